Context: an optimization exercise on an open-source flow, tuned for small area, a short achievable clock period and few clock cycles. The choices shown serve that exercise and are no tape-out recipe.
RTL that was checked went through simulation tests only; none was proved equivalent to the original.
Runs are listed by start time; runs that overlapped did not see each other's results, and the first one shown may already differ from the original design.
The series may have gaps, and a smaller design here may also do less where the tests do not look.
The RTL of run 4 was laid out without a check of its function.
No activity file was given, so power comes from the tool's default toggle rates.

===== design/flow/config.mk =====
export PLATFORM = sky130hd
export DESIGN_NAME = pgs_hdec
export DESIGN_NICKNAME = pgs_hdec
export VERILOG_FILES = /design/flow/design.v
export SDC_FILE = /design/flow/constraint.sdc
export NUM_CORES = 4
export LEC_CHECK = 0
export CAP_MARGIN = 20
export CORE_MARGIN = 2
export CORE_UTILIZATION = 40
export SLEW_MARGIN = 20

===== design/flow/constraint.sdc =====
create_clock -name core_clock -period 7.0 [get_ports {clk}]
set_input_delay 1.4000 -clock core_clock [delete_from_list [all_inputs] [get_ports {clk}]]
set_output_delay 1.4000 -clock core_clock [all_outputs]
set_load 0.01 [all_outputs]

===== design/flow/design.v =====
module pgs_hdec #(
    parameter NMAX = 32                  
) (
    input  wire        clk,
    input  wire        rst,              
    input  wire        start,
    input  wire [31:0] dec_off,
    input  wire [15:0] dec_runs,
    input  wire [15:0] dec_len,
    input  wire [12:0] clen,
    output wire        busy,
    output reg         done,
    output reg  [3:0]  err,
    output reg  [12:0] dec_end,
    output wire        mem_req,
    output wire [11:0] mem_addr,
    input  wire        mem_ack,
    input  wire [7:0]  mem_rdata,
    output reg         dbuf_we,
    output reg  [4:0]  dbuf_addr,
    output reg  [23:0] dbuf_wdata
);
    localparam NNODE = 2 * NMAX - 1;
    localparam [3:0] E_OK        = 4'd0,
                     E_BAD_OPND  = 4'd10,
                     E_TRUNC     = 4'd11,
                     E_BAD_TREE  = 4'd12,
                     E_BAD_START = 4'd13;
    localparam [2:0] S_IDLE  = 3'd0,
                     S_TREE  = 3'd1,
                     S_CODE  = 3'd2,
                     S_START = 3'd3,
                     S_WRITE = 3'd4,
                     S_LAST  = 3'd5;
    reg [2:0]  state;
    reg [11:0] base;          
    reg        far;           
    reg [12:0] addr;          
    reg [4:0]  tl;            
    reg [5:0]  idx;           
    reg [5:0]  lv;            
    reg [5:0]  inn;           
    reg [5:0]  top;           
    reg        node_leaf[0:NNODE-1];
    reg [5:0]  node_val [0:NNODE-1];   
    reg        single;        
    reg [5:0]  cur;           
    reg [4:0]  lc;            
    reg [2:0]  bp;            
    reg [5:0]  r;             
    reg [9:0]  runpos [0:NMAX-1];      
    reg [7:0]  prev_st;
    reg        bad_st;
    reg [NMAX-1:0] bmap;      
    reg [4:0]  p;
    reg [4:0]  fr;            
    reg [2:0]  fs;            
    reg [1:0]  cnt;           
    reg        full;          
    reg [31:0] w;
    assign busy     = (state != S_IDLE);
    assign mem_req  = busy;
    assign mem_addr = addr[11:0];
    wire ack = mem_ack;
    wire [7:0] rd = mem_rdata;
    wire [12:0] wlast  = addr + {11'd0, ~tl[4:3]};                
    wire [5:0]  tl24   = {1'b0, tl} + 6'd24;
    wire [12:0] wlast2 = wlast + {10'd0, tl24[5], 2'b00};          
    wire tword_ok = !far && (wlast  < clen);
    wire cword_ok = !far && (wlast2 < clen);
    wire tbit = rd[~tl[2:0]];
    wire byte_ok = !far && (addr < clen);
    wire cbit = rd[bp];
    wire [5:0] rv   = node_val[cur];
    wire [5:0] cur1 = cur + 6'd1;
    wire leaf_l = node_leaf[cur1];
    wire leaf_r = node_leaf[rv];
    wire [5:0] rdiff = rv - cur;
    wire [5:0] nxt  = cbit ? rv : cur1;
    wire [4:0] lnx  = cbit ? lc + rdiff[5:1] : lc;
    wire nleaf = cbit ? leaf_r : leaf_l;
    wire [9:0] tcol = {lnx, 4'd0} + {1'b0, lnx, 3'd0} + {4'd0, nxt} + 10'd1;
    wire st_bad = ((r == 6'd0) ? (rd != 8'd0) : (rd <= prev_st)) || ({8'd0, rd} >= dec_len);
    wire last_run = (r + 6'd1 == dec_runs[5:0]);
    wire [31:0] wn = {w[23:0], rd};
    wire [1:0]  nb1 = (fs == 3'd0) ? 2'd2 : 2'd3;    
    wire        arrive = !full && ack;
    wire        last_byte = arrive && (cnt == nb1);
    wire [2:0]  shamt = 3'd0 - fs;
    wire [31:0] wsrc = full ? w : wn;
    wire [31:0] wsh  = wsrc >> shamt;
    wire        bnd = bmap[p];
    wire        avail = full || last_byte;
    wire        adv = !bnd || avail;                    
    wire [9:0]  npos = runpos[fr + 5'd1];
    always @(posedge clk) begin
        if (rst) begin
            state   <= S_IDLE;
            done    <= 1'b0;
            err     <= E_OK;
            dec_end <= 13'd0;
            dbuf_we <= 1'b0;
        end else begin
            done    <= 1'b0;
            dbuf_we <= 1'b0;
            case (state)
            S_IDLE: begin
                if (start) begin
                    base   <= dec_off[11:0];
                    far    <= |dec_off[31:12];
                    addr   <= {1'b0, dec_off[11:0]};
                    tl     <= 5'd0;
                    idx    <= 6'd0;
                    lv     <= 6'd0;
                    inn    <= 6'd0;
                    bmap   <= {NMAX{1'b0}};
                    if (dec_len == 16'd0 || dec_len > NMAX ||
                        dec_runs == 16'd0 || dec_runs > dec_len) begin
                        err  <= E_BAD_OPND;
                        done <= 1'b1;
                    end else begin
                        state <= S_TREE;
                    end
                end
            end
            S_TREE: begin
                if (!tword_ok) begin
                    err   <= E_TRUNC;
                    done  <= 1'b1;
                    state <= S_IDLE;
                end else if (ack) begin
                    if (tbit) begin
                        if (!cword_ok) begin
                            err   <= E_TRUNC;
                            done  <= 1'b1;
                            state <= S_IDLE;
                        end else begin
                            node_leaf[idx] <= 1'b1;
                            lv  <= lv + 6'd1;
                            idx <= idx + 6'd1;
                            tl  <= tl + 5'd25;
                            addr <= addr + ((tl[2:0] == 3'd7) ? 13'd4 : 13'd3);
                            if (lv == inn) begin
                                addr   <= addr - {11'd0, tl[4:3]} + ((tl[4:3] == 2'd0) ? 13'd4 : 13'd8);
                                single <= (idx == 6'd0);
                                cur    <= 6'd0;
                                lc     <= 5'd0;
                                bp     <= 3'd0;
                                r      <= 6'd0;
                                bad_st <= 1'b0;
                                state  <= (idx == 6'd0) ? S_START : S_CODE;
                            end else begin
                                node_val[top] <= idx + 6'd1;
                                top <= node_val[top];
                            end
                        end
                    end else begin
                        if (inn == dec_len[5:0] - 6'd1) begin
                            err   <= E_BAD_TREE;
                            done  <= 1'b1;
                            state <= S_IDLE;
                        end else begin
                            node_leaf[idx] <= 1'b0;
                            node_val[idx]  <= top;
                            top  <= idx;
                            inn  <= inn + 6'd1;
                            idx  <= idx + 6'd1;
                            tl   <= tl + 5'd1;
                            if (tl[2:0] == 3'd7)
                                addr <= addr + 13'd1;
                        end
                    end
                end
            end
            S_CODE: begin
                if (!byte_ok) begin
                    err   <= E_TRUNC;
                    done  <= 1'b1;
                    state <= S_IDLE;
                end else if (ack) begin
                    bp <= bp + 3'd1;
                    if (bp == 3'd7)
                        addr <= addr + 13'd1;
                    if (nleaf) begin
                        runpos[r[4:0]] <= tcol;
                        cur <= 6'd0;
                        lc  <= 5'd0;
                        r   <= r + 6'd1;
                        if (last_run) begin
                            r     <= 6'd0;
                            addr  <= addr + 13'd1;
                            state <= S_START;
                        end
                    end else begin
                        cur <= nxt;
                        lc  <= lnx;
                    end
                end
            end
            S_START: begin
                if (!byte_ok) begin
                    err   <= E_TRUNC;
                    done  <= 1'b1;
                    state <= S_IDLE;
                end else if (ack) begin
                    addr    <= addr + 13'd1;
                    prev_st <= rd;
                    bmap[rd[4:0]] <= 1'b1;
                    if (st_bad)
                        bad_st <= 1'b1;
                    r <= r + 6'd1;
                    if (last_run) begin
                        if (bad_st || st_bad) begin
                            err   <= E_BAD_START;
                            done  <= 1'b1;
                            state <= S_IDLE;
                        end else begin
                            dec_end <= addr + 13'd1;
                            p     <= 5'd0;
                            fr    <= 5'd0;
                            cnt   <= 2'd0;
                            full  <= 1'b0;
                            if (single) begin
                                fs   <= 3'd1;
                                addr <= {1'b0, base};
                            end else begin
                                fs   <= runpos[0][2:0];
                                addr <= {1'b0, base} + {6'd0, runpos[0][9:3]};
                            end
                            state <= S_WRITE;
                        end
                    end
                end
            end
            S_WRITE: begin
                if (arrive) begin
                    w    <= wn;
                    cnt  <= cnt + 2'd1;
                    addr <= addr + 13'd1;
                    if (last_byte)
                        full <= 1'b1;
                end
                if (adv) begin
                    dbuf_we   <= 1'b1;
                    dbuf_addr <= p;
                    p <= p + 5'd1;
                    if (p == dec_len[4:0] - 5'd1)
                        state <= S_LAST;
                end
                if (bnd && avail) begin
                    dbuf_wdata <= wsh[23:0];
                    if (!single) begin
                        fr   <= fr + 5'd1;
                        fs   <= npos[2:0];
                        addr <= {1'b0, base} + {6'd0, npos[9:3]};
                        cnt  <= 2'd0;
                        full <= 1'b0;
                    end
                end
            end
            S_LAST: begin
                err   <= E_OK;
                done  <= 1'b1;
                state <= S_IDLE;
            end
            default: state <= S_IDLE;
            endcase
        end
    end
endmodule

===== design/flow/run.sh =====
#!/bin/bash
# synth_recipe.tcl (not shown) runs the flow's synth.tcl, then flattens the netlist and writes it again
# the make line also repeats each setting of config.mk as NAME=value (left out here)
make -C /OpenROAD-flow-scripts/flow DESIGN_CONFIG=/design/flow/config.mk WORK_HOME=/design/flow/orfs CLKGATE_MAP_FILE= SYNTH_SCRIPT=/design/flow/synth_recipe.tcl finish

==> summary.txt, run 1 <==
Status - no timing/DRC/antenna violations
Net Count, Synth - 3851
Max stage delay on crit path - 0.58 ns
Area taken by flip-flops and latches - 29300 um^2
WP data required - 7.50 ns
Total CTS buffers - 99
Main synth FF type - edfxtp_1
Die H - 363 um
Via count - 32959
Worst relative slew slack - 29.0%
Post-synth ARST share - 0%
Core footprint - 128000 um^2
Gate count of the mapped netlist - 3602
Synth Cell Area - 51500 um^2
GRT Util Overall - 21.5%
Critical path peak fanout - 32
Area of the multi-input gates - 20800 um^2
Flops & latches, synth - 988
Hold Crit Class - flop to flop
Reg power frac - 53.1%
Die area - 132000 um^2
Root Buffer Master - clkbuf_16
Synth area leader - edfxtp_1
CTS Sinks - 988
DRT iter0 DRCs - 3367
Post-detailed-routing wire length - 143000 um
Layout Nets - 4160
Avg Inst Size Synth - 14.3 um^2
HPWL after DPL - 101000 um
Leak - 20.7 nW
FILL cells - 11133
CTS clk-pin slew, worst paths - 0.06 ns
H-Tree Level Count - 3
Top cells by count, synth - edfxtp_1 (954), nor2_1 (423), mux4_2 (336)
Startpoint Class - flop
Total power draw - 12.3 mW
Clock Path Buffers - 3
Starting density of the core - 40.3%
DRT antenna net count - 0
Number of hold violations in the final report - 0
Final Setup Violations - 0
CP delay by family, top - adder cells
Max Freq - 0.151 GHz
Hold Worst Slack - 0.470 ns
Crit-path slowest cell - dfxtp_4
Critical Path AT - 7.11 ns
Fin crit period - 6.61 ns
Largest cells by area after synthesis - edfxtp_1 (56%), mux4_2 (15%), ha_1 (3.7%)
First-pass GRT wire length - 212000 um
Post-route clock period utilization - 94.5%
Skew-Pair Late Insertion Delay - 0.74 ns
VDD IR-drop max - 0.000179 V
Vias/cell - 5.83
Reg2reg setup slack - 0.39 ns
EDFF count, synth - 954
Yosys warns - 1
Port Buffer Count - 150
Largest net degree at the start of global routing - 65
Global route overflow - 0
# Max-Cap Violations - 0
Comb pwr share - 4.7%
Crit Path Class - flop to flop
Worst slew pin tran - 1.06 ns
Clock share of power - 42.2%
Top-area cell type share of the netlist area - 55.7%
Synth unique cells - 93
Switching Fraction - 21.9%
Die W - 363 um
CTS tree - done
Rows - 131
Register area share after synthesis - 57.0%
Final design utilization - 46.7%
Area grow syn2layout - 15.9%
I/O Pins - 151
Vias in the first global route - 32854
Critical Path Sink Type - flop
Drt pass-1 iters - 6
Post-route worst setup slack - 0.386 ns
Pre-CTS WS - 0.344 ns
Share of layout cells above drive strength 1 - 21.7%
CP bufs+invs - 5
Int Pwr - 9.62 mW
P_sw - 2.69 mW
Drt drc - 0
Setup Skew - 0.0384 ns
Pwr dens - 206 nW/um^2
Post-DR wirelength/cell - 25.2 um
Slew Limit Fails - 0
Initial antenna violation count - 5
GPL Wtd Cong - 0.907
Top-count cell post-synth - edfxtp_1
-- per-layer routing --
metal	part of all wire, %	up-vias	routed length (um)	GRT usage, %
met2	48	1353	69100	35.6
li1	-	14634	-	-
met4	2.7	4	3900	6.72
met5	0.013	-	18	0
met1	41	16770	59000	28.9
met3	7.6	198	10800	3.75
-- repair_timing --
item                                   in CTS  in global routing
setup buffers                               0                  5
resized for setup                           0                  4
setup endpoints to repair                   0                 85
endpoints found under the hold margin       0                  0
hold buffers                                0                  0
-- area by class of cell --
class | instances | area share [%]
clock inverter | 60 | 0.849
timing repair buffer | 425 | 6.27
clock buffer | 119 | 4.43
tap | 1662 | 3.49
antenna | 5 | 0.0210
sequential | 988 | 49.2
inverter | 149 | 0.942
multi-input combinational | 2248 | 34.8
-- cells in the final DEF, fill, tap and decap left out, types with 22 or more instances in the layout --
master / count
nand2b_1: 22
nor3_1: 51
o211ai_1: 24
mux2i_1: 146
clkdlybuf4s50_1: 150
edfxtp_1: 954
inv_1: 140
clkbuf_16: 103
nand3_1: 69
nand2_1: 153
xor2_1: 46
a31oi_1: 23
xnor2_1: 100
ha_1: 150
mux4_2: 336
a21oi_1: 149
buf_4: 261
clkinv_1: 27
dfxtp_1: 28
nor2b_1: 28
a21o_1: 39
nand4_1: 22
nor2_1: 421
o21ai_0: 79
nor4_1: 26
mux2_2: 56
-- per-stage QoR --
stage,area (um^2),std cells,TNS [ns]
2_1_floorplan,51500,3602,0
3_3_place_gp,56400,5464,0
3_5_place_dp,56400,5465,0
4_1_cts,59500,5644,0
5_1_grt,59700,5654,-0.0148
6_report,59700,5656,0
-- final timing paths --
kind	startpoint	end	cells past startpoint
worst max-delay path	flop	runpos[8][9]	27
worst min-delay path	w[1]	w[9]	0
worst max register to register	flop	runpos[8][9]	27
worst min register to register	w[1]	w[9]	0
-- flip-flops by register name, summed over array words and instances, names as in the netlist, 8 cells and up, named ones only --
| name | cells |
|---|---|
| node_leaf | 63 |
| dec_end | 13 |
| base | 12 |
| prev_st | 8 |
| node_val | 378 |
| dbuf_wdata | 24 |
| bmap | 32 |
| runpos | 320 |
| w | 31 |
| addr | 13 |
-- power groups by stage --
stage	clock (mW)	combinational, mW	sequential, mW
detailed placement	0	0.571	6.66
finish	5.19	0.581	6.54
CTS	5.29	0.575	6.54
global route	5.51	0.638	6.54
floorplan	0	0.325	6.66
global placement	0	0.563	6.66
-- worst register-to-register path: stages (launching register included) --
cell and delay (ns):
dfxtp_4 0.58, buf_12 0.26, mux2_2 0.35, o2bb2ai_1 0.12, nor4b_1 0.56, nor3b_2 0.13, o21ai_2 0.19, and2_1 0.18
fa_1 0.42, inv_1 0.07, ha_1 0.16, inv_1 0.06, fa_1 0.40, inv_1 0.07, a21o_1 0.10, a21oi_1 0.07
xnor2_1 0.14, xnor2_1 0.27, nor3b_1 0.09, o21a_1 0.11, nor4_1 0.36, xnor2_1 0.20, ha_1 0.27, ha_1 0.33
o21a_1 0.36, o21ai_0 0.13, nand2b_1 0.08, buf_4 0.30
-- cells by family after synthesis --
group           count (synthesis)  synth area share, %
flops                         988                 57.0
simple gates                  895                 7.94
mux                           546                 19.1
compound gates                493                 6.27
buf+inv                       367                 3.10
fa+ha+maj                     160                 4.02
xor+xnor                      153                 2.60
Testbench counts, summed over its fixed seeds: cycles 73,503.
==> run 2, diff against run 1 <==
==> design/flow/design.v (replaced) <==
module pgs_hdec #(
    parameter NMAX = 32                  
) (
    input  wire        clk,
    input  wire        rst,              
    input  wire        start,
    input  wire [31:0] dec_off,
    input  wire [15:0] dec_runs,
    input  wire [15:0] dec_len,
    input  wire [12:0] clen,
    output wire        busy,
    output reg         done,
    output reg  [3:0]  err,
    output reg  [12:0] dec_end,
    output wire        mem_req,
    output wire [11:0] mem_addr,
    input  wire        mem_ack,
    input  wire [7:0]  mem_rdata,
    output reg         dbuf_we,
    output reg  [4:0]  dbuf_addr,
    output reg  [23:0] dbuf_wdata
);
    localparam NINT = NMAX - 1;          
    localparam [3:0] E_OK        = 4'd0,
                     E_BAD_OPND  = 4'd10,
                     E_TRUNC     = 4'd11,
                     E_BAD_TREE  = 4'd12,
                     E_BAD_START = 4'd13;
    localparam [2:0] S_IDLE  = 3'd0,
                     S_TREE  = 3'd1,
                     S_CODE  = 3'd2,
                     S_START = 3'd3,
                     S_WRITE = 3'd4,
                     S_LAST  = 3'd5;
    reg [2:0]  state;
    reg [11:0] base;          
    reg        far;           
    reg [12:0] addr;          
    reg [12:0] wla;           
    reg        okw0, okw1;    
    reg        oka0, oka1;    
    reg [4:0]  tl;            
    reg [5:0]  lv;            
    reg [5:0]  inn;           
    reg [4:0]  top;           
    reg [4:0]  pj;            
    reg        pset;          
    reg [4:0]  lsz [0:NINT-1];    
    reg        rint[0:NINT-1];    
    reg        single;        
    reg [4:0]  wj;            
    reg [4:0]  wl;            
    reg [2:0]  bp;            
    reg [7:0]  cb;            
    reg        cbv;           
    reg [5:0]  r;             
    reg        wmore;         
    reg        emit;          
    reg [5:0]  rr;            
    reg [12:0] raddr;         
    reg [2:0]  rbp;
    reg        sv;
    reg [4:0]  sj;
    reg [4:0]  sl;
    reg        tv;
    reg [9:0]  tq;            
    reg [12:0] faddr;
    reg [2:0]  fs;            
    reg [1:0]  cnt;           
    reg        fv;            
    reg        full;          
    reg [31:0] w;
    reg        cnv;           
    reg [23:0] cn;
    reg [7:0]  prev_st;
    reg        bad_st;
    reg [NMAX-1:0] bmap;      
    reg [4:0]  p;
    assign busy    = (state != S_IDLE);
    assign mem_req = busy;
    wire ack = mem_ack;
    wire [7:0] rd = mem_rdata;
    wire tword_ok = okw0;
    wire cword_ok = (tl >= 5'd8) ? okw1 : okw0;    
    wire tbit = rd[~tl[2:0]];
    wire [12:0] wla4 = wla + 13'd4;
    wire [12:0] o2 = (tl >= 5'd8) ? wla + 13'd1 : wla - 13'd3;
    wire [12:0] addr2 = addr + 13'd2;
    wire last_run = (r + 6'd1 == dec_runs[5:0]);
    wire walking = (state == S_CODE) ||
                   (state == S_WRITE && wmore && !sv);
    wire wneed = walking && !cbv;             
    wire byte_ok = oka0;
    wire [7:0] cbyte = cbv ? cb : rd;
    wire cbit = cbyte[bp];
    wire step = walking && (cbv || ack);
    wire [4:0] a  = lsz[wj];
    wire       ri = rint[wj];
    wire [4:0] wj1 = wj + 5'd1;
    wire [4:0] wjn = cbit ? wj1 + a : wj1;
    wire [4:0] wln = cbit ? wl + a + 5'd1 : wl;
    wire       hit = cbit ? !ri : (a == 5'd0);
    wire st_bad = ((r == 6'd0) ? (rd != 8'd0) : (rd <= prev_st)) || ({8'd0, rd} >= dec_len);
    wire        fgrant = (state == S_CODE || state == S_WRITE) && !wneed;
    assign mem_addr = fgrant ? faddr[11:0] : addr[11:0];
    wire [31:0] wn = {w[23:0], rd};
    wire [1:0]  nb1 = (fs == 3'd0) ? 2'd2 : 2'd3;    
    wire        arrive = fv && fgrant && ack;
    wire        last_byte = arrive && (cnt == nb1);
    wire [2:0]  shamt = 3'd0 - fs;
    wire [31:0] wsrc = full ? w : wn;
    wire [31:0] wsh  = wsrc >> shamt;
    wire        bnd = bmap[p];
    wire        wr_phase = (state == S_WRITE);
    wire        take = wr_phase && bnd && cnv && !single;      
    wire        move = (full || last_byte) && (!cnv || take);    
    wire        wbusy = (fv && !last_byte) || ((full || last_byte) && !move);
    wire        fload = tv && !wbusy;
    wire        tload = sv && (!tv || fload);
    wire [9:0]  tcol = {1'b0, sl, 4'd0} + {2'b0, sl, 3'd0} + {5'd0, sl} + {5'd0, sj} + 10'd1;
    always @(posedge clk) begin
        if (rst) begin
            state   <= S_IDLE;
            done    <= 1'b0;
            err     <= E_OK;
            dec_end <= 13'd0;
            dbuf_we <= 1'b0;
        end else begin
            done    <= 1'b0;
            dbuf_we <= 1'b0;
            if (tload) begin
                tq <= tcol;
                tv <= 1'b1;
                sv <= 1'b0;
            end else if (fload) begin
                tv <= 1'b0;
            end
            if (arrive) begin
                w     <= wn;
                cnt   <= cnt + 2'd1;
                faddr <= faddr + 13'd1;
                if (last_byte)
                    fv <= 1'b0;
            end
            if (move) begin
                cn   <= wsh[23:0];
                cnv  <= 1'b1;
                full <= 1'b0;
            end else begin
                if (last_byte)
                    full <= 1'b1;
                if (take)
                    cnv <= 1'b0;
            end
            if (fload) begin
                faddr <= {1'b0, base} + {6'd0, tq[9:3]};
                fs    <= tq[2:0];
                cnt   <= 2'd0;
                fv    <= 1'b1;
            end
            if (step && (state == S_WRITE || byte_ok)) begin
                bp <= bp + 3'd1;
                cb <= cbyte;
                cbv <= (bp != 3'd7);
                if (bp == 3'd7) begin
                    addr <= addr + 13'd1;
                    oka0 <= oka1;
                    oka1 <= !far && (addr2 < clen);
                end
                if (hit) begin
                    wj <= 5'd0;
                    wl <= 5'd0;
                    r  <= r + 6'd1;
                    if (state == S_WRITE && last_run)
                        wmore <= 1'b0;
                    if (state == S_WRITE || (emit && (!sv || tload))) begin
                        sv <= 1'b1;
                        sj <= wjn;
                        sl <= wln;
                    end
                    if (state == S_CODE) begin
                        if (emit && (!sv || tload)) begin
                            rr    <= r + 6'd1;
                            raddr <= (bp == 3'd7) ? addr + 13'd1 : addr;
                            rbp   <= bp + 3'd1;
                        end else begin
                            emit  <= 1'b0;
                        end
                    end
                end else begin
                    wj <= wjn;
                    wl <= wln;
                end
            end
            case (state)
            S_IDLE: begin
                if (start) begin
                    base   <= dec_off[11:0];
                    far    <= |dec_off[31:12];
                    addr   <= {1'b0, dec_off[11:0]};
                    wla    <= {1'b0, dec_off[11:0]} + 13'd7;
                    okw0   <= ~|dec_off[31:12] && ({1'b0, dec_off[11:0]} + 13'd3 < clen);
                    okw1   <= ~|dec_off[31:12] && ({1'b0, dec_off[11:0]} + 13'd7 < clen);
                    cnv    <= 1'b0;
                    tl     <= 5'd0;
                    lv     <= 6'd0;
                    inn    <= 6'd0;
                    pset   <= 1'b0;
                    bmap   <= {NMAX{1'b0}};
                    sv     <= 1'b0;
                    tv     <= 1'b0;
                    fv     <= 1'b0;
                    full   <= 1'b0;
                    if (dec_len == 16'd0 || dec_len > NMAX ||
                        dec_runs == 16'd0 || dec_runs > dec_len) begin
                        err  <= E_BAD_OPND;
                        done <= 1'b1;
                    end else begin
                        state <= S_TREE;
                    end
                end
            end
            S_TREE: begin
                if (!tword_ok) begin
                    err   <= E_TRUNC;
                    done  <= 1'b1;
                    state <= S_IDLE;
                end else if (ack) begin
                    if (tbit) begin
                        if (!cword_ok) begin
                            err   <= E_TRUNC;
                            done  <= 1'b1;
                            state <= S_IDLE;
                        end else begin
                            lv   <= lv + 6'd1;
                            tl   <= tl + 5'd25;
                            addr <= addr + ((tl[2:0] == 3'd7) ? 13'd4 : 13'd3);
                            if (tl >= 5'd7) begin
                                wla  <= wla4;
                                okw0 <= okw1;
                                okw1 <= !far && (wla4 < clen);
                            end
                            if (lv == inn) begin
                                addr   <= o2;
                                oka0   <= !far && (o2 < clen);
                                oka1   <= !far && (o2 + 13'd1 < clen);
                                single <= (inn == 6'd0);
                                wj     <= 5'd0;
                                wl     <= 5'd0;
                                bp     <= 3'd0;
                                cbv    <= 1'b0;
                                emit   <= 1'b1;
                                r      <= 6'd0;
                                bad_st <= 1'b0;
                                if (inn == 6'd0) begin
                                    sv    <= 1'b1;
                                    sj    <= 5'd0;
                                    sl    <= 5'd0;
                                    state <= S_START;
                                end else begin
                                    state <= S_CODE;
                                end
                            end else begin
                                lsz[top]  <= inn[4:0] - top - 5'd1;
                                rint[top] <= 1'b0;
                                top  <= lsz[top];
                                pj   <= top;
                                pset <= 1'b1;
                            end
                        end
                    end else begin
                        if (inn == dec_len[5:0] - 6'd1) begin
                            err   <= E_BAD_TREE;
                            done  <= 1'b1;
                            state <= S_IDLE;
                        end else begin
                            lsz[inn[4:0]] <= top;
                            if (pset)
                                rint[pj] <= 1'b1;
                            pset <= 1'b0;
                            top  <= inn[4:0];
                            inn  <= inn + 6'd1;
                            tl   <= tl + 5'd1;
                            if (tl[2:0] == 3'd7)
                                addr <= addr + 13'd1;
                            if (tl == 5'd31) begin
                                wla  <= wla4;
                                okw0 <= okw1;
                                okw1 <= !far && (wla4 < clen);
                            end
                        end
                    end
                end
            end
            S_CODE: begin
                if (!cbv && !byte_ok) begin
                    err   <= E_TRUNC;
                    done  <= 1'b1;
                    state <= S_IDLE;
                end else if (step && hit && last_run) begin
                    r     <= 6'd0;
                    addr  <= addr + 13'd1;
                    oka0  <= oka1;
                    oka1  <= !far && (addr2 < clen);
                    state <= S_START;
                end
            end
            S_START: begin
                if (!byte_ok) begin
                    err   <= E_TRUNC;
                    done  <= 1'b1;
                    state <= S_IDLE;
                end else if (ack) begin
                    addr    <= addr + 13'd1;
                    oka0    <= oka1;
                    oka1    <= !far && (addr2 < clen);
                    prev_st <= rd;
                    bmap[rd[4:0]] <= 1'b1;
                    if (st_bad)
                        bad_st <= 1'b1;
                    r <= r + 6'd1;
                    if (last_run) begin
                        if (bad_st || st_bad) begin
                            err   <= E_BAD_START;
                            done  <= 1'b1;
                            state <= S_IDLE;
                        end else begin
                            dec_end <= addr + 13'd1;
                            p     <= 5'd0;
                            addr  <= raddr;
                            bp    <= rbp;
                            cbv   <= 1'b0;
                            wj    <= 5'd0;
                            wl    <= 5'd0;
                            r     <= rr;
                            wmore <= !single && (dec_runs[5:0] != rr);
                            state <= S_WRITE;
                        end
                    end
                end
            end
            S_WRITE: begin
                if (!bnd || cnv) begin
                    dbuf_we   <= 1'b1;
                    dbuf_addr <= p;
                    p <= p + 5'd1;
                    if (p == dec_len[4:0] - 5'd1)
                        state <= S_LAST;
                end
                if (bnd && cnv)
                    dbuf_wdata <= cn;
            end
            S_LAST: begin
                err   <= E_OK;
                done  <= 1'b1;
                state <= S_IDLE;
            end
            default: state <= S_IDLE;
            endcase
        end
    end
endmodule
--- a/design/flow/config.mk
+++ b/design/flow/config.mk
@@ -8,4 +8,5 @@
 export CAP_MARGIN = 20
 export CORE_MARGIN = 2
 export CORE_UTILIZATION = 40
+export SETUP_SLACK_MARGIN = 3
 export SLEW_MARGIN = 20
==> run 2 against run 1 <==
  * Utilization up 2.1 points
  * Global-route usage up 2.4 points
  * Power down 37%
  * Area after synthesis down 38%
  * First-iteration DRC count down 34%
  * Register-to-register slack better by 2.7 ns
  * Die area down 38%
  * Flip-flop and latch count down 474
  * Cell count down 27%
  * Clock skew down 0.0015 ns
  * Sequential share of layout area down 9.9 points
  * Largest cell class is now multi-input gates
  * Highest routed layer unchanged
==> summary.txt, run 2 <==
Via count - 24463 (-26%)
Yosys warns - 1 (unchanged)
VDD IR-drop max - 0.000257 V (+44%)
Setup Skew - 0.0369 ns (-0.00153 ns)
Die H - 287 um (-21%)
Met2 WL post-DR - 47700 um (-31%)
Crit-path slowest cell - mux4_2
Top-area cell type share of the netlist area - 45.3% (-10 points)
Pwr dens - 200 nW/um^2 (-3.2%)
Core footprint - 79000 um^2 (-38%)
Synth area leader - edfxtp_1
Port Buffer Count - 150 (unchanged)
Top cells by count, synth - edfxtp_1 (482), nor2_1 (297), nand2_1 (203)
Global route overflow - 0 (unchanged)
Pre-CTS WS - 0.987 ns (+0.644 ns)
Vias/cell - 5.97 (+2.4%)
RSZ-0062 raised after global routing - true
Highest metal used - met5
Max reg flops - 155 (-59%)
DRT antenna net count - 0 (unchanged)
CTS Sinks - 514 (-48%)
Most frequent cells in the layout - edfxtp_1 (482), nor2_1 (255), nand2_1 (191), ha_1 (171), a21oi_1 (134)
I/O Pins - 151 (unchanged)
Drt drc - 0 (unchanged)
Gate count of the mapped netlist - 2793 (-22%)
Post-route clock period utilization - 56.7% (-38 points)
Total CTS buffers - 58 (-41%)
Fin crit period - 3.97 ns (-2.64 ns)
Vias in the first global route - 24274 (-26%)
Crit Path Class - input port to flop
Largest cells by area after synthesis - edfxtp_1 (45%), mux4_2 (8.5%), ha_1 (6.8%)
Total power draw - 7.70 mW (-37%)
Post-route insts no fill - 4101 (-27%)
Register area share after synthesis - 47.3% (-9.7 points)
Leak - 13.9 nW (-33%)
Die area - 82200 um^2 (-38%)
Rows - 103 (-21%)
Die W - 287 um (-21%)
Post-route worst setup slack - 3.03 ns (+2.64 ns)
Root Buffer Master - clkbuf_16
Share of layout cells above drive strength 1 - 19.9% (-1.7 points)
M1 WL - 41000 um (-30%)
Area grow syn2layout - 20.6%
Top reg by flops - lsz
Max Freq - 0.252 GHz (+67%)
WP data required - 7.38 ns (-0.12 ns)
Skew-Pair Late Insertion Delay - 0.64 ns (-0.10 ns)
GRT Util Overall - 23.9% (+2.4 points)
Synth unique cells - 91 (-2.2%)
CTS clk-pin slew, worst paths - 0.06 ns (about the same)
Critical path peak fanout - 9 (-72%)
FILL cells - 6984 (-37%)
Post-detailed-routing wire length - 100000 um (-30%)
CP delay by family, top - compound AO/OA/AOI/OAI gates
Drt pass-1 iters - 7 (+1)
Critical Path AT - 4.35 ns (-2.76 ns)
DRT iter0 DRCs - 2213 (-34%)
CP bufs+invs - 2 (-3)
Startpoint Class - input port
Post-DR wirelength/cell - 24.4 um (-3.3%)
Area of the multi-input gates - 16800 um^2 (-19%)
Crit-path cells - dlygate4sd2_1 > buf_6 > mux4_2 > mux2i_4 > mux2_4 > nand4_1 > o21ba_4 > o31a_4 > or4_4 > a221o_1
Worst relative slew slack - 31.3% (+2.3 points)
First-pass GRT wire length - 151000 um (-29%)
Placed cell count - 3880 (-29%)
Critical Path Sink Type - flop
Max stage delay on crit path - 0.50 ns (-0.08 ns)
Layout Nets - 3272 (-21%)
Number of hold violations in the final report - 0 (unchanged)
H-Tree Level Count - 2 (-1)
HPWL after DPL - 70600 um (-30%)
GPL Wtd Cong - 0.952 (+5.0%)
Synth Cell Area - 32000 um^2 (-38%)
Initial antenna violation count - 2 (-3)
Top-count cell post-synth - edfxtp_1
Flops & latches, synth - 514 (-48%)
Final Setup Violations - 0 (unchanged)
Largest net degree at the start of global routing - 55 (-15%)
Status - no timing/DRC/antenna violations
Slew Limit Fails - 0 (unchanged)
Placed Area - 34700 um^2 (-38%)
Commonest non-fill, non-tap cell in the layout - edfxtp_1
# Max-Cap Violations - 0 (unchanged)
EDFF count, synth - 482 (-49%)
Hold Crit Class - flop to flop
Net Count, Synth - 3064 (-20%)
Post-synth ARST share - 0% (unchanged)
WL met3 - 7240 um (-33%)
Design area - 38600 um^2 (-35%)
Worst slew pin tran - 1.03 ns (-0.0340 ns)
Setup TNS Final - 0 ns (unchanged)
Clock Path Buffers - 3 (unchanged)
Main synth FF type - edfxtp_1
CTS tree - done
Starting density of the core - 40.5% (+0.17 points)
Avg Inst Size Synth - 11.4 um^2 (-20%)
Area taken by flip-flops and latches - 15100 um^2 (-48%)
-- run 2: cell types whose count changed after synthesis, sizes merged, moves of 15 or more --
cell	delta
buf	-36
a21oi	-16
ha	+22
mux2i	-35
mux2	-21
xor2	+41
nor2	-126
nand2	+48
inv	-31
clkbuf	-26
mux4	-216
o22ai	+15
o21ai	+29
edfxtp	-472
-- run 2: path summary, 6_finish.rpt --
check	start	end	slack, ns	depth (start not counted)
setup / recovery	mem_rdata[6]	oka0	3.03	10
hold / removal	tq[2]	fs[2]	0.42	0
setup reg to reg	tl[4]	oka1	3.09	17
hold reg to reg	tq[2]	fs[2]	0.42	0
-- run 2: cell type report --
cell class / instances / share of cell area [%]
flip-flops and latches: 514 / 39.3
repair inverters: 1 / 0.0130
inverters: 114 / 1.14
repair buffers: 300 / 7.33
clock inverters: 40 / 1.19
clock buffers: 68 / 3.97
diodes: 2 / 0.0130
well taps: 1050 / 3.41
multi-input cells: 2012 / 43.7
-- run 2: metrics by stage --
step / utilization (%) / hold WS (ns)
floorplan: - / 0.400
global placement: 43.9 / 0.402
detailed placement: 43.9 / 0.405
CTS: 48.2 / 0.417
global route: 48.8 / 0.427
finish: 48.8 / 0.418
-- run 2: where the power goes --
part	switching (mW)	internal [mW]	total, mW
combinational	0.583	0.434	1.02
clock	1.32	1.87	3.19
sequential	0.0806	3.41	3.49
total	1.98	5.72	7.70
-- run 2: metal layers --
metal | global-route usage, % | vias to the layer above
met2 | 39.4 | 1103
met3 | 3.51 | 243
li1 | - | 10965
met1 | 32.0 | 12148
met5 | 0 | -
met4 | 9.13 | 4
-- run 2: logic make-up after synthesis --
group | synth area share (%)
XOR/XNOR | 5.72
buffers and inverters | 3.41
AO/OA/AOI/OAI | 10.6
adder cells (fa/ha/maj) | 7.36
flip-flops | 47.3
AND/OR/NAND/NOR | 12.1
multiplexers | 13.6
-- run 2: repair_timing --
item	4_1_cts	5_1_grt
hold buffers	0	0
setup buffers	70	32
gates cloned	6	0
pin swaps	27	14
resized for setup	236	70
setup endpoints to repair	498	367
Testbench counts for the RTL of run 2, summed over its fixed seeds: cycles 69,128.
==> run 3, diff against run 2 <==
--- a/design/flow/design.v
+++ b/design/flow/design.v
@@ -16,9 +16,9 @@
     output wire [11:0] mem_addr,
     input  wire        mem_ack,
     input  wire [7:0]  mem_rdata,
-    output reg         dbuf_we,
-    output reg  [4:0]  dbuf_addr,
-    output reg  [23:0] dbuf_wdata
+    output wire        dbuf_we,
+    output wire [4:0]  dbuf_addr,
+    output wire [23:0] dbuf_wdata
 );
     localparam NINT = NMAX - 1;          
     localparam [3:0] E_OK        = 4'd0,
@@ -30,12 +30,12 @@
                      S_TREE  = 3'd1,
                      S_CODE  = 3'd2,
                      S_START = 3'd3,
-                     S_WRITE = 3'd4,
-                     S_LAST  = 3'd5;
+                     S_WRITE = 3'd4;
     reg [2:0]  state;
     reg [11:0] base;          
     reg        far;           
     reg [12:0] addr;          
+    reg        ga;            
     reg [12:0] wla;           
     reg        okw0, okw1;    
     reg        oka0, oka1;    
@@ -47,6 +47,11 @@
     reg        pset;          
     reg [4:0]  lsz [0:NINT-1];    
     reg        rint[0:NINT-1];    
+    reg        lw_en;
+    reg [4:0]  lw_a, lw_d;
+    reg        rw_en;
+    reg [4:0]  rw_a;
+    reg        rw_d;
     reg        single;        
     reg [4:0]  wj;            
     reg [4:0]  wl;            
@@ -75,7 +80,9 @@
     reg [7:0]  prev_st;
     reg        bad_st;
     reg [NMAX-1:0] bmap;      
-    reg [4:0]  p;
+    reg [4:0]  p;             
+    reg        bnd;           
+    reg [23:0] cur;           
     assign busy    = (state != S_IDLE);
     assign mem_req = busy;
     wire ack = mem_ack;
@@ -93,7 +100,7 @@
     wire byte_ok = oka0;
     wire [7:0] cbyte = cbv ? cb : rd;
     wire cbit = cbyte[bp];
-    wire step = walking && (cbv || ack);
+    wire step = walking && (cbv || (ga && ack));
     wire [4:0] a  = lsz[wj];
     wire       ri = rint[wj];
     wire [4:0] wj1 = wj + 5'd1;
@@ -101,22 +108,30 @@
     wire [4:0] wln = cbit ? wl + a + 5'd1 : wl;
     wire       hit = cbit ? !ri : (a == 5'd0);
     wire st_bad = ((r == 6'd0) ? (rd != 8'd0) : (rd <= prev_st)) || ({8'd0, rd} >= dec_len);
-    wire        fgrant = (state == S_CODE || state == S_WRITE) && !wneed;
-    assign mem_addr = fgrant ? faddr[11:0] : addr[11:0];
+    assign mem_addr = ga ? addr[11:0] : faddr[11:0];
     wire [31:0] wn = {w[23:0], rd};
     wire [1:0]  nb1 = (fs == 3'd0) ? 2'd2 : 2'd3;    
-    wire        arrive = fv && fgrant && ack;
+    wire        arrive = fv && !ga && ack;
     wire        last_byte = arrive && (cnt == nb1);
     wire [2:0]  shamt = 3'd0 - fs;
     wire [31:0] wsrc = full ? w : wn;
     wire [31:0] wsh  = wsrc >> shamt;
-    wire        bnd = bmap[p];
+    wire [4:0]  p1 = p + 5'd1;
+    wire        wr_now = (state == S_WRITE) && (!bnd || cnv);
+    assign dbuf_we    = wr_now;
+    assign dbuf_addr  = p;
+    assign dbuf_wdata = bnd ? cn : cur;
     wire        wr_phase = (state == S_WRITE);
     wire        take = wr_phase && bnd && cnv && !single;      
     wire        move = (full || last_byte) && (!cnv || take);    
     wire        wbusy = (fv && !last_byte) || ((full || last_byte) && !move);
     wire        fload = tv && !wbusy;
     wire        tload = sv && (!tv || fload);
+    wire        link_fw = lw_en && (lw_a == top);
+    wire [4:0]  link = link_fw ? lw_d : lsz[top];
+    wire        ga_next = (walking && !cbv && !(ga && ack)) ||
+                          (step && bp == 3'd7 && !(hit && (state == S_WRITE || last_run))) ||
+                          (state == S_WRITE && wmore && sv && tload && !cbv);
     wire [9:0]  tcol = {1'b0, sl, 4'd0} + {2'b0, sl, 3'd0} + {5'd0, sl} + {5'd0, sj} + 10'd1;
     always @(posedge clk) begin
         if (rst) begin
@@ -124,10 +139,16 @@
             done    <= 1'b0;
             err     <= E_OK;
             dec_end <= 13'd0;
-            dbuf_we <= 1'b0;
         end else begin
             done    <= 1'b0;
-            dbuf_we <= 1'b0;
+            lw_en   <= 1'b0;
+            rw_en   <= 1'b0;
+            if (lw_en)
+                lsz[lw_a] <= lw_d;
+            if (rw_en)
+                rint[rw_a] <= rw_d;
+            if (state == S_CODE || state == S_WRITE)
+                ga <= ga_next;
             if (tload) begin
                 tq <= tcol;
                 tv <= 1'b1;
@@ -198,6 +219,7 @@
                     base   <= dec_off[11:0];
                     far    <= |dec_off[31:12];
                     addr   <= {1'b0, dec_off[11:0]};
+                    ga     <= 1'b1;
                     wla    <= {1'b0, dec_off[11:0]} + 13'd7;
                     okw0   <= ~|dec_off[31:12] && ({1'b0, dec_off[11:0]} + 13'd3 < clen);
                     okw1   <= ~|dec_off[31:12] && ({1'b0, dec_off[11:0]} + 13'd7 < clen);
@@ -261,9 +283,13 @@
                                     state <= S_CODE;
                                 end
                             end else begin
-                                lsz[top]  <= inn[4:0] - top - 5'd1;
-                                rint[top] <= 1'b0;
-                                top  <= lsz[top];
+                                lw_en <= 1'b1;
+                                lw_a  <= top;
+                                lw_d  <= inn[4:0] - top - 5'd1;
+                                rw_en <= 1'b1;
+                                rw_a  <= top;
+                                rw_d  <= 1'b0;
+                                top  <= link;
                                 pj   <= top;
                                 pset <= 1'b1;
                             end
@@ -274,9 +300,12 @@
                             done  <= 1'b1;
                             state <= S_IDLE;
                         end else begin
-                            lsz[inn[4:0]] <= top;
-                            if (pset)
-                                rint[pj] <= 1'b1;
+                            lw_en <= 1'b1;
+                            lw_a  <= inn[4:0];
+                            lw_d  <= top;
+                            rw_en <= pset;
+                            rw_a  <= pj;
+                            rw_d  <= 1'b1;
                             pset <= 1'b0;
                             top  <= inn[4:0];
                             inn  <= inn + 6'd1;
@@ -300,6 +329,7 @@
                 end else if (step && hit && last_run) begin
                     r     <= 6'd0;
                     addr  <= addr + 13'd1;
+                    ga    <= 1'b1;
                     oka0  <= oka1;
                     oka1  <= !far && (addr2 < clen);
                     state <= S_START;
@@ -327,6 +357,7 @@
                         end else begin
                             dec_end <= addr + 13'd1;
                             p     <= 5'd0;
+                            bnd   <= 1'b1;
                             addr  <= raddr;
                             bp    <= rbp;
                             cbv   <= 1'b0;
@@ -334,26 +365,24 @@
                             wl    <= 5'd0;
                             r     <= rr;
                             wmore <= !single && (dec_runs[5:0] != rr);
+                            ga    <= !single && (dec_runs[5:0] != rr);
                             state <= S_WRITE;
                         end
                     end
                 end
             end
             S_WRITE: begin
-                if (!bnd || cnv) begin
-                    dbuf_we   <= 1'b1;
-                    dbuf_addr <= p;
-                    p <= p + 5'd1;
-                    if (p == dec_len[4:0] - 5'd1)
-                        state <= S_LAST;
+                if (wr_now) begin
+                    p   <= p1;
+                    bnd <= bmap[p1];
+                    if (bnd)
+                        cur <= cn;
+                    if (p == dec_len[4:0] - 5'd1) begin
+                        err   <= E_OK;
+                        done  <= 1'b1;
+                        state <= S_IDLE;
+                    end
                 end
-                if (bnd && cnv)
-                    dbuf_wdata <= cn;
-            end
-            S_LAST: begin
-                err   <= E_OK;
-                done  <= 1'b1;
-                state <= S_IDLE;
             end
             default: state <= S_IDLE;
             endcase
==> run 3 against run 2 <==
  * Synthesized cell count up 4.4%
  * Maximum frequency shrank 1.3%
  * Wire length decreased by 2.7%
  * Die area up 1.7%
  * Via count grew 0.25%
  * Sequential power grew 3%
  * Critical path type unchanged
==> summary.txt, run 3 <==
Clock Path Buffers - 3 (unchanged)
CTS Sinks - 528 (+2.7%)
Setup TNS Final - 0 ns (unchanged)
Flops & latches, synth - 528 (+2.7%)
Startpoint Class - input port
Synth area leader - edfxtp_1
Worst slew pin tran - 1.05 ns (+0.0251 ns)
Largest net degree at the start of global routing - 48 (-13%)
Main synth FF type - edfxtp_1
Status - no timing/DRC/antenna violations
CTS clk-pin slew, worst paths - 0.06 ns (about the same)
Yosys warns - 1 (unchanged)
Top cells by count, synth - edfxtp_1 (497), nor2_1 (352), nand2_1 (205)
DRT iter0 DRCs - 2407 (+8.8%)
Leak - 14.1 nW (+1.1%)
Via count - 24524 (+0.25%)
Max Freq - 0.249 GHz (-1.3%)
RSZ-0062 raised after global routing - true
Crit Path Class - input port to flop
Net Count, Synth - 3185 (+3.9%)
Hold Crit Class - flop to flop
Vias/cell - 5.85 (-1.9%)
Post-DR wirelength/cell - 23.2 um (-4.8%)
Core footprint - 80500 um^2 (+2.0%)
VDD IR-drop max - 0.000188 V (-27%)
First-pass GRT wire length - 147000 um (-2.9%)
EDFF count, synth - 497 (+3.1%)
Hold_buf cts - 0 (unchanged)
GRT Util Overall - 22.8% (-1.1 points)
Crit path top cell by count - mux4_2
Pre-CTS WS - 1.00 ns (+0.0157 ns)
Post-detailed-routing wire length - 97400 um (-2.7%)
Crit-path slowest cell - mux4_2
Top-area cell type share of the netlist area - 45.9% (+0.60 points)
Die H - 289 um (+0.87%)
Layout Nets - 3351 (+2.4%)
CTS tree - done
Final Setup Violations - 0 (unchanged)
Synthesized-area fraction occupied by adder cells - 7.17% (-0.20 points)
Worst relative slew slack - 29.7% (-1.6 points)
Starting density of the core - 40.4% (-0.076 points)
Port Buffer Count - 150 (unchanged)
Die area - 83600 um^2 (+1.7%)
Die W - 289 um (+0.87%)
Global route overflow - 0 (unchanged)
Initial antenna violation count - 2 (unchanged)
H-Tree Level Count - 2 (unchanged)
Vias in the first global route - 24001 (-1.1%)
GPL Wtd Cong - 0.920 (-3.4%)
Top-count cell post-synth - edfxtp_1
Pwr dens - 207 nW/um^2 (+3.5%)
Root Buffer Master - clkbuf_16
Total CTS buffers - 58 (unchanged)
Drt pass-1 iters - 6 (-1)
Skew-Pair Late Insertion Delay - 0.67 ns (+0.03 ns)
Synth unique cells - 87 (-4.4%)
Fin crit period - 4.02 ns (+0.0507 ns)
Post-route clock period utilization - 57.5% (+0.72 points)
Avg Inst Size Synth - 11.2 um^2 (-2.5%)
Post-synth ARST share - 0% (unchanged)
Max stage delay on crit path - 0.52 ns (+0.02 ns)
Gate count of the mapped netlist - 2915 (+4.4%)
Post-synthesis mux area share - 13.4% (-0.20 points)
Rows - 104 (+0.97%)
HPWL after DPL - 68600 um (-2.9%)
Synth Cell Area - 32500 um^2 (+1.8%)
Xor-xnor portion of the synthesized cell area - 5.78% (+0.058 points)
Setup Skew - 0.0636 ns (+0.0266 ns)
Top reg by flops - lsz
Critical path peak fanout - 3 (-6)
Most frequent cells in the layout - edfxtp_1 (497), nor2_1 (345), nand2_1 (200), a21oi_1 (170), ha_1 (170)
Commonest non-fill, non-tap cell in the layout - edfxtp_1
I/O Pins - 151 (unchanged)
Share of layout cells above drive strength 1 - 15.6% (-4.4 points)
Slew Limit Fails - 0 (unchanged)
Final design utilization - 47.6% (-1.2 points)
Critical Path AT - 4.39 ns (+0.04 ns)
WP data required - 7.36 ns (-0.02 ns)
Simple logic cell fraction of the synthesized area - 12.2% (+0.13 points)
Largest family of logic cells by synthesized area - multiplexers
DRT antenna net count - 0 (unchanged)
Drt drc - 0 (unchanged)
# Max-Cap Violations - 0 (unchanged)
Post-route worst setup slack - 2.98 ns (-0.0507 ns)
Compound-cell area share of the yosys netlist - 10.1% (-0.43 points)
Number of hold violations in the final report - 0 (unchanged)
Critical Path Sink Type - flop
Area grow syn2layout - 17.8%
Max reg flops - 155 (unchanged)
Crit-path cells - buf_2 > buf_8 > mux4_2 > mux4_2 > or4b_4 > o21a_4 > buf_4 > or4_4 > a31oi_1 > o21ai_1 > a32o_1
Register area share after synthesis - 47.8% (+0.50 points)
Largest cells by area after synthesis - edfxtp_1 (46%), ha_1 (6.6%), mux4_2 (6.6%)
-- run 3: per-layer routing --
metal	wire, um	vias up	part of all wire, %	GRT usage (%)
met5	10	-	0.010	0
met3	7570	211	7.8	3.62
met2	45500	1092	47	36.7
met4	3850	2	3.9	9.06
li1	-	11172	-	-
met1	40400	12047	42	30.9
-- run 3: metrics by stage --
stage	instances	total power, mW	hold slack, ns	cell area [um^2]
after CTS	4160	7.94	0.424	37900
after global placement	3999	4.56	0.403	35100
after detailed placement	3999	4.58	0.412	35100
after global routing	4190	8.22	0.428	38300
after floorplan	2915	4.25	0.400	32600
final	4191	7.92	0.420	38300
-- run 3: what timing repair did --
action,in CTS,in global routing
gates cloned,2,1
endpoints found under the setup margin,175,63
setup buffers,50,25
pin swaps,16,16
gates resized for setup,105,52
endpoints found under the hold margin,0,0
-- run 3: critical path: cells and delay by family --
family | cells | cell delay (ns)
simple gates | 2 | 0.94
compound gates | 4 | 0.70
mux | 2 | 0.98
buf+inv | 3 | 0.36
-- run 3: layout make-up --
type,instances,area [um^2]
flip-flops and latches,528,15600
repair inverters,1,7.51
clock inverters,35,490
well taps,1060,1330
diodes,1,2.50
repair buffers,272,2550
inverters,131,495
multi-input cells,2089,16300
fillers,7227,42200
clock buffers,74,1570
-- run 3: kinds of logic after synthesis --
group / after synthesis
simple gates: 862
flops: 528
compound gates: 523
mux: 309
buf+inv: 299
xor+xnor: 213
fa+ha+maj: 181
-- run 3: power breakdown --
| group | internal, mW | leakage [nW] | switching [mW] | total (mW) |
|---|---|---|---|---|
| combinational | 0.444 | 8.25 | 0.581 | 1.02 |
| sequential | 3.50 | 4.83 | 0.0770 | 3.58 |
| clock | 1.96 | 1.01 | 1.36 | 3.32 |
-- run 3: path summary, 6_finish.rpt --
check          startpoint       end  slack (ns)  cells past startpoint
max          mem_rdata[4]  addr[12]        2.98                     11
min                 tq[0]     fs[0]        0.42                      0
max reg2reg         tl[3]      oka1        3.07                     14
min reg2reg         tq[0]     fs[0]        0.42                      0
Testbench counts for the RTL of run 3, summed over its fixed seeds: cycles 68,069.
==> run 4, diff against run 3 <==
--- a/design/flow/design.v
+++ b/design/flow/design.v
@@ -36,10 +36,9 @@
     reg        far;           
     reg [12:0] addr;          
     reg        ga;            
-    reg [12:0] wla;           
-    reg        okw0, okw1;    
     reg        oka0, oka1;    
     reg [4:0]  tl;            
+    reg        okw0, okw1;    
     reg [5:0]  lv;            
     reg [5:0]  inn;           
     reg [4:0]  top;           
@@ -73,31 +72,32 @@
     reg [2:0]  fs;            
     reg [1:0]  cnt;           
     reg        fv;            
+    reg [23:0] acc;           
     reg        full;          
-    reg [31:0] w;
     reg        cnv;           
     reg [23:0] cn;
-    reg [7:0]  prev_st;
+    reg [4:0]  prev_st;
     reg        bad_st;
     reg [NMAX-1:0] bmap;      
     reg [4:0]  p;             
     reg        bnd;           
     reg [23:0] cur;           
-    assign busy    = (state != S_IDLE);
-    assign mem_req = busy;
+    assign busy     = (state != S_IDLE);
+    assign mem_req  = busy;
+    assign mem_addr = ga ? addr[11:0] : faddr[11:0];
     wire ack = mem_ack;
     wire [7:0] rd = mem_rdata;
-    wire tword_ok = okw0;
-    wire cword_ok = (tl >= 5'd8) ? okw1 : okw0;    
+    wire [12:0] addr2 = addr + 13'd2;
     wire tbit = rd[~tl[2:0]];
+    wire cword_ok = (tl >= 5'd8) ? okw1 : okw0;     
+    wire [12:0] wla  = raddr;
     wire [12:0] wla4 = wla + 13'd4;
-    wire [12:0] o2 = (tl >= 5'd8) ? wla + 13'd1 : wla - 13'd3;
-    wire [12:0] addr2 = addr + 13'd2;
+    wire [12:0] o2   = (tl >= 5'd8) ? wla + 13'd1 : wla - 13'd3;
+    wire        link_fw = lw_en && (lw_a == top);
+    wire [4:0]  link = link_fw ? lw_d : lsz[top];
     wire last_run = (r + 6'd1 == dec_runs[5:0]);
     wire walking = (state == S_CODE) ||
                    (state == S_WRITE && wmore && !sv);
-    wire wneed = walking && !cbv;             
-    wire byte_ok = oka0;
     wire [7:0] cbyte = cbv ? cb : rd;
     wire cbit = cbyte[bp];
     wire step = walking && (cbv || (ga && ack));
@@ -107,32 +107,28 @@
     wire [4:0] wjn = cbit ? wj1 + a : wj1;
     wire [4:0] wln = cbit ? wl + a + 5'd1 : wl;
     wire       hit = cbit ? !ri : (a == 5'd0);
-    wire st_bad = ((r == 6'd0) ? (rd != 8'd0) : (rd <= prev_st)) || ({8'd0, rd} >= dec_len);
-    assign mem_addr = ga ? addr[11:0] : faddr[11:0];
-    wire [31:0] wn = {w[23:0], rd};
-    wire [1:0]  nb1 = (fs == 3'd0) ? 2'd2 : 2'd3;    
-    wire        arrive = fv && !ga && ack;
-    wire        last_byte = arrive && (cnt == nb1);
-    wire [2:0]  shamt = 3'd0 - fs;
-    wire [31:0] wsrc = full ? w : wn;
-    wire [31:0] wsh  = wsrc >> shamt;
-    wire [4:0]  p1 = p + 5'd1;
+    wire st_bad = ((r == 6'd0) ? (rd != 8'd0) : (rd <= {3'd0, prev_st})) || ({8'd0, rd} >= dec_len);
     wire        wr_now = (state == S_WRITE) && (!bnd || cnv);
     assign dbuf_we    = wr_now;
     assign dbuf_addr  = p;
     assign dbuf_wdata = bnd ? cn : cur;
-    wire        wr_phase = (state == S_WRITE);
-    wire        take = wr_phase && bnd && cnv && !single;      
-    wire        move = (full || last_byte) && (!cnv || take);    
-    wire        wbusy = (fv && !last_byte) || ((full || last_byte) && !move);
-    wire        fload = tv && !wbusy;
+    wire [4:0]  p1 = p + 5'd1;
+    wire        take = wr_now && bnd && !single;           
+    wire        arrive = fv && !ga && ack;
+    wire [1:0]  nb1 = (fs == 3'd0) ? 2'd2 : 2'd3;        
+    wire        last_in = arrive && (cnt == nb1);
+    wire        move = (full || last_in) && (!cnv || take);  
+    wire        abusy = (fv && !last_in) || ((full || last_in) && !move);
+    wire        fload = tv && !abusy;
     wire        tload = sv && (!tv || fload);
-    wire        link_fw = lw_en && (lw_a == top);
-    wire [4:0]  link = link_fw ? lw_d : lsz[top];
+    wire [9:0]  tcol = {1'b0, sl, 4'd0} + {2'b0, sl, 3'd0} + {5'd0, sl} + {5'd0, sj} + 10'd1;
+    wire [31:0] cat = {acc, rd};
+    wire [38:0] catsh = {7'd0, cat} << fs;
+    wire [23:0] color = (fs == 3'd0) ? cat[23:0] : catsh[31:8];
+    wire        emit_now = emit && (!sv || tload);
     wire        ga_next = (walking && !cbv && !(ga && ack)) ||
                           (step && bp == 3'd7 && !(hit && (state == S_WRITE || last_run))) ||
-                          (state == S_WRITE && wmore && sv && tload && !cbv);
-    wire [9:0]  tcol = {1'b0, sl, 4'd0} + {2'b0, sl, 3'd0} + {5'd0, sl} + {5'd0, sj} + 10'd1;
+                          (state == S_WRITE && wmore && tload && !cbv);
     always @(posedge clk) begin
         if (rst) begin
             state   <= S_IDLE;
@@ -149,39 +145,42 @@
                 rint[rw_a] <= rw_d;
             if (state == S_CODE || state == S_WRITE)
                 ga <= ga_next;
-            if (tload) begin
-                tq <= tcol;
-                tv <= 1'b1;
-                sv <= 1'b0;
-            end else if (fload) begin
-                tv <= 1'b0;
-            end
             if (arrive) begin
-                w     <= wn;
                 cnt   <= cnt + 2'd1;
                 faddr <= faddr + 13'd1;
-                if (last_byte)
-                    fv <= 1'b0;
+                if (last_in) begin
+                    acc  <= color;
+                    fv   <= 1'b0;
+                end else begin
+                    acc <= cat[23:0];
+                end
             end
             if (move) begin
-                cn   <= wsh[23:0];
+                cn   <= full ? acc : color;
                 cnv  <= 1'b1;
                 full <= 1'b0;
             end else begin
-                if (last_byte)
+                if (last_in)
                     full <= 1'b1;
                 if (take)
                     cnv <= 1'b0;
             end
+            if (tload) begin
+                tq <= tcol;
+                tv <= 1'b1;
+                sv <= 1'b0;
+            end else if (fload) begin
+                tv <= 1'b0;
+            end
             if (fload) begin
                 faddr <= {1'b0, base} + {6'd0, tq[9:3]};
                 fs    <= tq[2:0];
                 cnt   <= 2'd0;
                 fv    <= 1'b1;
             end
-            if (step && (state == S_WRITE || byte_ok)) begin
-                bp <= bp + 3'd1;
-                cb <= cbyte;
+            if (step && (state == S_WRITE || oka0)) begin
+                bp  <= bp + 3'd1;
+                cb  <= cbyte;
                 cbv <= (bp != 3'd7);
                 if (bp == 3'd7) begin
                     addr <= addr + 13'd1;
@@ -194,13 +193,13 @@
                     r  <= r + 6'd1;
                     if (state == S_WRITE && last_run)
                         wmore <= 1'b0;
-                    if (state == S_WRITE || (emit && (!sv || tload))) begin
+                    if (state == S_WRITE || emit_now) begin
                         sv <= 1'b1;
                         sj <= wjn;
                         sl <= wln;
                     end
                     if (state == S_CODE) begin
-                        if (emit && (!sv || tload)) begin
+                        if (emit_now) begin
                             rr    <= r + 6'd1;
                             raddr <= (bp == 3'd7) ? addr + 13'd1 : addr;
                             rbp   <= bp + 3'd1;
@@ -220,10 +219,9 @@
                     far    <= |dec_off[31:12];
                     addr   <= {1'b0, dec_off[11:0]};
                     ga     <= 1'b1;
-                    wla    <= {1'b0, dec_off[11:0]} + 13'd7;
+                    raddr  <= {1'b0, dec_off[11:0]} + 13'd7;
                     okw0   <= ~|dec_off[31:12] && ({1'b0, dec_off[11:0]} + 13'd3 < clen);
                     okw1   <= ~|dec_off[31:12] && ({1'b0, dec_off[11:0]} + 13'd7 < clen);
-                    cnv    <= 1'b0;
                     tl     <= 5'd0;
                     lv     <= 6'd0;
                     inn    <= 6'd0;
@@ -233,6 +231,7 @@
                     tv     <= 1'b0;
                     fv     <= 1'b0;
                     full   <= 1'b0;
+                    cnv    <= 1'b0;
                     if (dec_len == 16'd0 || dec_len > NMAX ||
                         dec_runs == 16'd0 || dec_runs > dec_len) begin
                         err  <= E_BAD_OPND;
@@ -243,7 +242,7 @@
                 end
             end
             S_TREE: begin
-                if (!tword_ok) begin
+                if (!okw0) begin
                     err   <= E_TRUNC;
                     done  <= 1'b1;
                     state <= S_IDLE;
@@ -258,9 +257,9 @@
                             tl   <= tl + 5'd25;
                             addr <= addr + ((tl[2:0] == 3'd7) ? 13'd4 : 13'd3);
                             if (tl >= 5'd7) begin
-                                wla  <= wla4;
-                                okw0 <= okw1;
-                                okw1 <= !far && (wla4 < clen);
+                                raddr <= wla4;
+                                okw0  <= okw1;
+                                okw1  <= !far && (wla4 < clen);
                             end
                             if (lv == inn) begin
                                 addr   <= o2;
@@ -289,9 +288,9 @@
                                 rw_en <= 1'b1;
                                 rw_a  <= top;
                                 rw_d  <= 1'b0;
-                                top  <= link;
-                                pj   <= top;
-                                pset <= 1'b1;
+                                top   <= link;
+                                pj    <= top;
+                                pset  <= 1'b1;
                             end
                         end
                     end else begin
@@ -306,23 +305,23 @@
                             rw_en <= pset;
                             rw_a  <= pj;
                             rw_d  <= 1'b1;
-                            pset <= 1'b0;
-                            top  <= inn[4:0];
-                            inn  <= inn + 6'd1;
-                            tl   <= tl + 5'd1;
+                            pset  <= 1'b0;
+                            top   <= inn[4:0];
+                            inn   <= inn + 6'd1;
+                            tl    <= tl + 5'd1;
                             if (tl[2:0] == 3'd7)
                                 addr <= addr + 13'd1;
                             if (tl == 5'd31) begin
-                                wla  <= wla4;
-                                okw0 <= okw1;
-                                okw1 <= !far && (wla4 < clen);
+                                raddr <= wla4;
+                                okw0  <= okw1;
+                                okw1  <= !far && (wla4 < clen);
                             end
                         end
                     end
                 end
             end
             S_CODE: begin
-                if (!cbv && !byte_ok) begin
+                if (!cbv && !oka0) begin
                     err   <= E_TRUNC;
                     done  <= 1'b1;
                     state <= S_IDLE;
@@ -336,7 +335,7 @@
                 end
             end
             S_START: begin
-                if (!byte_ok) begin
+                if (!oka0) begin
                     err   <= E_TRUNC;
                     done  <= 1'b1;
                     state <= S_IDLE;
@@ -344,7 +343,7 @@
                     addr    <= addr + 13'd1;
                     oka0    <= oka1;
                     oka1    <= !far && (addr2 < clen);
-                    prev_st <= rd;
+                    prev_st <= rd[4:0];
                     bmap[rd[4:0]] <= 1'b1;
                     if (st_bad)
                         bad_st <= 1'b1;
--- a/design/flow/config.mk
+++ b/design/flow/config.mk
@@ -8,5 +8,8 @@
 export CAP_MARGIN = 20
 export CORE_MARGIN = 2
 export CORE_UTILIZATION = 40
+export CTS_BUF_LIST = sky130_fd_sc_hd__clkbuf_16
+export CTS_CLUSTER_DIAMETER = 100
+export CTS_CLUSTER_SIZE = 30
 export SETUP_SLACK_MARGIN = 3
 export SLEW_MARGIN = 20
==> run 4 against run 3 <==
  * Power fell by 7.2%
  * Critical path type is now flop to flop
  * Flip-flop and latch count fell by 23
  * Design area fell by 2.4%
  * Sequential share of layout area fell by 0.83 points
  * Worst hold slack improved by 0.018 ns
  * Maximum frequency rose by 0.49%
  * Die area fell by 0.13%
  * First-iteration DRC count rose by 8.8%
==> summary.txt, run 4 <==
First-pass GRT wire length - 159000 um (+8.2%)
Drt pass-1 iters - 6 (unchanged)
Top-count cell post-synth - edfxtp_1
DRT antenna net count - 0 (unchanged)
Most frequent cells in the layout - edfxtp_1 (474), nand2_1 (310), nor2_1 (300), a21oi_1 (175), ha_1 (166)
VDD IR-drop max - 0.000163 V (-13%)
GRT Util Overall - 25.0% (+2.2 points)
Crit path top cell by count - buf_4
Worst Hold End - fs[2]
Yosys warns - 1 (unchanged)
Die area - 83500 um^2 (-0.13%)
Layout Nets - 3439 (+2.6%)
Placed cell count - 4108 (+2.7%)
Fin crit period - 4.00 ns (-0.0196 ns)
Reg2reg setup slack - 3.00 ns (-0.07 ns)
Setup Skew - 0.0423 ns (-0.0212 ns)
Synth Cell Area - 32500 um^2 (-0.13%)
Final design utilization - 46.5% (-1.1 points)
HP Start - tq[2]
Hold depth - 0 (unchanged)
Max reg flops - 155 (unchanged)
Critical path peak fanout - 7 (+4)
Max stage delay on crit path - 0.60 ns (+0.08 ns)
Drt drc - 0 (unchanged)
R2R depth - 14 (unchanged)
Hold Crit Class - flop to flop
Worst slew pin tran - 1.04 ns (-0.0167 ns)
Synth unique cells - 84 (-3.4%)
Clock Path Buffers - 3 (unchanged)
Die H - 289 um (about the same)
Synth area leader - edfxtp_1
Largest cells by area after synthesis - edfxtp_1 (44%), mux4_2 (6.8%), ha_1 (6.5%)
Reg2reg start - raddr[4]
EDFF count, synth - 474 (-4.6%)
I/O Pins - 151 (unchanged)
CTS clk-pin slew, worst paths - 0.12 ns (+0.06 ns)
WP data required - 7.45 ns (+0.09 ns)
Share of layout cells above drive strength 1 - 14.9% (-0.61 points)
Commonest non-fill, non-tap cell in the layout - edfxtp_1
Register area share after synthesis - 45.7% (-2.1 points)
Post-synth ARST share - 0% (unchanged)
Critical Path Sink Type - flop
Reg power frac - 49.1% (+3.9 points)
Pwr dens - 197 nW/um^2 (-4.9%)
CTS Sinks - 505 (-4.4%)
Port Buffer Count - 150 (unchanged)
Int Pwr - 4.94 mW (-16%)
Post-DR wirelength/cell - 25.2 um (+8.5%)
Starting density of the core - 40.4% (about the same)
Critical Path AT - 4.45 ns (+0.06 ns)
Root Buffer Master - clkbuf_16
Final Setup Violations - 0 (unchanged)
Startpoint Class - flop
GPL Wtd Cong - 0.959 (+4.3%)
H-Tree Level Count - 1 (-1)
Vias in the first global route - 25009 (+4.2%)
Slew Limit Fails - 0 (unchanged)
Gate count of the mapped netlist - 3026 (+3.8%)
Core footprint - 80400 um^2 (-0.16%)
Top-area cell type share of the netlist area - 43.8% (-2.1 points)
Via count - 25666 (+4.7%)
Post-route clock period utilization - 57.2% (-0.28 points)
Crit Path Class - flop to flop
FILL cells - 7364 (+1.9%)
Die W - 289 um (about the same)
Skew-Pair Late Insertion Delay - 0.62 ns (-0.05 ns)
Area taken by flip-flops and latches - 14900 um^2 (-4.4%)
Comb pwr share - 26.4% (+14 points)
DRT iter0 DRCs - 2620 (+8.8%)
Avg Inst Size Synth - 10.7 um^2 (-3.8%)
P_sw - 2.41 mW (+20%)
Area grow syn2layout - 15.0%
Status - no timing/DRC/antenna violations
CTS tree - done
CP delay by family, top - compound AO/OA/AOI/OAI gates
Crit-path cells - or4_1 > o31a_1 > o21ai_1 > mux2i_1 > xor2_2 > buf_4 > buf_4 > xor2_1 > ha_1 > a21oi_1 > nor2b_1 > o21ai_2 > nand3_1 > o221ai_1
Leak - 13.7 nW (-3.0%)
HPWL after DPL - 76100 um (+11%)
Switching Fraction - 32.8% (+7.3 points)
Top reg by flops - lsz
CP bufs+invs - 2 (-1)
Main synth FF type - edfxtp_1
Area of the multi-input gates - 17100 um^2 (+5.0%)
Total CTS buffers - 25 (-57%)
Vias/cell - 6.04 (+3.2%)
RSZ-0062 raised after global routing - true
Flops & latches, synth - 505 (-4.4%)
Global route overflow - 0 (unchanged)
Clock share of power - 24.5% (-17 points)
Crit-path slowest cell - or4_1
Post-detailed-routing wire length - 107000 um (+10%)
Setup TNS Final - 0 ns (unchanged)
Top cells by count, synth - edfxtp_1 (474), nand2_1 (313), nor2_1 (305)
# Max-Cap Violations - 0 (unchanged)
Max Freq - 0.250 GHz (+0.49%)
Worst relative slew slack - 30.4% (+0.62 points)
Net Count, Synth - 3292 (+3.4%)
Post-route insts no fill - 4252 (+1.5%)
Number of hold violations in the final report - 0 (unchanged)
Initial antenna violation count - 4 (+2)
Largest net degree at the start of global routing - 53 (+10%)
Reg2reg end - oka1
Rows - 104 (unchanged)
==> run 4: power groups by stage <==
stage | Combinational [mW] | Sequential [mW] | Clock [mW]
floorplan | 1.19 | 3.54 | 0
global placement | 1.65 | 3.69 | 0
detailed placement | 1.68 | 3.69 | 0
CTS | 1.83 | 3.61 | 1.84
global route | 2.10 | 3.62 | 1.93
finish | 1.94 | 3.61 | 1.80
==> run 4: how the worst max path moves through the flow <==
stage                  from        to  slack, ns  cells past startpoint
2_1_floorplan  mem_rdata[7]  raddr[7]       3.03                      8
3_3_place_gp   mem_rdata[1]  raddr[1]       1.55                     11
3_5_place_dp   mem_rdata[0]   addr[8]       1.42                     12
4_1_cts        mem_rdata[4]  addr[11]       2.95                     11
5_1_grt            raddr[4]      oka1       2.86                     12
6_report           raddr[4]      oka1       3.00                     14
==> run 4: metal layers <==
layer  share of wire [%]  GRT usage [%]  vias to the layer above
li1                    -              -                    11542
met1                  42           34.5                    12738
met2                  47           40.4                     1187
met3                 8.5           4.17                      191
met4                 3.0           7.44                        8
met5               0.051              0                        -
==> run 4: kinds of logic (layout without fill, tap and decap cells) <==
group                    after synthesis  count (layout)  synth area share [%]
other                                  0               1                     0
buffers and inverters                293             455                  3.57
flip-flops                           505             505                  45.7
AND/OR/NAND/NOR                      956             957                  13.6
AO/OA/AOI/OAI                        621             622                  11.9
multiplexers                         263             264                  12.4
adder cells (fa/ha/maj)              177             177                  7.02
XOR/XNOR                             211             211                  5.86
==> run 4: worst register-to-register path, stage by stage (launching register included) <==
cell and delay, ns:
edfxtp_1 0.56, or4_1 0.61, o31a_1 0.26, o21ai_1 0.31, mux2i_1 0.32, xor2_2 0.09, buf_4 0.18, buf_4 0.13
xor2_1 0.15, ha_1 0.30, a21oi_1 0.21, nor2b_1 0.09, o21ai_2 0.27, nand3_1 0.15, o221ai_1 0.20
==> run 4: metrics by stage <==
stage	total power, mW	hold WS (ns)	instance area [um^2]	setup slack (ns)
2_1_floorplan	4.73	0.400	32500	3.03
3_3_place_gp	5.34	0.410	35100	1.55
3_5_place_dp	5.38	0.413	35100	1.42
4_1_cts	7.28	0.442	36700	2.95
5_1_grt	7.65	0.453	37400	2.86
6_report	7.35	0.439	37400	3.00
==> run 4: layout make-up <==
type	instances	area share, %
multi-input combinational	2231	45.8
sequential	505	39.8
timing repair buffer	296	7.43
tap	1060	3.55
clock buffer	25	1.67
inverter	114	1.17
clock inverter	20	0.566
antenna	1	0.00669
==> run 4: repair_timing <==
action,in CTS,in global routing
pin swaps,9,15
hold buffers,0,0
gates cloned,6,2
resized for setup,113,81
setup buffers,46,42
setup endpoints to repair,160,107
==> run 5, diff against run 4 <==
--- a/design/flow/design.v
+++ b/design/flow/design.v
@@ -42,18 +42,13 @@
     reg [5:0]  lv;            
     reg [5:0]  inn;           
     reg [4:0]  top;           
-    reg [4:0]  pj;            
-    reg        pset;          
     reg [4:0]  lsz [0:NINT-1];    
-    reg        rint[0:NINT-1];    
     reg        lw_en;
     reg [4:0]  lw_a, lw_d;
-    reg        rw_en;
-    reg [4:0]  rw_a;
-    reg        rw_d;
     reg        single;        
     reg [4:0]  wj;            
     reg [4:0]  wl;            
+    reg [4:0]  wsz;           
     reg [2:0]  bp;            
     reg [7:0]  cb;            
     reg        cbv;           
@@ -72,7 +67,7 @@
     reg [2:0]  fs;            
     reg [1:0]  cnt;           
     reg        fv;            
-    reg [23:0] acc;           
+    reg [31:0] acc;           
     reg        full;          
     reg        cnv;           
     reg [23:0] cn;
@@ -102,11 +97,12 @@
     wire cbit = cbyte[bp];
     wire step = walking && (cbv || (ga && ack));
     wire [4:0] a  = lsz[wj];
-    wire       ri = rint[wj];
+    wire [4:0] rsz = wsz - a;                         
     wire [4:0] wj1 = wj + 5'd1;
     wire [4:0] wjn = cbit ? wj1 + a : wj1;
     wire [4:0] wln = cbit ? wl + a + 5'd1 : wl;
-    wire       hit = cbit ? !ri : (a == 5'd0);
+    wire [4:0] wszn = (cbit ? rsz : a) - 5'd1;
+    wire       hit = cbit ? (a == wsz) : (a == 5'd0);
     wire st_bad = ((r == 6'd0) ? (rd != 8'd0) : (rd <= {3'd0, prev_st})) || ({8'd0, rd} >= dec_len);
     wire        wr_now = (state == S_WRITE) && (!bnd || cnv);
     assign dbuf_we    = wr_now;
@@ -122,9 +118,9 @@
     wire        fload = tv && !abusy;
     wire        tload = sv && (!tv || fload);
     wire [9:0]  tcol = {1'b0, sl, 4'd0} + {2'b0, sl, 3'd0} + {5'd0, sl} + {5'd0, sj} + 10'd1;
-    wire [31:0] cat = {acc, rd};
-    wire [38:0] catsh = {7'd0, cat} << fs;
-    wire [23:0] color = (fs == 3'd0) ? cat[23:0] : catsh[31:8];
+    wire [14:0] rdsh = {7'd0, rd} << fs;
+    wire [31:0] accn = {acc[23:0], 8'd0} | {17'd0, rdsh};
+    wire [23:0] color = (fs == 3'd0) ? accn[23:0] : accn[31:8];
     wire        emit_now = emit && (!sv || tload);
     wire        ga_next = (walking && !cbv && !(ga && ack)) ||
                           (step && bp == 3'd7 && !(hit && (state == S_WRITE || last_run))) ||
@@ -138,25 +134,22 @@
         end else begin
             done    <= 1'b0;
             lw_en   <= 1'b0;
-            rw_en   <= 1'b0;
             if (lw_en)
                 lsz[lw_a] <= lw_d;
-            if (rw_en)
-                rint[rw_a] <= rw_d;
             if (state == S_CODE || state == S_WRITE)
                 ga <= ga_next;
             if (arrive) begin
                 cnt   <= cnt + 2'd1;
                 faddr <= faddr + 13'd1;
                 if (last_in) begin
-                    acc  <= color;
-                    fv   <= 1'b0;
+                    acc[23:0] <= color;
+                    fv <= 1'b0;
                 end else begin
-                    acc <= cat[23:0];
+                    acc <= accn;
                 end
             end
             if (move) begin
-                cn   <= full ? acc : color;
+                cn   <= full ? acc[23:0] : color;
                 cnv  <= 1'b1;
                 full <= 1'b0;
             end else begin
@@ -188,8 +181,9 @@
                     oka1 <= !far && (addr2 < clen);
                 end
                 if (hit) begin
-                    wj <= 5'd0;
-                    wl <= 5'd0;
+                    wj  <= 5'd0;
+                    wl  <= 5'd0;
+                    wsz <= inn[4:0] - 5'd1;
                     r  <= r + 6'd1;
                     if (state == S_WRITE && last_run)
                         wmore <= 1'b0;
@@ -208,8 +202,9 @@
                         end
                     end
                 end else begin
-                    wj <= wjn;
-                    wl <= wln;
+                    wj  <= wjn;
+                    wl  <= wln;
+                    wsz <= wszn;
                 end
             end
             case (state)
@@ -225,7 +220,6 @@
                     tl     <= 5'd0;
                     lv     <= 6'd0;
                     inn    <= 6'd0;
-                    pset   <= 1'b0;
                     bmap   <= {NMAX{1'b0}};
                     sv     <= 1'b0;
                     tv     <= 1'b0;
@@ -268,6 +262,7 @@
                                 single <= (inn == 6'd0);
                                 wj     <= 5'd0;
                                 wl     <= 5'd0;
+                                wsz    <= inn[4:0] - 5'd1;
                                 bp     <= 3'd0;
                                 cbv    <= 1'b0;
                                 emit   <= 1'b1;
@@ -285,12 +280,7 @@
                                 lw_en <= 1'b1;
                                 lw_a  <= top;
                                 lw_d  <= inn[4:0] - top - 5'd1;
-                                rw_en <= 1'b1;
-                                rw_a  <= top;
-                                rw_d  <= 1'b0;
                                 top   <= link;
-                                pj    <= top;
-                                pset  <= 1'b1;
                             end
                         end
                     end else begin
@@ -302,10 +292,6 @@
                             lw_en <= 1'b1;
                             lw_a  <= inn[4:0];
                             lw_d  <= top;
-                            rw_en <= pset;
-                            rw_a  <= pj;
-                            rw_d  <= 1'b1;
-                            pset  <= 1'b0;
                             top   <= inn[4:0];
                             inn   <= inn + 6'd1;
                             tl    <= tl + 5'd1;
@@ -362,6 +348,7 @@
                             cbv   <= 1'b0;
                             wj    <= 5'd0;
                             wl    <= 5'd0;
+                            wsz   <= inn[4:0] - 5'd1;
                             r     <= rr;
                             wmore <= !single && (dec_runs[5:0] != rr);
                             ga    <= !single && (dec_runs[5:0] != rr);
--- a/design/flow/config.mk
+++ b/design/flow/config.mk
@@ -9,7 +9,7 @@
 export CORE_MARGIN = 2
 export CORE_UTILIZATION = 40
 export CTS_BUF_LIST = sky130_fd_sc_hd__clkbuf_16
-export CTS_CLUSTER_DIAMETER = 100
-export CTS_CLUSTER_SIZE = 30
+export CTS_CLUSTER_DIAMETER = 80
+export CTS_CLUSTER_SIZE = 24
 export SETUP_SLACK_MARGIN = 3
 export SLEW_MARGIN = 20
==> run 5 against run 4 <==
  * Flip-flop and latch count shrank 39
  * Combinational power shrank 15%
  * Clock skew grew 0.010 ns
  * Count of clock-buffer cells in the layout grew 7
  * Sequential power shrank 9.1%
  * Setup slack lost 0.18 ns
  * Critical endpoint is now raddr[5]
  * Largest cell class unchanged
  * Largest power group unchanged
  * Highest routed layer unchanged
==> summary.txt, run 5 <==
Hold Crit Class - flop to flop
RSZ-0062 raised after global routing - true
I/O Pins - 151 (unchanged)
Clock Path Buffers - 3 (unchanged)
Vias/cell - 6.03 (-0.11%)
Core footprint - 74700 um^2 (-7.1%)
Post-detailed-routing wire length - 96300 um (-10%)
Final design utilization - 47.7% (+1.3 points)
Startpoint Class - input port
Gate count of the mapped netlist - 2758 (-8.9%)
Setup Skew - 0.0526 ns (+0.0103 ns)
Vias in the first global route - 23119 (-7.6%)
Setup TNS Final - 0 ns (unchanged)
Xor-xnor portion of the synthesized cell area - 6.47% (+0.61 points)
Die area - 77900 um^2 (-6.7%)
# Max-Cap Violations - 0 (unchanged)
Worst slew pin tran - 1.07 ns (+0.0344 ns)
EDFF count, synth - 435 (-8.2%)
Initial antenna violation count - 3 (-1)
Synth unique cells - 89 (+6.0%)
WP data required - 7.38 ns (-0.07 ns)
Share of layout cells above drive strength 1 - 18.1% (+3.2 points)
Global route overflow - 0 (unchanged)
GPL Wtd Cong - 0.951 (-0.89%)
Starting density of the core - 40.5% (+0.13 points)
DRT iter0 DRCs - 2855 (+9.0%)
Skew-Pair Late Insertion Delay - 0.67 ns (+0.05 ns)
CTS clk-pin slew, worst paths - 0.09 ns (-0.03 ns)
Flops & latches, synth - 466 (-7.7%)
Avg Inst Size Synth - 11.0 um^2 (+2.2%)
Layout Nets - 3203 (-6.9%)
DRT antenna net count - 0 (unchanged)
Critical Path AT - 4.56 ns (+0.11 ns)
Post-synth ARST share - 0% (unchanged)
Number of hold violations in the final report - 0 (unchanged)
Pwr dens - 196 nW/um^2 (-0.32%)
GRT Util Overall - 24.1% (-0.90 points)
Hold_buf cts - 0 (unchanged)
Die H - 279 um (-3.4%)
Drt pass-1 iters - 6 (unchanged)
Synth Cell Area - 30300 um^2 (-6.8%)
Synthesized-area fraction occupied by adder cells - 7.73% (+0.70 points)
Synth area leader - edfxtp_1
Rows - 100 (-3.8%)
Simple logic cell fraction of the synthesized area - 12.0% (-1.6 points)
H-Tree Level Count - 1 (unchanged)
Final Setup Violations - 0 (unchanged)
Post-route clock period utilization - 59.7% (+2.5 points)
Largest family of logic cells by synthesized area - compound AO/OA/AOI/OAI gates
Yosys warns - 1 (unchanged)
Net Count, Synth - 3028 (-8.0%)
Most frequent cells in the layout - edfxtp_1 (435), nor2_1 (269), nand2_1 (183), a21oi_1 (174), ha_1 (167)
Largest net degree at the start of global routing - 55 (+3.8%)
Area grow syn2layout - 17.8%
Reg2reg setup slack - 2.88 ns (-0.12 ns)
Top-area cell type share of the netlist area - 43.1% (-0.66 points)
Max reg flops - 155 (unchanged)
Worst relative slew slack - 28.6% (-1.8 points)
Slew Limit Fails - 0 (unchanged)
Critical path peak fanout - 20 (+13)
Root Buffer Master - clkbuf_16
Register area share after synthesis - 45.2% (-0.52 points)
Main synth FF type - edfxtp_1
HPWL after DPL - 69300 um (-8.9%)
CTS tree - done
Via count - 23685 (-7.7%)
Compound-cell area share of the yosys netlist - 12.6% (+0.64 points)
Status - no timing/DRC/antenna violations
Drt drc - 0 (unchanged)
Post-synthesis mux area share - 12.3% (-0.047 points)
Commonest non-fill, non-tap cell in the layout - edfxtp_1
CTS Sinks - 466 (-7.7%)
Top cells by count, synth - edfxtp_1 (435), nor2_1 (282), nand2_1 (188)
Largest cells by area after synthesis - edfxtp_1 (43%), ha_1 (7.1%), mux4_2 (6.6%)
Port Buffer Count - 150 (unchanged)
Critical Path Sink Type - flop
Fin crit period - 4.18 ns (+0.176 ns)
Top reg by flops - lsz
VDD IR-drop max - 0.000169 V (+3.6%)
Top-count cell post-synth - edfxtp_1
First-pass GRT wire length - 145000 um (-8.7%)
Leak - 13.1 nW (-4.1%)
Max Freq - 0.239 GHz (-4.2%)
Die W - 279 um (-3.4%)
Post-DR wirelength/cell - 24.5 um (-2.7%)
Total CTS buffers - 31 (+24%)
Crit Path Class - input port to flop
-- run 5: cell families (layout without fill, tap and decap cells) --
kind of cell	Yosys count	in the layout
flops	466	466
fa+ha+maj	181	181
other cells	0	1
buf+inv	279	479
compound gates	592	592
xor+xnor	217	217
mux	251	251
simple gates	772	772
-- run 5: timing repair --
item                                    CTS  global route
resized for setup                       139            81
setup buffers                            63            41
pin swaps                                25            47
hold endpoints to repair                  0             0
cloned                                    1             2
endpoints found under the setup margin  162            84
-- run 5: metrics by stage --
step                worst slack (ns)  total power, mW  hold slack [ns]  instance area, um^2  instances
floorplan                       2.93             4.27            0.400                30400       2758
global placement                1.42             4.74            0.417                32700       3757
detailed placement              1.23             4.77            0.417                32700       3758
CTS                             2.86             6.92            0.419                34900       3880
global route                    2.75             7.25            0.437                35700       3927
finish                          2.82             6.99            0.433                35700       3928
-- run 5: final timing paths --
path / from / end / cells past startpoint
worst min register to register: tq[1] / fs[1] / 0
worst max-delay path: mem_rdata[3] / raddr[5] / 11
worst min-delay path: tq[1] / fs[1] / 0
worst max register to register: flop / raddr[5] / 16
-- run 5: cell type report --
type | count | area, um^2
clock buffers | 32 | 801
multi-input cells | 2013 | 16300
well taps | 969 | 1210
diodes | 1 | 2.50
clock inverters | 26 | 284
inverters | 117 | 459
flip-flops and latches | 466 | 13700
repair buffers | 304 | 2940
fillers | 6740 | 39000
-- run 5: where the power goes --
part / internal (mW) / switching, mW / total [mW]
sequential: 3.14 / 0.146 / 3.28
clock: 0.930 / 1.13 / 2.06
combinational: 0.716 / 0.929 / 1.65
total: 4.79 / 2.20 / 6.99
-- run 5: layer usage --
layer / GRT usage (%) / vias to the layer above / routed length, um / share of wire (%)
li1: - / 10666 / - / -
met1: 33.6 / 11712 / 41200 / 43
met2: 38.8 / 1084 / 44500 / 46
met3: 3.19 / 219 / 7120 / 7.4
met4: 7.76 / 4 / 3450 / 3.6
met5: 0 / - / 23 / 0.024
-- run 5: worst max-delay path: stages --
cell and delay (ns):
clkdlybuf4s50_1 0.44, buf_8 0.18, mux4_2 0.46, mux4_2 0.55
clkinv_4 0.08, nand2_4 0.09, o32a_4 0.34, buf_12 0.14
nor2_4 0.26, mux2_4 0.33, a221o_1 0.29
Testbench counts for the RTL of run 5, summed over its fixed seeds: cycles 68,069.
==> run 6, diff against run 5 <==
--- a/design/flow/design.v
+++ b/design/flow/design.v
@@ -37,14 +37,9 @@
     reg [12:0] addr;          
     reg        ga;            
     reg        oka0, oka1;    
-    reg [4:0]  tl;            
-    reg        okw0, okw1;    
-    reg [5:0]  lv;            
     reg [5:0]  inn;           
-    reg [4:0]  top;           
     reg [4:0]  lsz [0:NINT-1];    
     reg        lw_en;
-    reg [4:0]  lw_a, lw_d;
     reg        single;        
     reg [4:0]  wj;            
     reg [4:0]  wl;            
@@ -83,13 +78,13 @@
     wire ack = mem_ack;
     wire [7:0] rd = mem_rdata;
     wire [12:0] addr2 = addr + 13'd2;
-    wire tbit = rd[~tl[2:0]];
-    wire cword_ok = (tl >= 5'd8) ? okw1 : okw0;     
+    wire tbit = rd[~p[2:0]];
+    wire cword_ok = (p >= 5'd8) ? oka1 : oka0;     
     wire [12:0] wla  = raddr;
     wire [12:0] wla4 = wla + 13'd4;
-    wire [12:0] o2   = (tl >= 5'd8) ? wla + 13'd1 : wla - 13'd3;
-    wire        link_fw = lw_en && (lw_a == top);
-    wire [4:0]  link = link_fw ? lw_d : lsz[top];
+    wire [12:0] o2   = (p >= 5'd8) ? wla + 13'd1 : wla - 13'd3;
+    wire        link_fw = lw_en && (sj == wj);
+    wire [4:0]  link = link_fw ? sl : lsz[wj];
     wire last_run = (r + 6'd1 == dec_runs[5:0]);
     wire walking = (state == S_CODE) ||
                    (state == S_WRITE && wmore && !sv);
@@ -135,7 +130,7 @@
             done    <= 1'b0;
             lw_en   <= 1'b0;
             if (lw_en)
-                lsz[lw_a] <= lw_d;
+                lsz[sj] <= sl;
             if (state == S_CODE || state == S_WRITE)
                 ga <= ga_next;
             if (arrive) begin
@@ -215,10 +210,10 @@
                     addr   <= {1'b0, dec_off[11:0]};
                     ga     <= 1'b1;
                     raddr  <= {1'b0, dec_off[11:0]} + 13'd7;
-                    okw0   <= ~|dec_off[31:12] && ({1'b0, dec_off[11:0]} + 13'd3 < clen);
-                    okw1   <= ~|dec_off[31:12] && ({1'b0, dec_off[11:0]} + 13'd7 < clen);
-                    tl     <= 5'd0;
-                    lv     <= 6'd0;
+                    oka0   <= ~|dec_off[31:12] && ({1'b0, dec_off[11:0]} + 13'd3 < clen);
+                    oka1   <= ~|dec_off[31:12] && ({1'b0, dec_off[11:0]} + 13'd7 < clen);
+                    p     <= 5'd0;
+                    r     <= 6'd0;
                     inn    <= 6'd0;
                     bmap   <= {NMAX{1'b0}};
                     sv     <= 1'b0;
@@ -236,7 +231,7 @@
                 end
             end
             S_TREE: begin
-                if (!okw0) begin
+                if (!oka0) begin
                     err   <= E_TRUNC;
                     done  <= 1'b1;
                     state <= S_IDLE;
@@ -247,15 +242,15 @@
                             done  <= 1'b1;
                             state <= S_IDLE;
                         end else begin
-                            lv   <= lv + 6'd1;
-                            tl   <= tl + 5'd25;
-                            addr <= addr + ((tl[2:0] == 3'd7) ? 13'd4 : 13'd3);
-                            if (tl >= 5'd7) begin
+                            r   <= r + 6'd1;
+                            p   <= p + 5'd25;
+                            addr <= addr + ((p[2:0] == 3'd7) ? 13'd4 : 13'd3);
+                            if (p >= 5'd7) begin
                                 raddr <= wla4;
-                                okw0  <= okw1;
-                                okw1  <= !far && (wla4 < clen);
+                                oka0  <= oka1;
+                                oka1  <= !far && (wla4 < clen);
                             end
-                            if (lv == inn) begin
+                            if (r == inn) begin
                                 addr   <= o2;
                                 oka0   <= !far && (o2 < clen);
                                 oka1   <= !far && (o2 + 13'd1 < clen);
@@ -278,9 +273,9 @@
                                 end
                             end else begin
                                 lw_en <= 1'b1;
-                                lw_a  <= top;
-                                lw_d  <= inn[4:0] - top - 5'd1;
-                                top   <= link;
+                                sj  <= wj;
+                                sl  <= inn[4:0] - wj - 5'd1;
+                                wj   <= link;
                             end
                         end
                     end else begin
@@ -290,17 +285,17 @@
                             state <= S_IDLE;
                         end else begin
                             lw_en <= 1'b1;
-                            lw_a  <= inn[4:0];
-                            lw_d  <= top;
-                            top   <= inn[4:0];
+                            sj  <= inn[4:0];
+                            sl  <= wj;
+                            wj   <= inn[4:0];
                             inn   <= inn + 6'd1;
-                            tl    <= tl + 5'd1;
-                            if (tl[2:0] == 3'd7)
+                            p    <= p + 5'd1;
+                            if (p[2:0] == 3'd7)
                                 addr <= addr + 13'd1;
-                            if (tl == 5'd31) begin
+                            if (p == 5'd31) begin
                                 raddr <= wla4;
-                                okw0  <= okw1;
-                                okw1  <= !far && (wla4 < clen);
+                                oka0  <= oka1;
+                                oka1  <= !far && (wla4 < clen);
                             end
                         end
                     end
==> run 6 against run 5 <==
  * Still clean
  * First-iteration DRC count shrank 13%
  * Count of clock-buffer cells in the layout grew 5
  * Via count is 2.8% lower
  * Clock skew decreased by 0.020 ns
  * Cell count decreased by 1.8%
  * Synthesized cell count fell by 1.8%
  * Die area is 6.4% lower
  * Flip-flop and latch count decreased by 33
  * Sequential share of layout area decreased by 1.0 points
  * Design area down 4.4%
  * Largest power group unchanged
  * Highest routed layer is now met4
==> summary.txt, run 6 <==
Starting density of the core - 40.4% (-0.092 points)
Largest net degree at the start of global routing - 42 (-24%)
Register area share after synthesis - 45.0% (-0.20 points)
Critical Path Sink - raddr[11]
Hold_buf cts - 0 (unchanged)
VDD IR-drop max - 0.000134 V (-21%)
Commonest non-fill, non-tap cell in the layout - edfxtp_1
Pwr dens - 192 nW/um^2 (-2.0%)
FILL cells - 6332 (-6.1%)
Critical Path Sink Type - flop
Die H - 270 um (-3.2%)
I/O Pins - 151 (unchanged)
Reg2reg end - raddr[11]
Int Pwr - 4.55 mW (-4.9%)
RSZ-0062 raised after global routing - true
H-Tree Level Count - 2 (+1)
Drt pass-1 iters - 6 (unchanged)
Status - no timing/DRC/antenna violations
Switching Fraction - 30.5% (-1.0 points)
Setup TNS Final - 0 ns (unchanged)
Vias/cell - 5.97 (-1.0%)
Flops & latches, synth - 433 (-7.1%)
Initial antenna violation count - 0 (-3)
P_sw - 2.00 mW (-9.4%)
Top-count cell post-synth - edfxtp_1
Avg Inst Size Synth - 10.5 um^2 (-4.7%)
Rows - 97 (-3.0%)
Net Count, Synth - 2985 (-1.4%)
Synth Cell Area - 28300 um^2 (-6.5%)
Drt drc - 0 (unchanged)
Final Setup Violations - 0 (unchanged)
CTS Sinks - 433 (-7.1%)
CTS clk-pin slew, worst paths - 0.09 ns (about the same)
Share of layout cells above drive strength 1 - 17.1% (-0.98 points)
Fin crit period - 4.20 ns (+0.0222 ns)
Post-route insts no fill - 3857 (-1.8%)
DRT iter0 DRCs - 2479 (-13%)
Top-area cell type share of the netlist area - 43.1% (about the same)
Max Freq - 0.238 GHz (-0.53%)
HPWL after DPL - 64800 um (-6.5%)
Root Buffer Master - clkbuf_16
Synth area leader - edfxtp_1
Core footprint - 70000 um^2 (-6.2%)
Layout Nets - 3171 (-1.0%)
Slew Limit Fails - 0 (unchanged)
Crit Path Class - flop to flop
Post-route clock period utilization - 60.0% (+0.32 points)
Largest family of logic cells by synthesized area - compound AO/OA/AOI/OAI gates
Yosys warns - 1 (unchanged)
Clock Path Buffers - 3 (unchanged)
R2R depth - 16 (unchanged)
Total CTS buffers - 34 (+9.7%)
Skew-Pair Late Insertion Delay - 0.59 ns (-0.08 ns)
Critical Path AT - 4.53 ns (-0.03 ns)
Reg2reg setup slack - 2.80 ns (-0.08 ns)
Simple logic cell fraction of the synthesized area - 12.6% (+0.65 points)
Gate count of the mapped netlist - 2707 (-1.8%)
Top reg by flops - lsz
Hold Crit Class - flop to flop
Max reg flops - 155 (unchanged)
Post-synthesis mux area share - 9.40% (-2.9 points)
Leak - 12.6 nW (-4.2%)
Reg power frac - 45.8% (-1.2 points)
DRT antenna net count - 0 (unchanged)
Number of hold violations in the final report - 0 (unchanged)
GRT Util Overall - 24.5% (+0.41 points)
Vias in the first global route - 22835 (-1.2%)
Comb pwr share - 21.2% (-2.3 points)
Worst slew pin tran - 1.18 ns (+0.109 ns)
Die W - 270 um (-3.2%)
Post-DR wirelength/cell - 23.8 um (-3.1%)
Critical path peak fanout - 12 (-40%)
# Max-Cap Violations - 0 (unchanged)
Synth unique cells - 88 (-1.1%)
EDFF count, synth - 407 (-6.4%)
Diodes inserted - 0 (-1)
CTS tree - done
Clock share of power - 33.0% (+3.5 points)
Most frequent cells in the layout - edfxtp_1 (407), nor2_1 (245), nand2_1 (188), a21oi_1 (169), ha_1 (167)
Post-detailed-routing wire length - 91600 um (-4.9%)
Via count - 23019 (-2.8%)
Placed cell count - 3699 (-1.6%)
Worst relative slew slack - 21.1% (-7.4 points)
Global route overflow - 0 (unchanged)
Xor-xnor portion of the synthesized cell area - 6.57% (+0.11 points)
Largest cells by area after synthesis - edfxtp_1 (43%), ha_1 (7.9%), xnor2_1 (3.7%)
Port Buffer Count - 150 (unchanged)
First-pass GRT wire length - 139000 um (-3.9%)
Synthesized-area fraction occupied by adder cells - 8.61% (+0.89 points)
Setup Skew - 0.0329 ns (-0.0197 ns)
Compound-cell area share of the yosys netlist - 13.9% (+1.4 points)
Post-synth ARST share - 0% (unchanged)
WP data required - 7.33 ns (-0.05 ns)
GPL Wtd Cong - 0.957 (+0.68%)
Main synth FF type - edfxtp_1
Die area - 73000 um^2 (-6.4%)
Startpoint Class - flop
Area grow syn2layout - 20.4%
Top cells by count, synth - edfxtp_1 (407), nor2_1 (258), nand2_1 (198)
-- run 6: cell types whose count changed in the layout (fill, tap and decap cells not counted), moves of 9 or more --
| cell | change |
|---|---|
| and2_1 | -9 |
| o22ai_2 | +11 |
| o21ai_0 | +18 |
| o21ai_1 | -10 |
| xor2_1 | -18 |
| nor2b_1 | +10 |
| mux4_2 | -58 |
| nor2_1 | -24 |
| mux2i_1 | +20 |
| edfxtp_1 | -28 |
| nand4_1 | +10 |
| a21o_1 | -17 |
| a221o_1 | -10 |
-- run 6: timing repair --
item,4_1_cts,5_1_grt
cloned,4,1
setup buffers,71,22
pin swaps,38,48
endpoints found under the setup margin,145,94
resized for setup,152,101
-- run 6: area by class of cell --
type	instances	area [um^2]	area share (%)
multi-input cells	1997	15500	45.6
flip-flops and latches	433	12700	37.4
repair buffers	298	2890	8.47
well taps	940	1180	3.45
clock buffers	37	926	2.72
inverters	129	494	1.45
clock inverters	23	315	0.925
-- run 6: kinds of logic after synthesis --
group           Yosys count
simple gates            763
compound gates          623
flops                   433
buf+inv                 278
mux                     215
xor+xnor                206
fa+ha+maj               189
-- run 6: worst min path at each step --
stage	cells past startpoint	end	from	slack, ns
2_1_floorplan	0	fs[0]	tq[0]	0.40
5_1_grt	0	fs[1]	tq[1]	0.44
3_5_place_dp	0	fs[2]	tq[2]	0.41
3_3_place_gp	0	fs[2]	tq[2]	0.42
6_report	0	fs[2]	tq[2]	0.43
4_1_cts	0	fs[2]	tq[2]	0.43
-- run 6: worst max-delay path, stage by stage, from the launching register on --
cell,delay (ns)
dfxtp_4,0.37
buf_4,0.14
buf_12,0.14
or2_2,0.33
o22a_1,0.23
a21oi_1,0.33
nor3_4,0.09
buf_12,0.15
ha_4,0.26
nand4_1,0.12
or3_1,0.33
mux2_4,0.32
o21a_4,0.16
buf_12,0.13
or4_4,0.57
a21oi_2,0.18
o21ai_1,0.08
-- run 6: power groups by stage --
stage	combinational, mW	sequential [mW]	clock (mW)
floorplan	0.827	2.99	0
global placement	1.15	3.06	0
detailed placement	1.18	3.06	0
CTS	1.34	3.00	2.21
global route	1.52	3.00	2.29
finish	1.39	3.00	2.16
-- run 6: metrics by stage --
| stage | utilization [%] | worst slack (ns) | power (mW) | hold slack, ns | instance area, um^2 |
|---|---|---|---|---|---|
| 2_1_floorplan | - | 2.82 | 3.82 | 0.400 | 28500 |
| 3_3_place_gp | 44.2 | 1.42 | 4.21 | 0.418 | 30900 |
| 3_5_place_dp | 44.2 | 1.29 | 4.24 | 0.412 | 30900 |
| 4_1_cts | 47.9 | 2.91 | 6.54 | 0.434 | 33600 |
| 5_1_grt | 48.7 | 2.73 | 6.82 | 0.440 | 34100 |
| 6_report | 48.7 | 2.80 | 6.55 | 0.433 | 34100 |
-- run 6: layer usage --
metal | share of wire (%) | GRT usage (%) | vias to the layer above
met4 | 3.9 | 9.21 | 0
li1 | - | - | 10440
met1 | 41 | 32.8 | 11284
met2 | 48 | 40.4 | 1079
met3 | 7.1 | 3.28 | 216
met5 | 0 | 0 | -
Testbench counts for the RTL of run 6, summed over its fixed seeds: cycles 68,069.
==> run 7, diff against run 6 <==
--- a/design/flow/design.v
+++ b/design/flow/design.v
@@ -79,6 +79,7 @@
     wire [7:0] rd = mem_rdata;
     wire [12:0] addr2 = addr + 13'd2;
     wire tbit = rd[~p[2:0]];
+    wire pair = (p[2:0] != 3'd7) && rd[~(p[2:0] + 3'd1)] && ((p >= 5'd7) ? oka1 : oka0);
     wire cword_ok = (p >= 5'd8) ? oka1 : oka0;     
     wire [12:0] wla  = raddr;
     wire [12:0] wla4 = wla + 13'd4;
@@ -283,6 +284,19 @@
                             err   <= E_BAD_TREE;
                             done  <= 1'b1;
                             state <= S_IDLE;
+                        end else if (pair) begin
+                            lw_en <= 1'b1;
+                            sj    <= inn[4:0];
+                            sl    <= 5'd0;
+                            inn   <= inn + 6'd1;
+                            r     <= r + 6'd1;
+                            p     <= p + 5'd26;
+                            addr  <= addr + ((p[2:0] >= 3'd6) ? 13'd4 : 13'd3);
+                            if (p >= 5'd6) begin
+                                raddr <= wla4;
+                                oka0  <= oka1;
+                                oka1  <= !far && (wla4 < clen);
+                            end
                         end else begin
                             lw_en <= 1'b1;
                             sj  <= inn[4:0];
--- a/design/flow/config.mk
+++ b/design/flow/config.mk
@@ -7,7 +7,7 @@
 export LEC_CHECK = 0
 export CAP_MARGIN = 20
 export CORE_MARGIN = 2
-export CORE_UTILIZATION = 40
+export CORE_UTILIZATION = 55
 export CTS_BUF_LIST = sky130_fd_sc_hd__clkbuf_16
 export CTS_CLUSTER_DIAMETER = 80
 export CTS_CLUSTER_SIZE = 24
==> run 7 against run 6 <==
  * Global-route usage up 11 points
  * Die area down 25%
  * Utilization up 18 points
  * Power up 2.2%
  * Register-to-register slack worse by 0.23 ns
  * Critical endpoint is now oka1
  * Highest routed layer is now met5
==> summary.txt, run 7 <==
Initial antenna violation count - 2 (+2)
GPL Wtd Cong - 1.01 (+5.2%)
CTS tree - done
Reg2reg start - addr[3]
Reg power frac - 44.9% (-0.9 points)
Switching Fraction - 31.8% (+1.3 points)
Crit. Startpoint - addr[3]
Final Setup Violations - 0 (unchanged)
WP data required - 7.50 ns (+0.17 ns)
Register area share after synthesis - 44.1% (-0.92 points)
Clock share of power - 30.1% (-2.9 points)
Worst slew pin tran - 1.32 ns (+0.142 ns)
H-Tree Level Count - 1 (-1)
Status - no timing/DRC/antenna violations
Critical Path Sink Type - flop
HPWL after DPL - 69100 um (+6.7%)
DRT iter0 DRCs - 2741 (+11%)
Commonest non-fill, non-tap cell in the layout - edfxtp_1
Skew-Pair Late Insertion Delay - 0.63 ns (+0.04 ns)
Port Buffer Count - 150 (unchanged)
Clock Path Buffers - 3 (unchanged)
CTS Sinks - 433 (unchanged)
Top-area cell type share of the netlist area - 42.3% (-0.88 points)
Hold_buf cts - 0 (unchanged)
EDFF count, synth - 407 (unchanged)
Vias in the first global route - 23200 (+1.6%)
# Max-Cap Violations - 0 (unchanged)
Leak - 12.9 nW (+3.2%)
Die area - 54400 um^2 (-25%)
Diodes inserted - 0 (unchanged)
Die H - 233 um (-14%)
Avg Inst Size Synth - 10.4 um^2 (-0.41%)
Post-detailed-routing wire length - 98700 um (+7.7%)
RSZ-0062 raised after global routing - true
Pwr dens - 192 nW/um^2 (about the same)
Area grow syn2layout - 20.4% (about the same)
Critical Path AT - 4.93 ns (+0.40 ns)
Gate count of the mapped netlist - 2775 (+2.5%)
Fin crit period - 4.43 ns (+0.231 ns)
Starting density of the core - 55.4% (+15 points)
Post-DR wirelength/cell - 26.7 um (+12%)
P_sw - 2.13 mW (+6.5%)
Top-count cell post-synth - edfxtp_1
Critical path peak fanout - 18 (+6)
Placed cell count - 3516 (-4.9%)
Core footprint - 52200 um^2 (-25%)
First-pass GRT wire length - 145000 um (+4.2%)
HP Start - tq[0]
Drt drc - 0 (unchanged)
Max Freq - 0.226 GHz (-5.2%)
Post-route insts no fill - 3703 (-4.0%)
Top cells by count, synth - edfxtp_1 (407), nor2_1 (272), nand2_1 (199)
Comb pwr share - 25.1% (+3.9 points)
Rows - 84 (-13%)
Synth unique cells - 86 (-2.3%)
Total CTS buffers - 30 (-12%)
Max reg flops - 155 (unchanged)
Layout Nets - 3275 (+3.3%)
Crit Path Class - flop to flop
Top reg by flops - lsz
Setup Skew - 0.0289 ns (-0.00398 ns)
Synth Cell Area - 28900 um^2 (+2.1%)
CTS clk-pin slew, worst paths - 0.09 ns (about the same)
Synth area leader - edfxtp_1
Via count - 24486 (+6.4%)
I/O Pins - 151 (unchanged)
Most frequent cells in the layout - edfxtp_1 (407), nor2_1 (257), nand2_1 (185), ha_1 (172), a21oi_1 (163)
Number of hold violations in the final report - 0 (unchanged)
Flops & latches, synth - 433 (unchanged)
Worst relative slew slack - 11.4% (-9.7 points)
Largest net degree at the start of global routing - 62 (+48%)
Yosys warns - 1 (unchanged)
Setup TNS Final - 0 ns (unchanged)
Share of layout cells above drive strength 1 - 19.1% (+2.0 points)
Post-synth ARST share - 0% (unchanged)
Largest cells by area after synthesis - edfxtp_1 (42%), ha_1 (8.0%), xnor2_1 (3.7%)
Die W - 233 um (-14%)
Drt pass-1 iters - 6 (unchanged)
GRT Util Overall - 35.4% (+11 points)
Net Count, Synth - 3059 (+2.5%)
Root Buffer Master - clkbuf_16
Post-route clock period utilization - 63.3% (+3.3 points)
Main synth FF type - edfxtp_1
VDD IR-drop max - 0.000172 V (+28%)
DRT antenna net count - 0 (unchanged)
Int Pwr - 4.56 mW (+0.24%)
Vias/cell - 6.61 (+11%)
Startpoint Class - flop
Hold Crit Class - flop to flop
Global route overflow - 0 (unchanged)
Slew Limit Fails - 0 (unchanged)
## run 7: worst max-delay path, stage by stage (launching register included)
cell and delay [ns]:
edfxtp_1 0.34, buf_4 0.31, nand2_1 0.19, nor2_1 0.36
nand2_1 0.22, nor2_1 0.18, xor2_1 0.19, ha_1 0.28
a21o_1 0.17, a211o_1 0.35, or3_1 0.36, o21ai_0 0.63
mux2i_1 0.19, a21oi_1 0.19, o31a_1 0.18, a311o_1 0.13
## run 7: path summary, 6_finish.rpt
path,to,slack [ns],cells past startpoint
worst max-delay path,oka1,2.57,15
worst min register to register,fs[0],0.43,0
worst min-delay path,fs[0],0.43,0
worst max register to register,oka1,2.57,15
## run 7: kinds of logic (layout without fill, tap and decap cells)
| kind of cell | after synthesis | count (layout) | share of synthesized area, % |
|---|---|---|---|
| simple gates | 785 | 785 | 12.7 |
| compound gates | 655 | 655 | 14.8 |
| flops | 433 | 433 | 44.1 |
| buf+inv | 281 | 521 | 3.76 |
| xor+xnor | 224 | 224 | 6.98 |
| mux | 202 | 202 | 9.00 |
| fa+ha+maj | 195 | 195 | 8.72 |
## run 7: per-stage QoR
| step | utilization [%] | hold slack (ns) | power, mW | setup slack (ns) | cell area (um^2) |
|---|---|---|---|---|---|
| final | 66.6 | 0.426 | 6.69 | 2.57 | 34800 |
| after global routing | 66.6 | 0.444 | 6.91 | 2.43 | 34800 |
| after CTS | 64.5 | 0.433 | 6.54 | 2.63 | 33700 |
| after detailed placement | 59.9 | 0.408 | 4.41 | 1.45 | 31300 |
| after global placement | 59.9 | 0.402 | 4.38 | 1.41 | 31300 |
| after floorplan | - | 0.400 | 3.94 | 2.97 | 29100 |
## run 7: power groups by stage
| stage | registers, mW | logic, mW | clock network, mW |
|---|---|---|---|
| after floorplan | 3.00 | 0.935 | 0 |
| after global placement | 3.08 | 1.30 | 0 |
| after detailed placement | 3.08 | 1.33 | 0 |
| after CTS | 3.00 | 1.52 | 2.02 |
| after global routing | 3.01 | 1.79 | 2.10 |
| final | 3.00 | 1.68 | 2.01 |
## run 7: layout make-up
cell class              count  area, um^2
flip-flops and latches    433       12800
multi-input cells        2061       16400
repair buffers            341        3210
fillers                  3984       17400
clock buffers              30         751
clock inverters            26         348
well taps                 688         861
inverters                 124         478
## run 7: timing repair
action                     CTS  global route
gates cloned                 2             3
setup buffers               68            58
resized for setup          159           145
pin swaps                   51            69
setup endpoints to repair  136           112
## run 7: per-layer routing
metal  global-route usage, %  share of wire [%]  vias to the layer above
met2                    56.3                 46                     1394
met4                    17.3                6.1                        4
li1                        -                  -                    10807
met1                    47.1                 39                    11946
met3                    5.88                9.1                      335
met5                       0              0.066                        -
Testbench counts for the RTL of run 7, summed over its fixed seeds: cycles 65,667.
==> run 8, diff against run 7 <==
--- a/design/flow/design.v
+++ b/design/flow/design.v
@@ -33,7 +33,6 @@
                      S_WRITE = 3'd4;
     reg [2:0]  state;
     reg [11:0] base;          
-    reg        far;           
     reg [12:0] addr;          
     reg        ga;            
     reg        oka0, oka1;    
@@ -66,7 +65,6 @@
     reg        full;          
     reg        cnv;           
     reg [23:0] cn;
-    reg [4:0]  prev_st;
     reg        bad_st;
     reg [NMAX-1:0] bmap;      
     reg [4:0]  p;             
@@ -99,7 +97,7 @@
     wire [4:0] wln = cbit ? wl + a + 5'd1 : wl;
     wire [4:0] wszn = (cbit ? rsz : a) - 5'd1;
     wire       hit = cbit ? (a == wsz) : (a == 5'd0);
-    wire st_bad = ((r == 6'd0) ? (rd != 8'd0) : (rd <= {3'd0, prev_st})) || ({8'd0, rd} >= dec_len);
+    wire st_bad = ((r == 6'd0) ? (rd != 8'd0) : (rd <= {3'd0, p})) || ({8'd0, rd} >= dec_len);
     wire        wr_now = (state == S_WRITE) && (!bnd || cnv);
     assign dbuf_we    = wr_now;
     assign dbuf_addr  = p;
@@ -174,7 +172,7 @@
                 if (bp == 3'd7) begin
                     addr <= addr + 13'd1;
                     oka0 <= oka1;
-                    oka1 <= !far && (addr2 < clen);
+                    oka1 <= (addr2 < clen);
                 end
                 if (hit) begin
                     wj  <= 5'd0;
@@ -207,7 +205,6 @@
             S_IDLE: begin
                 if (start) begin
                     base   <= dec_off[11:0];
-                    far    <= |dec_off[31:12];
                     addr   <= {1'b0, dec_off[11:0]};
                     ga     <= 1'b1;
                     raddr  <= {1'b0, dec_off[11:0]} + 13'd7;
@@ -249,12 +246,12 @@
                             if (p >= 5'd7) begin
                                 raddr <= wla4;
                                 oka0  <= oka1;
-                                oka1  <= !far && (wla4 < clen);
+                                oka1  <= (wla4 < clen);
                             end
                             if (r == inn) begin
                                 addr   <= o2;
-                                oka0   <= !far && (o2 < clen);
-                                oka1   <= !far && (o2 + 13'd1 < clen);
+                                oka0   <= (o2 < clen);
+                                oka1   <= (o2 + 13'd1 < clen);
                                 single <= (inn == 6'd0);
                                 wj     <= 5'd0;
                                 wl     <= 5'd0;
@@ -295,7 +292,7 @@
                             if (p >= 5'd6) begin
                                 raddr <= wla4;
                                 oka0  <= oka1;
-                                oka1  <= !far && (wla4 < clen);
+                                oka1  <= (wla4 < clen);
                             end
                         end else begin
                             lw_en <= 1'b1;
@@ -309,7 +306,7 @@
                             if (p == 5'd31) begin
                                 raddr <= wla4;
                                 oka0  <= oka1;
-                                oka1  <= !far && (wla4 < clen);
+                                oka1  <= (wla4 < clen);
                             end
                         end
                     end
@@ -325,7 +322,7 @@
                     addr  <= addr + 13'd1;
                     ga    <= 1'b1;
                     oka0  <= oka1;
-                    oka1  <= !far && (addr2 < clen);
+                    oka1  <= (addr2 < clen);
                     state <= S_START;
                 end
             end
@@ -337,8 +334,8 @@
                 end else if (ack) begin
                     addr    <= addr + 13'd1;
                     oka0    <= oka1;
-                    oka1    <= !far && (addr2 < clen);
-                    prev_st <= rd[4:0];
+                    oka1    <= (addr2 < clen);
+                    p <= rd[4:0];
                     bmap[rd[4:0]] <= 1'b1;
                     if (st_bad)
                         bad_st <= 1'b1;
--- a/design/flow/config.mk
+++ b/design/flow/config.mk
@@ -7,7 +7,7 @@
 export LEC_CHECK = 0
 export CAP_MARGIN = 20
 export CORE_MARGIN = 2
-export CORE_UTILIZATION = 55
+export CORE_UTILIZATION = 40
 export CTS_BUF_LIST = sky130_fd_sc_hd__clkbuf_16
 export CTS_CLUSTER_DIAMETER = 80
 export CTS_CLUSTER_SIZE = 24
==> run 8 against run 7 <==
  * Still clean on timing, DRC and antenna
  * Die area increased by 36%
  * Flip-flop and latch count decreased by 6
  * Maximum frequency rose by 8.4%
  * Utilization fell by 18 points
  * Clock skew is 0.015 ns higher
  * Combinational power fell by 6%
  * Register-to-register slack better by 0.34 ns
  * Clock power shrank 3%
  * Critical endpoint unchanged
  * Largest cell class unchanged
  * Largest power group unchanged
  * Highest routed layer unchanged
==> summary.txt, run 8 <==
Met2 WL post-DR - 43300 um (-4.3%)
Hold_buf cts - 0 (unchanged)
P_sw - 2.00 mW (-5.8%)
Post-synth ARST share - 0% (unchanged)
Top cells by count, synth - edfxtp_1 (401), nor2_1 (279), nand2_1 (219)
EDFF count, synth - 401 (-1.5%)
Clock share of power - 30.0% (about the same)
Worst relative slew slack - 33.9% (+23 points)
Post-route clock period utilization - 58.4% (-4.9 points)
Fin crit period - 4.09 ns (-0.344 ns)
# Max-Cap Violations - 0 (unchanged)
Root Buffer Master - clkbuf_16
CTS tree - done
Placed cell count - 3801 (+8.1%)
Clock Path Buffers - 3 (unchanged)
Area grow syn2layout - 19.6%
Number of hold violations in the final report - 0 (unchanged)
Avg Inst Size Synth - 10.3 um^2 (-1.5%)
Commonest non-fill, non-tap cell in the layout - edfxtp_1
Pwr dens - 188 nW/um^2 (-1.9%)
M1 WL - 41800 um (+9.1%)
Die H - 272 um (+17%)
Post-route worst setup slack - 2.91 ns (+0.344 ns)
Synth area leader - edfxtp_1
Global route overflow - 0 (unchanged)
Critical Path AT - 4.59 ns (-0.34 ns)
Reg2reg setup slack - 2.91 ns (+0.34 ns)
Most frequent cells in the layout - edfxtp_1 (401), nor2_1 (269), nand2_1 (209), a21oi_1 (188), ha_1 (166)
Max reg flops - 155 (unchanged)
VDD IR-drop max - 0.000226 V (+32%)
Critical path peak fanout - 6 (-12)
Placed Area - 31400 um^2 (+0.20%)
First-pass GRT wire length - 146000 um (+0.59%)
Reg2reg start - raddr[1]
Int Pwr - 4.47 mW (-2.0%)
Total CTS buffers - 29 (-3.3%)
Post-route insts no fill - 3969 (+7.2%)
Share of layout cells above drive strength 1 - 17.9% (-1.2 points)
DRT iter0 DRCs - 2916 (+6.4%)
I/O Pins - 151 (unchanged)
WP data required - 7.51 ns (about the same)
Synth unique cells - 83 (-3.5%)
Via count - 24047 (-1.8%)
Startpoint Class - flop
WL met3 - 9060 um (+1.2%)
Critical Path Sink Type - flop
Status - no timing/DRC/antenna violations
Pre-CTS WS - 1.19 ns (-0.255 ns)
GPL Wtd Cong - 0.943 (-6.4%)
Register area share after synthesis - 43.7% (-0.33 points)
Reg2reg end - oka1
Setup Skew - 0.0441 ns (+0.0152 ns)
Synth Cell Area - 28700 um^2 (-0.67%)
Starting density of the core - 40.3% (-15 points)
Main synth FF type - edfxtp_1
Core footprint - 71200 um^2 (+36%)
Vias/cell - 6.06 (-8.4%)
Vias in the first global route - 23248 (+0.21%)
Design area - 34400 um^2 (-1.3%)
CTS clk-pin slew, worst paths - 0.11 ns (+0.02 ns)
Largest cells by area after synthesis - edfxtp_1 (42%), ha_1 (8.0%), xnor2_1 (4.1%)
Max Freq - 0.245 GHz (+8.4%)
Gate count of the mapped netlist - 2797 (+0.79%)
Highest metal used - met5
Rows - 98 (+17%)
HPWL after DPL - 68800 um (-0.47%)
Comb pwr share - 24.3% (-0.8 points)
Yosys warns - 1 (unchanged)
Switching Fraction - 31.0% (-0.86 points)
FILL cells - 6387 (+60%)
Skew-Pair Late Insertion Delay - 0.63 ns (about the same)
R2R depth - 17 (+2)
Final design utilization - 48.2% (-18 points)
Port Buffer Count - 150 (unchanged)
Top reg by flops - lsz
Initial antenna violation count - 3 (+1)
Drt drc - 0 (unchanged)
Die W - 272 um (+17%)
Post-detailed-routing wire length - 97400 um (-1.3%)
Critical Path Sink - oka1
Setup TNS Final - 0 ns (unchanged)
Reg power frac - 45.6% (+0.7 points)
Final Setup Violations - 0 (unchanged)
Hold Crit Class - flop to flop
RSZ-0062 raised after global routing - true
CTS Sinks - 427 (-1.4%)
Die area - 74000 um^2 (+36%)
Layout Nets - 3281 (+0.18%)
Leak - 12.8 nW (-1.5%)
Net Count, Synth - 3080 (+0.69%)
Top-count cell post-synth - edfxtp_1
Worst slew pin tran - 0.988 ns (-0.335 ns)
Top-area cell type share of the netlist area - 41.9% (-0.34 points)
Drt pass-1 iters - 6 (unchanged)
DRT antenna net count - 0 (unchanged)
Crit. Startpoint - raddr[1]
Crit Path Class - flop to flop
Largest net degree at the start of global routing - 46 (-26%)
Post-DR wirelength/cell - 24.5 um (-7.9%)
H-Tree Level Count - 1 (unchanged)
GRT Util Overall - 25.6% (-9.8 points)
Flops & latches, synth - 427 (-1.4%)
Slew Limit Fails - 0 (unchanged)
==> run 8: cell types whose count changed after synthesis, sizes merged, moves of 7 or more <==
| cell | before | now |
|---|---|---|
| o21ai | 127 | 139 |
| xor2 | 98 | 88 |
| o21bai | 6 | 13 |
| and2 | 9 | 18 |
| nand2b | 20 | 28 |
| xnor2 | 122 | 135 |
| nor3 | 62 | 49 |
| nor2b | 17 | 25 |
| and3 | 18 | 34 |
| or2 | 15 | 5 |
| a21oi | 178 | 207 |
| nand2 | 199 | 219 |
| nor2 | 272 | 279 |
==> run 8: critical path, stage by stage (launching register included) <==
cell	delay (ns)
edfxtp_1	0.61
ha_1	0.34
a211oi_2	0.25
o21bai_1	0.13
a21oi_2	0.20
buf_4	0.16
xnor2_4	0.15
and3_4	0.23
and3_4	0.19
xor2_1	0.16
ha_1	0.26
a21o_1	0.19
a211oi_2	0.22
a21oi_1	0.11
o2111ai_1	0.19
a31oi_1	0.09
a211oi_2	0.29
a211o_1	0.19
==> run 8: worst min-delay path by stage <==
stage,to,start,slack [ns],depth (start not counted)
CTS,fs[2],tq[2],0.43,0
global placement,fs[2],tq[2],0.41,0
detailed placement,fs[2],tq[2],0.40,0
finish,fs[2],tq[2],0.43,0
floorplan,fs[0],tq[0],0.40,0
global route,fs[2],tq[2],0.43,0
==> run 8: cell families after synthesis <==
family | after synthesis | synth area share, %
adders and majority gates | 194 | 8.74
AOI/OAI and AO/OA | 652 | 14.4
buffers and inverters | 285 | 3.96
DFF | 427 | 43.7
xor gates and xnor gates | 226 | 7.04
and+or+nand+nor | 814 | 13.2
muxes | 199 | 8.91
==> run 8: layout make-up <==
type,count,area [um^2],share of cell area (%)
repair buffers,329,3090,8.98
well taps,950,1190,3.46
clock inverters,22,312,0.907
multi-input cells,2087,16000,46.6
diodes,1,2.50,0.00728
clock buffers,29,726,2.11
inverters,124,474,1.38
flip-flops and latches,427,12600,36.6
==> run 8: power groups by stage <==
stage / logic (mW) / clock network, mW / registers, mW
3_3_place_gp: 1.27 / 0 / 3.02
2_1_floorplan: 0.898 / 0 / 2.96
3_5_place_dp: 1.31 / 0 / 3.02
5_1_grt: 1.70 / 2.07 / 2.96
6_report: 1.58 / 1.94 / 2.95
4_1_cts: 1.46 / 1.97 / 2.95
==> run 8: through the flow <==
stage	hold slack [ns]	total power, mW
2_1_floorplan	0.400	3.86
3_3_place_gp	0.409	4.29
3_5_place_dp	0.405	4.33
4_1_cts	0.426	6.38
5_1_grt	0.435	6.73
6_report	0.433	6.47
==> run 8: what timing repair did <==
action,CTS,global route
pin swaps,46,51
gates resized for setup,150,145
setup buffers,76,33
endpoints found under the setup margin,136,100
gates cloned,4,1
==> run 8: per-layer routing <==
layer	vias up	global-route usage, %
li1	10783	-
met1	11882	36.2
met2	1167	39.6
met3	213	5.27
met4	2	7.76
met5	-	0
Testbench counts for the RTL of run 8, summed over its fixed seeds: cycles 65,667.
==> run 9, diff against run 8 <==
==> design/flow/design.v: back to that of run 6 <==
--- a/design/flow/config.mk
+++ b/design/flow/config.mk
@@ -7,7 +7,7 @@
 export LEC_CHECK = 0
 export CAP_MARGIN = 20
 export CORE_MARGIN = 2
-export CORE_UTILIZATION = 40
+export CORE_UTILIZATION = 55
 export CTS_BUF_LIST = sky130_fd_sc_hd__clkbuf_16
 export CTS_CLUSTER_DIAMETER = 80
 export CTS_CLUSTER_SIZE = 24
==> run 9 against run 8 <==
  * Design area is 2.2% lower
  * Synthesized cell count down 3.2%
  * Critical path depth unchanged
  * Register-to-register slack worse by 0.05 ns
  * Count of clock-buffer cells in the layout stayed put
==> summary.txt, run 9 <==
Pre-CTS WS - 1.45 ns (+0.253 ns)
Startpoint Class - flop
Pwr dens - 187 nW/um^2 (-0.85%)
WP data required - 7.34 ns (-0.17 ns)
Avg Inst Size Synth - 10.5 um^2 (+1.9%)
Core footprint - 51100 um^2 (-28%)
Die H - 231 um (-15%)
Reg2reg setup slack - 2.86 ns (-0.05 ns)
Synth Cell Area - 28300 um^2 (-1.4%)
Skew-Pair Late Insertion Delay - 0.63 ns (about the same)
Post-synth ARST share - 0% (unchanged)
Area grow syn2layout - 18.6%
Rows - 83 (-15%)
Critical Path Sink Type - flop
I/O Pins - 151 (unchanged)
Share of layout cells above drive strength 1 - 16.8% (-1.1 points)
Setup TNS Final - 0 ns (unchanged)
VDD IR-drop max - 0.000200 V (-11%)
Crit Path Class - flop to flop
HP Start - tq[1]
Post-DR wirelength/cell - 24.8 um (+1.2%)
Starting density of the core - 55.4% (+15 points)
CTS tree - done
Fin crit period - 4.14 ns (+0.0484 ns)
Worst slew pin tran - 1.04 ns (+0.0571 ns)
Slew Limit Fails - 0 (unchanged)
Most frequent cells in the layout - edfxtp_1 (407), nor2_1 (247), nand2_1 (190), ha_1 (173), a21oi_1 (165)
Drt pass-1 iters - 7 (+1)
CTS clk-pin slew, worst paths - 0.10 ns (about the same)
Post-detailed-routing wire length - 89700 um (-7.9%)
Top-area cell type share of the netlist area - 43.1% (+1.2 points)
H-Tree Level Count - 1 (unchanged)
Die area - 53300 um^2 (-28%)
HPWL after DPL - 62700 um (-8.8%)
Top cells by count, synth - edfxtp_1 (407), nor2_1 (258), nand2_1 (198)
Top-count cell post-synth - edfxtp_1
Hold Crit Class - flop to flop
Net Count, Synth - 2985 (-3.1%)
GRT Util Overall - 32.8% (+7.1 points)
Flops & latches, synth - 433 (+1.4%)
Synth area leader - edfxtp_1
Placed Area - 30600 um^2 (-2.4%)
First-pass GRT wire length - 134000 um (-7.8%)
Top reg by flops - lsz
EDFF count, synth - 407 (+1.5%)
Yosys warns - 1 (unchanged)
RSZ-0062 raised after global routing - true
Max reg flops - 155 (unchanged)
Port Buffer Count - 150 (unchanged)
Synth unique cells - 88 (+6.0%)
Root Buffer Master - clkbuf_16
GPL Wtd Cong - 0.984 (+4.4%)
# Max-Cap Violations - 0 (unchanged)
Reg2reg end - addr[10]
Worst Hold End - fs[1]
Register area share after synthesis - 45.0% (+1.3 points)
Vias/cell - 6.45 (+6.5%)
Post-route clock period utilization - 59.1% (+0.69 points)
Die W - 231 um (-15%)
R2R depth - 17 (unchanged)
Number of hold violations in the final report - 0 (unchanged)
Largest net degree at the start of global routing - 43 (-6.5%)
Status - no timing/DRC/antenna violations
Critical Path AT - 4.48 ns (-0.11 ns)
Initial antenna violation count - 0 (-3)
Hold depth - 0 (unchanged)
Design area - 33600 um^2 (-2.2%)
Post-route worst setup slack - 2.86 ns (-0.0484 ns)
Vias in the first global route - 22396 (-3.7%)
Max Freq - 0.242 GHz (-1.2%)
FILL cells - 4064 (-36%)
Final Setup Violations - 0 (unchanged)
DRT iter0 DRCs - 2486 (-15%)
Critical path peak fanout - 7 (+1)
Worst relative slew slack - 30.1% (-3.9 points)
Via count - 23277 (-3.2%)
Gate count of the mapped netlist - 2707 (-3.2%)
Commonest non-fill, non-tap cell in the layout - edfxtp_1
Global route overflow - 0 (unchanged)
Total power draw - 6.28 mW (-3.0%)
DRT antenna net count - 0 (unchanged)
Total CTS buffers - 29 (unchanged)
Setup Skew - 0.0264 ns (-0.0177 ns)
Main synth FF type - edfxtp_1
Largest cells by area after synthesis - edfxtp_1 (43%), ha_1 (7.9%), xnor2_1 (3.7%)
Layout Nets - 3183 (-3.0%)
CTS Sinks - 433 (+1.4%)
Leak - 12.5 nW (-1.6%)
Clock Path Buffers - 3 (unchanged)
Drt drc - 0 (unchanged)
run 9: cells by family (layout without fill, tap and decap cells):
family	Yosys count	after routing	synth area share (%)
AOI/OAI and AO/OA	623	623	13.9
xor gates and xnor gates	206	206	6.57
adders and majority gates	189	189	8.61
buffers and inverters	278	498	3.87
DFF	433	433	45.0
muxes	215	216	9.40
other	0	1	0
and+or+nand+nor	763	763	12.6
run 9: area by class of cell:
type | instances | area [um^2] | area share (%)
tap | 680 | 851 | 2.53
antenna | 1 | 2.50 | 0.00745
multi-input combinational | 1997 | 15500 | 46.1
clock inverter | 25 | 269 | 0.800
sequential | 433 | 12800 | 37.9
inverter | 129 | 508 | 1.51
clock buffer | 29 | 726 | 2.16
timing repair buffer | 315 | 3010 | 8.95
run 9: worst max-delay path by stage:
stage	slack, ns	endpoint
floorplan	2.82	oka1
global placement	1.58	raddr[8]
detailed placement	1.45	raddr[1]
CTS	2.86	raddr[0]
global route	2.78	oka1
finish	2.86	addr[10]
run 9: repair_timing:
action                                  4_1_cts  5_1_grt
gates cloned                                  3        1
hold buffers                                  0        0
gates resized for setup                     114      124
endpoints found under the setup margin      130      115
pin swaps                                    35       65
setup buffers                                71       39
run 9: report_power, final:
group          internal, mW  switching [mW]  leakage, nW
sequential             2.90          0.0985         3.98
combinational         0.621           0.794         8.07
clock                 0.827            1.04        0.496
run 9: per-stage QoR:
step / hold WS [ns] / instances / util, %
floorplan: 0.400 / 2707 / -
CTS: 0.427 / 3568 / 64.1
global placement: 0.403 / 3440 / 59.9
global route: 0.446 / 3608 / 65.8
finish: 0.427 / 3609 / 65.8
detailed placement: 0.407 / 3440 / 59.9
run 9: critical path, stage by stage, from the launching register on:
cell and delay (ns):
dfxtp_2 0.35, buf_12 0.14, buf_8 0.13, buf_4 0.15
buf_4 0.18, mux2i_1 0.15, a32oi_1 0.34, nand3_2 0.19
ha_1 0.38, nand4_1 0.16, or3_1 0.33, mux2_4 0.31
buf_6 0.14, o32ai_4 0.40, buf_6 0.17, o21ai_1 0.06
xor2_1 0.16, o211ai_1 0.10
run 9: metal layers:
layer / share of wire, % / routed length (um) / GRT usage [%] / up-vias
li1: - / - / - / 10459
met1: 42 / 37400 / 45.3 / 11415
met2: 46 / 41600 / 53.3 / 1171
met3: 7.8 / 6970 / 3.96 / 232
met4: 4.1 / 3660 / 11.8 / 0
met5: 0 / 0 / 0 / -
Testbench counts for the RTL of run 9, summed over its fixed seeds: cycles 68,069.
==> run 10, diff against run 9 <==
==> design/flow/design.v: back to that of run 8 <==
==> run 10 against run 9 <==
  * Clock power increased by 2%
  * Sequential share of layout area decreased by 0.91 points
  * Largest power group unchanged
  * Via count increased by 3.8%
  * Setup slack improved by 0.012 ns
  * Utilization increased by 0.14 points
  * Wire length increased by 7.6%
  * Sequential power about the same
  * Register-to-register slack improved by 0.09 ns
==> summary.txt, run 10 <==
Status - no timing/DRC/antenna violations
Root Buffer Master - clkbuf_16
Register area share after synthesis - 43.7% (-1.3 points)
Crit-path slowest cell - dlygate4sd2_1
Most frequent cells in the layout - edfxtp_1 (401), nor2_1 (268), nand2_1 (210), a21oi_1 (187), ha_1 (170)
Top-area cell type share of the netlist area - 41.9% (-1.2 points)
Critical Path Sink Type - flop
Vias in the first global route - 23221 (+3.7%)
Starting density of the core - 55.8% (+0.33 points)
Pwr dens - 189 nW/um^2 (+1.0%)
Main synth FF type - edfxtp_1
Hold Crit Class - flop to flop
Die W - 233 um (+0.69%)
CTS tree - done
CP bufs+invs - 1 (-5)
Drt drc - 0 (unchanged)
EDFF count, synth - 401 (-1.5%)
Share of layout cells above drive strength 1 - 17.0% (+0.23 points)
CP delay by family, top - compound AO/OA/AOI/OAI gates
RSZ-0062 raised after global routing - true
Port Buffer Count - 150 (unchanged)
Avg Inst Size Synth - 10.3 um^2 (-1.9%)
Global route overflow - 0 (unchanged)
Synth Cell Area - 28700 um^2 (+1.4%)
Crit Path Class - input port to flop
Fin crit period - 4.13 ns (-0.0117 ns)
Placed cell count - 3521 (+2.4%)
First-pass GRT wire length - 144000 um (+6.9%)
Layout Nets - 3271 (+2.8%)
VDD IR-drop max - 0.000208 V (+3.7%)
Largest net degree at the start of global routing - 58 (+35%)
Number of hold violations in the final report - 0 (unchanged)
Initial antenna violation count - 2 (+2)
Total CTS buffers - 29 (unchanged)
Area grow syn2layout - 18.2%
Leak - 12.7 nW (+1.4%)
GRT Util Overall - 35.1% (+2.4 points)
Max reg flops - 155 (unchanged)
DRT iter0 DRCs - 3055 (+23%)
Critical path peak fanout - 9 (+2)
Yosys warns - 1 (unchanged)
Synth unique cells - 83 (-5.7%)
Synth area leader - edfxtp_1
Post-synth ARST share - 0% (unchanged)
Hold_buf cts - 0 (unchanged)
Largest cells by area after synthesis - edfxtp_1 (42%), ha_1 (8.0%), xnor2_1 (4.1%)
Top reg by flops - lsz
Via count - 24165 (+3.8%)
Post-detailed-routing wire length - 96400 um (+7.6%)
Setup TNS Final - 0 ns (unchanged)
Vias/cell - 6.54 (+1.5%)
Startpoint Class - input port
Worst relative slew slack - 29.5% (-0.56 points)
Top-count cell post-synth - edfxtp_1
Slew Limit Fails - 0 (unchanged)
Post-DR wirelength/cell - 26.1 um (+5.1%)
Setup Skew - 0.0240 ns (-0.00244 ns)
Post-route insts no fill - 3693 (+2.3%)
HPWL after DPL - 68100 um (+8.5%)
Core footprint - 51500 um^2 (+0.81%)
Rows - 83 (unchanged)
Clock Path Buffers - 3 (unchanged)
Top cells by count, synth - edfxtp_1 (401), nor2_1 (279), nand2_1 (219)
Max Freq - 0.242 GHz (+0.28%)
Gate count of the mapped netlist - 2797 (+3.3%)
Post-route clock period utilization - 58.9% (-0.17 points)
Crit-path cells - dlygate4sd2_1 > nor3_2 > nand3b_1 > xnor2_1 > ha_1 > a2111oi_0 > o21ai_0 > a31o_2 > a21oi_1 > o211ai_1 > o22ai_1 > a211o_1
CTS clk-pin slew, worst paths - 0.09 ns (about the same)
Hold Worst Slack - 0.427 ns (+0.000174 ns)
DRT antenna net count - 0 (unchanged)
I/O Pins - 151 (unchanged)
Worst slew pin tran - 1.05 ns (+0.00971 ns)
GPL Wtd Cong - 0.999 (+1.5%)
Max stage delay on crit path - 0.49 ns (+0.09 ns)
Critical Path AT - 4.62 ns (+0.14 ns)
H-Tree Level Count - 1 (unchanged)
# Max-Cap Violations - 0 (unchanged)
CTS Sinks - 427 (-1.4%)
WP data required - 7.50 ns (+0.16 ns)
Commonest non-fill, non-tap cell in the layout - edfxtp_1
Drt pass-1 iters - 6 (-1)
Final Setup Violations - 0 (unchanged)
Net Count, Synth - 3080 (+3.2%)
Die H - 233 um (+0.69%)
Die area - 54100 um^2 (+1.4%)
Flops & latches, synth - 427 (-1.4%)
Skew-Pair Late Insertion Delay - 0.63 ns (about the same)
==> run 10: cell count changes after synthesis, moves of 8 or more <==
cell and change:
nand2_1 +21, xnor2_1 +14, mux2i_1 -20, nor2_1 +21, and3_1 +8, o21bai_1 +9
a22oi_1 -9, a21o_1 +9, a21oi_1 +26
==> run 10: cell type report <==
cell class	instances	area, um^2
Clock buffer	30	751
Tap cell	680	851
Antenna cell	2	5.00
Sequential cell	427	12600
Fill cell	4088	17600
Multi-Input combinational cell	2087	16000
Timing Repair Buffer	319	3050
Inverter	124	478
Clock inverter	24	277
==> run 10: what timing repair did <==
item / in CTS / in global routing
pin swaps: 37 / 55
gates cloned: 5 / 2
gates resized for setup: 138 / 125
endpoints found under the setup margin: 139 / 102
setup buffers: 71 / 38
==> run 10: worst reg2reg max path: cells and delay by family, from the launching register on <==
family	cells	cell delay (ns)
XOR/XNOR	2	0.31
adder cells (fa/ha/maj)	2	0.51
buffers and inverters	2	0.20
AO/OA/AOI/OAI	9	1.55
AND/OR/NAND/NOR	5	0.79
flip-flops	1	0.46
==> run 10: worst paths after layout <==
check | from | end | slack [ns] | cells past startpoint
hold / removal | tq[1] | fs[1] | 0.43 | 0
setup / recovery | dec_off[2] | oka1 | 2.87 | 12
hold reg to reg | tq[1] | fs[1] | 0.43 | 0
setup reg to reg | p[3] | oka1 | 2.95 | 20
==> run 10: through the flow <==
step	utilization [%]	worst slack, ns	area, um^2	total power, mW
6_report	65.9	2.87	34000	6.41
5_1_grt	65.9	2.76	33900	6.62
3_5_place_dp	60.1	1.23	31000	4.30
2_1_floorplan	-	2.88	28900	3.86
4_1_cts	64.4	2.95	33200	6.30
3_3_place_gp	60.1	1.41	31000	4.27
==> run 10: cell families (layout without fill, tap and decap cells) <==
group	Yosys count	after routing	share of synthesized area, %
AOI/OAI and AO/OA	652	652	14.4
xor gates and xnor gates	226	226	7.04
adders and majority gates	194	194	8.74
buffers and inverters	285	497	3.96
DFF	427	427	43.7
muxes	199	200	8.91
other	0	2	0
and+or+nand+nor	814	815	13.2
==> run 10: metal layers <==
metal,track usage [%],routed length (um)
met1,47.6,38400
met2,56.6,44400
met3,7.24,9730
met4,11.4,3900
met5,0,15
==> run 10: power breakdown <==
| group | internal (mW) | total (mW) | switching, mW | leakage [nW] |
|---|---|---|---|---|
| logic | 0.678 | 1.54 | 0.857 | 8.27 |
| clock network | 0.852 | 1.91 | 1.05 | 0.525 |
| registers | 2.86 | 2.97 | 0.107 | 3.93 |
| total | 4.39 | 6.41 | 2.02 | 12.7 |
Testbench counts for the RTL of run 10, summed over its fixed seeds: cycles 65,667.
==> run 11, diff against run 10 <==
--- a/design/flow/design.v
+++ b/design/flow/design.v
@@ -35,7 +35,7 @@
     reg [11:0] base;          
     reg [12:0] addr;          
     reg        ga;            
-    reg        oka0, oka1;    
+    reg [13:0] dd;            
     reg [5:0]  inn;           
     reg [4:0]  lsz [0:NINT-1];    
     reg        lw_en;
@@ -75,10 +75,11 @@
     assign mem_addr = ga ? addr[11:0] : faddr[11:0];
     wire ack = mem_ack;
     wire [7:0] rd = mem_rdata;
-    wire [12:0] addr2 = addr + 13'd2;
+    wire okw_cur  = !dd[13] || (dd[13:2] == 12'hfff);    
+    wire okw_next = !dd[13];                      
     wire tbit = rd[~p[2:0]];
-    wire pair = (p[2:0] != 3'd7) && rd[~(p[2:0] + 3'd1)] && ((p >= 5'd7) ? oka1 : oka0);
-    wire cword_ok = (p >= 5'd8) ? oka1 : oka0;     
+    wire pair = (p[2:0] != 3'd7) && rd[~(p[2:0] + 3'd1)] && ((p >= 5'd7) ? okw_next : okw_cur);
+    wire cword_ok = (p >= 5'd8) ? okw_next : okw_cur;     
     wire [12:0] wla  = raddr;
     wire [12:0] wla4 = wla + 13'd4;
     wire [12:0] o2   = (p >= 5'd8) ? wla + 13'd1 : wla - 13'd3;
@@ -165,14 +166,13 @@
                 cnt   <= 2'd0;
                 fv    <= 1'b1;
             end
-            if (step && (state == S_WRITE || oka0)) begin
+            if (step && (state == S_WRITE || okw_next)) begin
                 bp  <= bp + 3'd1;
                 cb  <= cbyte;
                 cbv <= (bp != 3'd7);
                 if (bp == 3'd7) begin
                     addr <= addr + 13'd1;
-                    oka0 <= oka1;
-                    oka1 <= (addr2 < clen);
+                    dd   <= dd - 14'd1;
                 end
                 if (hit) begin
                     wj  <= 5'd0;
@@ -208,8 +208,8 @@
                     addr   <= {1'b0, dec_off[11:0]};
                     ga     <= 1'b1;
                     raddr  <= {1'b0, dec_off[11:0]} + 13'd7;
-                    oka0   <= ~|dec_off[31:12] && ({1'b0, dec_off[11:0]} + 13'd3 < clen);
-                    oka1   <= ~|dec_off[31:12] && ({1'b0, dec_off[11:0]} + 13'd7 < clen);
+                    dd     <= (|dec_off[31:12]) ? 14'h2000 :
+                              {1'b0, clen} - {2'b0, dec_off[11:0]} - 14'd8;
                     p     <= 5'd0;
                     r     <= 6'd0;
                     inn    <= 6'd0;
@@ -229,7 +229,7 @@
                 end
             end
             S_TREE: begin
-                if (!oka0) begin
+                if (!okw_cur) begin
                     err   <= E_TRUNC;
                     done  <= 1'b1;
                     state <= S_IDLE;
@@ -245,13 +245,11 @@
                             addr <= addr + ((p[2:0] == 3'd7) ? 13'd4 : 13'd3);
                             if (p >= 5'd7) begin
                                 raddr <= wla4;
-                                oka0  <= oka1;
-                                oka1  <= (wla4 < clen);
+                                dd    <= dd - 14'd4;
                             end
                             if (r == inn) begin
                                 addr   <= o2;
-                                oka0   <= (o2 < clen);
-                                oka1   <= (o2 + 13'd1 < clen);
+                                dd     <= (p >= 5'd8) ? dd - 14'd1 : dd + 14'd3;
                                 single <= (inn == 6'd0);
                                 wj     <= 5'd0;
                                 wl     <= 5'd0;
@@ -291,8 +289,7 @@
                             addr  <= addr + ((p[2:0] >= 3'd6) ? 13'd4 : 13'd3);
                             if (p >= 5'd6) begin
                                 raddr <= wla4;
-                                oka0  <= oka1;
-                                oka1  <= (wla4 < clen);
+                                dd    <= dd - 14'd4;
                             end
                         end else begin
                             lw_en <= 1'b1;
@@ -305,15 +302,14 @@
                                 addr <= addr + 13'd1;
                             if (p == 5'd31) begin
                                 raddr <= wla4;
-                                oka0  <= oka1;
-                                oka1  <= (wla4 < clen);
+                                dd    <= dd - 14'd4;
                             end
                         end
                     end
                 end
             end
             S_CODE: begin
-                if (!cbv && !oka0) begin
+                if (!cbv && !okw_next) begin
                     err   <= E_TRUNC;
                     done  <= 1'b1;
                     state <= S_IDLE;
@@ -321,20 +317,18 @@
                     r     <= 6'd0;
                     addr  <= addr + 13'd1;
                     ga    <= 1'b1;
-                    oka0  <= oka1;
-                    oka1  <= (addr2 < clen);
+                    dd    <= dd - 14'd1;
                     state <= S_START;
                 end
             end
             S_START: begin
-                if (!oka0) begin
+                if (!okw_next) begin
                     err   <= E_TRUNC;
                     done  <= 1'b1;
                     state <= S_IDLE;
                 end else if (ack) begin
                     addr    <= addr + 13'd1;
-                    oka0    <= oka1;
-                    oka1    <= (addr2 < clen);
+                    dd      <= dd - 14'd1;
                     p <= rd[4:0];
                     bmap[rd[4:0]] <= 1'b1;
                     if (st_bad)
--- a/design/flow/config.mk
+++ b/design/flow/config.mk
@@ -7,7 +7,7 @@
 export LEC_CHECK = 0
 export CAP_MARGIN = 20
 export CORE_MARGIN = 2
-export CORE_UTILIZATION = 55
+export CORE_UTILIZATION = 40
 export CTS_BUF_LIST = sky130_fd_sc_hd__clkbuf_16
 export CTS_CLUSTER_DIAMETER = 80
 export CTS_CLUSTER_SIZE = 24
==> run 11 against run 10 <==
  * Cell count grew 13%
  * Worst hold slack gained 0.054 ns
  * Combinational power grew 49%
  * Clock skew grew 0.026 ns
  * Critical path depth shrank 2
  * Count of clock-buffer cells in the layout grew 5
  * Register-to-register slack lost 0.11 ns
  * Utilization shrank 16 points
  * Synthesized cell count grew 5.9%
  * Sequential power grew 7.7%
  * Maximum frequency shrank 1.1%
  * First-iteration DRC count grew 2.6%
==> summary.txt, run 11 <==
Number of hold violations in the final report - 0 (unchanged)
CTS Sinks - 439 (+2.8%)
Design area - 36200 um^2 (+6.6%)
WP data required - 7.34 ns (-0.16 ns)
Core footprint - 73200 um^2 (+42%)
Crit Path Class - input port to flop
Hold Crit Class - flop to flop
Reg2reg setup slack - 2.84 ns (-0.11 ns)
Clock Path Buffers - 3 (unchanged)
GRT Util Overall - 28.7% (-6.4 points)
First-pass GRT wire length - 166000 um (+16%)
Max reg flops - 155 (unchanged)
I/O Pins - 151 (unchanged)
EDFF count, synth - 413 (+3.0%)
Most frequent cells in the layout - edfxtp_1 (413), nor2_1 (301), nand2_1 (229), a21oi_1 (174), buf_4 (163)
Crit. Startpoint - mem_rdata[1]
Vias in the first global route - 25161 (+8.4%)
Net Count, Synth - 3201 (+3.9%)
Via count - 26169 (+8.3%)
RSZ-0062 raised after global routing - true
Setup TNS Final - 0 ns (unchanged)
R2R depth - 13 (-35%)
Top-area cell type share of the netlist area - 41.7% (-0.19 points)
Top reg by flops - lsz
Layout Nets - 3419 (+4.5%)
Setup Skew - 0.0498 ns (+0.0259 ns)
Startpoint Class - input port
Pwr dens - 213 nW/um^2 (+13%)
Crit-path cells - buf_4 > mux4_2 > mux4_2 > or4_4 > o21ai_4 > buf_4 > buf_6 > and2_4 > a221oi_1 > or3_1
VDD IR-drop max - 0.000203 V (-2.1%)
Flops & latches, synth - 439 (+2.8%)
Total CTS buffers - 35 (+21%)
Synth area leader - edfxtp_1
Synth unique cells - 88 (+6.0%)
HP Start - tq[2]
Critical path peak fanout - 15 (+6)
Crit-path slowest cell - or4_4
Max Freq - 0.240 GHz (-1.1%)
GPL Wtd Cong - 0.989 (-0.97%)
Main synth FF type - edfxtp_1
Avg Inst Size Synth - 10.0 um^2 (-2.3%)
Largest cells by area after synthesis - edfxtp_1 (42%), ha_1 (5.9%), xnor2_1 (4.1%)
DRT iter0 DRCs - 3133 (+2.6%)
Post-DR wirelength/cell - 27.4 um (+4.9%)
Critical Path Sink Type - flop
Hold_buf cts - 0 (unchanged)
CTS tree - done
Max stage delay on crit path - 0.61 ns (+0.12 ns)
DRT antenna net count - 0 (unchanged)
CP bufs+invs - 3 (+2)
Post-route clock period utilization - 59.6% (+0.65 points)
Global route overflow - 0 (unchanged)
Stages on worst setup path - 10 (-2)
H-Tree Level Count - 2 (+1)
Gate count of the mapped netlist - 2961 (+5.9%)
Critical Path AT - 4.52 ns (-0.10 ns)
Reg2reg end - raddr[8]
Starting density of the core - 40.6% (-15 points)
Skew-Pair Late Insertion Delay - 0.62 ns (about the same)
Share of layout cells above drive strength 1 - 20.1% (+3.1 points)
Initial antenna violation count - 6 (+4)
CTS clk-pin slew, worst paths - 0.09 ns (about the same)
Root Buffer Master - clkbuf_16
Leak - 13.1 nW (+2.9%)
Top-count cell post-synth - edfxtp_1
Commonest non-fill, non-tap cell in the layout - edfxtp_1
Die H - 277 um (+19%)
Top cells by count, synth - edfxtp_1 (413), nor2_1 (318), nand2_1 (242)
Rows - 99 (+19%)
Synth Cell Area - 29700 um^2 (+3.5%)
Die W - 277 um (+19%)
Register area share after synthesis - 43.5% (-0.25 points)
Largest net degree at the start of global routing - 45 (-22%)
Final Setup Violations - 0 (unchanged)
Worst relative slew slack - 30.2% (+0.72 points)
Total power draw - 7.71 mW (+20%)
Slew Limit Fails - 0 (unchanged)
Vias/cell - 6.28 (-4.0%)
CP delay by family, top - simple AND/OR/NAND/NOR gates
Placed Area - 32400 um^2 (+4.7%)
Drt drc - 0 (unchanged)
Worst slew pin tran - 1.04 ns (-0.0153 ns)
Die area - 76500 um^2 (+41%)
Fin crit period - 4.17 ns (+0.0452 ns)
Post-detailed-routing wire length - 114000 um (+18%)
HPWL after DPL - 79800 um (+17%)
Area grow syn2layout - 21.8%
Post-synth ARST share - 0% (unchanged)
FILL cells - 6646 (+63%)
Status - no timing/DRC/antenna violations
Drt pass-1 iters - 9 (+3)
# Max-Cap Violations - 0 (unchanged)
Port Buffer Count - 150 (unchanged)
Yosys warns - 1 (unchanged)
Critical Path Sink - raddr[8]
==> run 11: changes by cell type after synthesis, moves of 13 or more <==
cell / previous run / this run
a211oi_1: 32 / 46
nand3_1: 65 / 83
mux2i_1: 79 / 51
inv_1: 123 / 141
o21ai_0: 136 / 158
or3_1: 7 / 20
a21oi_1: 207 / 189
nor2_1: 279 / 318
clkbuf_1: 122 / 141
nand2_1: 219 / 242
nor4_1: 20 / 35
ha_1: 183 / 139
==> run 11: timing repair <==
item / CTS / global route
pin swaps: 63 / 66
gates cloned: 6 / 2
gates resized for setup: 219 / 179
setup buffers: 91 / 37
setup endpoints to repair: 137 / 139
==> run 11: logic make-up after synthesis <==
logic type      count (synthesis)  synth area share [%]
compound gates                729                  16.0
mux                           185                  8.61
xor+xnor                      230                  6.92
fa+ha+maj                     151                  6.66
simple gates                  901                  14.0
buf+inv                       326                  4.27
flops                         439                  43.5
==> run 11: worst min-delay path by stage <==
stage | to | cells past startpoint
floorplan | fs[0] | 0
global placement | err[1] | 2
detailed placement | err[1] | 2
CTS | fs[0] | 0
global route | fs[0] | 0
finish | fs[2] | 0
==> run 11: cell type report <==
cell class              instances  area, um^2  share of cell area [%]
diodes                          4        10.0                  0.0277
inverters                     148         567                    1.57
repair buffers                356        3420                    9.45
well taps                     959        1200                    3.31
flip-flops and latches        439       12900                    35.7
clock inverters                26         348                   0.961
multi-input cells            2199       16800                    46.5
clock buffers                  35         876                    2.42
==> run 11: layer usage <==
layer | up-vias | track usage (%) | share of wire [%]
li1 | 11473 | - | -
met1 | 12958 | 39.7 | 41
met2 | 1455 | 44.5 | 45
met3 | 281 | 5.21 | 9.7
met4 | 2 | 11.5 | 4.2
met5 | - | 0.313 | 0.0088
==> run 11: metrics by stage <==
stage	util (%)	std cells	hold WS (ns)	setup slack [ns]
2_1_floorplan	-	2961	0.400	2.63
3_3_place_gp	44.3	3964	0.482	1.26
3_5_place_dp	44.3	3965	0.475	1.11
4_1_cts	48.1	4123	0.485	2.91
5_1_grt	49.4	4162	0.469	2.78
6_report	49.4	4166	0.482	2.83
==> run 11: power by group <==
group / total [mW] / internal [mW] / switching [mW]
clock network: 2.22 / 1.02 / 1.20
registers: 3.20 / 2.99 / 0.203
logic: 2.30 / 0.973 / 1.32
==> run 11: worst register-to-register path, cell delays in order, from the launching register on <==
cell,delay [ns]
dfxtp_4,0.43
buf_12,0.16
mux4_2,0.54
nand2_1,0.08
o21ai_0,0.12
or4_4,0.58
buf_6,0.17
or4_4,0.52
o21ai_4,0.30
buf_4,0.18
buf_6,0.10
and2_4,0.22
a221oi_1,0.10
or3_1,0.38
Testbench counts for the RTL of run 11, summed over its fixed seeds: cycles 65,667.
==> run 12, diff against run 11 <==
--- a/design/flow/design.v
+++ b/design/flow/design.v
@@ -35,7 +35,7 @@
     reg [11:0] base;          
     reg [12:0] addr;          
     reg        ga;            
-    reg [13:0] dd;            
+    reg        oka0, oka1;    
     reg [5:0]  inn;           
     reg [4:0]  lsz [0:NINT-1];    
     reg        lw_en;
@@ -49,9 +49,9 @@
     reg [5:0]  r;             
     reg        wmore;         
     reg        emit;          
-    reg [5:0]  rr;            
-    reg [12:0] raddr;         
-    reg [2:0]  rbp;
+    wire [5:0]  rr;           
+    wire [12:0] raddr;        
+    wire [2:0]  rbp;
     reg        sv;
     reg [4:0]  sj;
     reg [4:0]  sl;
@@ -70,16 +70,18 @@
     reg [4:0]  p;             
     reg        bnd;           
     reg [23:0] cur;           
+    assign raddr = cur[12:0];
+    assign rr    = cur[18:13];
+    assign rbp   = cur[21:19];
     assign busy     = (state != S_IDLE);
     assign mem_req  = busy;
     assign mem_addr = ga ? addr[11:0] : faddr[11:0];
     wire ack = mem_ack;
     wire [7:0] rd = mem_rdata;
-    wire okw_cur  = !dd[13] || (dd[13:2] == 12'hfff);    
-    wire okw_next = !dd[13];                      
+    wire [12:0] addr2 = addr + 13'd2;
     wire tbit = rd[~p[2:0]];
-    wire pair = (p[2:0] != 3'd7) && rd[~(p[2:0] + 3'd1)] && ((p >= 5'd7) ? okw_next : okw_cur);
-    wire cword_ok = (p >= 5'd8) ? okw_next : okw_cur;     
+    wire pair = (p[2:0] != 3'd7) && rd[~(p[2:0] + 3'd1)] && ((p >= 5'd7) ? oka1 : oka0);
+    wire cword_ok = (p >= 5'd8) ? oka1 : oka0;     
     wire [12:0] wla  = raddr;
     wire [12:0] wla4 = wla + 13'd4;
     wire [12:0] o2   = (p >= 5'd8) ? wla + 13'd1 : wla - 13'd3;
@@ -166,13 +168,14 @@
                 cnt   <= 2'd0;
                 fv    <= 1'b1;
             end
-            if (step && (state == S_WRITE || okw_next)) begin
+            if (step && (state == S_WRITE || oka0)) begin
                 bp  <= bp + 3'd1;
                 cb  <= cbyte;
                 cbv <= (bp != 3'd7);
                 if (bp == 3'd7) begin
                     addr <= addr + 13'd1;
-                    dd   <= dd - 14'd1;
+                    oka0 <= oka1;
+                    oka1 <= (addr2 < clen);
                 end
                 if (hit) begin
                     wj  <= 5'd0;
@@ -188,9 +191,9 @@
                     end
                     if (state == S_CODE) begin
                         if (emit_now) begin
-                            rr    <= r + 6'd1;
-                            raddr <= (bp == 3'd7) ? addr + 13'd1 : addr;
-                            rbp   <= bp + 3'd1;
+                            cur[18:13] <= r + 6'd1;
+                            cur[12:0] <= (bp == 3'd7) ? addr + 13'd1 : addr;
+                            cur[21:19] <= bp + 3'd1;
                         end else begin
                             emit  <= 1'b0;
                         end
@@ -207,9 +210,9 @@
                     base   <= dec_off[11:0];
                     addr   <= {1'b0, dec_off[11:0]};
                     ga     <= 1'b1;
-                    raddr  <= {1'b0, dec_off[11:0]} + 13'd7;
-                    dd     <= (|dec_off[31:12]) ? 14'h2000 :
-                              {1'b0, clen} - {2'b0, dec_off[11:0]} - 14'd8;
+                    cur[12:0]  <= {1'b0, dec_off[11:0]} + 13'd7;
+                    oka0   <= ~|dec_off[31:12] && ({1'b0, dec_off[11:0]} + 13'd3 < clen);
+                    oka1   <= ~|dec_off[31:12] && ({1'b0, dec_off[11:0]} + 13'd7 < clen);
                     p     <= 5'd0;
                     r     <= 6'd0;
                     inn    <= 6'd0;
@@ -229,7 +232,7 @@
                 end
             end
             S_TREE: begin
-                if (!okw_cur) begin
+                if (!oka0) begin
                     err   <= E_TRUNC;
                     done  <= 1'b1;
                     state <= S_IDLE;
@@ -244,12 +247,14 @@
                             p   <= p + 5'd25;
                             addr <= addr + ((p[2:0] == 3'd7) ? 13'd4 : 13'd3);
                             if (p >= 5'd7) begin
-                                raddr <= wla4;
-                                dd    <= dd - 14'd4;
+                                cur[12:0] <= wla4;
+                                oka0  <= oka1;
+                                oka1  <= (wla4 < clen);
                             end
                             if (r == inn) begin
                                 addr   <= o2;
-                                dd     <= (p >= 5'd8) ? dd - 14'd1 : dd + 14'd3;
+                                oka0   <= (o2 < clen);
+                                oka1   <= (o2 + 13'd1 < clen);
                                 single <= (inn == 6'd0);
                                 wj     <= 5'd0;
                                 wl     <= 5'd0;
@@ -288,8 +293,9 @@
                             p     <= p + 5'd26;
                             addr  <= addr + ((p[2:0] >= 3'd6) ? 13'd4 : 13'd3);
                             if (p >= 5'd6) begin
-                                raddr <= wla4;
-                                dd    <= dd - 14'd4;
+                                cur[12:0] <= wla4;
+                                oka0  <= oka1;
+                                oka1  <= (wla4 < clen);
                             end
                         end else begin
                             lw_en <= 1'b1;
@@ -301,15 +307,16 @@
                             if (p[2:0] == 3'd7)
                                 addr <= addr + 13'd1;
                             if (p == 5'd31) begin
-                                raddr <= wla4;
-                                dd    <= dd - 14'd4;
+                                cur[12:0] <= wla4;
+                                oka0  <= oka1;
+                                oka1  <= (wla4 < clen);
                             end
                         end
                     end
                 end
             end
             S_CODE: begin
-                if (!cbv && !okw_next) begin
+                if (!cbv && !oka0) begin
                     err   <= E_TRUNC;
                     done  <= 1'b1;
                     state <= S_IDLE;
@@ -317,18 +324,20 @@
                     r     <= 6'd0;
                     addr  <= addr + 13'd1;
                     ga    <= 1'b1;
-                    dd    <= dd - 14'd1;
+                    oka0  <= oka1;
+                    oka1  <= (addr2 < clen);
                     state <= S_START;
                 end
             end
             S_START: begin
-                if (!okw_next) begin
+                if (!oka0) begin
                     err   <= E_TRUNC;
                     done  <= 1'b1;
                     state <= S_IDLE;
                 end else if (ack) begin
                     addr    <= addr + 13'd1;
-                    dd      <= dd - 14'd1;
+                    oka0    <= oka1;
+                    oka1    <= (addr2 < clen);
                     p <= rd[4:0];
                     bmap[rd[4:0]] <= 1'b1;
                     if (st_bad)
==> run 12 against run 11 <==
  * Count of clock-buffer cells in the layout shrank 6
  * Via count decreased by 6.6%
  * Flip-flop and latch count decreased by 34
  * Design area decreased by 7.6%
  * Die area fell by 4.2%
  * Synthesized cell count down 5.8%
  * Clock skew down 0.025 ns
==> summary.txt, run 12 <==
Max Freq - 0.248 GHz (+3.5%)
Core footprint - 70300 um^2 (-4.0%)
Startpoint Class - flop
WP data required - 7.57 ns (+0.23 ns)
First-pass GRT wire length - 152000 um (-8.4%)
Top-area cell type share of the netlist area - 40.0% (-1.7 points)
Fin crit period - 4.03 ns (-0.141 ns)
Flops & latches, synth - 405 (-7.7%)
Setup TNS Final - 0 ns (unchanged)
Commonest non-fill, non-tap cell in the layout - edfxtp_1
Avg Inst Size Synth - 10.2 um^2 (+1.6%)
Register area share after synthesis - 41.8% (-1.6 points)
Post-synth ARST share - 0% (unchanged)
CTS Sinks - 405 (-7.7%)
Top-count cell post-synth - edfxtp_1
H-Tree Level Count - 1 (-1)
Largest cells by area after synthesis - edfxtp_1 (40%), ha_1 (7.7%), xnor2_1 (4.1%)
Setup Skew - 0.0246 ns (-0.0253 ns)
Starting density of the core - 40.5% (-0.13 points)
Area grow syn2layout - 17.6%
Yosys warns - 1 (unchanged)
Max reg flops - 155 (unchanged)
Critical path peak fanout - 12 (-3)
Worst slew pin tran - 0.972 ns (-0.0671 ns)
Crit Path Class - flop to flop
DRT antenna net count - 0 (unchanged)
Rows - 97 (-2.0%)
Die area - 73200 um^2 (-4.2%)
Drt pass-1 iters - 8 (-1)
Vias/cell - 6.22 (-0.98%)
Number of hold violations in the final report - 0 (unchanged)
Vias in the first global route - 23419 (-6.9%)
Root Buffer Master - clkbuf_16
Main synth FF type - edfxtp_1
Post-DR wirelength/cell - 26.6 um (-2.9%)
Top reg by flops - lsz
Top cells by count, synth - edfxtp_1 (379), nor2_1 (299), nand2_1 (198)
Die W - 271 um (-2.1%)
# Max-Cap Violations - 0 (unchanged)
Gate count of the mapped netlist - 2790 (-5.8%)
RSZ-0062 raised after global routing - true
Clock Path Buffers - 3 (unchanged)
Most frequent cells in the layout - edfxtp_1 (379), nor2_1 (292), nand2_1 (195), ha_1 (170), a21oi_1 (168)
Post-route clock period utilization - 57.6% (-2.0 points)
Synth Cell Area - 28400 um^2 (-4.3%)
GPL Wtd Cong - 1.01 (+2.3%)
Hold Crit Class - flop to flop
Critical Path Sink Type - flop
Slew Limit Fails - 0 (unchanged)
Initial antenna violation count - 2 (-4)
Final design utilization - 47.6% (-1.9 points)
Pwr dens - 182 nW/um^2 (-15%)
Critical Path AT - 4.60 ns (+0.08 ns)
Synth area leader - edfxtp_1
Total power draw - 6.08 mW (-21%)
Net Count, Synth - 3065 (-4.2%)
Status - no timing/DRC/antenna violations
Final Setup Violations - 0 (unchanged)
Global route overflow - 0 (unchanged)
Skew-Pair Late Insertion Delay - 0.62 ns (about the same)
Total CTS buffers - 29 (-17%)
Post-detailed-routing wire length - 104000 um (-8.5%)
Via count - 24432 (-6.6%)
Synth unique cells - 91 (+3.4%)
Design area - 33400 um^2 (-7.6%)
Share of layout cells above drive strength 1 - 16.3% (-3.8 points)
FILL cells - 6488 (-2.4%)
VDD IR-drop max - 0.000221 V (+8.6%)
EDFF count, synth - 379 (-8.2%)
Port Buffer Count - 150 (unchanged)
CTS clk-pin slew, worst paths - 0.10 ns (about the same)
Worst relative slew slack - 34.7% (+4.4 points)
DRT iter0 DRCs - 3380 (+7.9%)
HPWL after DPL - 76100 um (-4.7%)
I/O Pins - 151 (unchanged)
Leak - 12.2 nW (-6.7%)
CTS tree - done
Placed Area - 30900 um^2 (-4.7%)
Die H - 271 um (-2.1%)
Layout Nets - 3245 (-5.1%)
GRT Util Overall - 27.4% (-1.3 points)
Drt drc - 0 (unchanged)
Largest net degree at the start of global routing - 49 (+8.9%)
## run 12: changes by cell type after synthesis, sizes merged, moves of 13 or more
| cell | previous run | this run |
|---|---|---|
| inv | 141 | 112 |
| nand3 | 84 | 65 |
| o221ai | 24 | 11 |
| a221oi | 19 | 6 |
| ha | 139 | 175 |
| clkbuf | 141 | 124 |
| edfxtp | 413 | 379 |
| buf | 37 | 51 |
| nand2 | 242 | 198 |
| o21ai | 163 | 147 |
| a21oi | 189 | 174 |
| nor2 | 320 | 299 |
| mux2i | 51 | 75 |
## run 12: layer usage
layer	routed length, um	vias up	track usage [%]
li1	-	10801	-
met1	43000	12042	37.2
met2	46900	1302	43.1
met3	9330	285	4.83
met4	5250	2	11.3
met5	13	-	0
## run 12: path summary, 6_finish.rpt
path | slack, ns | cells after the start | endpoint | from
max reg2reg | 2.97 | 9 | flop | state[0]
max | 2.97 | 9 | flop | state[0]
min | 0.47 | 2 | dec_end[1] | dec_end[1]
min reg2reg | 0.47 | 2 | dec_end[1] | dec_end[1]
## run 12: final cells by class
type                            instances  area, um^2  area share (%)
Multi-Input combinational cell       2098       16100            48.0
Sequential cell                       405       11900            35.7
Timing Repair Buffer                  322        2850            8.53
Tap cell                              940        1180            3.52
Clock buffer                           29         726            2.17
Inverter                              114         429            1.28
Clock inverter                         19         262           0.782
Antenna cell                            1        2.50         0.00748
## run 12: per-stage QoR
stage / cells / hold slack (ns) / setup WS, ns
3_5_place_dp: 3769 / 0.463 / 1.35
2_1_floorplan: 2790 / 0.400 / 3.00
4_1_cts: 3863 / 0.477 / 2.83
3_3_place_gp: 3769 / 0.446 / 1.48
6_report: 3928 / 0.471 / 2.97
5_1_grt: 3927 / 0.506 / 2.88
## run 12: power breakdown
part	leakage, nW	switching, mW	internal [mW]
Sequential	3.73	0.111	2.72
Clock	0.477	1.02	0.829
Combinational	8.01	0.815	0.587
Total	12.2	1.94	4.13
## run 12: timing repair
item / 4_1_cts / 5_1_grt
endpoints found under the setup margin: 151 / 94
cloned: 2 / 1
setup buffers: 44 / 62
pin swaps: 12 / 25
resized for setup: 110 / 98
hold buffers: 0 / 0
## run 12: cell families (layout without fill, tap and decap cells)
group | count (synthesis) | after routing | share of synthesized area (%)
muxes | 206 | 207 | 9.77
other | 0 | 1 | 0
xor gates and xnor gates | 213 | 213 | 6.71
and+or+nand+nor | 841 | 841 | 14.2
DFF | 405 | 405 | 41.8
AOI/OAI and AO/OA | 650 | 651 | 14.9
adders and majority gates | 186 | 186 | 8.47
buffers and inverters | 289 | 484 | 4.18
## run 12: worst max-delay path, stage by stage, from the launching register on
cell      delay (ns)
dfxtp_1         0.45
buf_4           0.28
inv_1           0.20
nor2_1          0.74
nand2_1         0.68
nor2_1          0.83
o21a_1          0.22
a211oi_1        0.05
o221ai_1        0.31
mux2_2          0.21
Testbench counts for the RTL of run 12, summed over its fixed seeds: cycles 65,667.
==> run 13, diff against run 12 <==
==> design/flow/design.v: back to that of run 8 <==
--- a/design/flow/config.mk
+++ b/design/flow/config.mk
@@ -11,5 +11,5 @@
 export CTS_BUF_LIST = sky130_fd_sc_hd__clkbuf_16
 export CTS_CLUSTER_DIAMETER = 80
 export CTS_CLUSTER_SIZE = 24
-export SETUP_SLACK_MARGIN = 3
+export SETUP_SLACK_MARGIN = 3.2
 export SLEW_MARGIN = 20
==> run 13 against run 12 <==
  * Maximum frequency is 3.2% lower
  * Highest routed layer unchanged
  * Global-route usage is 1.8 points lower
  * Worst hold slack worse by 0.050 ns
  * Largest cell class unchanged
  * Die area is 0.99% higher
  * Utilization is 1.8 points higher
  * Wire length is 5.3% lower
  * Area after synthesis is 1.0% higher
  * Via count is 1.5% lower
  * Clock skew is 0.019 ns higher
  * Sequential power is 5% higher
  * Power is 8.7% higher
  * Non-clock buffer count is 26 higher
==> summary.txt, run 13 <==
Highest metal used - met5
Critical Path AT - 4.68 ns (+0.08 ns)
Gate count of the mapped netlist - 2797 (+0.25%)
Hold Worst Slack - 0.421 ns (-0.0501 ns)
Largest cells by area after synthesis - edfxtp_1 (42%), ha_1 (8.0%), xnor2_1 (4.1%)
Hold depth - 0 (-2)
WL met3 - 9510 um (+2.0%)
Slew Limit Fails - 0 (unchanged)
Yosys warns - 1 (unchanged)
Synth area leader - edfxtp_1
Vias/cell - 6.03 (-3.1%)
Avg Inst Size Synth - 10.3 um^2 (+0.75%)
Max reg flops - 155 (unchanged)
Die W - 272 um (+0.49%)
Post-detailed-routing wire length - 98900 um (-5.3%)
Skew-Pair Late Insertion Delay - 0.64 ns (+0.02 ns)
Initial antenna violation count - 2 (unchanged)
Flops & latches, synth - 427 (+5.4%)
Largest net degree at the start of global routing - 54 (+10%)
H-Tree Level Count - 1 (unchanged)
EDFF count, synth - 401 (+5.8%)
Critical Path Sink Type - flop
Status - no timing/DRC/antenna violations
GPL Wtd Cong - 0.942 (-6.9%)
Crit-path slowest cell - a211oi_1
Worst Hold End - fs[2]
Setup Skew - 0.0439 ns (+0.0193 ns)
FILL cells - 6318 (-2.6%)
Critical path peak fanout - 6 (-6)
Final Setup Violations - 0 (unchanged)
VDD IR-drop max - 0.000209 V (-5.1%)
Top reg by flops - lsz
R2R depth - 16 (+7)
DRT antenna net count - 0 (unchanged)
Post-route insts no fill - 3992 (+1.6%)
Crit path top cell by count - a21o_1
Met2 WL post-DR - 43700 um (-6.7%)
Synth unique cells - 83 (-8.8%)
Most frequent cells in the layout - edfxtp_1 (401), nor2_1 (266), nand2_1 (202), a21oi_1 (181), ha_1 (164)
Crit Path Class - input port to flop
HP Start - tq[2]
Startpoint Class - input port
Total CTS buffers - 31 (+6.9%)
M1 WL - 42800 um (-0.47%)
Design area - 35200 um^2 (+5.3%)
Post-route clock period utilization - 59.5% (+1.9 points)
Hold_buf cts - 0 (unchanged)
Placed cell count - 3797 (+0.74%)
WP data required - 7.52 ns (-0.05 ns)
HPWL after DPL - 70000 um (-8.0%)
# Max-Cap Violations - 0 (unchanged)
Placed Area - 31500 um^2 (+1.9%)
Starting density of the core - 40.3% (-0.15 points)
Number of hold violations in the final report - 0 (unchanged)
Worst relative slew slack - 25.1% (-9.6 points)
CTS tree - done
Hold Crit Class - flop to flop
Diodes inserted - 0 (-1)
CTS Sinks - 427 (+5.4%)
Reg2reg start - raddr[1]
CP delay by family, top - compound AO/OA/AOI/OAI gates
Max stage delay on crit path - 0.67 ns (-0.16 ns)
Top-area cell type share of the netlist area - 41.9% (+1.9 points)
Leak - 13.0 nW (+6.6%)
RSZ-0062 raised after global routing - true
Die H - 272 um (+0.49%)
Rows - 98 (+1.0%)
Pwr dens - 188 nW/um^2 (+3.2%)
I/O Pins - 151 (unchanged)
Vias in the first global route - 22951 (-2.0%)
Post-DR wirelength/cell - 24.8 um (-6.8%)
GRT Util Overall - 25.6% (-1.8 points)
Synth Cell Area - 28700 um^2 (+1.0%)
Area grow syn2layout - 22.5%
Reg2reg setup slack - 2.88 ns (-0.09 ns)
Setup TNS Final - 0 ns (unchanged)
Crit-path cells - clkdlybuf4s50_1 > inv_1 > ha_1 > a21o_1 > a21o_1 > a21oi_1 > o31a_1 > o21ai_0 > a211oi_1 > mux2i_1 > nor2b_1 > o22ai_1 > a211o_1
Share of layout cells above drive strength 1 - 20.1% (+3.8 points)
Register area share after synthesis - 43.7% (+1.9 points)
Commonest non-fill, non-tap cell in the layout - edfxtp_1
Reg2reg end - oka1
Max Freq - 0.240 GHz (-3.2%)
Top cells by count, synth - edfxtp_1 (401), nor2_1 (279), nand2_1 (219)
CTS clk-pin slew, worst paths - 0.10 ns (about the same)
Layout Nets - 3301 (+1.7%)
Total power draw - 6.60 mW (+8.7%)
Root Buffer Master - clkbuf_16
Post-synth ARST share - 0% (unchanged)
Die area - 74000 um^2 (+0.99%)
Clock Path Buffers - 3 (unchanged)
Main synth FF type - edfxtp_1
First-pass GRT wire length - 145000 um (-4.6%)
Via count - 24059 (-1.5%)
Core footprint - 71200 um^2 (+1.4%)
Fin crit period - 4.16 ns (+0.133 ns)
Worst slew pin tran - 1.12 ns (+0.148 ns)
Drt drc - 0 (unchanged)
DRT iter0 DRCs - 2774 (-18%)
Drt pass-1 iters - 6 (-2)
Top-count cell post-synth - edfxtp_1
Port Buffer Count - 150 (unchanged)
Global route overflow - 0 (unchanged)
CP bufs+invs - 2 (unchanged)
Net Count, Synth - 3080 (+0.49%)
==> run 13: cells by family (layout without fill, tap and decap cells) <==
group                    after synthesis  in the layout  synth area share, %
flip-flops                           427            427                 43.7
adder cells (fa/ha/maj)              194            194                 8.74
multiplexers                         199            200                 8.91
XOR/XNOR                             226            226                 7.04
AND/OR/NAND/NOR                      814            814                 13.2
AO/OA/AOI/OAI                        652            652                 14.4
buffers and inverters                285            529                 3.96
==> run 13: worst max path at each step <==
stage                 start       to  slack, ns  cells past startpoint
4_1_cts                p[4]     oka1       2.92                     19
3_3_place_gp   mem_rdata[0]    sj[1]       1.29                      9
6_report            clen[5]     oka1       2.84                     13
3_5_place_dp   mem_rdata[0]    sj[4]       1.14                      9
2_1_floorplan  mem_rdata[3]  addr[9]       2.87                      9
5_1_grt                p[3]     oka1       2.75                     19
==> run 13: layout make-up <==
| cell class | count | area [um^2] | share of cell area (%) |
|---|---|---|---|
| multi-input combinational | 2086 | 16400 | 46.6 |
| tap | 950 | 1190 | 3.38 |
| timing repair buffer | 348 | 3420 | 9.72 |
| clock buffer | 31 | 776 | 2.20 |
| inverter | 124 | 492 | 1.40 |
| sequential | 427 | 12600 | 35.7 |
| clock inverter | 26 | 352 | 0.999 |
==> run 13: what timing repair did <==
item                                    CTS  global route
endpoints found under the setup margin  231            93
gates resized for setup                 243           139
pin swaps                                69            84
gates cloned                              3             3
setup buffers                            92            38
==> run 13: per-stage QoR <==
stage	util, %	setup slack [ns]
floorplan	-	2.87
global placement	44.2	1.29
detailed placement	44.2	1.14
CTS	48.1	2.92
global route	49.4	2.75
finish	49.4	2.84
==> run 13: layer usage <==
| metal | global-route usage, % | vias to the layer above |
|---|---|---|
| li1 | - | 10821 |
| met3 | 4.96 | 193 |
| met2 | 39.7 | 1153 |
| met4 | 6.64 | 2 |
| met1 | 36.8 | 11890 |
| met5 | 0 | - |
==> run 13: power breakdown <==
| part | switching [mW] | leakage (nW) | internal (mW) |
|---|---|---|---|
| Combinational | 0.902 | 8.54 | 0.722 |
| Sequential | 0.104 | 3.93 | 2.86 |
| Clock | 1.09 | 0.556 | 0.926 |
Testbench counts for the RTL of run 13, summed over its fixed seeds: cycles 65,667.
==> run 14, diff against run 13 <==
==> design/flow/design.v: back to that of run 12 <==
--- a/design/flow/config.mk
+++ b/design/flow/config.mk
@@ -7,9 +7,9 @@
 export LEC_CHECK = 0
 export CAP_MARGIN = 20
 export CORE_MARGIN = 2
-export CORE_UTILIZATION = 40
+export CORE_UTILIZATION = 55
 export CTS_BUF_LIST = sky130_fd_sc_hd__clkbuf_16
 export CTS_CLUSTER_DIAMETER = 80
 export CTS_CLUSTER_SIZE = 24
-export SETUP_SLACK_MARGIN = 3.2
+export SETUP_SLACK_MARGIN = 3
 export SLEW_MARGIN = 20
==> run 14 against run 13 <==
  * Critical path type is now flop to flop
  * Flip-flop and latch count decreased by 22
  * Setup slack better by 0.051 ns
  * Die area fell by 28%
  * Cell count is 7.7% lower
  * Combinational power shrank 11%
==> summary.txt, run 14 <==
DRT iter0 DRCs - 3069 (+11%)
Hold_buf cts - 0 (unchanged)
Comb pwr share - 23.6% (-1.0 points)
Fin crit period - 4.11 ns (-0.0515 ns)
Largest cells by area after synthesis - edfxtp_1 (40%), ha_1 (7.7%), xnor2_1 (4.1%)
Worst slew pin tran - 1.10 ns (-0.0254 ns)
Reg power frac - 46.3% (+1.4 points)
HPWL after DPL - 71600 um (+2.3%)
CP delay by family, top - simple AND/OR/NAND/NOR gates
Met2 WL post-DR - 45000 um (+3.0%)
Largest net degree at the start of global routing - 57 (+5.6%)
Avg Inst Size Synth - 10.2 um^2 (-0.74%)
Net Count, Synth - 3065 (-0.49%)
Die W - 231 um (-15%)
I/O Pins - 151 (unchanged)
HP Start - cn[23]
Gate count of the mapped netlist - 2790 (-0.25%)
Synth unique cells - 91 (+9.6%)
Most frequent cells in the layout - edfxtp_1 (379), nor2_1 (286), nand2_1 (193), a21oi_1 (169), ha_1 (166)
Synth Cell Area - 28400 um^2 (-0.99%)
Int Pwr - 4.18 mW (-7.2%)
Commonest non-fill, non-tap cell in the layout - edfxtp_1
Die area - 53500 um^2 (-28%)
Post-synth ARST share - 0% (unchanged)
Pwr dens - 181 nW/um^2 (-3.3%)
Core footprint - 51200 um^2 (-28%)
Die H - 231 um (-15%)
Yosys warns - 1 (unchanged)
Pre-CTS WS - 1.38 ns (+0.234 ns)
Post-route worst setup slack - 2.89 ns (+0.0515 ns)
Area taken by flip-flops and latches - 11900 um^2 (-5.2%)
Critical Path Sink Type - flop
Port Buffer Count - 150 (unchanged)
Setup TNS Final - 0 ns (unchanged)
Main synth FF type - edfxtp_1
CTS clk-pin slew, worst paths - 0.10 ns (about the same)
Number of hold violations in the final report - 0 (unchanged)
Reg2reg start - p[4]
Layout Nets - 3259 (-1.3%)
VDD IR-drop max - 0.000264 V (+26%)
DRT antenna net count - 0 (unchanged)
FILL cells - 4020 (-36%)
GRT Util Overall - 36.8% (+11 points)
Status - no timing/DRC/antenna violations
Switching Fraction - 31.4% (-0.38 points)
GPL Wtd Cong - 1.01 (+6.9%)
Vias in the first global route - 23391 (+1.9%)
Leak - 12.4 nW (-4.5%)
Crit Path Class - flop to flop
Setup Skew - 0.0281 ns (-0.0158 ns)
Clock share of power - 30.1% (-0.5 points)
Drt pass-1 iters - 10 (+4)
Top cells by count, synth - edfxtp_1 (379), nor2_1 (299), nand2_1 (198)
Reg2reg setup slack - 2.89 ns (about the same)
Final Setup Violations - 0 (unchanged)
RSZ-0062 raised after global routing - true
Post-DR wirelength/cell - 27.4 um (+11%)
Register area share after synthesis - 41.8% (-1.9 points)
Top-area cell type share of the netlist area - 40.0% (-1.9 points)
Via count - 24832 (+3.2%)
H-Tree Level Count - 1 (unchanged)
Crit. Startpoint - p[4]
WL met3 - 11200 um (+18%)
Max Freq - 0.243 GHz (+1.3%)
Critical path peak fanout - 4 (-2)
Area grow syn2layout - 18.2%
Top-count cell post-synth - edfxtp_1
EDFF count, synth - 379 (-5.5%)
Post-route clock period utilization - 58.7% (-0.74 points)
Startpoint Class - flop
Starting density of the core - 55.5% (+15 points)
Initial antenna violation count - 3 (+1)
Crit-path cells - or4_4 > nor4b_2 > a31oi_1 > xnor2_2 > nand4_1 > nand2b_4 > nor3b_4 > buf_4 > xor2_2 > ha_1 > a21oi_1 > nor2b_1 > o21ai_1 > a41oi_2 > a211o_1 > o211ai_1
Area of the multi-input gates - 16200 um^2 (-0.92%)
Share of layout cells above drive strength 1 - 17.6% (-2.5 points)
Highest metal used - met5
# Max-Cap Violations - 0 (unchanged)
Worst relative slew slack - 26.7% (+1.6 points)
Rows - 83 (-15%)
Global route overflow - 0 (unchanged)
Slew Limit Fails - 0 (unchanged)
First-pass GRT wire length - 148000 um (+2.2%)
Flops & latches, synth - 405 (-5.2%)
Hold Crit Class - flop to flop
Crit-path slowest cell - or4_4
Critical Path AT - 4.55 ns (-0.13 ns)
Vias/cell - 6.74 (+12%)
WP data required - 7.44 ns (-0.08 ns)
Max reg flops - 155 (unchanged)
P_sw - 1.91 mW (-8.8%)
Drt drc - 0 (unchanged)
Top reg by flops - lsz
CP bufs+invs - 1 (-1)
Root Buffer Master - clkbuf_16
Synth area leader - edfxtp_1
Post-detailed-routing wire length - 101000 um (+2.3%)
Total CTS buffers - 28 (-9.7%)
CTS Sinks - 405 (-5.2%)
CTS tree - done
Clock Path Buffers - 3 (unchanged)
Max stage delay on crit path - 0.58 ns (-0.09 ns)
Skew-Pair Late Insertion Delay - 0.61 ns (-0.03 ns)
M1 WL - 40500 um (-5.2%)
==> run 14: what timing repair did <==
item,CTS,global route
gates resized for setup,134,122
setup endpoints to repair,158,83
pin swaps,20,36
setup buffers,71,52
cloned,4,2
==> run 14: routing by layer <==
layer  GRT usage, %  vias up
li1               -    10821
met1           51.6    12080
met2           57.6     1622
met3           7.07      303
met4           12.1        6
met5              0        -
==> run 14: power groups by stage <==
stage          clock (mW)  sequential, mW  combinational (mW)
6_report             1.84            2.82                1.44
5_1_grt              1.92            2.83                1.54
4_1_cts              1.85            2.83                1.32
3_5_place_dp            0            2.90                1.20
3_3_place_gp            0            2.90                1.17
2_1_floorplan           0            2.81               0.853
==> run 14: layout make-up <==
cell class                 count  share of cell area [%]
antenna                        1                 0.00744
clock buffer                  29                    2.16
clock inverter                22                   0.819
inverter                     114                    1.28
multi-input combinational   2098                    48.3
sequential                   405                    35.5
tap                          680                    2.53
timing repair buffer         337                    9.42
==> run 14: per-stage QoR <==
stage / cells / util, % / instance area, um^2 / hold slack, ns / power (mW)
after global placement: 3503 / 59.6 / 30500 / 0.438 / 4.07
final: 3686 / 65.7 / 33600 / 0.462 / 6.10
after floorplan: 2790 / - / 28500 / 0.400 / 3.66
after CTS: 3629 / 63.9 / 32700 / 0.461 / 6.00
after detailed placement: 3503 / 59.6 / 30500 / 0.441 / 4.10
after global routing: 3685 / 65.6 / 33600 / 0.488 / 6.29
==> run 14: worst paths after layout <==
| check | end | cells after the start |
|---|---|---|
| worst min-delay path | cur[23] | 0 |
| worst min register to register | cur[23] | 0 |
| worst max-delay path | oka1 | 16 |
| worst max register to register | oka1 | 16 |
==> run 14: logic make-up after synthesis <==
group / Yosys count / synth area share (%)
fa+ha+maj: 186 / 8.47
simple gates: 841 / 14.2
compound gates: 650 / 14.9
mux: 206 / 9.77
buf+inv: 289 / 4.18
flops: 405 / 41.8
xor+xnor: 213 / 6.71
==> run 14: worst register-to-register path: stages, from the launching register on <==
cell      delay, ns
edfxtp_1       0.54
or4_4          0.58
nor4b_2        0.28
a31oi_1        0.11
xnor2_2        0.23
nand4_1        0.17
nand2b_4       0.20
nor3b_4        0.20
buf_4          0.15
xor2_2         0.15
ha_1           0.26
a21oi_1        0.13
nor2b_1        0.06
o21ai_1        0.19
a41oi_2        0.19
a211o_1        0.39
o211ai_1       0.11
Testbench counts for the RTL of run 14, summed over its fixed seeds: cycles 65,667.
==> run 15, diff against run 14 <==
--- a/design/flow/config.mk
+++ b/design/flow/config.mk
@@ -7,9 +7,9 @@
 export LEC_CHECK = 0
 export CAP_MARGIN = 20
 export CORE_MARGIN = 2
-export CORE_UTILIZATION = 55
+export CORE_UTILIZATION = 40
 export CTS_BUF_LIST = sky130_fd_sc_hd__clkbuf_16
 export CTS_CLUSTER_DIAMETER = 80
 export CTS_CLUSTER_SIZE = 24
-export SETUP_SLACK_MARGIN = 3
+export SETUP_SLACK_MARGIN = 2.8
 export SLEW_MARGIN = 20
==> run 15 against run 14 <==
  * Wire length is 2.0% higher
  * Critical path depth is 5 lower
  * Largest cell class unchanged
  * Clock power is 3% higher
  * Flip-flop and latch count stayed put
  * Sequential power hardly changed
  * Still clean on timing, DRC and antenna
  * Die area is 37% higher
==> summary.txt, run 15 <==
Status - no timing/DRC/antenna violations
Highest metal used - met4
I/O Pins - 151 (unchanged)
Met2 WL post-DR - 46200 um (+2.5%)
Area taken by flip-flops and latches - 11900 um^2 (unchanged)
Max Freq - 0.237 GHz (-2.5%)
Comb pwr share - 22.3% (-1.3 points)
Max reg flops - 155 (unchanged)
Largest family of logic cells by synthesized area - compound AO/OA/AOI/OAI gates
Main synth FF type - edfxtp_1
Most frequent cells in the layout - edfxtp_1 (379), nor2_1 (291), nand2_1 (193), ha_1 (172), a21oi_1 (169)
Drt pass-1 iters - 9 (-1)
Die area - 73200 um^2 (+37%)
Compound-cell area share of the yosys netlist - 14.9% (unchanged)
Gate count of the mapped netlist - 2790 (unchanged)
First-pass GRT wire length - 152000 um (+2.2%)
Synth Cell Area - 28400 um^2 (unchanged)
Hold Crit Class - flop to flop
WP data required - 7.33 ns (-0.11 ns)
Area grow syn2layout - 16.5%
Layout Nets - 3206 (-1.6%)
Die W - 271 um (+17%)
Rows - 97 (+17%)
Synth area leader - edfxtp_1
Top reg by flops - lsz
GPL Wtd Cong - 0.999 (-0.77%)
HPWL after DPL - 75200 um (+5.1%)
Die H - 271 um (+17%)
Final Setup Violations - 0 (unchanged)
Critical path peak fanout - 17 (+13)
Slew Limit Fails - 0 (unchanged)
WL met3 - 9500 um (-15%)
Leak - 12.0 nW (-3.1%)
Avg Inst Size Synth - 10.2 um^2 (unchanged)
Net Count, Synth - 3065 (unchanged)
Post-synthesis mux area share - 9.77% (unchanged)
Share of layout cells above drive strength 1 - 14.6% (-3.0 points)
Hold_buf cts - 0 (unchanged)
P_sw - 1.94 mW (+1.5%)
Reg2reg setup slack - 2.88 ns (about the same)
Port Buffer Count - 150 (unchanged)
Post-route clock period utilization - 60.2% (+1.5 points)
Top cells by count, synth - edfxtp_1 (379), nor2_1 (299), nand2_1 (198)
Hold Worst Slack - 0.472 ns (+0.0100 ns)
Reg2reg end - sl[1]
Vias/cell - 6.17 (-8.4%)
Critical Path AT - 4.55 ns (about the same)
CTS Sinks - 405 (unchanged)
EDFF count, synth - 379 (unchanged)
Pwr dens - 184 nW/um^2 (+1.4%)
Global route overflow - 0 (unchanged)
Largest cells by area after synthesis - edfxtp_1 (40%), ha_1 (7.7%), xnor2_1 (4.1%)
Worst slew pin tran - 1.12 ns (+0.0229 ns)
Post-detailed-routing wire length - 103000 um (+2.0%)
Synth unique cells - 91 (unchanged)
Worst relative slew slack - 25.3% (-1.4 points)
Via count - 24027 (-3.2%)
Reg power frac - 46.5% (+0.2 points)
Pre-CTS WS - 1.09 ns (-0.286 ns)
Clock share of power - 31.2% (+1.1 points)
Setup TNS Final - 0 ns (unchanged)
Root Buffer Master - clkbuf_16
Initial antenna violation count - 0 (-3)
Startpoint Class - input port
VDD IR-drop max - 0.000222 V (-16%)
Number of hold violations in the final report - 0 (unchanged)
Xor-xnor portion of the synthesized cell area - 6.71% (unchanged)
CTS clk-pin slew, worst paths - 0.10 ns (about the same)
Post-route worst setup slack - 2.78 ns (-0.105 ns)
HP Start - cn[22]
Area of the multi-input gates - 15900 um^2 (-2.0%)
DRT iter0 DRCs - 3048 (-0.68%)
Commonest non-fill, non-tap cell in the layout - edfxtp_1
# Max-Cap Violations - 0 (unchanged)
Total CTS buffers - 30 (+7.1%)
Switching Fraction - 31.9% (+0.48 points)
Largest net degree at the start of global routing - 57 (unchanged)
Hold depth - 0 (unchanged)
Flops & latches, synth - 405 (unchanged)
H-Tree Level Count - 1 (unchanged)
Post-DR wirelength/cell - 26.5 um (-3.4%)
Register area share after synthesis - 41.8% (unchanged)
Yosys warns - 1 (unchanged)
Setup Skew - 0.0308 ns (+0.00270 ns)
Top-count cell post-synth - edfxtp_1
Simple logic cell fraction of the synthesized area - 14.2% (unchanged)
DRT antenna net count - 0 (unchanged)
Critical Path Sink Type - flop
Clock Path Buffers - 3 (unchanged)
GRT Util Overall - 27.3% (-9.6 points)
RSZ-0062 raised after global routing - true
FILL cells - 6444 (+60%)
Top-area cell type share of the netlist area - 40.0% (unchanged)
Post-synth ARST share - 0% (unchanged)
Worst Hold End - cur[22]
Skew-Pair Late Insertion Delay - 0.62 ns (about the same)
Starting density of the core - 40.5% (-15 points)
R2R depth - 14 (-2)
Drt drc - 0 (unchanged)
Fin crit period - 4.22 ns (+0.105 ns)
M1 WL - 43500 um (+7.4%)
Int Pwr - 4.15 mW (-0.77%)
Vias in the first global route - 23111 (-1.2%)
Core footprint - 70300 um^2 (+37%)
Crit Path Class - input port to flop
Synthesized-area fraction occupied by adder cells - 8.47% (unchanged)
CTS tree - done
run 15: power groups by stage:
stage	clock, mW	combinational [mW]	sequential [mW]
6_report	1.90	1.36	2.83
5_1_grt	2.02	1.47	2.84
4_1_cts	1.94	1.29	2.83
3_5_place_dp	0	1.21	2.90
3_3_place_gp	0	1.20	2.90
2_1_floorplan	0	0.852	2.81
run 15: cell families (layout without fill, tap and decap cells):
kind of cell / Yosys count / after routing
buf+inv: 289 / 450
xor+xnor: 213 / 213
mux: 206 / 207
compound gates: 650 / 651
fa+ha+maj: 186 / 186
other cells: 0 / 1
flops: 405 / 405
simple gates: 841 / 841
run 15: final cells by class:
cell class,instances,share of cell area (%)
diodes,1,0.00755
repair buffers,282,7.91
clock buffers,30,2.27
multi-input cells,2098,48.0
well taps,940,3.55
inverters,114,1.30
clock inverters,24,0.955
flip-flops and latches,405,36.0
run 15: what timing repair did:
item	CTS	global route
resized for setup	70	85
gates cloned	3	2
endpoints found under the setup margin	116	87
pin swaps	9	18
setup buffers	40	30
run 15: worst max path at each step:
stage	start	end	slack (ns)	cells past startpoint
2_1_floorplan	mem_rdata[1]	addr[8]	2.88	13
3_3_place_gp	mem_rdata[4]	wsz[4]	1.24	10
3_5_place_dp	mem_rdata[4]	wsz[4]	1.09	10
4_1_cts	flop	wsz[4]	2.74	17
5_1_grt	p[0]	addr[2]	2.75	14
6_report	mem_rdata[1]	sl[1]	2.78	11
run 15: metal layers:
| metal | GRT usage, % | vias up |
|---|---|---|
| li1 | - | 10718 |
| met1 | 38.2 | 11880 |
| met2 | 42.9 | 1220 |
| met3 | 4.70 | 209 |
| met4 | 8.85 | 0 |
| met5 | 0 | - |
run 15: metrics by stage:
stage	area (um^2)	util, %	std cells	power (mW)
2_1_floorplan	28500	-	2790	3.66
3_3_place_gp	30800	43.9	3764	4.10
3_5_place_dp	30900	43.9	3764	4.12
4_1_cts	32500	46.3	3861	6.06
5_1_grt	33100	47.2	3893	6.33
6_report	33100	47.2	3894	6.09
run 15: worst max-delay path, stage by stage:
cell and delay [ns]:
clkdlybuf4s50_1 0.42, buf_6 0.17, mux4_2 0.48, mux4_2 0.55
inv_2 0.11, nand2_2 0.10, o22a_4 0.29, a211oi_4 0.37
buf_6 0.24, mux2i_1 0.26, o22ai_1 0.14

## what the ideal ports hide
How much do the figures lean on ideal ports? The routed layouts below were timed once more, with nothing changed but the port constraints. Step 1 assumes that a clkbuf_16 drives the clock port and a buf_2 every other input. Step 2 adds t to the input delays and takes it off the output delays; t is the mean of the earliest and latest rising clock arrival at the registers after step 1. Input paths then give back, and output paths get back, about the clock's delay inside the block. Three values: ideal ports, drivers, drivers and shift; two values: the first two.
| run | t, ns | slack for setup (ns) | worst slew at a driven data input, ns |
|---|---|---|---|
| run 1 | 0.796 | 0.386 / 0.386 / 0.386 | 0.21 |
| run 2 | 0.684 | 3.028 / 2.996 / 2.337 | 0.17 |
| run 3 | 0.707 | 2.977 / 3.007 / 2.301 | 0.15 |
| run 4 | 0.658 | 2.997 / 2.963 / 2.305 | 0.16 |
| run 5 | 0.709 | 2.821 / 2.865 / 2.157 | 0.11 |
| run 6 | 0.633 | 2.799 / 2.799 / 2.240 | 0.05 |
| run 7 | 0.681 | 2.567 / 2.567 / 2.087 | 0.05 |
| run 8 | 0.672 | 2.911 / 2.911 / 2.286 | 0.05 |
| run 9 | 0.678 | 2.863 / 2.863 / 2.279 | 0.06 |
| run 10 | 0.682 | 2.874 / 2.914 / 2.231 | 0.05 |
| run 11 | 0.650 | 2.829 / 2.839 / 2.205 | 0.07 |
| run 12 | 0.673 | 2.970 / 2.961 / 2.378 | 0.06 |
| run 13 | 0.683 | 2.837 / 2.866 / 2.183 | 0.05 |
| run 14 | 0.661 | 2.889 / 2.889 / 2.351 | 0.05 |
| run 15 | 0.672 | 2.784 / 2.825 / 2.152 | 0.05 |
After both steps setup and hold are still met in every run listed. The setup slack of run 4, which loses most, moves by -0.034 ns with the drivers and by -0.692 ns with both steps.
